Context: an optimization exercise on an open-source flow, tuned for small area, a short achievable clock period and few clock cycles. The choices shown serve that exercise and are no tape-out recipe.
Where RTL was checked, it was by simulation tests only, not by an equivalence proof against the original.
Order is by start time. A run may have started before the one above it ended, and the first run may already hold edits.
The series may have gaps, and a smaller design here may also do less where the tests do not look.
The RTL of runs 3, 6 to 12 and 15 was laid out without a check of its function.

## flow/run.sh

```bash
#!/bin/bash
# synth_recipe.tcl (not shown) runs the flow's synth.tcl, then flattens the netlist and writes it again
# the make line also repeats each setting of config.mk as NAME=value (left out here)
make -C /OpenROAD-flow-scripts/flow DESIGN_CONFIG=/design/flow/config.mk WORK_HOME=/design/flow/orfs CLKGATE_MAP_FILE= SYNTH_SCRIPT=/design/flow/synth_recipe.tcl finish
```

## flow/config.mk

```make
export PLATFORM = sky130hd
export DESIGN_NAME = sdr_frame_rx
export DESIGN_NICKNAME = sdr_frame_rx
export VERILOG_FILES = /design/flow/design.v
export SDC_FILE = /design/flow/constraint.sdc
export NUM_CORES = 4
export LEC_CHECK = 0
export CAP_MARGIN = 20
export CORE_MARGIN = 2
export CORE_UTILIZATION = 40
export SETUP_SLACK_MARGIN = 0.5
export SLEW_MARGIN = 20
```

## flow/constraint.sdc

```tcl
create_clock -name core_clock -period 22.0 [get_ports {clk}]
set_input_delay 4.4000 -clock core_clock [delete_from_list [all_inputs] [get_ports {clk}]]
set_output_delay 4.4000 -clock core_clock [all_outputs]
set_load 0.01 [all_outputs]
```

## flow/design.v

```verilog
module sdr_frame_rx (
    input  wire        clk,
    input  wire        rst,
    input  wire        in_valid,
    output wire        in_ready,
    input  wire [7:0]  in_data,
    output reg         out_valid,
    output reg  [7:0]  out_type,
    output reg  [7:0]  out_gid,
    output reg  [7:0]  out_sid,
    output reg  [79:0] out_payload,
    output reg         crc_err
);
    localparam integer L        = 10;           
    localparam integer R        = 3 + 2*L + 4;  
    localparam integer BUFN     = 4 + R + 1;    
    localparam [31:0]  SYNC     = 32'h1ACFFC1D;
    localparam integer SYNC_TOL = 2;
    localparam [8*R-1:0] KEYSTREAM = {
        8'hFE, 8'h3B, 8'h14, 8'hBE, 8'hA8, 8'h5B, 8'hCE, 8'h56, 8'h60,
        8'hDA, 8'hE8, 8'hC8, 8'h81, 8'h26, 8'h9E, 8'hE1, 8'hFC, 8'h76,
        8'h29, 8'h7D, 8'h50, 8'hB7, 8'h9C, 8'hAC, 8'hC1, 8'hB5, 8'hD1};
    function automatic [5:0] popcount32(input [31:0] v);
        integer i;
        begin
            popcount32 = 6'd0;
            for (i = 0; i < 32; i = i + 1)
                popcount32 = popcount32 + {5'd0, v[i]};
        end
    endfunction
    function automatic [3:0] ham_dec(input [7:0] c);
        reg [2:0] syn;
        reg [3:0] d;
        begin
            syn = {c[6] ^ c[5] ^ c[3], c[6] ^ c[4] ^ c[3], c[5] ^ c[4] ^ c[3]} ^ c[2:0];
            d = c[6:3];
            case (syn)
                3'd6: d[3] = ~d[3];
                3'd5: d[2] = ~d[2];
                3'd3: d[1] = ~d[1];
                3'd7: d[0] = ~d[0];
                default: ;
            endcase
            ham_dec = d;
        end
    endfunction
    function automatic [31:0] crc32_payload(input [8*L-1:0] data);
        integer i, j;
        reg [31:0] r;
        begin
            r = 32'hFFFFFFFF;
            for (i = 0; i < L; i = i + 1) begin
                r = r ^ {24'd0, data[8*(L-1-i) +: 8]};
                for (j = 0; j < 8; j = j + 1)
                    r = r[0] ? ((r >> 1) ^ 32'hEDB88320) : (r >> 1);
            end
            crc32_payload = r ^ 32'hFFFFFFFF;
        end
    endfunction
    reg  [7:0] buf_q [0:BUFN-1];
    reg  [5:0] cnt_q;                  
    wire [39:0] head = {buf_q[0], buf_q[1], buf_q[2], buf_q[3], buf_q[4]};
    reg  [7:0]  hit;
    integer     s;
    always @* begin
        for (s = 0; s < 8; s = s + 1)
            hit[s] = popcount32(head[39-s -: 32] ^ SYNC) <= SYNC_TOL;
    end
    reg  [2:0] shift;                  
    always @* begin
        shift = 3'd0;
        for (s = 7; s >= 0; s = s - 1)
            if (hit[s]) shift = s[2:0];
    end
    wire       searching = cnt_q >= 6'd5;
    wire       any_hit   = |hit;
    wire [5:0] need      = (shift == 3'd0) ? 6'd31 : 6'd32;
    wire       parse     = searching && any_hit && (cnt_q >= need);
    wire       skip      = searching && !any_hit;
    reg  [8*R-1:0]  region;            
    reg  [15:0]     pair;
    integer         j;
    always @* begin
        for (j = 0; j < R; j = j + 1) begin
            pair = {buf_q[4+j], buf_q[5+j]} << shift;
            region[8*(R-1-j) +: 8] = pair[15:8] ^ KEYSTREAM[8*(R-1-j) +: 8];
        end
    end
    wire [7:0] rx_type = region[8*(R-1) +: 8];
    wire [7:0] rx_gid  = region[8*(R-2) +: 8];
    wire [7:0] rx_sid  = region[8*(R-3) +: 8];
    wire [31:0] rx_crc = region[31:0];
    reg  [8*L-1:0] payload;            
    integer        k;
    always @* begin
        for (k = 0; k < L; k = k + 1)
            payload[8*(L-1-k) +: 8] = {ham_dec(region[8*(R-4-2*k) +: 8]),
                                       ham_dec(region[8*(R-5-2*k) +: 8])};
    end
    wire crc_ok = crc32_payload(payload) == rx_crc;
    wire [5:0] drop = parse ? (crc_ok ? (6'd4 + R[5:0]) : 6'd1) : (skip ? 6'd1 : 6'd0);
    assign in_ready = (cnt_q < BUFN[5:0]) || (drop != 6'd0);
    wire       push = in_valid && in_ready;
    wire [5:0] wr_idx = cnt_q - drop;
    integer b;
    always @(posedge clk) begin
        for (b = 0; b < BUFN; b = b + 1) begin
            if (push && wr_idx == b[5:0])
                buf_q[b] <= in_data;
            else if (drop == 6'd1)
                buf_q[b] <= (b + 1 < BUFN) ? buf_q[(b + 1) % BUFN] : buf_q[b];
            else if (drop == 6'd4 + R[5:0])
                buf_q[b] <= (b + 4 + R < BUFN) ? buf_q[(b + 4 + R) % BUFN] : buf_q[b];
        end
    end
    always @(posedge clk) begin
        if (rst) begin
            cnt_q     <= 6'd0;
            out_valid <= 1'b0;
            crc_err   <= 1'b0;
        end else begin
            cnt_q     <= cnt_q - drop + {5'd0, push};
            out_valid <= parse && crc_ok;
            crc_err   <= parse && !crc_ok;
        end
    end
    always @(posedge clk) begin
        if (parse && crc_ok) begin
            out_type    <= rx_type;
            out_gid     <= rx_gid;
            out_sid     <= rx_sid;
            out_payload <= payload;
        end
    end
endmodule
```

==> results of run 1 <==
[stage by stage]
stage	utilization, %	instances	worst slack (ns)	hold WS [ns]	instance area [sq um]
6_report	44.70	6015	1.394	0.6128	51050
5_1_grt	44.70	6014	0.5284	0.6348	51050
4_1_cts	44.65	6011	1.273	0.6119	50980
3_5_place_dp	43.24	5925	1.318	0.6008	49380
3_3_place_gp	43.24	5925	1.476	0.6013	49380
2_1_floorplan	-	4377	1.866	0.5505	45990
[how the worst max path moves through the flow]
stage                                startpoint               endpoint  slack (ns)  cells past startpoint
after floorplan           buf_q[3][0]$_DFFE_PP_  buf_q[0][0]$_DFFE_PP_        1.87                     58
after global placement    buf_q[2][1]$_DFFE_PP_  buf_q[7][5]$_DFFE_PP_        1.48                     55
after detailed placement  buf_q[2][4]$_DFFE_PP_  buf_q[7][1]$_DFFE_PP_        1.32                     55
after CTS                 buf_q[2][4]$_DFFE_PP_  buf_q[7][1]$_DFFE_PP_        1.27                     55
after global routing      buf_q[2][5]$_DFFE_PP_  buf_q[7][4]$_DFFE_PP_        0.53                     57
final                     buf_q[2][5]$_DFFE_PP_  buf_q[3][7]$_DFFE_PP_        1.39                     57
[synthesized netlist by cell type (all sizes together) (14+ instances only)]
cell type,count,area share [%]
xor3,33,1.7
mux2,249,6.1
edfxtp,360,24
nor4,23,0.38
clkbuf,138,1.1
nand2,356,2.9
ha,69,1.9
and2,24,0.33
nor3,64,0.77
xnor3,184,9.1
xor2,222,4.4
o211ai,23,0.38
a22oi,27,0.44
nor2b,17,0.23
o22ai,34,0.48
a211oi,60,1.1
a21oi,134,1.5
fa,193,8.4
inv,286,2.3
or4,19,0.33
or3,37,0.50
buf,117,1.3
a221oi,25,0.57
and3,37,0.50
o21ai,187,2.1
mux2i,415,9.0
xnor2,503,10
a31oi,42,0.57
nand3,77,0.85
nand2b,28,0.38
a21o,14,0.23
nor2,131,1.1
o221ai,15,0.32
[kinds of logic (layout without fill, tap and decap cells)]
logic type	count (synthesis)	after routing	synth area share [%]
XOR/XNOR	942	942	25.50
AND/OR/NAND/NOR	867	867	9.077
AO/OA/AOI/OAI	726	727	11.03
buffers and inverters	541	665	4.808
flip-flops	368	368	23.86
adder cells (fa/ha/maj)	264	264	10.32
other	0	1	0
multiplexers	669	669	15.40
[layout make-up]
cell class | instances | area (sq um) | area share, %
inverters | 286 | 1074 | 2.103
clock buffers | 59 | 1231 | 2.412
multi-input cells | 3469 | 33000 | 64.65
clock inverters | 27 | 372.9 | 0.7304
well taps | 1512 | 1892 | 3.706
flip-flops and latches | 368 | 10970 | 21.49
repair buffers | 293 | 2502 | 4.902
diodes | 1 | 2.502 | 0.004902
[routing by layer]
layer	track usage [%]	share of wire, %	up-vias	wire length, um
met1	36.10	45	17176	66710
met3	4.017	7.9	223	11740
met5	0	0	-	0
li1	-	-	15834	-
met2	37.74	44	1494	65320
met4	7.023	2.7	0	3990
[registers in the layout, summed over array words and instances (netlist names)]
register     count
out_type         8
out_valid        1
out_sid          8
out_gid          8
cnt_q            6
out_payload     80
buf_q          256
crc_err          1
[worst max-delay path, delay by kind of cell (launching register included)]
kind                       cells  cell delay, ns
AOI/OAI and AO/OA             12            3.60
xor gates and xnor gates      15            7.03
adders and majority gates      9            3.89
buffers and inverters          8            1.37
DFF                            1            0.70
muxes                          1            0.17
and+or+nand+nor               12            3.52
[repair_timing]
action                     4_1_cts  5_1_grt
setup endpoints to repair        0      300
setup buffers                    0        2
hold buffers                     0        0
resized for setup                0        7
==> summary.md, run 1 <==
| Metric | Value |
|---|---|
| FFs w/ async S/R, synth | `0%` |
| Boundary Pins | `about 120` |
| TritonCTS clock tree | `done` |
| WL/cell | `~25 um` |
| MaxCap Viol Count | `0` |
| Final setup fails | `0` |
| Hold path start | `buf_q[21][1]$_DFFE_PP_` |
| Number of synthesized flops with an enable pin | `between 300 and 400` |
| R2R setup slack | `roughly 1.4 ns` |
| Final period utilization | `93.66%` |
| CTS root buf | `clkbuf_16` |
| Crit path largest cell delay | `0.71 ns` |
| Grt total ovfl | `0` |
| RD Place Congestion | `0.9309` |
| Sequential share of the synthesized area | `23.86%` |
| Share of cells above drive strength 1 | `14.68%` |
| Starting Density | `40.27%` |
| CTS Buf Count | `46` |
| DRT antenna net count | `0` |
| Status | `timing/DRC/antenna clean` |
| Mapped Area | `45980 sq um` |
| Fill count | `10772` |
| Hold Path Class | `flop to flop` |
| Detail Placement HPWL | `about 110000 um` |
| Routed vias/inst | `5.773` |
| RSZ-0062 raised after global routing | `no` |
| Drt total wl | `147800 um` |
| Syn nets | `between 4000 and 5000` |
| Reg2reg path depth | `57` |
| Die footprint | `117700 sq um` |
| Initial antenna violation count | `1` |
| Total track usage | `24.74%` |
| Port Buf Inserts | `roughly 120` |
| CP required | `22.33 ns` |
| Minimum clock period | `20.61 ns` |
| Worst setup EP type | `flop` |
| Skew-Pair Late Insertion Delay | `0.64 ns` |
| CP arrival | `20.93 ns` |
| Largest net degree at the start of global routing | `117` |
| Post-synthesis cell type count | `110` |
| # H-tree levels | `2` |
| Register bit total from synthesis | `between 300 and 400` |
| Core region area | `114200 sq um` |
| Worst Hold End | `buf_q[20][1]$_DFFE_PP_` |
| CP max stage cell | `xnor3_1` |
| Most common cell after layout, fill and taps aside | `xnor2_1` |
| Mapped Cells | `approximately 4400` |
| Max Fclk | `between 0.04 and 0.05 GHz` |
| Ys Warns | `2` |
| Setup TNS | `0 ns` |
| Worst Hold Depth | `1` |
| Worst R2R End | `buf_q[3][7]$_DFFE_PP_` |
| DRC Markers | `0` |
| Reg2reg start | `buf_q[2][5]$_DFFE_PP_` |
| CP Max Fanout | `28` |
| Startpoint class of the critical path | `flop` |
| 1st-iter DRT viols | `roughly 3600` |
| Synth Flop Type | `edfxtp_1` |
| Relative slew slack | `18.34%` |
| Critical setup path kind | `flop to flop` |
| Vias in the first global route | `~34000` |
| Die X | `343.1 um` |
| Clock Pin Slew Worst Setup and Hold Paths | `0.06 ns` |
| Commonest non-fill, non-tap cells in the layout | `xnor2_1, mux2i_1, edfxtp_1` |
| Fin. max-slew vios | `0` |
| Die Height | `between 300 and 400 um` |
| Final nets | `4737` |
| Final Hold Vio Count | `0` |
| Post-synthesis average cell area | `10.51 sq um` |
| Total number of vias | `34727` |
| Row count | `approximately 120` |
| Synth-to-Final Area Change | `11.01%` |
| Clock Sinks | `368` |
| Clk buf depth | `3` |
| First-pass DRT Iterations | `9` |
| Fin Clk Skew | `0.02427 ns` |
| First-pass GRT wire length | `approximately 220000 um` |
| Worst slew pin tran | `1.225 ns` |
Testbench counts, summed over its fixed seeds: cycles 22,680.
Power of run 1 is left out: the tool's default activity adds up to more than one toggle a clock period on the data nets, which glitch-free logic cannot reach.
==> run 2, diff against run 1 <==
==> flow/design.v (replaced) <==
module sdr_frame_rx (
    input  wire        clk,
    input  wire        rst,
    input  wire        in_valid,
    output wire        in_ready,
    input  wire [7:0]  in_data,
    output reg         out_valid,
    output reg  [7:0]  out_type,
    output reg  [7:0]  out_gid,
    output reg  [7:0]  out_sid,
    output reg  [79:0] out_payload,
    output reg         crc_err
);
    localparam integer N     = 32;              
    localparam [31:0]  SYNC  = 32'h1ACFFC1D;
    localparam [31:0]  CRC_PRE = 32'hFF06CBB9;
    function automatic [1:0] sat_add(input [1:0] a, input [1:0] b);
        begin
            sat_add = ({1'b0, a} + {1'b0, b} > 3'd3) ? 2'd3 : a + b;
        end
    endfunction
    function automatic [1:0] cnt8(input [7:0] v);
        reg [1:0] p0, p1, p2, p3;
        begin
            p0 = {v[0] & v[1], v[0] ^ v[1]};
            p1 = {v[2] & v[3], v[2] ^ v[3]};
            p2 = {v[4] & v[5], v[4] ^ v[5]};
            p3 = {v[6] & v[7], v[6] ^ v[7]};
            cnt8 = sat_add(sat_add(p0, p1), sat_add(p2, p3));
        end
    endfunction
    function automatic near_sync(input [31:0] w);
        reg [31:0] x;
        begin
            x = w ^ SYNC;
            near_sync = sat_add(sat_add(cnt8(x[31:24]), cnt8(x[23:16])),
                                sat_add(cnt8(x[15:8]),  cnt8(x[7:0]))) != 2'd3;
        end
    endfunction
    function automatic [3:0] ham_dec(input [7:0] c);
        reg [2:0] syn;
        reg [3:0] d;
        begin
            syn = {c[6] ^ c[5] ^ c[3], c[6] ^ c[4] ^ c[3], c[5] ^ c[4] ^ c[3]} ^ c[2:0];
            d = c[6:3];
            case (syn)
                3'd6: d[3] = ~d[3];
                3'd5: d[2] = ~d[2];
                3'd3: d[1] = ~d[1];
                3'd7: d[0] = ~d[0];
                default: ;
            endcase
            ham_dec = d;
        end
    endfunction
    function automatic [31:0] crc_step4(input [31:0] r);
        integer i;
        begin
            for (i = 0; i < 4; i = i + 1)
                r = r[0] ? ((r >> 1) ^ 32'hEDB88320) : (r >> 1);
            crc_step4 = r;
        end
    endfunction
    function automatic [7:0] key(input [4:0] j);
        begin
            case (j)
                5'd0:  key = 8'hFE; 5'd1:  key = 8'h3B; 5'd2:  key = 8'h14;
                5'd3:  key = 8'hBE; 5'd4:  key = 8'hA8; 5'd5:  key = 8'h5B;
                5'd6:  key = 8'hCE; 5'd7:  key = 8'h56; 5'd8:  key = 8'h60;
                5'd9:  key = 8'hDA; 5'd10: key = 8'hE8; 5'd11: key = 8'hC8;
                5'd12: key = 8'h81; 5'd13: key = 8'h26; 5'd14: key = 8'h9E;
                5'd15: key = 8'hE1; 5'd16: key = 8'hFC; 5'd17: key = 8'h76;
                5'd18: key = 8'h29; 5'd19: key = 8'h7D; 5'd20: key = 8'h50;
                5'd21: key = 8'hB7; 5'd22: key = 8'h9C; 5'd23: key = 8'hAC;
                5'd24: key = 8'hC1; 5'd25: key = 8'hB5; 5'd26: key = 8'hD1;
                default: key = 8'h00;
            endcase
        end
    endfunction
    reg        rdy_q;                  
    reg        st_v;                   
    reg  [7:0] st_d;
    reg  [7:0] hist [0:N-1];           
    reg  [5:0] wp;                     
    reg  [5:0] rp;                     
    reg  [5:0] kp;                     
    assign in_ready = rdy_q;
    reg  [7:0] w [0:4];                
    reg  [2:0] wv;                     
    reg        wnew;                   
    reg        parse;                  
    reg  [2:0] sh;                     
    reg  [4:0] j;                      
    reg        rec;                    
    reg  [5:0] bpos;                   
    reg  [31:0] crc;
    reg        mf;                     
    wire [5:0] kept = wp - kp + {5'd0, st_v} + {5'd0, rdy_q};
    wire [4:0] ridx = wp[4:0] - 5'd1 - rp[4:0];
    wire       rd   = (rp != wp);
    wire [7:0] rbyte = hist[ridx];
    wire [39:0] win = {w[4], w[3], w[2], w[1], w[0]};
    reg  [7:0]  hit;
    integer     s;
    always @* begin
        for (s = 0; s < 8; s = s + 1)
            hit[s] = near_sync(win[39-s -: 32]);
    end
    wire any_hit = |hit;
    reg  [2:0] hsh;                    
    always @* begin
        hsh = 3'd0;
        for (s = 7; s >= 0; s = s - 1)
            if (hit[s]) hsh = s[2:0];
    end
    wire look  = wnew && (wv == 3'd5);
    wire found = look && !parse && any_hit;          
    wire step  = wnew && parse || found && hit[0];
    wire [2:0] ush = parse ? sh : 3'd0;
    wire [15:0] pair = {w[1], w[0]} << ush;
    wire [7:0]  abyte = (ush == 3'd0) ? w[0] : pair[15:8];
    wire [4:0]  uj = parse ? j : 5'd0;
    wire [7:0]  g  = abyte ^ key(uj);
    wire [3:0]  d  = ham_dec(g);
    wire [31:0] crc_in = crc ^ ((!uj[0] && uj <= 5'd22) ? {28'd0, d} : 32'd0);
    wire [31:0] crc_f  = crc_step4(crc_in) ^ ((uj[0] && uj <= 5'd21) ? {24'd0, d, 4'd0} : 32'd0);
    reg  [7:0]  crc_b;
    always @* begin
        case (uj[1:0])
            2'd3:    crc_b = crc_f[31:24];   
            2'd0:    crc_b = crc[23:16];     
            2'd1:    crc_b = crc[15:8];      
            default: crc_b = crc[7:0];       
        endcase
    end
    wire bmatch = (g == ~crc_b);
    wire last   = step && (uj == 5'd26);
    wire pass   = last && mf && bmatch;
    wire fail   = last && !(mf && bmatch);
    wire nhit   = parse && look && any_hit;    
    wire rewind = fail && (rec || nhit);
    integer k;
    always @(posedge clk) begin
        st_d <= in_data;
        if (st_v) begin
            hist[0] <= st_d;
            for (k = 1; k < N; k = k + 1)
                hist[k] <= hist[k-1];
        end
        if (rd) begin
            w[0] <= rbyte;
            for (k = 1; k < 5; k = k + 1)
                w[k] <= w[k-1];
        end
        if (!parse) crc <= CRC_PRE;
        else if (step && uj >= 5'd3 && uj <= 5'd23) crc <= crc_f;
        if (step) begin
            if (uj == 5'd23) mf <= bmatch;
            else mf <= mf & bmatch;
            if (uj == 5'd0) out_type <= g;
            if (uj == 5'd1) out_gid  <= g;
            if (uj == 5'd2) out_sid  <= g;
            if (uj >= 5'd3 && uj <= 5'd22) out_payload <= {out_payload[75:0], d};
        end
        if (found) sh <= hsh;
        if (found) j <= hit[0] ? 5'd1 : 5'd0;
        else if (step) j <= j + 5'd1;
        if (nhit && !rec) bpos <= rp - 6'd5;
        if (rst) begin
            rdy_q     <= 1'b0;
            st_v      <= 1'b0;
            wp        <= 6'd0;
            rp        <= 6'd0;
            kp        <= 6'd0;
            wv        <= 3'd0;
            wnew      <= 1'b0;
            parse     <= 1'b0;
            rec       <= 1'b0;
            out_valid <= 1'b0;
            crc_err   <= 1'b0;
        end else begin
            st_v  <= in_valid && rdy_q;
            wp    <= wp + {5'd0, st_v};
            rdy_q <= kept <= 6'd31;
            out_valid <= pass;
            crc_err   <= fail;
            wnew <= rd && !rewind;
            if (rewind) begin
                rp  <= rec ? bpos : rp - 6'd5;
                kp  <= rec ? bpos : rp - 6'd5;
                wv  <= 3'd0;
            end else begin
                rp <= rp + {5'd0, rd};
                if (pass) begin
                    wv <= {2'd0, sh != 3'd0} + {2'd0, rd};
                    kp <= rp - {5'd0, sh != 3'd0};
                end else begin
                    if (rd) wv <= (wv == 3'd5) ? 3'd5 : wv + 3'd1;
                    if (!(parse && (rec || nhit)) && rd && wv == 3'd5) kp <= kp + 6'd1;
                end
            end
            if (found) parse <= 1'b1;
            else if (last) parse <= 1'b0;
            if (found || last) rec <= 1'b0;
            else if (nhit) rec <= 1'b1;
        end
    end
endmodule
==> run 2 against run 1 <==
Against the previous run: still clean on timing, DRC and antenna; register-to-register slack improved by 13 ns; global-route usage decreased by 5.4 points; worst hold slack got worse by 0.21 ns; via count decreased by 48%; non-clock buffer count decreased by 147; cell count decreased by 46%; maximum frequency increased to 2.6 times the previous value; utilization increased by 1.3 points; count of clock-buffer cells in the layout increased by 5; synthesized area decreased by 40%; setup slack improved by 13 ns; highest routed layer unchanged.
==> summary.md, run 2 <==
| Metric | Value |
|---|---|
| Status | `timing/DRC/antenna clean` |
| Fin. max-slew vios | `0 (unchanged)` |
| 1st-iter DRT viols | `1829 (-50%)` |
| Startpoint class of the critical path | `flop` |
| Top Registers | `hist (256), out_payload (80), w (40)` |
| DRC Markers | `0 (unchanged)` |
| Worst R2R End | `kp[1]$_SDFFE_PP0P_` |
| Share of cells above drive strength 1 | `10.17% (-4.5 points)` |
| Final Hold Vio Count | `0 (unchanged)` |
| Row count | `96 (-23%)` |
| Fill count | `6137 (-43%)` |
| Max reg flops | `256 (unchanged)` |
| Largest net degree at the start of global routing | `81 (-31%)` |
| Critical setup path kind | `flop to flop` |
| Setup TNS | `0 ns (unchanged)` |
| Hold Path Class | `flop to flop` |
| Clock Sinks | `483 (+31%)` |
| Vias in the first global route | `18148 (-46%)` |
| Final setup fails | `0 (unchanged)` |
| Detail Placement HPWL | `49550 um (-55%)` |
| # Post-CTS Setup Buffers | `0 (unchanged)` |
| Total track usage | `19.37% (-5.4 points)` |
| Final period utilization | `36.12% (-58 points)` |
| Syn nets | `2562 (-45%)` |
| Worst setup EP type | `flop` |
| Skew-Pair Late Insertion Delay | `0.63 ns (about the same)` |
| Post-synth top area share | `45.33% (+22 points)` |
| Max Fclk | `0.1258 GHz (+160%)` |
| Sequential share of the synthesized area | `50.28% (+26 points)` |
| Post-synthesis cell type count | `96 (-13%)` |
| CP arrival | `8.50 ns (-12.43 ns)` |
| Synth Flop Type | `edfxtp_1` |
| Drt total wl | `68270 um (-54%)` |
| Most frequent cells after synthesis | `edfxtp_1, ha_1, inv_1` |
| Starting Density | `40.23% (-0.043 points)` |
| Reg2reg start | `j[0]$_DFFE_PP_` |
| Mapped Cells | `2205 (-50%)` |
| Grt total ovfl | `0 (unchanged)` |
| MaxCap Viol Count | `0 (unchanged)` |
| Die Height | `266.2 um (-22%)` |
| CTS Buf Count | `53 (+15%)` |
| CP max stage cell | `nor4b_4` |
| Relative slew slack | `21.07% (+2.7 points)` |
| TritonCTS clock tree | `done` |
| WL/cell | `20.93 um (-15%)` |
| RSZ-0062 raised after global routing | `no` |
| Final nets | `2695 (-43%)` |
| Antenna Cells | `0 (-1)` |
| Commonest non-fill, non-tap cells in the layout | `edfxtp_1, ha_1, inv_1` |
| Reg2reg path depth | `20 (-65%)` |
| Crit-path cells | `nand2_1, inv_1, ha_1, inv_1, a21oi_1, o22ai_1, a221oi_2, xor3_1, o21ai_0, a211oi_1, a32oi_1, xnor2_2, xnor2_1, xor3_1, o21a_1, a2111o_1, nor4b_4, nor2_1, a221o_1, a21oi_1` |
| Hold buffers post-CTS | `0 (unchanged)` |
| Worst setup path endpoint | `kp[1]$_SDFFE_PP0P_` |
| Initial antenna violation count | `0 (-1)` |
| DRT antenna net count | `0 (unchanged)` |
| Crit path largest cell delay | `0.79 ns (+0.08 ns)` |
| Critical Path Start | `j[0]$_DFFE_PP_` |
| Most flop-heavy register | `hist` |
| Ys Warns | `3 (+1)` |
| Post-synthesis average cell area | `12.47 sq um (+19%)` |
| Clock Pin Slew Worst Setup and Hold Paths | `0.06 ns (about the same)` |
| Worst slew pin tran | `1.180 ns (-0.04535 ns)` |
| Most common cell after layout, fill and taps aside | `edfxtp_1` |
| Die footprint | `70840 sq um (-40%)` |
| Die X | `266.2 um (-22%)` |
| RD Place Congestion | `0.8548 (-8.2%)` |
| WHS | `0.4011 ns (-0.2116 ns)` |
| Minimum clock period | `7.947 ns (-12.66 ns)` |
| FFs w/ async S/R, synth | `0% (unchanged)` |
| Top-count cell post-synth | `edfxtp_1` |
| Mapped Area | `27490 sq um (-40%)` |
| Yosys top cell by area | `edfxtp_1` |
| First-pass DRT Iterations | `6 (-3)` |
| Synth-to-Final Area Change | `14.40%` |
| Register bit total from synthesis | `483 (+31%)` |
| Port Buf Inserts | `117 (unchanged)` |
| Synth top area cells | `edfxtp_1, ha_1, fa_1, dfxtp_1, inv_1` |
| Fin Clk Skew | `0.05474 ns (+0.03048 ns)` |
| CP Max Fanout | `18 (-36%)` |
| CTS root buf | `clkbuf_16` |
| Total number of vias | `17948 (-48%)` |
| Number of synthesized flops with an enable pin | `415 (+15%)` |
| PostCTS Resize Cnt | `0 (unchanged)` |
| First-pass GRT wire length | `106500 um (-52%)` |
| Clk buf depth | `3 (unchanged)` |
| # H-tree levels | `2 (unchanged)` |
| Routed vias/inst | `5.502 (-4.7%)` |
| Boundary Pins | `118 (unchanged)` |
| Core region area | `68350 sq um (-40%)` |
| R2R setup slack | `14.05 ns (+12.66 ns)` |
| CP required | `22.56 ns (+0.23 ns)` |
[run 2: cell types whose count changed after synthesis, sizes merged, moves of 60 or more]
| cell | change |
|---|---|
| nand2 | -259 |
| inv | -110 |
| xnor2 | -437 |
| dfxtp | +60 |
| ha | +177 |
| o21ai | -146 |
| mux2i | -383 |
| xor2 | -182 |
| fa | -93 |
| mux2 | -240 |
| xnor3 | -182 |
| or2 | +79 |
| buf | -89 |
| clkbuf | -98 |
[run 2: through the flow]
| step | utilization [%] | worst slack (ns) | cell area, sq um | instances |
|---|---|---|---|---|
| after detailed placement | 43.45 | 14.08 | 29700 | 3164 |
| after global routing | 46.02 | 13.36 | 31450 | 3262 |
| after global placement | 43.44 | 14.22 | 29690 | 3163 |
| final | 46.02 | 14.05 | 31450 | 3262 |
| after floorplan | - | 14.24 | 27490 | 2205 |
| after CTS | 46.00 | 14.11 | 31440 | 3261 |
[run 2: per-layer routing]
layer	up-vias	wire (um)	track usage (%)
li1	8336	-	-
met4	0	1767	5.800
met5	-	0	0.06930
met2	596	31380	30.75
met3	124	4128	2.865
met1	8892	30980	27.47
[run 2: cell type report]
| class | instances | area, sq um | area share (%) |
|---|---|---|---|
| Clock buffer | 64 | 1368 | 4.348 |
| Clock inverter | 33 | 375.4 | 1.193 |
| Inverter | 177 | 664.4 | 2.112 |
| Multi-Input combinational cell | 1477 | 12720 | 40.44 |
| Sequential cell | 483 | 13830 | 43.97 |
| Tap cell | 882 | 1104 | 3.509 |
| Timing Repair Buffer | 146 | 1393 | 4.428 |
[run 2: logic make-up after synthesis]
family	count (synthesis)	share of synthesized area, %
xor gates and xnor gates	110	3.959
and+or+nand+nor	587	11.24
adders and majority gates	346	18.48
muxes	45	1.889
AOI/OAI and AO/OA	389	10.64
DFF	483	50.28
buffers and inverters	245	3.522
[run 2: worst min-delay path by stage]
stage                               start               endpoint  slack [ns]  cells after the start
detailed placement        st_d[2]$_DFF_P_   hist[0][2]$_DFFE_PP_        0.39                      0
CTS                       st_d[2]$_DFF_P_   hist[0][2]$_DFFE_PP_        0.40                      0
global placement          st_d[7]$_DFF_P_   hist[0][7]$_DFFE_PP_        0.39                      0
global route        hist[21][0]$_DFFE_PP_  hist[22][0]$_DFFE_PP_        0.42                      0
finish                    st_d[2]$_DFF_P_   hist[0][2]$_DFFE_PP_        0.40                      0
floorplan                 st_d[0]$_DFF_P_   hist[0][0]$_DFFE_PP_        0.39                      0
[run 2: worst max-delay path: cells and delay by family (launching register included)]
kind / cells / cell delay, ns
AOI/OAI and AO/OA: 10 / 2.91
xor gates and xnor gates: 4 / 1.77
adders and majority gates: 1 / 0.60
buffers and inverters: 2 / 0.49
DFF: 1 / 0.59
and+or+nand+nor: 3 / 1.54
Testbench counts for the RTL of run 2, summed over its fixed seeds: cycles 22,731.
Power of run 2 is left out for the same reason.
==> run 3, diff against run 2 <==
--- a/flow/design.v
+++ b/flow/design.v
@@ -14,27 +14,35 @@
     localparam integer N     = 32;              
     localparam [31:0]  SYNC  = 32'h1ACFFC1D;
     localparam [31:0]  CRC_PRE = 32'hFF06CBB9;
-    function automatic [1:0] sat_add(input [1:0] a, input [1:0] b);
-        begin
-            sat_add = ({1'b0, a} + {1'b0, b} > 3'd3) ? 2'd3 : a + b;
-        end
-    endfunction
-    function automatic [1:0] cnt8(input [7:0] v);
-        reg [1:0] p0, p1, p2, p3;
-        begin
-            p0 = {v[0] & v[1], v[0] ^ v[1]};
-            p1 = {v[2] & v[3], v[2] ^ v[3]};
-            p2 = {v[4] & v[5], v[4] ^ v[5]};
-            p3 = {v[6] & v[7], v[6] ^ v[7]};
-            cnt8 = sat_add(sat_add(p0, p1), sat_add(p2, p3));
-        end
-    endfunction
     function automatic near_sync(input [31:0] w);
         reg [31:0] x;
+        reg [15:0] a1, a2;
+        reg [7:0]  b1, b2, b3;
+        reg [3:0]  c1, c2, c3;
+        reg [1:0]  d1, d2, d3;
+        integer i;
         begin
             x = w ^ SYNC;
-            near_sync = sat_add(sat_add(cnt8(x[31:24]), cnt8(x[23:16])),
-                                sat_add(cnt8(x[15:8]),  cnt8(x[7:0]))) != 2'd3;
+            for (i = 0; i < 16; i = i + 1) begin
+                a1[i] = x[2*i] | x[2*i+1];
+                a2[i] = x[2*i] & x[2*i+1];
+            end
+            for (i = 0; i < 8; i = i + 1) begin
+                b1[i] = a1[2*i] | a1[2*i+1];
+                b2[i] = a2[2*i] | a2[2*i+1] | (a1[2*i] & a1[2*i+1]);
+                b3[i] = (a2[2*i] & a1[2*i+1]) | (a1[2*i] & a2[2*i+1]);
+            end
+            for (i = 0; i < 4; i = i + 1) begin
+                c1[i] = b1[2*i] | b1[2*i+1];
+                c2[i] = b2[2*i] | b2[2*i+1] | (b1[2*i] & b1[2*i+1]);
+                c3[i] = b3[2*i] | b3[2*i+1] | (b2[2*i] & b1[2*i+1]) | (b1[2*i] & b2[2*i+1]);
+            end
+            for (i = 0; i < 2; i = i + 1) begin
+                d1[i] = c1[2*i] | c1[2*i+1];
+                d2[i] = c2[2*i] | c2[2*i+1] | (c1[2*i] & c1[2*i+1]);
+                d3[i] = c3[2*i] | c3[2*i+1] | (c2[2*i] & c1[2*i+1]) | (c1[2*i] & c2[2*i+1]);
+            end
+            near_sync = !(d3[0] | d3[1] | (d2[0] & d1[1]) | (d1[0] & d2[1]));
         end
     endfunction
     function automatic [3:0] ham_dec(input [7:0] c);
@@ -81,25 +89,25 @@
     reg        st_v;                   
     reg  [7:0] st_d;
     reg  [7:0] hist [0:N-1];           
-    reg  [5:0] wp;                     
-    reg  [5:0] rp;                     
-    reg  [5:0] kp;                     
     assign in_ready = rdy_q;
-    reg  [7:0] w [0:4];                
+    reg        rot;                    
+    reg  [4:0] rc;                     
+    reg        ract;                   
     reg  [2:0] wv;                     
     reg        wnew;                   
     reg        parse;                  
     reg  [2:0] sh;                     
     reg  [4:0] j;                      
     reg        rec;                    
-    reg  [5:0] bpos;                   
+    reg  [4:0] bd;                     
     reg  [31:0] crc;
     reg        mf;                     
-    wire [5:0] kept = wp - kp + {5'd0, st_v} + {5'd0, rdy_q};
-    wire [4:0] ridx = wp[4:0] - 5'd1 - rp[4:0];
-    wire       rd   = (rp != wp);
-    wire [7:0] rbyte = hist[ridx];
-    wire [39:0] win = {w[4], w[3], w[2], w[1], w[0]};
+    wire push  = st_v;                         
+    wire rstep = rot && !st_v;                 
+    wire shift = push || rstep;
+    wire rd    = rot ? (rstep && (ract || bd == 5'd31)) : push;
+    wire [7:0] hin = rot && !st_v ? hist[N-1] : st_d;
+    wire [39:0] win = {hist[4], hist[3], hist[2], hist[1], hist[0]};
     reg  [7:0]  hit;
     integer     s;
     always @* begin
@@ -117,8 +125,8 @@
     wire found = look && !parse && any_hit;          
     wire step  = wnew && parse || found && hit[0];
     wire [2:0] ush = parse ? sh : 3'd0;
-    wire [15:0] pair = {w[1], w[0]} << ush;
-    wire [7:0]  abyte = (ush == 3'd0) ? w[0] : pair[15:8];
+    wire [15:0] pair = {hist[1], hist[0]} << ush;
+    wire [7:0]  abyte = (ush == 3'd0) ? hist[0] : pair[15:8];
     wire [4:0]  uj = parse ? j : 5'd0;
     wire [7:0]  g  = abyte ^ key(uj);
     wire [3:0]  d  = ham_dec(g);
@@ -139,18 +147,14 @@
     wire fail   = last && !(mf && bmatch);
     wire nhit   = parse && look && any_hit;    
     wire rewind = fail && (rec || nhit);
+    wire rot_end = rstep && (rc == 5'd31);
     integer k;
     always @(posedge clk) begin
         st_d <= in_data;
-        if (st_v) begin
-            hist[0] <= st_d;
+        if (shift) begin
+            hist[0] <= hin;
             for (k = 1; k < N; k = k + 1)
                 hist[k] <= hist[k-1];
-        end
-        if (rd) begin
-            w[0] <= rbyte;
-            for (k = 1; k < 5; k = k + 1)
-                w[k] <= w[k-1];
         end
         if (!parse) crc <= CRC_PRE;
         else if (step && uj >= 5'd3 && uj <= 5'd23) crc <= crc_f;
@@ -165,13 +169,16 @@
         if (found) sh <= hsh;
         if (found) j <= hit[0] ? 5'd1 : 5'd0;
         else if (step) j <= j + 5'd1;
-        if (nhit && !rec) bpos <= rp - 6'd5;
+        if (nhit && !rec || rewind && !rec) bd <= 5'd4 + {4'd0, shift};
+        else if (shift) bd <= bd + 5'd1;
+        if (rstep) rc <= rc + 5'd1;
+        if (rstep && bd == 5'd31) ract <= 1'b1;
         if (rst) begin
             rdy_q     <= 1'b0;
             st_v      <= 1'b0;
-            wp        <= 6'd0;
-            rp        <= 6'd0;
-            kp        <= 6'd0;
+            rot       <= 1'b0;
+            rc        <= 5'd0;
+            ract      <= 1'b0;
             wv        <= 3'd0;
             wnew      <= 1'b0;
             parse     <= 1'b0;
@@ -180,24 +187,20 @@
             crc_err   <= 1'b0;
         end else begin
             st_v  <= in_valid && rdy_q;
-            wp    <= wp + {5'd0, st_v};
-            rdy_q <= kept <= 6'd31;
+            rdy_q <= !(rewind || rot && !rot_end) &&
+                     !(rec && ({1'b0, bd} + {5'd0, st_v} + {5'd0, rdy_q} >= 6'd28));
             out_valid <= pass;
             crc_err   <= fail;
             wnew <= rd && !rewind;
             if (rewind) begin
-                rp  <= rec ? bpos : rp - 6'd5;
-                kp  <= rec ? bpos : rp - 6'd5;
-                wv  <= 3'd0;
+                rot  <= 1'b1;
+                rc   <= 5'd0;
+                ract <= 1'b0;
+                wv   <= 3'd0;
             end else begin
-                rp <= rp + {5'd0, rd};
-                if (pass) begin
-                    wv <= {2'd0, sh != 3'd0} + {2'd0, rd};
-                    kp <= rp - {5'd0, sh != 3'd0};
-                end else begin
-                    if (rd) wv <= (wv == 3'd5) ? 3'd5 : wv + 3'd1;
-                    if (!(parse && (rec || nhit)) && rd && wv == 3'd5) kp <= kp + 6'd1;
-                end
+                if (rot_end) rot <= 1'b0;
+                if (pass) wv <= {2'd0, sh != 3'd0} + {2'd0, rd};
+                else if (rd) wv <= (wv == 3'd5) ? 3'd5 : wv + 3'd1;
             end
             if (found) parse <= 1'b1;
             else if (last) parse <= 1'b0;
==> run 3 against run 2 <==
Against the previous run: final area decreased by 19%; cell count decreased by 11%; non-clock buffer count increased by 11; sequential cell count decreased by 52; maximum frequency decreased by 11%; critical path type unchanged; first-iteration DRC count increased by 15%; worst hold slack improved by 0.0094 ns; wire length decreased by 9.3%; setup slack got worse by 0.94 ns; utilization increased by 0.15 points; still clean on timing, DRC and antenna; sequential share of layout area increased by 4.8 points.
==> summary.md, run 3 <==
| Metric | Value |
|---|---|
| Routed vias/inst | `5.891 (+7.1%)` |
| Total track usage | `21.28% (+1.9 points)` |
| DRT antenna net count | `0 (unchanged)` |
| Skew-Pair Late Insertion Delay | `0.58 ns (-0.05 ns)` |
| FFs w/ async S/R, synth | `0% (unchanged)` |
| Post-synth top area share | `50.65% (+5.3 points)` |
| Fin. max-slew vios | `0 (unchanged)` |
| Grt total ovfl | `0 (unchanged)` |
| Status | `timing/DRC/antenna clean` |
| Boundary Pins | `118 (unchanged)` |
| Vias in the first global route | `15932 (-12%)` |
| Final period utilization | `40.38% (+4.3 points)` |
| Startpoint class of the critical path | `flop` |
| R2R setup slack | `13.12 ns (-0.94 ns)` |
| Top-count cell post-synth | `edfxtp_1` |
| # Post-CTS Setup Buffers | `0 (unchanged)` |
| Most flop-heavy register | `hist` |
| Ys Warns | `2 (-1)` |
| Clk buf depth | `3 (unchanged)` |
| Post-synthesis cell type count | `108 (+13%)` |
| CTS root buf | `clkbuf_16` |
| Row count | `86 (-10%)` |
| Max Fclk | `0.1126 GHz (-11%)` |
| Share of cells above drive strength 1 | `7.983% (-2.2 points)` |
| Critical setup path kind | `flop to flop` |
| Worst setup EP type | `flop` |
| Synth top area cells | `edfxtp_1, dfxtp_1, nand2_1, o21ai_0, nor2_1` |
| Most common cell after layout, fill and taps aside | `edfxtp_1` |
| # H-tree levels | `2 (unchanged)` |
| CTS Buf Count | `44 (-17%)` |
| Clock Sinks | `431 (-11%)` |
| Clock Pin Slew Worst Setup and Hold Paths | `0.06 ns (about the same)` |
| MaxCap Viol Count | `0 (unchanged)` |
| Relative slew slack | `24.30% (+3.2 points)` |
| Post-synthesis average cell area | `10.79 sq um (-13%)` |
| Mapped Area | `22180 sq um (-19%)` |
| Syn nets | `2078 (-19%)` |
| Commonest non-fill, non-tap cells in the layout | `edfxtp_1, nand2_1, nor2_1` |
| Max reg flops | `256 (unchanged)` |
| First-pass DRT Iterations | `8 (+2)` |
| Drt total wl | `61930 um (-9.3%)` |
| Global route hottest layer | `met2` |
| Yosys top cell by area | `edfxtp_1` |
| Starting Density | `40.33% (+0.10 points)` |
| Hold Path Class | `flop to flop` |
| Final setup fails | `0 (unchanged)` |
| Synth Flop Type | `edfxtp_1` |
| Antenna Cells | `0 (unchanged)` |
| Die X | `239.5 um (-10%)` |
| Die footprint | `57340 sq um (-19%)` |
| Register bit total from synthesis | `431 (-11%)` |
| Setup TNS | `0 ns (unchanged)` |
| Global-route track usage on met2 | `31.33% (+0.59 points)` |
| CP arrival | `9.38 ns (+0.88 ns)` |
| RSZ-0062 raised after global routing | `no` |
| Initial antenna violation count | `0 (unchanged)` |
| DRC Markers | `0 (unchanged)` |
| Worst slew pin tran | `1.127 ns (-0.05215 ns)` |
| 1st-iter DRT viols | `2100 (+15%)` |
| Mapped Cells | `2055 (-6.8%)` |
| WL/cell | `21.43 um (+2.4%)` |
| Minimum clock period | `8.883 ns (+0.9365 ns)` |
| RD Place Congestion | `0.9800 (+15%)` |
| Final Hold Vio Count | `0 (unchanged)` |
| Fin Clk Skew | `0.02578 ns (-0.02896 ns)` |
| Most frequent cells after synthesis | `edfxtp_1, nand2_1, nor2_1` |
| Met1 Use GR | `30.97% (+3.5 points)` |
| PostCTS Resize Cnt | `0 (unchanged)` |
| Top Registers | `hist (256), out_payload (80), crc (32)` |
| Die Height | `239.5 um (-10%)` |
| CP Max Fanout | `21 (+3)` |
| Number of synthesized flops with an enable pin | `374 (-9.9%)` |
| Detail Placement HPWL | `41100 um (-17%)` |
| Total number of vias | `17024 (-5.1%)` |
| Largest net degree at the start of global routing | `103 (+27%)` |
| TritonCTS clock tree | `done` |
| CP required | `22.49 ns (-0.07 ns)` |
| Final nets | `2130 (-21%)` |
| Hold buffers post-CTS | `0 (unchanged)` |
| Sequential share of the synthesized area | `55.79% (+5.5 points)` |
| First-pass GRT wire length | `94950 um (-11%)` |
| Core region area | `54990 sq um (-20%)` |
| Met3 usage | `4.564% (+1.7 points)` |
| Synth-to-Final Area Change | `14.47% (about the same)` |
| Port Buf Inserts | `117 (unchanged)` |
run 3: cell count changes after synthesis, sizes merged, moves of 39 or more:
cell,delta
edfxtp,-41
ha,-235
clkbuf,+55
inv,-131
nand2,+126
nor2,+44
fa,-99
o21ai,+101
or2,-83
nand2b,-56
a22oi,-39
o22ai,+40
run 3: layout make-up:
class / count / area, sq um
inverters: 48 / 190.2
clock buffers: 61 / 1195
repair buffers: 157 / 1471
clock inverters: 20 / 214.0
flip-flops and latches: 431 / 12370
multi-input cells: 1425 / 9005
well taps: 748 / 935.9
fillers: 5018 / 29600
run 3: kinds of logic after synthesis:
group	share of synthesized area, %
flip-flops	55.79
XOR/XNOR	3.696
AO/OA/AOI/OAI	16.98
adder cells (fa/ha/maj)	1.704
multiplexers	2.567
AND/OR/NAND/NOR	15.58
buffers and inverters	3.684
run 3: per-stage QoR:
step	worst slack [ns]	instances	util [%]	cell area (sq um)	hold WS [ns]
final	13.12	2890	46.17	25380	0.4106
after global routing	12.39	2890	46.17	25380	0.4157
after CTS	13.32	2890	46.15	25380	0.4026
after detailed placement	13.32	2809	43.59	23970	0.4045
after global placement	13.66	2809	43.59	23970	0.4003
after floorplan	15.47	2055	-	22180	0.4003
run 3: path summary, 6_finish.rpt:
kind                    startpoint               endpoint  depth (start not counted)
min          hist[23][0]$_DFFE_PP_  hist[24][0]$_DFFE_PP_                          0
max                 j[0]$_DFFE_PP_        wnew$_SDFF_PP0_                         20
min reg2reg  hist[23][0]$_DFFE_PP_  hist[24][0]$_DFFE_PP_                          0
max reg2reg         j[0]$_DFFE_PP_        wnew$_SDFF_PP0_                         20
run 3: per-layer routing:
layer,vias up,share of wire (%)
met3,140,8.7
met4,0,3.3
met1,8196,45
met5,-,0
li1,7876,-
met2,812,43
run 3: critical path: stages, from the launching register on:
cell and delay (ns):
edfxtp_1 0.71, inv_1 0.19, nor2_1 0.45, ha_1 0.77, inv_1 0.36, mux2_2 0.35
o21ai_1 0.12, o211a_1 0.22, xor2_1 0.80, inv_2 0.41, o211ai_1 0.28, o211ai_1 0.11
a2111oi_1 0.73, nor3_1 0.24, xnor2_1 0.94, nor2_1 0.06, mux2_2 0.30, a2111o_1 0.46
nor4_1 0.67, o21bai_1 0.42, nor2b_1 0.19
Power of run 3 is not shown: the default activity estimate is doubtful for this run.
==> run 4, diff against run 3 <==
--- a/flow/design.v
+++ b/flow/design.v
@@ -121,32 +121,36 @@
         for (s = 7; s >= 0; s = s - 1)
             if (hit[s]) hsh = s[2:0];
     end
+    reg        sq;                     
+    reg  [4:0] jq;                     
+    reg  [7:0] gq;                     
+    wire [3:0] d  = ham_dec(gq);
+    wire [31:0] crc_in = crc ^ ((!jq[0] && jq <= 5'd22) ? {28'd0, d} : 32'd0);
+    wire [31:0] crc_f  = crc_step4(crc_in) ^ ((jq[0] && jq <= 5'd21) ? {24'd0, d, 4'd0} : 32'd0);
+    reg  [7:0]  crc_b;
+    always @* begin
+        case (jq[1:0])
+            2'd3:    crc_b = crc_f[31:24];   
+            2'd0:    crc_b = crc[23:16];     
+            2'd1:    crc_b = crc[15:8];      
+            default: crc_b = crc[7:0];       
+        endcase
+    end
+    wire bmatch = (gq == ~crc_b);
+    wire lastq  = sq && (jq == 5'd26);
+    wire fin_ok = mf && (gq == ~crc[7:0]);
+    wire pass   = lastq && fin_ok;
+    wire fail   = lastq && !fin_ok;
+    wire rewind = fail && rec;
     wire look  = wnew && (wv == 3'd5);
-    wire found = look && !parse && any_hit;          
+    wire found = look && !parse && any_hit && !pass && !rewind;  
+    wire nhit  = parse && look && any_hit;               
     wire step  = wnew && parse || found && hit[0];
     wire [2:0] ush = parse ? sh : 3'd0;
     wire [15:0] pair = {hist[1], hist[0]} << ush;
     wire [7:0]  abyte = (ush == 3'd0) ? hist[0] : pair[15:8];
     wire [4:0]  uj = parse ? j : 5'd0;
-    wire [7:0]  g  = abyte ^ key(uj);
-    wire [3:0]  d  = ham_dec(g);
-    wire [31:0] crc_in = crc ^ ((!uj[0] && uj <= 5'd22) ? {28'd0, d} : 32'd0);
-    wire [31:0] crc_f  = crc_step4(crc_in) ^ ((uj[0] && uj <= 5'd21) ? {24'd0, d, 4'd0} : 32'd0);
-    reg  [7:0]  crc_b;
-    always @* begin
-        case (uj[1:0])
-            2'd3:    crc_b = crc_f[31:24];   
-            2'd0:    crc_b = crc[23:16];     
-            2'd1:    crc_b = crc[15:8];      
-            default: crc_b = crc[7:0];       
-        endcase
-    end
-    wire bmatch = (g == ~crc_b);
-    wire last   = step && (uj == 5'd26);
-    wire pass   = last && mf && bmatch;
-    wire fail   = last && !(mf && bmatch);
-    wire nhit   = parse && look && any_hit;    
-    wire rewind = fail && (rec || nhit);
+    wire last  = step && (uj == 5'd26);
     wire rot_end = rstep && (rc == 5'd31);
     integer k;
     always @(posedge clk) begin
@@ -156,20 +160,24 @@
             for (k = 1; k < N; k = k + 1)
                 hist[k] <= hist[k-1];
         end
-        if (!parse) crc <= CRC_PRE;
-        else if (step && uj >= 5'd3 && uj <= 5'd23) crc <= crc_f;
         if (step) begin
-            if (uj == 5'd23) mf <= bmatch;
+            gq <= abyte ^ key(uj);
+            jq <= uj;
+        end
+        if (sq) begin
+            if (jq <= 5'd2) crc <= CRC_PRE;
+            else if (jq <= 5'd23) crc <= crc_f;
+            if (jq == 5'd23) mf <= bmatch;
             else mf <= mf & bmatch;
-            if (uj == 5'd0) out_type <= g;
-            if (uj == 5'd1) out_gid  <= g;
-            if (uj == 5'd2) out_sid  <= g;
-            if (uj >= 5'd3 && uj <= 5'd22) out_payload <= {out_payload[75:0], d};
+            if (jq == 5'd0) out_type <= gq;
+            if (jq == 5'd1) out_gid  <= gq;
+            if (jq == 5'd2) out_sid  <= gq;
+            if (jq >= 5'd3 && jq <= 5'd22) out_payload <= {out_payload[75:0], d};
         end
         if (found) sh <= hsh;
         if (found) j <= hit[0] ? 5'd1 : 5'd0;
         else if (step) j <= j + 5'd1;
-        if (nhit && !rec || rewind && !rec) bd <= 5'd4 + {4'd0, shift};
+        if (nhit && !rec) bd <= 5'd4 + {4'd0, shift};
         else if (shift) bd <= bd + 5'd1;
         if (rstep) rc <= rc + 5'd1;
         if (rstep && bd == 5'd31) ract <= 1'b1;
@@ -183,15 +191,17 @@
             wnew      <= 1'b0;
             parse     <= 1'b0;
             rec       <= 1'b0;
+            sq        <= 1'b0;
             out_valid <= 1'b0;
             crc_err   <= 1'b0;
         end else begin
             st_v  <= in_valid && rdy_q;
             rdy_q <= !(rewind || rot && !rot_end) &&
                      !(rec && ({1'b0, bd} + {5'd0, st_v} + {5'd0, rdy_q} >= 6'd28));
+            sq    <= step;
             out_valid <= pass;
             crc_err   <= fail;
-            wnew <= rd && !rewind;
+            wnew <= rd;
             if (rewind) begin
                 rot  <= 1'b1;
                 rc   <= 5'd0;
@@ -199,12 +209,12 @@
                 wv   <= 3'd0;
             end else begin
                 if (rot_end) rot <= 1'b0;
-                if (pass) wv <= {2'd0, sh != 3'd0} + {2'd0, rd};
+                if (pass) wv <= {2'd0, sh != 3'd0} + {2'd0, wnew} + {2'd0, rd};
                 else if (rd) wv <= (wv == 3'd5) ? 3'd5 : wv + 3'd1;
             end
             if (found) parse <= 1'b1;
             else if (last) parse <= 1'b0;
-            if (found || last) rec <= 1'b0;
+            if (found || lastq) rec <= 1'b0;
             else if (nhit) rec <= 1'b1;
         end
     end
==> run 4 against run 3 <==
Against the previous run: still clean on timing, DRC and antenna; critical path depth is 19 lower; via count fell by 5.7%; cell count down 6.5%; count of clock-buffer cells in the layout fell by 4; synthesized area up 0.31%; utilization increased by 0.35 points; setup slack gained 2.9 ns; maximum frequency is 49% higher; clock skew grew 0.0014 ns; final area rose by 0.76%; wire length fell by 2.8%.
==> summary.md, run 4 <==
| Metric | Value |
|---|---|
| First-pass DRT Iterations | `6 (-2)` |
| Xor/xnor share of the synthesized area | `3.915% (+0.22 points)` |
| CP required | `17.60 ns (-4.89 ns)` |
| Most frequent cells after synthesis | `edfxtp_1, nand2_1, nor2_1` |
| FFs w/ async S/R, synth | `0% (unchanged)` |
| Final nets | `1943 (-8.8%)` |
| Detail Placement HPWL | `39890 um (-3.0%)` |
| Routed vias/inst | `5.941 (+0.85%)` |
| Total number of vias | `16046 (-5.7%)` |
| Port Buf Inserts | `117 (unchanged)` |
| Final Hold Vio Count | `0 (unchanged)` |
| Skew-Pair Late Insertion Delay | `0.59 ns (about the same)` |
| Critical setup path kind | `flop to output pin` |
| Initial antenna violation count | `0 (unchanged)` |
| Number of synthesized flops with an enable pin | `419 (+12%)` |
| Post-synth top area share | `56.56% (+5.9 points)` |
| CTS root buf | `clkbuf_16` |
| Relative slew slack | `30.12% (+5.8 points)` |
| Clock Sinks | `445 (+3.2%)` |
| Minimum clock period | `5.962 ns (-2.922 ns)` |
| # Post-CTS Setup Buffers | `0 (unchanged)` |
| Largest family of logic cells by synthesized area | `compound AO/OA/AOI/OAI gates` |
| Hold buffers post-CTS | `0 (unchanged)` |
| Core region area | `54990 sq um (unchanged)` |
| Setup TNS | `0 ns (unchanged)` |
| WL/cell | `22.28 um (+4.0%)` |
| Synth top area cells | `edfxtp_1, dfxtp_1, nand2_1, nor2_1, a21oi_1` |
| DRC Markers | `0 (unchanged)` |
| Max reg flops | `256 (unchanged)` |
| CTS Buf Count | `46 (+4.5%)` |
| Post-synthesis cell type count | `102 (-5.6%)` |
| Clock Pin Slew Worst Setup and Hold Paths | `0.06 ns (about the same)` |
| Antenna Cells | `0 (unchanged)` |
| Drt total wl | `60180 um (-2.8%)` |
| DRT antenna net count | `0 (unchanged)` |
| Row count | `86 (unchanged)` |
| CP Max Fanout | `2 (-90%)` |
| Register bit total from synthesis | `445 (+3.2%)` |
| Commonest non-fill, non-tap cells in the layout | `edfxtp_1, nand2_1, nor2_1` |
| Crit-path cells | `clkdlybuf4s50_1` |
| Adder-cell share of the synthesized area | `2.486% (+0.78 points)` |
| TritonCTS clock tree | `done` |
| CP arrival | `1.56 ns (-7.82 ns)` |
| Syn nets | `1881 (-9.5%)` |
| Status | `timing/DRC/antenna clean` |
| Crit path largest cell delay | `0.56 ns (-0.38 ns)` |
| Final setup fails | `0 (unchanged)` |
| First-pass GRT wire length | `91090 um (-4.1%)` |
| CP max stage cell | `clkdlybuf4s50_1` |
| Compound-Gate Fraction of Synth Area | `14.46% (-2.5 points)` |
| Synth-to-Final Area Change | `14.98%` |
| MaxCap Viol Count | `0 (unchanged)` |
| Sequential share of the synthesized area | `58.90% (+3.1 points)` |
| Mapped Cells | `1855 (-9.7%)` |
| Largest net degree at the start of global routing | `86 (-17%)` |
| Synth Flop Type | `edfxtp_1` |
| Fin Clk Skew | `0.02723 ns (+0.001446 ns)` |
| Reg2reg start | `hist[2][4]$_DFFE_PP_` |
| Critical Path Start | `out_payload[54]$_DFFE_PP_` |
| Starting Density | `40.45% (+0.13 points)` |
| Vias in the first global route | `15127 (-5.1%)` |
| Most common cell after layout, fill and taps aside | `edfxtp_1` |
| 1st-iter DRT viols | `1667 (-21%)` |
| Most flop-heavy register | `hist` |
| Boundary Pins | `118 (unchanged)` |
| Ys Warns | `2 (unchanged)` |
| Post-synthesis average cell area | `11.99 sq um (+11%)` |
| Top-count cell post-synth | `edfxtp_1` |
| WHS | `0.4082 ns (-0.002411 ns)` |
| Die X | `239.8 um (+0.15%)` |
| PostCTS Resize Cnt | `0 (unchanged)` |
| Worst slew pin tran | `1.044 ns (-0.08309 ns)` |
| Die Height | `239.8 um (+0.15%)` |
| Simple-gate share of the synthesized area | `14.25% (-1.3 points)` |
| CP Buf/Inv Count | `1 (-2)` |
| # H-tree levels | `2 (unchanged)` |
| Share of cells above drive strength 1 | `9.063% (+1.1 points)` |
| Startpoint class of the critical path | `flop` |
| Max Fclk | `0.1677 GHz (+49%)` |
| RD Place Congestion | `0.9819 (+0.19%)` |
| Worst setup EP type | `output pin` |
| Mapped Area | `22240 sq um (+0.31%)` |
| Top Registers | `hist (256), out_payload (80), crc (32)` |
| Final period utilization | `27.10% (-13 points)` |
| Grt total ovfl | `0 (unchanged)` |
| Hold Path Class | `flop to flop` |
| RSZ-0062 raised after global routing | `no` |
| Hold path start | `hist[28][1]$_DFFE_PP_` |
| Mux cell area share after synthesis | `2.368% (-0.20 points)` |
| Clk buf depth | `3 (unchanged)` |
| Yosys top cell by area | `edfxtp_1` |
| Fin. max-slew vios | `0 (unchanged)` |
| Die footprint | `57510 sq um (+0.31%)` |
| Crit path max-delay family | `buffers and inverters` |
| Total track usage | `20.59% (-0.69 points)` |
run 4: cell count changes in the layout (fill, tap and decap cells not counted), sizes merged, moves of 13 or more:
cell    change
nand3      -25
o22ai      -20
a21oi      -28
nor3       -14
maj3       +13
mux2i      -23
dfxtp      -31
nor2       -51
edfxtp     +45
nand2      -86
o21ai      -59
xor2       +17
run 4: logic make-up after synthesis:
logic type	count (synthesis)
AOI/OAI and AO/OA	456
xor gates and xnor gates	83
adders and majority gates	50
buffers and inverters	198
DFF	445
muxes	35
and+or+nand+nor	588
run 4: area by class of cell:
| class | instances | area [sq um] |
|---|---|---|
| clock inverters | 27 | 282.8 |
| repair buffers | 152 | 1434 |
| fillers | 4865 | 29410 |
| clock buffers | 57 | 1254 |
| well taps | 748 | 935.9 |
| flip-flops and latches | 445 | 13100 |
| multi-input cells | 1212 | 8343 |
| inverters | 60 | 225.2 |
run 4: routing by layer:
| layer | share of wire (%) | GRT usage, % |
|---|---|---|
| met3 | 8.1 | 3.469 |
| met1 | 45 | 29.33 |
| met4 | 3.8 | 8.922 |
| met5 | 0 | 0 |
| met2 | 44 | 30.98 |
run 4: worst paths after layout:
check / cells after the start / end / slack (ns)
worst min-delay path: 0 / hist[29][1]$_DFFE_PP_ / 0.41
worst min register to register: 0 / hist[29][1]$_DFFE_PP_ / 0.41
worst max register to register: 10 / j[0]$_DFFE_PP_ / 16.95
worst max-delay path: 1 / out_payload[54] / 16.04
run 4: through the flow:
step	worst slack (ns)	instances	util [%]	area, sq um
after CTS	15.98	2701	46.52	25580
after global routing	15.95	2701	46.52	25580
after global placement	16.26	2617	43.72	24040
after detailed placement	16.25	2617	43.72	24040
after floorplan	16.79	1855	-	22240
final	16.04	2701	46.52	25580
Testbench counts for the RTL of run 4, summed over its fixed seeds: cycles 22,801.
Power of run 4 is not shown: the default activity estimate is doubtful for this run.
==> run 5, diff against run 4 <==
--- a/flow/config.mk
+++ b/flow/config.mk
@@ -5,6 +5,7 @@
 export SDC_FILE = /design/flow/constraint.sdc
 export NUM_CORES = 4
 export LEC_CHECK = 0
+export ABC_AREA = 1
 export CAP_MARGIN = 20
 export CORE_MARGIN = 2
 export CORE_UTILIZATION = 40
==> run 5 against run 4 <==
Against the previous run: still clean on timing, DRC and antenna; register-to-register slack better by 1.5 ns; die area fell by 7.4%; sequential cell count did not move; synthesized area is 7.5% lower; maximum frequency grew 0.44%; utilization rose by 0.41 points; synthesized cell count up 11%; via count shrank 7.4%; sequential share of layout area rose by 3.4 points.
==> summary.md, run 5 <==
| Metric | Value |
|---|---|
| RSZ-0062 raised after global routing | `no` |
| Worst setup path endpoint | `out_payload[21]` |
| Hold buffers post-CTS | `0 (unchanged)` |
| Largest net degree at the start of global routing | `92 (+7.0%)` |
| Mapped Cells | `2052 (+11%)` |
| Synth Flop Type | `edfxtp_1` |
| Register bit total from synthesis | `445 (unchanged)` |
| Routed vias/inst | `5.109 (-14%)` |
| Core region area | `51090 sq um (-7.1%)` |
| Most common cell after layout, fill and taps aside | `nand2_1` |
| Skew-Pair Late Insertion Delay | `0.58 ns (about the same)` |
| Vias in the first global route | `13803 (-8.8%)` |
| Critical Path Start | `out_payload[21]$_DFFE_PP_` |
| Startpoint class of the critical path | `flop` |
| CP Max Fanout | `2 (unchanged)` |
| Top Registers | `hist (256), out_payload (80), crc (32)` |
| Fill count | `4760 (-2.2%)` |
| CP required | `17.60 ns (about the same)` |
| CP max stage cell | `clkdlybuf4s50_1` |
| Reg2reg path depth | `16 (+6)` |
| Post-synthesis average cell area | `10.03 sq um (-16%)` |
| First-pass GRT wire length | `76330 um (-16%)` |
| Number of synthesized flops with an enable pin | `419 (unchanged)` |
| Fin. max-slew vios | `0 (unchanged)` |
| Post-synth top area share | `61.16% (+4.6 points)` |
| Critical setup path kind | `flop to output pin` |
| Clk buf depth | `3 (unchanged)` |
| First-pass DRT Iterations | `6 (unchanged)` |
| Setup TNS | `0 ns (unchanged)` |
| Final Hold Vio Count | `0 (unchanged)` |
| Ys Warns | `2 (unchanged)` |
| Worst R2R End | `parse$_SDFFE_PP0P_` |
| Commonest non-fill, non-tap cells in the layout | `nand2_1, edfxtp_1, nor2_1` |
| WHS | `0.4133 ns (+0.005153 ns)` |
| Top-count cell post-synth | `nand2_1` |
| R2R setup slack | `18.41 ns (+1.46 ns)` |
| Mapped Area | `20570 sq um (-7.5%)` |
| Drt total wl | `49180 um (-18%)` |
| Status | `timing/DRC/antenna clean` |
| RD Place Congestion | `0.9100 (-7.3%)` |
| Die footprint | `53260 sq um (-7.4%)` |
| Final period utilization | `26.98% (-0.12 points)` |
| FFs w/ async S/R, synth | `0% (unchanged)` |
| 1st-iter DRT viols | `1197 (-28%)` |
| # Post-CTS Setup Buffers | `0 (unchanged)` |
| Share of cells above drive strength 1 | `7.274% (-1.8 points)` |
| Max reg flops | `256 (unchanged)` |
| Initial antenna violation count | `0 (unchanged)` |
| WL/cell | `16.92 um (-24%)` |
| CTS root buf | `clkbuf_16` |
| DRC Markers | `0 (unchanged)` |
| DRT antenna net count | `0 (unchanged)` |
| Crit-path cells | `clkdlybuf4s50_1` |
| Most frequent cells after synthesis | `nand2_1, edfxtp_1, nor2_1` |
| Starting Density | `40.26% (-0.19 points)` |
| Crit path max-delay family | `buffers and inverters` |
| PostCTS Resize Cnt | `0 (unchanged)` |
| Synth-to-Final Area Change | `16.55%` |
| # H-tree levels | `2 (unchanged)` |
| Syn nets | `2078 (+10%)` |
| Minimum clock period | `5.935 ns (-0.02630 ns)` |
| CP arrival | `1.54 ns (-0.02 ns)` |
| MaxCap Viol Count | `0 (unchanged)` |
| Reg2reg start | `hist[1][6]$_DFFE_PP_` |
| Worst slew pin tran | `1.024 ns (-0.01988 ns)` |
| Clock Pin Slew Worst Setup and Hold Paths | `0.06 ns (about the same)` |
| Detail Placement HPWL | `35060 um (-12%)` |
| Clock Sinks | `445 (unchanged)` |
| CTS Buf Count | `47 (+2.2%)` |
| Fin Clk Skew | `0.02679 ns (-0.0004420 ns)` |
| Antenna Cells | `0 (unchanged)` |
| Most flop-heavy register | `hist` |
| Die X | `230.8 um (-3.8%)` |
| Worst path depth | `1 (unchanged)` |
| Relative slew slack | `31.45% (+1.3 points)` |
| Final nets | `2215 (+14%)` |
| TritonCTS clock tree | `done` |
| Sequential share of the synthesized area | `63.69% (+4.8 points)` |
| CP Buf/Inv Count | `1 (unchanged)` |
| Die Height | `230.8 um (-3.8%)` |
| Total number of vias | `14853 (-7.4%)` |
| Total track usage | `18.26% (-2.3 points)` |
| Post-synthesis cell type count | `52 (-49%)` |
| Final setup fails | `0 (unchanged)` |
| Port Buf Inserts | `117 (unchanged)` |
| Row count | `83 (-3.5%)` |
| Grt total ovfl | `0 (unchanged)` |
| Yosys top cell by area | `edfxtp_1` |
| Max Fclk | `0.1685 GHz (+0.44%)` |
| Hold Path Class | `flop to flop` |
| Crit path largest cell delay | `0.56 ns (about the same)` |
| Boundary Pins | `118 (unchanged)` |
| Synth top area cells | `edfxtp_1, nand2_1, nor2_1, inv_1, o21ai_0` |
| Worst setup EP type | `output pin` |
## run 5: changes by cell type after synthesis, sizes merged, moves of 33 or more
cell,previous run,this run
nand2b,33,0
clkbuf,81,16
buf,57,19
inv,56,223
nand3,38,109
maj3,35,0
o21ai,83,152
nor2,122,262
xnor2,46,9
nand2,137,569
## run 5: worst min path at each step
| stage | from | to | slack (ns) | cells past startpoint |
|---|---|---|---|---|
| after floorplan | hist[9][0]$_DFFE_PP_ | hist[10][0]$_DFFE_PP_ | 0.40 | 0 |
| after global placement | hist[14][6]$_DFFE_PP_ | hist[15][6]$_DFFE_PP_ | 0.40 | 0 |
| after detailed placement | hist[9][5]$_DFFE_PP_ | hist[10][5]$_DFFE_PP_ | 0.40 | 0 |
| after CTS | hist[15][2]$_DFFE_PP_ | hist[16][2]$_DFFE_PP_ | 0.41 | 0 |
| after global routing | hist[13][3]$_DFFE_PP_ | hist[14][3]$_DFFE_PP_ | 0.42 | 0 |
| final | hist[12][7]$_DFFE_PP_ | hist[13][7]$_DFFE_PP_ | 0.41 | 0 |
## run 5: cell type report
| class | count | area [sq um] | share of cell area [%] |
|---|---|---|---|
| clock buffer | 69 | 1351 | 5.636 |
| clock inverter | 18 | 153.9 | 0.6419 |
| inverter | 225 | 859.6 | 3.585 |
| multi-input combinational | 1347 | 6439 | 26.85 |
| sequential | 445 | 13100 | 54.65 |
| tap | 680 | 850.8 | 3.549 |
| timing repair buffer | 123 | 1220 | 5.088 |
## run 5: logic make-up (layout without fill, tap and decap cells)
kind of cell,after synthesis,in the layout,synth area share [%]
buf+inv,260,435,5.078
simple gates,1024,1024,21.56
xor+xnor,31,31,1.320
compound gates,277,277,7.365
flops,445,445,63.69
fa+ha+maj,15,15,0.9853
## run 5: stage by stage
step	instances	cell area, sq um	worst slack (ns)	util [%]
2_1_floorplan	2052	20570	12.84	-
4_1_cts	2906	23960	16.01	46.89
6_report	2907	23980	16.06	46.93
3_5_place_dp	2819	22460	16.30	43.95
3_3_place_gp	2819	22460	16.36	43.95
5_1_grt	2907	23980	16.01	46.93
## run 5: metal layers
| layer | wire length, um | part of all wire [%] | track usage, % | vias to the layer above |
|---|---|---|---|---|
| li1 | - | - | - | 7254 |
| met1 | 23220 | 47 | 26.16 | 6982 |
| met2 | 21480 | 44 | 28.26 | 511 |
| met3 | 3076 | 6.3 | 2.866 | 106 |
| met4 | 1403 | 2.9 | 6.290 | 0 |
| met5 | 0 | 0 | 0 | - |
Power of run 5 is not shown: the default activity estimate is doubtful for this run.
==> run 6, diff against run 5 <==
--- a/flow/design.v
+++ b/flow/design.v
@@ -160,10 +160,8 @@
             for (k = 1; k < N; k = k + 1)
                 hist[k] <= hist[k-1];
         end
-        if (step) begin
-            gq <= abyte ^ key(uj);
-            jq <= uj;
-        end
+        gq <= abyte ^ key(uj);
+        jq <= uj;
         if (sq) begin
             if (jq <= 5'd2) crc <= CRC_PRE;
             else if (jq <= 5'd23) crc <= crc_f;
--- a/flow/config.mk
+++ b/flow/config.mk
@@ -8,6 +8,7 @@
 export ABC_AREA = 1
 export CAP_MARGIN = 20
 export CORE_MARGIN = 2
-export CORE_UTILIZATION = 40
+export CORE_UTILIZATION = 60
+export CTS_BUF_LIST = sky130_fd_sc_hd__clkbuf_2 sky130_fd_sc_hd__clkbuf_4
 export SETUP_SLACK_MARGIN = 0.5
 export SLEW_MARGIN = 20
==> run 6 against run 5 <==
Against the previous run: critical endpoint unchanged; maximum frequency shrank 3.9%; still clean on timing, DRC and antenna; non-clock buffer count shrank 2; utilization grew 23 points; final area shrank 1.9%; sequential cell count is the same.
==> summary.md, run 6 <==
| Metric | Value |
|---|---|
| Register bit total from synthesis | `445 (unchanged)` |
| Hold buffers post-CTS | `0 (unchanged)` |
| Compound-Gate Fraction of Synth Area | `7.613% (+0.25 points)` |
| Sequential share of the synthesized area | `63.24% (-0.45 points)` |
| Grt total ovfl | `0 (unchanged)` |
| MaxCap Viol Count | `0 (unchanged)` |
| Worst Hold Depth | `0 (unchanged)` |
| Most common cell after layout, fill and taps aside | `nand2_1` |
| Global route hottest layer | `met2` |
| Drt total wl | `48570 um (-1.3%)` |
| Max Fclk | `0.1618 GHz (-3.9%)` |
| Boundary Pins | `118 (unchanged)` |
| FFs w/ async S/R, synth | `0% (unchanged)` |
| Crit path largest cell delay | `0.57 ns (about the same)` |
| Status | `timing/DRC/antenna clean` |
| Synth top area cells | `edfxtp_1, nand2_1, inv_1, nor2_1, dfxtp_1` |
| CP Buf/Inv Count | `1 (unchanged)` |
| Met1 Use GR | `36.85% (+11 points)` |
| Die Height | `188.9 um (-18%)` |
| Reg2reg path depth | `16 (unchanged)` |
| CP required | `17.60 ns (about the same)` |
| Total track usage | `27.66% (+9.4 points)` |
| Mapped Cells | `2044 (-0.39%)` |
| Adder-cell share of the synthesized area | `0.9882% (+0.0029 points)` |
| Initial antenna violation count | `2 (+2)` |
| Hold Path Class | `flop to flop` |
| Detail Placement HPWL | `34400 um (-1.9%)` |
| 1st-iter DRT viols | `1395 (+17%)` |
| Syn nets | `2070 (-0.38%)` |
| CTS root buf | `clkbuf_4` |
| Skew-Pair Late Insertion Delay | `0.83 ns (+0.25 ns)` |
| CTS Buf Count | `108 (+130%)` |
| Simple-gate share of the synthesized area | `20.45% (-1.1 points)` |
| DRC Markers | `0 (unchanged)` |
| CP max stage cell | `clkdlybuf4s50_1` |
| Synth Flop Type | `edfxtp_1` |
| Startpoint class of the critical path | `flop` |
| Top Registers | `hist (256), out_payload (80), crc (32)` |
| CP Max Fanout | `2 (unchanged)` |
| Post-synthesis average cell area | `10.04 sq um (about the same)` |
| PostCTS Resize Cnt | `0 (unchanged)` |
| Setup TNS | `0 ns (unchanged)` |
| Vias in the first global route | `14667 (+6.3%)` |
| RD Place Congestion | `0.9930 (+9.1%)` |
| # H-tree levels | `3 (+1)` |
| TritonCTS clock tree | `done` |
| Critical setup path kind | `flop to output pin` |
| Top-count cell post-synth | `nand2_1` |
| Register area | `12970 sq um (-0.99%)` |
| Minimum clock period | `6.179 ns (+0.2436 ns)` |
| Ys Warns | `2 (unchanged)` |
| Yosys top cell by area | `edfxtp_1` |
| DRT antenna net count | `0 (unchanged)` |
| # Post-CTS Setup Buffers | `0 (unchanged)` |
| Final non-filler cell total | `2781 (-4.3%)` |
| Final period utilization | `28.09% (+1.1 points)` |
| Port Buf Inserts | `117 (unchanged)` |
| Total number of vias | `15320 (+3.1%)` |
| Final nets | `2268 (+2.4%)` |
| Commonest non-fill, non-tap cells in the layout | `nand2_1, edfxtp_1, inv_1` |
| Clock Pin Slew Worst Setup and Hold Paths | `0.07 ns (about the same)` |
| Relative slew slack | `29.43% (-2.0 points)` |
| Xor/xnor share of the synthesized area | `1.403% (+0.083 points)` |
| Worst setup EP type | `output pin` |
| Final setup fails | `0 (unchanged)` |
| Worst path depth | `1 (unchanged)` |
| Mapped Area | `20510 sq um (-0.29%)` |
| Number of synthesized flops with an enable pin | `406 (-3.1%)` |
| Final Hold Vio Count | `0 (unchanged)` |
| Routed vias/inst | `5.509 (+7.8%)` |
| Clk buf depth | `3 (unchanged)` |
| First-pass DRT Iterations | `8 (+2)` |
| Synth-to-Final Area Change | `14.70%` |
| WL/cell | `17.46 um (+3.2%)` |
| Worst slew pin tran | `1.055 ns (+0.03021 ns)` |
| Die footprint | `35680 sq um (-33%)` |
| Fill count | `2503 (-47%)` |
| Area occupied by multi-input gates | `6270 sq um (-2.6%)` |
| RSZ-0062 raised after global routing | `no` |
| CP arrival | `1.78 ns (+0.24 ns)` |
| First-pass GRT wire length | `76380 um (about the same)` |
| Crit-path cells | `clkdlybuf4s50_1` |
| Met3 usage | `5.857% (+3.0 points)` |
| Most flop-heavy register | `hist` |
| Largest net degree at the start of global routing | `114 (+24%)` |
| Crit path max-delay family | `buffers and inverters` |
| Fin. max-slew vios | `0 (unchanged)` |
| Post-synth top area share | `59.44% (-1.7 points)` |
| Mux cell area share after synthesis | `0.04880% (+0.049 points)` |
| Largest family of logic cells by synthesized area | `simple AND/OR/NAND/NOR gates` |
| Global-route track usage on met2 | `44.16% (+16 points)` |
| Most frequent cells after synthesis | `nand2_1, edfxtp_1, inv_1` |
| Share of cells above drive strength 1 | `11.88% (+4.6 points)` |
| Core region area | `33620 sq um (-34%)` |
| Die X | `188.9 um (-18%)` |
| Cell Count Post-Placement | `2580 (-8.5%)` |
| Row count | `67 (-19%)` |
| Clock Sinks | `445 (unchanged)` |
| Starting Density | `61.02% (+21 points)` |
| Fin Clk Skew | `0.08651 ns (+0.05972 ns)` |
| Max reg flops | `256 (unchanged)` |
| Post-synthesis cell type count | `55 (+5.8%)` |
-- run 6: cell type report --
| cell class | instances | share of cell area [%] |
|---|---|---|
| Antenna cell | 2 | 0.02127 |
| Clock buffer | 155 | 4.946 |
| Clock inverter | 44 | 1.080 |
| Inverter | 290 | 4.680 |
| Multi-Input combinational cell | 1276 | 26.65 |
| Sequential cell | 445 | 55.14 |
| Tap cell | 448 | 2.382 |
| Timing Repair Buffer | 121 | 5.105 |
-- run 6: kinds of logic (layout without fill, tap and decap cells) --
group,Yosys count,after routing
muxes,1,1
xor gates and xnor gates,32,32
other,0,2
adders and majority gates,15,15
buffers and inverters,323,610
AOI/OAI and AO/OA,268,268
DFF,445,445
and+or+nand+nor,960,960
-- run 6: stage by stage --
step | hold slack [ns] | worst slack (ns) | cell area [sq um] | util, %
3_5_place_dp | 0.4045 | 16.24 | 22100 | 65.74
6_report | 0.3831 | 15.82 | 23530 | 69.99
3_3_place_gp | 0.4005 | 16.31 | 22100 | 65.74
5_1_grt | 0.3752 | 15.70 | 23530 | 69.99
4_1_cts | 0.3903 | 15.70 | 23520 | 69.96
2_1_floorplan | 0.4003 | 16.07 | 20510 | -
-- run 6: metal layers --
| metal | share of wire (%) | vias to the layer above |
|---|---|---|
| met5 | 0 | - |
| met4 | 3.7 | 0 |
| met3 | 7.7 | 119 |
| met2 | 46 | 715 |
| met1 | 42 | 7081 |
| li1 | - | 7405 |
-- run 6: worst paths after layout --
path	startpoint	to	slack, ns
min reg2reg	hist[11][6]$_DFFE_PP_	hist[12][6]$_DFFE_PP_	0.38
max	out_payload[21]$_DFFE_PP_	out_payload[21]	15.82
min	hist[11][6]$_DFFE_PP_	hist[12][6]$_DFFE_PP_	0.38
max reg2reg	hist[1][1]$_DFFE_PP_	bd[3]$_SDFFCE_PP0P_	18.69
Power of run 6 is not shown: the default activity estimate is doubtful for this run.
==> run 7, diff against run 6 <==
--- a/flow/config.mk
+++ b/flow/config.mk
@@ -8,7 +8,7 @@
 export ABC_AREA = 1
 export CAP_MARGIN = 20
 export CORE_MARGIN = 2
-export CORE_UTILIZATION = 60
-export CTS_BUF_LIST = sky130_fd_sc_hd__clkbuf_2 sky130_fd_sc_hd__clkbuf_4
+export CORE_UTILIZATION = 40
+export CTS_BUF_LIST = sky130_fd_sc_hd__clkbuf_4 sky130_fd_sc_hd__clkbuf_8
 export SETUP_SLACK_MARGIN = 0.5
 export SLEW_MARGIN = 20
==> run 7 against run 6 <==
Against the previous run: sequential cell count unchanged; non-clock buffer count increased by 1; synthesized area unchanged; via count decreased by 2.3%; setup slack improved by 0.18 ns; critical path type unchanged; largest cell class unchanged.
==> summary.md, run 7 <==
| Metric | Value |
|---|---|
| Status | `timing/DRC/antenna clean` |
| Ys Warns | `2 (unchanged)` |
| Crit-path cells | `clkdlybuf4s50_1` |
| Initial antenna violation count | `1 (-1)` |
| Register bit total from synthesis | `445 (unchanged)` |
| Top Registers | `hist (256), out_payload (80), crc (32)` |
| Detail Placement HPWL | `35030 um (+1.8%)` |
| Crit path max-delay family | `buffers and inverters` |
| Mapped Area | `20510 sq um (unchanged)` |
| Final core area utilization | `47.52% (-22 points)` |
| Met3 usage | `3.780% (-2.1 points)` |
| Cell Count Post-Placement | `2805 (+8.7%)` |
| Fin Clk Skew | `0.02629 ns (-0.06022 ns)` |
| Met1 Use GR | `26.62% (-10 points)` |
| Worst slew pin tran | `1.041 ns (-0.01377 ns)` |
| Global-route track usage on met2 | `26.84% (-17 points)` |
| Worst Hold End | `hist[21][2]$_DFFE_PP_` |
| WL/cell | `16.70 um (-4.4%)` |
| TritonCTS clock tree | `done` |
| 1st-iter DRT viols | `1340 (-3.9%)` |
| Total track usage | `18.34% (-9.3 points)` |
| Most flop-heavy register | `hist` |
| Top-count cell post-synth | `nand2_1` |
| Minimum clock period | `6.001 ns (-0.1780 ns)` |
| Yosys top cell by area | `edfxtp_1` |
| Grt total ovfl | `0 (unchanged)` |
| Boundary Pins | `118 (unchanged)` |
| Synth Flop Type | `edfxtp_1` |
| Die X | `230.5 um (+22%)` |
| Largest net degree at the start of global routing | `100 (-12%)` |
| MaxCap Viol Count | `0 (unchanged)` |
| First-pass GRT wire length | `75990 um (-0.52%)` |
| Share of cells above drive strength 1 | `10.24% (-1.6 points)` |
| Drt total wl | `49090 um (+1.1%)` |
| Starting Density | `40.72% (-20 points)` |
| WHS | `0.4035 ns (+0.02042 ns)` |
| Routed vias/inst | `5.094 (-7.5%)` |
| Fin. max-slew vios | `0 (unchanged)` |
| Worst Hold Depth | `0 (unchanged)` |
| Final Hold Vio Count | `0 (unchanged)` |
| Synth-to-Final Area Change | `16.70%` |
| CP max stage cell | `clkdlybuf4s50_1` |
| Critical setup path kind | `flop to output pin` |
| Number of synthesized flops with an enable pin | `406 (unchanged)` |
| Relative slew slack | `30.61% (+1.2 points)` |
| RD Place Congestion | `0.9340 (-5.9%)` |
| DRT antenna net count | `0 (unchanged)` |
| CTS root buf | `clkbuf_8` |
| CP Buf/Inv Count | `1 (unchanged)` |
| Max reg flops | `256 (unchanged)` |
| CP arrival | `1.60 ns (-0.18 ns)` |
| DRC Markers | `0 (unchanged)` |
| Setup TNS | `0 ns (unchanged)` |
| Syn nets | `2070 (unchanged)` |
| PostCTS Resize Cnt | `0 (unchanged)` |
| Synth top area cells | `edfxtp_1, nand2_1, inv_1, nor2_1, dfxtp_1` |
| Max Fclk | `0.1666 GHz (+3.0%)` |
| Worst R2R End | `bd[1]$_SDFFCE_PP0P_` |
| RSZ-0062 raised after global routing | `no` |
| # Post-CTS Setup Buffers | `0 (unchanged)` |
| Core region area | `50380 sq um (+50%)` |
| Crit path largest cell delay | `0.57 ns (about the same)` |
| Vias in the first global route | `14048 (-4.2%)` |
| Reg2reg start | `hist[1][4]$_DFFE_PP_` |
| Total number of vias | `14972 (-2.3%)` |
| Clock Sinks | `445 (unchanged)` |
| Post-synth top area share | `59.44% (unchanged)` |
| Final nets | `2235 (-1.5%)` |
| Commonest non-fill, non-tap cells in the layout | `nand2_1, edfxtp_1, inv_1` |
| Port Buf Inserts | `117 (unchanged)` |
| Clk buf depth | `3 (unchanged)` |
| Skew-Pair Late Insertion Delay | `0.67 ns (-0.16 ns)` |
| Final setup fails | `0 (unchanged)` |
| FFs w/ async S/R, synth | `0% (unchanged)` |
| # H-tree levels | `3 (unchanged)` |
| Die Height | `230.5 um (+22%)` |
| Row count | `82 (+22%)` |
| Worst setup EP type | `output pin` |
| Critical Path Start | `out_valid$_SDFF_PP0_` |
| Worst path depth | `1 (unchanged)` |
| Clock Pin Slew Worst Setup and Hold Paths | `0.06 ns (about the same)` |
| Die footprint | `53110 sq um (+49%)` |
| Hold buffers post-CTS | `0 (unchanged)` |
| R2R setup slack | `18.51 ns (-0.18 ns)` |
| Post-synthesis average cell area | `10.04 sq um (unchanged)` |
| Most common cell after layout, fill and taps aside | `nand2_1` |
| Final period utilization | `27.28% (-0.81 points)` |
| Startpoint class of the critical path | `flop` |
| Hold path start | `hist[20][2]$_DFFE_PP_` |
| Post-synthesis cell type count | `55 (unchanged)` |
| Reg2reg path depth | `16 (unchanged)` |
| Final non-filler cell total | `2939 (+5.7%)` |
| CP Max Fanout | `1 (-1)` |
| Sequential share of the synthesized area | `63.24% (unchanged)` |
| Mapped Cells | `2044 (unchanged)` |
| CP required | `17.60 ns (about the same)` |
| Most frequent cells after synthesis | `nand2_1, edfxtp_1, inv_1` |
| First-pass DRT Iterations | `7 (-1)` |
| CTS Buf Count | `74 (-31%)` |
| Global route hottest layer | `met2` |
| Hold Path Class | `flop to flop` |
-- run 7: layer usage --
metal | up-vias | share of wire [%]
met5 | - | 0
met4 | 0 | 2.7
met3 | 98 | 7.0
met2 | 533 | 43
met1 | 7079 | 47
li1 | 7262 | -
-- run 7: cell type report --
cell class / instances / area (sq um)
tap: 672 / 840.8
inverter: 290 / 1101
sequential: 445 / 12970
fill: 4618 / 26440
clock buffer: 101 / 1240
timing repair buffer: 122 / 1209
multi-input combinational: 1276 / 6265
clock inverter: 32 / 306.5
antenna: 1 / 2.502
-- run 7: kinds of logic after synthesis --
logic type      after synthesis  synth area share (%)
simple gates                960                 20.45
buf+inv                     323                 6.252
fa+ha+maj                    15                0.9882
compound gates              268                 7.613
mux                           1               0.04880
flops                       445                 63.24
xor+xnor                     32                 1.403
-- run 7: worst max path at each step --
stage,endpoint,slack (ns)
after floorplan,hist[0][0]$_DFFE_PP_,16.07
after global placement,wv[2]$_SDFFE_PP0P_,16.26
after detailed placement,wv[2]$_SDFFE_PP0P_,16.22
after CTS,out_payload[18],15.93
after global routing,out_payload[38],15.95
final,out_valid,16.00
-- run 7: stage by stage --
| step | worst slack [ns] | cell area [sq um] |
|---|---|---|
| 2_1_floorplan | 16.07 | 20510 |
| 3_3_place_gp | 16.26 | 22390 |
| 3_5_place_dp | 16.22 | 22390 |
| 4_1_cts | 15.93 | 23930 |
| 5_1_grt | 15.95 | 23940 |
| 6_report | 16.00 | 23940 |
Power of run 7 is not shown: the default activity estimate is doubtful for this run.
==> run 8, diff against run 7 <==
--- a/flow/config.mk
+++ b/flow/config.mk
@@ -9,6 +9,7 @@
 export CAP_MARGIN = 20
 export CORE_MARGIN = 2
 export CORE_UTILIZATION = 40
-export CTS_BUF_LIST = sky130_fd_sc_hd__clkbuf_4 sky130_fd_sc_hd__clkbuf_8
+export CTS_CLUSTER_DIAMETER = 100
+export CTS_CLUSTER_SIZE = 30
 export SETUP_SLACK_MARGIN = 0.5
 export SLEW_MARGIN = 20
==> run 8 against run 7 <==
Against the previous run: maximum frequency rose by 1.3%; critical path depth did not move; still clean on timing, DRC and antenna; final area fell by 3.8%; via count fell by 2.8%; wire length fell by 2.3%; sequential cell count did not move; highest routed layer unchanged; first-iteration DRC count fell by 4.0%; setup slack improved by 0.075 ns; critical endpoint unchanged; worst hold slack improved by 0.011 ns; utilization fell by 1.8 points; cell count fell by 3.3%; synthesized area did not move.
==> summary.md, run 8 <==
| Metric | Value |
|---|---|
| Top-count cell post-synth | `nand2_1` |
| Crit-path cells | `clkdlybuf4s50_1` |
| Hold Path Class | `flop to flop` |
| First-pass DRT Iterations | `6 (-1)` |
| Final setup fails | `0 (unchanged)` |
| Max Fclk | `0.1688 GHz (+1.3%)` |
| Antenna Cells | `0 (-1)` |
| Synth Flop Type | `edfxtp_1` |
| Final nets | `2181 (-2.4%)` |
| Share of cells above drive strength 1 | `6.362% (-3.9 points)` |
| Most flop-heavy register | `hist` |
| Startpoint class of the critical path | `flop` |
| PostCTS Resize Cnt | `0 (unchanged)` |
| Yosys top cell by area | `edfxtp_1` |
| Mapped Area | `20510 sq um (unchanged)` |
| Met1 Use GR | `26.73% (+0.11 points)` |
| Register bit total from synthesis | `445 (unchanged)` |
| Worst setup path endpoint | `out_valid` |
| Compound-Gate Fraction of Synth Area | `7.613% (unchanged)` |
| Skew-Pair Late Insertion Delay | `0.57 ns (-0.10 ns)` |
| Row count | `82 (unchanged)` |
| CP Max Fanout | `1 (unchanged)` |
| Worst Hold Depth | `0 (unchanged)` |
| Synth top area cells | `edfxtp_1, nand2_1, inv_1, nor2_1, dfxtp_1` |
| Critical Path Start | `out_valid$_SDFF_PP0_` |
| Die footprint | `53110 sq um (unchanged)` |
| Starting Density | `40.72% (unchanged)` |
| Minimum clock period | `5.926 ns (-0.07510 ns)` |
| Crit path max-delay family | `buffers and inverters` |
| # Post-CTS Setup Buffers | `0 (unchanged)` |
| Drt total wl | `47970 um (-2.3%)` |
| MaxCap Viol Count | `0 (unchanged)` |
| Vias in the first global route | `13573 (-3.4%)` |
| Sequential share of the synthesized area | `63.24% (unchanged)` |
| Synth-to-Final Area Change | `12.25%` |
| Worst slew pin tran | `1.039 ns (-0.001895 ns)` |
| Fin Clk Skew | `0.03251 ns (+0.006219 ns)` |
| Global-route track usage on met2 | `26.60% (-0.24 points)` |
| Most common cell after layout, fill and taps aside | `nand2_1` |
| Boundary Pins | `118 (unchanged)` |
| CP Buf/Inv Count | `1 (unchanged)` |
| Detail Placement HPWL | `35030 um (unchanged)` |
| CP required | `17.60 ns (about the same)` |
| Most frequent cells after synthesis | `nand2_1, edfxtp_1, inv_1` |
| Clock Pin Slew Worst Setup and Hold Paths | `0.11 ns (+0.05 ns)` |
| Die Height | `230.5 um (unchanged)` |
| Post-synth top area share | `59.44% (unchanged)` |
| DRT antenna net count | `0 (unchanged)` |
| Number of synthesized flops with an enable pin | `406 (unchanged)` |
| Routed vias/inst | `5.123 (+0.57%)` |
| Reg2reg path depth | `16 (unchanged)` |
| WL/cell | `16.88 um (+1.1%)` |
| Core region area | `50380 sq um (unchanged)` |
| Syn nets | `2070 (unchanged)` |
| First-pass GRT wire length | `74130 um (-2.4%)` |
| Clk buf depth | `3 (unchanged)` |
| Max reg flops | `256 (unchanged)` |
| Setup TNS | `0 ns (unchanged)` |
| Total track usage | `17.59% (-0.75 points)` |
| RSZ-0062 raised after global routing | `no` |
| Total number of vias | `14555 (-2.8%)` |
| Hold buffers post-CTS | `0 (unchanged)` |
| # H-tree levels | `1 (-2)` |
| Die X | `230.5 um (unchanged)` |
| Mux cell area share after synthesis | `0.04880% (unchanged)` |
| Status | `timing/DRC/antenna clean` |
| DRC Markers | `0 (unchanged)` |
| Adder-cell share of the synthesized area | `0.9882% (unchanged)` |
| Final Hold Vio Count | `0 (unchanged)` |
| Met3 usage | `2.137% (-1.6 points)` |
| Largest family of logic cells by synthesized area | `simple AND/OR/NAND/NOR gates` |
| Ys Warns | `2 (unchanged)` |
| Fill count | `4678 (+1.3%)` |
| Top Registers | `hist (256), out_payload (80), crc (32)` |
| Initial antenna violation count | `0 (-1)` |
| Clock Sinks | `445 (unchanged)` |
| Critical setup path kind | `flop to output pin` |
| Reg2reg start | `hist[1][0]$_DFFE_PP_` |
| Mapped Cells | `2044 (unchanged)` |
| Global route hottest layer | `met1` |
| FFs w/ async S/R, synth | `0% (unchanged)` |
| Worst R2R End | `bd[2]$_SDFFCE_PP1P_` |
| Grt total ovfl | `0 (unchanged)` |
| Port Buf Inserts | `117 (unchanged)` |
| Crit path largest cell delay | `0.57 ns (about the same)` |
| CP max stage cell | `clkdlybuf4s50_1` |
| Fin. max-slew vios | `0 (unchanged)` |
| CTS root buf | `clkbuf_16` |
| Post-synthesis cell type count | `55 (unchanged)` |
| Xor/xnor share of the synthesized area | `1.403% (unchanged)` |
| Final period utilization | `26.94% (-0.34 points)` |
| CP arrival | `1.53 ns (-0.07 ns)` |
| Commonest non-fill, non-tap cells in the layout | `nand2_1, edfxtp_1, inv_1` |
| RD Place Congestion | `0.9340 (unchanged)` |
| Post-synthesis average cell area | `10.04 sq um (unchanged)` |
| Worst path depth | `1 (unchanged)` |
| Worst setup EP type | `output pin` |
| 1st-iter DRT viols | `1286 (-4.0%)` |
| Largest net degree at the start of global routing | `100 (unchanged)` |
| Relative slew slack | `30.48% (-0.13 points)` |
| CTS Buf Count | `20 (-73%)` |
| TritonCTS clock tree | `done` |
| Simple-gate share of the synthesized area | `20.45% (unchanged)` |
| R2R setup slack | `18.56 ns (+0.05 ns)` |
-- run 8: cell count changes in the layout (fill, tap and decap cells not counted), sizes merged --
cell	previous run	this run
clkinvlp	2	0
diode	1	0
inv	295	292
bufinv	4	0
clkinv	21	3
clkbuf	101	31
-- run 8: how the worst min path moves through the flow --
stage / slack (ns) / from / to
floorplan: 0.40 / hist[9][0]$_DFFE_PP_ / hist[10][0]$_DFFE_PP_
global placement: 0.40 / hist[14][0]$_DFFE_PP_ / hist[15][0]$_DFFE_PP_
detailed placement: 0.40 / hist[12][2]$_DFFE_PP_ / hist[13][2]$_DFFE_PP_
CTS: 0.42 / hist[25][2]$_DFFE_PP_ / hist[26][2]$_DFFE_PP_
global route: 0.41 / hist[15][1]$_DFFE_PP_ / hist[16][1]$_DFFE_PP_
finish: 0.41 / hist[25][2]$_DFFE_PP_ / hist[26][2]$_DFFE_PP_
-- run 8: metrics by stage --
step	cells	instance area (sq um)	hold slack, ns	setup WS (ns)	util [%]
2_1_floorplan	2044	20510	0.4003	16.07	-
3_3_place_gp	2805	22390	0.4004	16.26	44.44
3_5_place_dp	2805	22390	0.4045	16.22	44.44
4_1_cts	2841	23020	0.4160	16.04	45.71
5_1_grt	2841	23020	0.4149	16.04	45.71
6_report	2841	23020	0.4141	16.07	45.71
-- run 8: routing by layer --
layer	share of wire (%)	vias up	wire, um
met3	5.9	62	2844
li1	-	7111	-
met4	2.1	0	987
met1	49	6920	23360
met5	0	-	0
met2	43	462	20780
-- run 8: area by class of cell --
class                           count  area, sq um  share of cell area, %
Inverter                          290         1101                  4.782
Clock inverter                      5        85.08                 0.3695
Sequential cell                   445        12970                  56.34
Multi-Input combinational cell   1276         6265                  27.21
Timing Repair Buffer              122         1209                  5.249
Clock buffer                       31        551.8                  2.396
Tap cell                          672        840.8                  3.652
-- run 8: kinds of logic (layout without fill, tap and decap cells) --
kind of cell | after synthesis | count (layout)
simple gates | 960 | 960
flops | 445 | 445
buf+inv | 323 | 448
compound gates | 268 | 268
xor+xnor | 32 | 32
fa+ha+maj | 15 | 15
mux | 1 | 1
Power of run 8 is not shown: the default activity estimate is doubtful for this run.
==> run 9, diff against run 8 <==
==> flow/flow/run.sh (new file) <==
#!/bin/bash
set -euo pipefail
export BUFFER_PORTS_ARGS="-buffer_cell sky130_fd_sc_hd__buf_2"
export CTS_ARGS="-sink_clustering_enable -repair_clock_nets -dont_use_dummy_load"
bash standard.sh > standard_flow.log 2>&1
==> flow/standard.sh (new file) <==
#!/bin/bash
# synth_recipe.tcl (not shown) runs the flow's synth.tcl, then flattens the netlist and writes it again
# the make line also repeats each setting of config.mk as NAME=value (left out here)
make -C /OpenROAD-flow-scripts/flow DESIGN_CONFIG=/design/flow/config.mk WORK_HOME=/design/flow/orfs CLKGATE_MAP_FILE= SYNTH_SCRIPT=/design/flow/synth_recipe.tcl "${@:-finish}"
--- a/flow/config.mk
+++ b/flow/config.mk
@@ -9,7 +9,5 @@
 export CAP_MARGIN = 20
 export CORE_MARGIN = 2
 export CORE_UTILIZATION = 40
-export CTS_CLUSTER_DIAMETER = 100
-export CTS_CLUSTER_SIZE = 30
 export SETUP_SLACK_MARGIN = 0.5
 export SLEW_MARGIN = 20
removed: flow/run.sh
==> run 9 against run 8 <==
Against the previous run: still clean on timing, DRC and antenna; first-iteration DRC count rose by 4.9%; cell count grew 0.35%; sequential share of layout area up 0.17 points; critical path type unchanged; largest cell class unchanged.
==> summary.md, run 9 <==
| Metric | Value |
|---|---|
| Relative slew slack | `27.87% (-2.6 points)` |
| Synth Flop Type | `edfxtp_1` |
| TritonCTS clock tree | `done` |
| Synth-to-Final Area Change | `11.91%` |
| Startpoint class of the critical path | `flop` |
| Mapped Cells | `2044 (unchanged)` |
| Post-synthesis cell type count | `55 (unchanged)` |
| Starting Density | `40.72% (unchanged)` |
| Routed vias/inst | `5.123 (about the same)` |
| Final nets | `2207 (+1.2%)` |
| Most common cell after layout, fill and taps aside | `nand2_1` |
| Hold path start | `hist[13][7]$_DFFE_PP_` |
| DRT antenna net count | `0 (unchanged)` |
| R2R setup slack | `18.68 ns (+0.12 ns)` |
| First-pass GRT wire length | `74910 um (+1.1%)` |
| MaxCap Viol Count | `0 (unchanged)` |
| Worst setup path endpoint | `out_payload[40]` |
| Total number of vias | `14606 (+0.35%)` |
| Worst slew pin tran | `1.082 ns (+0.04294 ns)` |
| Register area | `12970 sq um (unchanged)` |
| Max Fclk | `0.1804 GHz (+6.9%)` |
| RD Place Congestion | `0.9256 (-0.90%)` |
| Worst R2R End | `bd[2]$_SDFFCE_PP1P_` |
| Boundary Pins | `118 (unchanged)` |
| Status | `timing/DRC/antenna clean` |
| Commonest non-fill, non-tap cells in the layout | `nand2_1, edfxtp_1, inv_1` |
| CP Buf/Inv Count | `1 (unchanged)` |
| Hold buffers post-CTS | `0 (unchanged)` |
| Core region area | `50380 sq um (unchanged)` |
| Port Buf Inserts | `117 (unchanged)` |
| Register bit total from synthesis | `445 (unchanged)` |
| Die X | `230.5 um (unchanged)` |
| FFs w/ async S/R, synth | `0% (unchanged)` |
| Fin Clk Skew | `0.04129 ns (+0.008780 ns)` |
| Worst setup EP type | `output pin` |
| Grt total ovfl | `0 (unchanged)` |
| Ys Warns | `2 (unchanged)` |
| CP Max Fanout | `2 (+1)` |
| PostCTS Resize Cnt | `0 (unchanged)` |
| Top Registers | `hist (256), out_payload (80), crc (32)` |
| Max reg flops | `256 (unchanged)` |
| DRC Markers | `0 (unchanged)` |
| Fill count | `4713 (+0.75%)` |
| Number of synthesized flops with an enable pin | `406 (unchanged)` |
| Die Height | `230.5 um (unchanged)` |
| Fin. max-slew vios | `0 (unchanged)` |
| CP required | `17.60 ns (about the same)` |
| Clk buf depth | `3 (unchanged)` |
| Post-synth top area share | `59.44% (unchanged)` |
| Synth top area cells | `edfxtp_1, nand2_1, inv_1, nor2_1, dfxtp_1` |
| Vias in the first global route | `13708 (+0.99%)` |
| First-pass DRT Iterations | `6 (unchanged)` |
| Critical Path Start | `out_payload[40]$_DFFE_PP_` |
| Critical setup path kind | `flop to output pin` |
| Mapped Area | `20510 sq um (unchanged)` |
| Area occupied by multi-input gates | `6267 sq um (about the same)` |
| Share of cells above drive strength 1 | `12.67% (+6.3 points)` |
| Syn nets | `2070 (unchanged)` |
| CP arrival | `1.14 ns (-0.39 ns)` |
| Final Hold Vio Count | `0 (unchanged)` |
| CTS root buf | `clkbuf_16` |
| 1st-iter DRT viols | `1349 (+4.9%)` |
| CP max stage cell | `edfxtp_1` |
| Reg2reg path depth | `16 (unchanged)` |
| # H-tree levels | `2 (+1)` |
| Detail Placement HPWL | `35060 um (about the same)` |
| Most flop-heavy register | `hist` |
| Crit path largest cell delay | `0.42 ns (-0.15 ns)` |
| Total track usage | `17.87% (+0.28 points)` |
| Post-synthesis average cell area | `10.04 sq um (unchanged)` |
| Crit path max-delay family | `flip-flops` |
| Antenna Cells | `0 (unchanged)` |
| Row count | `82 (unchanged)` |
| Minimum clock period | `5.544 ns (-0.3817 ns)` |
| Skew-Pair Late Insertion Delay | `0.58 ns (about the same)` |
| Hold Path Class | `flop to flop` |
| Worst path depth | `1 (unchanged)` |
| Reg2reg start | `hist[1][0]$_DFFE_PP_` |
| Die footprint | `53110 sq um (unchanged)` |
| Clock Sinks | `445 (unchanged)` |
| Final period utilization | `25.20% (-1.7 points)` |
| Top-count cell post-synth | `nand2_1` |
| Initial antenna violation count | `0 (unchanged)` |
| Yosys top cell by area | `edfxtp_1` |
| Clock Pin Slew Worst Setup and Hold Paths | `0.06 ns (-0.05 ns)` |
| Setup TNS | `0 ns (unchanged)` |
| Sequential share of the synthesized area | `63.24% (unchanged)` |
| RSZ-0062 raised after global routing | `no` |
| Most frequent cells after synthesis | `nand2_1, edfxtp_1, inv_1` |
| WL/cell | `17.02 um (+0.81%)` |
| CTS Buf Count | `46 (+130%)` |
| Crit-path cells | `buf_2` |
| Drt total wl | `48530 um (+1.2%)` |
| # Post-CTS Setup Buffers | `0 (unchanged)` |
| Largest net degree at the start of global routing | `122 (+22%)` |
| Final setup fails | `0 (unchanged)` |
run 9: worst min-delay path by stage:
stage                                 end  slack (ns)  cells after the start
floorplan           hist[10][0]$_DFFE_PP_        0.40                      0
global placement    hist[10][0]$_DFFE_PP_        0.40                      0
detailed placement  hist[11][6]$_DFFE_PP_        0.40                      0
CTS                 hist[11][5]$_DFFE_PP_        0.41                      0
global route        hist[14][7]$_DFFE_PP_        0.41                      0
finish              hist[14][7]$_DFFE_PP_        0.41                      0
run 9: final cells by class:
type                    count  area share, %
flip-flops and latches    445          56.51
multi-input cells        1276          27.30
clock buffers              46          5.014
inverters                 290          4.796
well taps                 672          3.663
repair buffers            122          2.714
run 9: kinds of logic (layout without fill, tap and decap cells):
kind of cell | count (synthesis) | count (layout) | share of synthesized area [%]
and+or+nand+nor | 960 | 960 | 20.45
muxes | 1 | 1 | 0.04880
DFF | 445 | 445 | 63.24
AOI/OAI and AO/OA | 268 | 268 | 7.613
adders and majority gates | 15 | 15 | 0.9882
buffers and inverters | 323 | 458 | 6.252
xor gates and xnor gates | 32 | 32 | 1.403
run 9: through the flow:
stage	cell area, sq um	std cells	hold WS [ns]	utilization [%]	setup slack, ns
final	22960	2851	0.4093	45.57	16.46
after floorplan	20510	2044	0.4003	-	16.07
after global placement	21800	2805	0.4002	43.28	16.37
after detailed placement	21800	2805	0.4045	43.28	16.42
after CTS	22950	2851	0.4121	45.56	16.40
after global routing	22960	2851	0.4117	45.57	16.41
run 9: layer usage:
metal,routed length [um],track usage (%)
met1,23220,26.62
met2,21090,27.08
met3,3352,3.001
met4,867,4.597
met5,0,0
run 9: worst reg2reg max path, delay by kind of cell (launching register included):
family / cells / cell delay [ns]
simple gates: 11 / 1.66
flops: 1 / 0.68
buf+inv: 4 / 0.37
compound gates: 1 / 0.29
Power of run 9 is not shown: the default activity estimate is doubtful for this run.
==> run 10, diff against run 9 <==
--- a/flow/design.v
+++ b/flow/design.v
@@ -11,7 +11,7 @@
     output reg  [79:0] out_payload,
     output reg         crc_err
 );
-    localparam integer N     = 32;              
+    localparam integer N     = 30;              
     localparam [31:0]  SYNC  = 32'h1ACFFC1D;
     localparam [31:0]  CRC_PRE = 32'hFF06CBB9;
     function automatic near_sync(input [31:0] w);
@@ -105,7 +105,7 @@
     wire push  = st_v;                         
     wire rstep = rot && !st_v;                 
     wire shift = push || rstep;
-    wire rd    = rot ? (rstep && (ract || bd == 5'd31)) : push;
+    wire rd    = rot ? (rstep && (ract || bd == N - 1)) : push;
     wire [7:0] hin = rot && !st_v ? hist[N-1] : st_d;
     wire [39:0] win = {hist[4], hist[3], hist[2], hist[1], hist[0]};
     reg  [7:0]  hit;
@@ -151,7 +151,7 @@
     wire [7:0]  abyte = (ush == 3'd0) ? hist[0] : pair[15:8];
     wire [4:0]  uj = parse ? j : 5'd0;
     wire last  = step && (uj == 5'd26);
-    wire rot_end = rstep && (rc == 5'd31);
+    wire rot_end = rstep && (rc == N - 1);
     integer k;
     always @(posedge clk) begin
         st_d <= in_data;
@@ -176,9 +176,9 @@
         if (found) j <= hit[0] ? 5'd1 : 5'd0;
         else if (step) j <= j + 5'd1;
         if (nhit && !rec) bd <= 5'd4 + {4'd0, shift};
-        else if (shift) bd <= bd + 5'd1;
+        else if (shift) bd <= (bd == N - 1) ? 5'd0 : bd + 5'd1;
         if (rstep) rc <= rc + 5'd1;
-        if (rstep && bd == 5'd31) ract <= 1'b1;
+        if (rstep && bd == N - 1) ract <= 1'b1;
         if (rst) begin
             rdy_q     <= 1'b0;
             st_v      <= 1'b0;
==> flow/run.sh (new file) <==
#!/bin/bash
# synth_recipe.tcl (not shown) runs the flow's synth.tcl, then flattens the netlist and writes it again
# the make line also repeats each setting of config.mk as NAME=value (left out here)
make -C /OpenROAD-flow-scripts/flow DESIGN_CONFIG=/design/flow/config.mk WORK_HOME=/design/flow/orfs CLKGATE_MAP_FILE= SYNTH_SCRIPT=/design/flow/synth_recipe.tcl finish
--- a/flow/config.mk
+++ b/flow/config.mk
@@ -9,5 +9,7 @@
 export CAP_MARGIN = 20
 export CORE_MARGIN = 2
 export CORE_UTILIZATION = 40
+export CTS_CLUSTER_DIAMETER = 80
+export CTS_CLUSTER_SIZE = 20
 export SETUP_SLACK_MARGIN = 0.5
 export SLEW_MARGIN = 20
removed: flow/flow/run.sh
removed: flow/standard.sh
==> run 10 against run 9 <==
Against the previous run: still clean on timing, DRC and antenna; final area grew 3.3%; utilization grew 0.56 points; global-route usage grew 0.70 points; critical path type unchanged.
==> summary.md, run 10 <==
| Metric | Value |
|---|---|
| Setup TNS | `0 ns (unchanged)` |
| Final nets | `2359 (+6.9%)` |
| MaxCap Viol Count | `0 (unchanged)` |
| Die Height | `232.4 um (+0.86%)` |
| 1st-iter DRT viols | `1364 (+1.1%)` |
| CP Max Fanout | `2 (unchanged)` |
| Final core area utilization | `46.13% (+0.56 points)` |
| PostCTS Resize Cnt | `0 (unchanged)` |
| Most frequent cells after synthesis | `nand2_1, edfxtp_1, nor2_1` |
| First-pass GRT wire length | `78980 um (+5.4%)` |
| Clk buf depth | `3 (unchanged)` |
| Starting Density | `40.60% (-0.11 points)` |
| Top-count cell post-synth | `nand2_1` |
| RD Place Congestion | `0.9338 (+0.89%)` |
| Max reg flops | `240 (-6.3%)` |
| CP arrival | `1.57 ns (+0.43 ns)` |
| CP Buf/Inv Count | `1 (unchanged)` |
| Clock Sinks | `429 (-3.6%)` |
| Worst Hold Depth | `0 (unchanged)` |
| Synth top area cells | `edfxtp_1, nand2_1, nor2_1, inv_1, dfxtp_1` |
| Largest net degree at the start of global routing | `207 (+70%)` |
| Startpoint class of the critical path | `flop` |
| Minimum clock period | `5.974 ns (+0.4302 ns)` |
| WL/cell | `16.64 um (-2.2%)` |
| Synth Flop Type | `edfxtp_1` |
| Skew-Pair Late Insertion Delay | `0.58 ns (about the same)` |
| Syn nets | `2237 (+8.1%)` |
| DRT antenna net count | `0 (unchanged)` |
| Post-synth top area share | `56.11% (-3.3 points)` |
| Crit path max-delay family | `buffers and inverters` |
| Row count | `83 (+1.2%)` |
| Post-synthesis average cell area | `9.440 sq um (-5.9%)` |
| TritonCTS clock tree | `done` |
| Fin Clk Skew | `0.02089 ns (-0.02040 ns)` |
| Yosys top cell by area | `edfxtp_1` |
| Reg2reg path depth | `12 (-4)` |
| Relative slew slack | `31.09% (+3.2 points)` |
| Final Hold Vio Count | `0 (unchanged)` |
| Worst slew pin tran | `1.034 ns (-0.04835 ns)` |
| Ys Warns | `2 (unchanged)` |
| Fill count | `4876 (+3.5%)` |
| DRC Markers | `0 (unchanged)` |
| Fin. max-slew vios | `0 (unchanged)` |
| Synth-to-Final Area Change | `13.61%` |
| Vias in the first global route | `14463 (+5.5%)` |
| Antenna Cells | `0 (unchanged)` |
| Worst path depth | `1 (unchanged)` |
| CP max stage cell | `clkdlybuf4s50_1` |
| Clock Pin Slew Worst Setup and Hold Paths | `0.08 ns (+0.02 ns)` |
| Die footprint | `54020 sq um (+1.7%)` |
| # Post-CTS Setup Buffers | `0 (unchanged)` |
| Share of cells above drive strength 1 | `6.454% (-6.2 points)` |
| Mapped Cells | `2211 (+8.2%)` |
| Commonest non-fill, non-tap cells in the layout | `nand2_1, edfxtp_1, nor2_1` |
| Total track usage | `18.57% (+0.70 points)` |
| First-pass DRT Iterations | `7 (+1)` |
| Top Registers | `hist (240), out_payload (80), crc (32)` |
| RSZ-0062 raised after global routing | `no` |
| Register bit total from synthesis | `429 (-3.6%)` |
| Final period utilization | `27.16% (+2.0 points)` |
| # H-tree levels | `1 (-1)` |
| Mapped Area | `20870 sq um (+1.8%)` |
| Sequential share of the synthesized area | `59.85% (-3.4 points)` |
| CTS root buf | `clkbuf_16` |
| CTS Buf Count | `28 (-39%)` |
| Most common cell after layout, fill and taps aside | `nand2_1` |
| Hold buffers post-CTS | `0 (unchanged)` |
| Max Fclk | `0.1674 GHz (-7.2%)` |
| Status | `timing/DRC/antenna clean` |
| Most flop-heavy register | `hist` |
| Detail Placement HPWL | `37950 um (+8.2%)` |
| Port Buf Inserts | `117 (unchanged)` |
| Total number of vias | `15559 (+6.5%)` |
| Drt total wl | `50510 um (+4.1%)` |
| Initial antenna violation count | `1 (+1)` |
| Crit path largest cell delay | `0.57 ns (+0.15 ns)` |
| Routed vias/inst | `5.127 (about the same)` |
| Hold Path Class | `flop to flop` |
| CP required | `17.60 ns (about the same)` |
| Critical setup path kind | `flop to output pin` |
| Boundary Pins | `118 (unchanged)` |
| Worst setup EP type | `output pin` |
| FFs w/ async S/R, synth | `0% (unchanged)` |
| Crit-path cells | `clkdlybuf4s50_1` |
| Grt total ovfl | `0 (unchanged)` |
| Core region area | `51410 sq um (+2.0%)` |
| Post-synthesis cell type count | `54 (-1.8%)` |
| Die X | `232.4 um (+0.86%)` |
| Final setup fails | `0 (unchanged)` |
| Number of synthesized flops with an enable pin | `390 (-3.9%)` |
## run 10: path summary, 6_finish.rpt
check                    endpoint  slack [ns]                       from
max               out_payload[71]       16.03  out_payload[71]$_DFFE_PP_
min          hist[9][1]$_DFFE_PP_        0.41       hist[8][1]$_DFFE_PP_
max reg2reg   bd[2]$_SDFFCE_PP1P_       18.43       hist[0][7]$_DFFE_PP_
min reg2reg  hist[9][1]$_DFFE_PP_        0.41       hist[8][1]$_DFFE_PP_
## run 10: layout make-up
cell class / count / area, sq um / area share (%)
Clock buffer: 46 / 834.6 / 3.519
Clock inverter: 6 / 70.07 / 0.2955
Inverter: 297 / 1125 / 4.744
Multi-Input combinational cell: 1452 / 7097 / 29.93
Sequential cell: 429 / 12490 / 52.68
Tap cell: 680 / 850.8 / 3.588
Timing Repair Buffer: 125 / 1244 / 5.245
## run 10: layer usage
layer  track usage [%]  vias up  part of all wire, %
met5                 0        -                    0
li1                  -     7691                    -
met2             28.61      517                   43
met3             2.978       76                  7.0
met1             26.92     7275                   47
met4             5.589        0                  2.7
## run 10: kinds of logic (layout without fill, tap and decap cells)
group | Yosys count | in the layout | share of synthesized area, %
xor gates and xnor gates | 34 | 34 | 1.427
DFF | 429 | 429 | 59.85
buffers and inverters | 330 | 474 | 6.228
and+or+nand+nor | 1158 | 1158 | 24.86
adders and majority gates | 15 | 15 | 0.9711
AOI/OAI and AO/OA | 245 | 245 | 6.666
## run 10: stage by stage
step / area [sq um] / worst slack, ns / instances / hold WS [ns]
6_report: 23710 / 16.03 / 3035 / 0.4103
5_1_grt: 23710 / 15.97 / 3035 / 0.4152
4_1_cts: 23710 / 15.98 / 3035 / 0.4163
3_5_place_dp: 22810 / 16.24 / 2983 / 0.4045
3_3_place_gp: 22810 / 16.27 / 2983 / 0.4003
2_1_floorplan: 20870 / 12.91 / 2211 / 0.4003
Power of run 10 is not shown: the default activity estimate is doubtful for this run.
==> run 11, diff against run 10 <==
==> flow/flow/run.sh (new file) <==
#!/bin/bash
set -euo pipefail
export BUFFER_PORTS_ARGS="-buffer_cell sky130_fd_sc_hd__buf_2"
export CTS_ARGS="-sink_clustering_enable -repair_clock_nets -dont_use_dummy_load -sink_clustering_size 20 -sink_clustering_max_diameter 80"
bash standard.sh > standard_flow.log 2>&1
==> flow/standard.sh (new file) <==
#!/bin/bash
# synth_recipe.tcl (not shown) runs the flow's synth.tcl, then flattens the netlist and writes it again
# the make line also repeats each setting of config.mk as NAME=value (left out here)
make -C /OpenROAD-flow-scripts/flow DESIGN_CONFIG=/design/flow/config.mk WORK_HOME=/design/flow/orfs CLKGATE_MAP_FILE= SYNTH_SCRIPT=/design/flow/synth_recipe.tcl "${@:-finish}"
--- a/flow/config.mk
+++ b/flow/config.mk
@@ -9,7 +9,5 @@
 export CAP_MARGIN = 20
 export CORE_MARGIN = 2
 export CORE_UTILIZATION = 40
-export CTS_CLUSTER_DIAMETER = 80
-export CTS_CLUSTER_SIZE = 20
 export SETUP_SLACK_MARGIN = 0.5
 export SLEW_MARGIN = 20
removed: flow/run.sh
==> run 11 against run 10 <==
Against the previous run: still clean on timing, DRC and antenna; final area decreased by 3.4%; synthesized area unchanged; cell count decreased by 0.79%; global-route usage decreased by 0.45 points; die area unchanged; wire length decreased by 1.6%; utilization decreased by 1.6 points; maximum frequency increased by 6.8%; setup slack improved by 0.38 ns; worst hold slack got worse by 0.0086 ns; first-iteration DRC count decreased by 6.1%; clock skew increased by 0.015 ns.
==> summary.md, run 11 <==
| Metric | Value |
|---|---|
| Status | `timing/DRC/antenna clean` |
| Fill count | `4906 (+0.62%)` |
| RD Place Congestion | `0.9453 (+1.2%)` |
| Worst setup EP type | `output pin` |
| FFs w/ async S/R, synth | `0% (unchanged)` |
| Register bit total from synthesis | `429 (unchanged)` |
| Post-synthesis cell type count | `54 (unchanged)` |
| Die footprint | `54020 sq um (unchanged)` |
| Fin. max-slew vios | `0 (unchanged)` |
| Most frequent cells after synthesis | `nand2_1, edfxtp_1, nor2_1` |
| Clock Pin Slew Worst Setup and Hold Paths | `0.07 ns (about the same)` |
| CTS Buf Count | `27 (-3.6%)` |
| Relative slew slack | `33.81% (+2.7 points)` |
| Startpoint class of the critical path | `flop` |
| 1st-iter DRT viols | `1281 (-6.1%)` |
| Ys Warns | `2 (unchanged)` |
| Mapped Area | `20870 sq um (unchanged)` |
| First-pass GRT wire length | `77190 um (-2.3%)` |
| Final nets | `2359 (unchanged)` |
| PostCTS Resize Cnt | `0 (unchanged)` |
| Share of cells above drive strength 1 | `11.07% (+4.6 points)` |
| Clock Sinks | `429 (unchanged)` |
| Setup TNS | `0 ns (unchanged)` |
| Port Buf Inserts | `117 (unchanged)` |
| Total track usage | `18.12% (-0.45 points)` |
| Vias in the first global route | `14420 (-0.30%)` |
| MaxCap Viol Count | `0 (unchanged)` |
| Row count | `83 (unchanged)` |
| Post-synthesis average cell area | `9.440 sq um (unchanged)` |
| Post-synth top area share | `56.11% (unchanged)` |
| Top Registers | `hist (240), out_payload (80), crc (32)` |
| Synth Flop Type | `edfxtp_1` |
| Final period utilization | `25.42% (-1.7 points)` |
| Final Hold Vio Count | `0 (unchanged)` |
| Boundary Pins | `118 (unchanged)` |
| Clk buf depth | `3 (unchanged)` |
| Top-count cell post-synth | `nand2_1` |
| Max Fclk | `0.1788 GHz (+6.8%)` |
| Mapped Cells | `2211 (unchanged)` |
| Yosys top cell by area | `edfxtp_1` |
| Minimum clock period | `5.593 ns (-0.3810 ns)` |
| Grt total ovfl | `0 (unchanged)` |
| CP required | `17.60 ns (about the same)` |
| Largest net degree at the start of global routing | `92 (-56%)` |
| # Post-CTS Setup Buffers | `0 (unchanged)` |
| WHS | `0.4017 ns (-0.008589 ns)` |
| Crit-path cells | `buf_2` |
| Total number of vias | `15509 (-0.32%)` |
| Hold Path Class | `flop to flop` |
| Fin Clk Skew | `0.03613 ns (+0.01524 ns)` |
| DRC Markers | `0 (unchanged)` |
| Max reg flops | `240 (unchanged)` |
| Number of synthesized flops with an enable pin | `390 (unchanged)` |
| DP Worst Slack | `16.79 ns (+0.5522 ns)` |
| Detail Placement HPWL | `37170 um (-2.0%)` |
| Synth-to-Final Area Change | `9.699%` |
| Syn nets | `2237 (unchanged)` |
| Commonest non-fill, non-tap cells in the layout | `nand2_1, edfxtp_1, nor2_1` |
| CP max stage cell | `edfxtp_1` |
| Starting Density | `40.60% (unchanged)` |
| Final worst setup slack | `16.41 ns (+0.3810 ns)` |
| TritonCTS clock tree | `done` |
| Drt total wl | `49680 um (-1.6%)` |
| Worst slew pin tran | `0.9928 ns (-0.04082 ns)` |
| Core region area | `51410 sq um (unchanged)` |
| CP arrival | `1.19 ns (-0.38 ns)` |
| Die Height | `232.4 um (unchanged)` |
| DRT antenna net count | `0 (unchanged)` |
| WL/cell | `16.50 um (-0.85%)` |
| Antenna Cells | `0 (unchanged)` |
| Critical setup path kind | `flop to output pin` |
| Crit path max-delay family | `flip-flops` |
| CP Buf/Inv Count | `1 (unchanged)` |
| RSZ-0062 raised after global routing | `no` |
| First-pass DRT Iterations | `6 (-1)` |
| Initial antenna violation count | `0 (-1)` |
| Sequential share of the synthesized area | `59.85% (unchanged)` |
| Routed vias/inst | `5.151 (+0.47%)` |
| CP Max Fanout | `2 (unchanged)` |
| Final setup fails | `0 (unchanged)` |
| Synth top area cells | `edfxtp_1, nand2_1, nor2_1, inv_1, dfxtp_1` |
| Hold buffers post-CTS | `0 (unchanged)` |
| Die X | `232.4 um (unchanged)` |
| # H-tree levels | `1 (unchanged)` |
| CTS root buf | `clkbuf_16` |
| Most common cell after layout, fill and taps aside | `nand2_1` |
| Skew-Pair Late Insertion Delay | `0.57 ns (about the same)` |
| Crit path largest cell delay | `0.46 ns (-0.11 ns)` |
| Most flop-heavy register | `hist` |
## run 11: cell counts after synthesis
Identical to the previous run, type by type.
## run 11: area by class of cell
type	count	area [sq um]	area share, %
inverter	297	1125	4.913
sequential	429	12490	54.56
multi-input combinational	1452	7097	30.99
clock buffer	27	675.6	2.951
timing repair buffer	126	656.9	2.869
tap	680	850.8	3.716
## run 11: worst paths after layout
check                           slack (ns)                       from               endpoint  depth (start not counted)
worst min register to register        0.40      hist[25][0]$_DFFE_PP_  hist[26][0]$_DFFE_PP_                          0
worst max-delay path                 16.41  out_payload[71]$_DFFE_PP_        out_payload[71]                          1
worst min-delay path                  0.40      hist[25][0]$_DFFE_PP_  hist[26][0]$_DFFE_PP_                          0
worst max register to register       18.69       hist[1][0]$_DFFE_PP_    bd[3]$_SDFFCE_PP0P_                         16
## run 11: routing by layer
layer | part of all wire, % | GRT usage (%)
met3 | 7.2 | 2.365
met5 | 0 | 0
met4 | 3.0 | 5.569
met2 | 43 | 28.54
met1 | 46 | 26.04
## run 11: per-stage QoR
| step | instance area, sq um | util [%] | cells |
|---|---|---|---|
| after global routing | 22900 | 44.54 | 3011 |
| after detailed placement | 22220 | 43.22 | 2984 |
| after floorplan | 20870 | - | 2211 |
| after global placement | 22220 | 43.22 | 2984 |
| after CTS | 22890 | 44.53 | 3011 |
| final | 22900 | 44.54 | 3011 |
## run 11: cells by family after synthesis
group	share of synthesized area (%)
buffers and inverters	6.228
xor gates and xnor gates	1.427
DFF	59.85
and+or+nand+nor	24.86
AOI/OAI and AO/OA	6.666
adders and majority gates	0.9711
Power of run 11 is not shown: the default activity estimate is doubtful for this run.
==> run 12, diff against run 11 <==
==> flow/flow/run.sh (replaced) <==
#!/bin/bash
set -euo pipefail
export BUFFER_PORTS_ARGS="-buffer_cell sky130_fd_sc_hd__buf_1"
export CTS_ARGS="-sink_clustering_enable -repair_clock_nets -dont_use_dummy_load -sink_clustering_size 25 -sink_clustering_max_diameter 80"
bash standard.sh > standard_flow.log 2>&1
==> run 12 against run 11 <==
Against the previous run: cell count is essentially flat; synthesized cell count is the same; utilization shrank 0.40 points; first-iteration DRC count grew 6.6%; maximum frequency grew 0.79%; worst hold slack lost 0.0058 ns; global-route usage grew 0.093 points; final area shrank 0.91%; synthesized area is the same; clock skew grew 0.025 ns; count of clock-buffer cells in the layout shrank 2; highest routed layer unchanged.
==> summary.md, run 12 <==
| Metric | Value |
|---|---|
| Status | `timing/DRC/antenna clean` |
| Boundary Pins | `118 (unchanged)` |
| Core region area | `51410 sq um (unchanged)` |
| RD Place Congestion | `0.9900 (+4.7%)` |
| Hold Path Class | `flop to flop` |
| Initial antenna violation count | `0 (unchanged)` |
| Final setup fails | `0 (unchanged)` |
| Routed vias/inst | `5.168 (+0.33%)` |
| Clock Pin Slew Worst Setup and Hold Paths | `0.09 ns (+0.02 ns)` |
| Fin Clk Skew | `0.06104 ns (+0.02491 ns)` |
| Worst Hold End | `hist[27][2]$_DFFE_PP_` |
| TritonCTS clock tree | `done` |
| Mapped Cells | `2211 (unchanged)` |
| DRT antenna net count | `0 (unchanged)` |
| Post-synth top area share | `56.11% (unchanged)` |
| Mapped Area | `20870 sq um (unchanged)` |
| Synth-to-Final Area Change | `8.704%` |
| Antenna Cells | `0 (unchanged)` |
| CP Buf/Inv Count | `1 (unchanged)` |
| # Post-CTS Setup Buffers | `0 (unchanged)` |
| Startpoint class of the critical path | `flop` |
| Worst R2R End | `bd[0]$_DFFE_PP_` |
| Syn nets | `2237 (unchanged)` |
| Drt total wl | `49890 um (+0.41%)` |
| # H-tree levels | `1 (unchanged)` |
| Starting Density | `40.60% (unchanged)` |
| Worst setup EP type | `output pin` |
| Total track usage | `18.22% (+0.093 points)` |
| Most common cell after layout, fill and taps aside | `nand2_1` |
| R2R setup slack | `18.45 ns (-0.24 ns)` |
| CP arrival | `1.15 ns (-0.04 ns)` |
| Largest net degree at the start of global routing | `81 (-12%)` |
| Number of synthesized flops with an enable pin | `390 (unchanged)` |
| First-pass DRT Iterations | `6 (unchanged)` |
| Max reg flops | `240 (unchanged)` |
| Commonest non-fill, non-tap cells in the layout | `nand2_1, edfxtp_1, nor2_1` |
| Fin. max-slew vios | `0 (unchanged)` |
| CTS root buf | `clkbuf_16` |
| PostCTS Resize Cnt | `0 (unchanged)` |
| Relative slew slack | `27.63% (-6.2 points)` |
| MaxCap Viol Count | `0 (unchanged)` |
| Die X | `232.4 um (unchanged)` |
| Top-count cell post-synth | `nand2_1` |
| Port Buf Inserts | `117 (unchanged)` |
| Skew-Pair Late Insertion Delay | `0.57 ns (about the same)` |
| FFs w/ async S/R, synth | `0% (unchanged)` |
| Hold buffers post-CTS | `0 (unchanged)` |
| Top Registers | `hist (240), out_payload (80), crc (32)` |
| Post-synthesis average cell area | `9.440 sq um (unchanged)` |
| CP max stage cell | `edfxtp_1` |
| Crit path max-delay family | `flip-flops` |
| Clock Sinks | `429 (unchanged)` |
| Setup TNS | `0 ns (unchanged)` |
| DRC Markers | `0 (unchanged)` |
| Worst Hold Depth | `0 (unchanged)` |
| Grt total ovfl | `0 (unchanged)` |
| Most frequent cells after synthesis | `nand2_1, edfxtp_1, nor2_1` |
| Share of cells above drive strength 1 | `5.928% (-5.1 points)` |
| Final nets | `2356 (-0.13%)` |
| CP required | `17.60 ns (about the same)` |
| WL/cell | `16.58 um (+0.51%)` |
| Max Fclk | `0.1802 GHz (+0.79%)` |
| Most flop-heavy register | `hist` |
| Minimum clock period | `5.549 ns (-0.04410 ns)` |
| Vias in the first global route | `14486 (+0.46%)` |
| Row count | `83 (unchanged)` |
| Yosys top cell by area | `edfxtp_1` |
| Ys Warns | `2 (unchanged)` |
| Clk buf depth | `3 (unchanged)` |
| Worst slew pin tran | `1.082 ns (+0.08870 ns)` |
| Die Height | `232.4 um (unchanged)` |
| CP Max Fanout | `2 (unchanged)` |
| RSZ-0062 raised after global routing | `no` |
| Detail Placement HPWL | `37470 um (+0.82%)` |
| Register bit total from synthesis | `429 (unchanged)` |
| Fill count | `4871 (-0.71%)` |
| Reg2reg start | `hist[0][7]$_DFFE_PP_` |
| Synth Flop Type | `edfxtp_1` |
| 1st-iter DRT viols | `1366 (+6.6%)` |
| Synth top area cells | `edfxtp_1, nand2_1, nor2_1, inv_1, dfxtp_1` |
| Reg2reg path depth | `12 (-4)` |
| Critical setup path kind | `flop to output pin` |
| Worst path depth | `1 (unchanged)` |
| CTS Buf Count | `25 (-7.4%)` |
| Final period utilization | `25.22% (-0.20 points)` |
| Sequential share of the synthesized area | `59.85% (unchanged)` |
| Final Hold Vio Count | `0 (unchanged)` |
| Total number of vias | `15545 (+0.23%)` |
| Crit path largest cell delay | `0.42 ns (-0.04 ns)` |
| First-pass GRT wire length | `77750 um (+0.72%)` |
| Crit-path cells | `buf_1` |
| Die footprint | `54020 sq um (unchanged)` |
| Post-synthesis cell type count | `54 (unchanged)` |
| Hold path start | `hist[26][2]$_DFFE_PP_` |
run 12: cell count changes in the layout (fill, tap and decap cells not counted), sizes merged:
| cell | before | now |
|---|---|---|
| buf | 126 | 125 |
| clkbuf | 27 | 25 |
run 12: metal layers:
| layer | vias to the layer above | track usage, % | wire length [um] | part of all wire [%] |
|---|---|---|---|---|
| met5 | - | 0 | 0 | 0 |
| met4 | 0 | 4.587 | 1052 | 2.1 |
| met3 | 70 | 2.096 | 3013 | 6.0 |
| met2 | 514 | 29.00 | 21940 | 44 |
| met1 | 7295 | 26.50 | 23880 | 48 |
| li1 | 7666 | - | - | - |
run 12: worst max-delay path by stage:
stage / from / endpoint / slack [ns]
6_report: out_payload[61]$_DFFE_PP_ / out_payload[61] / 16.45
5_1_grt: out_payload[61]$_DFFE_PP_ / out_payload[61] / 16.40
4_1_cts: out_payload[61]$_DFFE_PP_ / out_payload[61] / 16.41
3_5_place_dp: rst / wv[1]$_SDFFE_PP0P_ / 16.61
3_3_place_gp: rst / wv[0]$_SDFFE_PP0P_ / 16.62
2_1_floorplan: jq[0]$_DFF_P_ / out_payload[0]$_DFFE_PP_ / 12.91
run 12: per-stage QoR:
step | hold slack, ns | area [sq um] | worst slack (ns) | util [%] | std cells
2_1_floorplan | 0.4003 | 20870 | 12.91 | - | 2211
3_3_place_gp | 0.4004 | 22060 | 16.62 | 42.92 | 2983
3_5_place_dp | 0.4045 | 22060 | 16.61 | 42.92 | 2983
4_1_cts | 0.3793 | 22690 | 16.41 | 44.14 | 3008
5_1_grt | 0.3883 | 22690 | 16.40 | 44.14 | 3008
6_report | 0.3960 | 22690 | 16.45 | 44.14 | 3008
run 12: cells by family (layout without fill, tap and decap cells):
group / Yosys count / in the layout / share of synthesized area [%]
AO/OA/AOI/OAI: 245 / 245 / 6.666
buffers and inverters: 330 / 447 / 6.228
adder cells (fa/ha/maj): 15 / 15 / 0.9711
XOR/XNOR: 34 / 34 / 1.427
AND/OR/NAND/NOR: 1158 / 1158 / 24.86
flip-flops: 429 / 429 / 59.85
run 12: layout make-up:
class                      instances  area (sq um)  area share (%)
inverter                         297          1125           4.958
sequential                       429         12490           55.06
clock buffer                      25         625.6           2.757
tap                              680         850.8           3.750
timing repair buffer             125         499.2           2.200
multi-input combinational       1452          7097           31.28
Power of run 12 is not shown: the default activity estimate is doubtful for this run.
==> run 13, diff against run 12 <==
--- a/flow/design.v
+++ b/flow/design.v
@@ -176,7 +176,7 @@
         if (found) j <= hit[0] ? 5'd1 : 5'd0;
         else if (step) j <= j + 5'd1;
         if (nhit && !rec) bd <= 5'd4 + {4'd0, shift};
-        else if (shift) bd <= (bd == N - 1) ? 5'd0 : bd + 5'd1;
+        else if (shift) bd <= bd + 5'd1;
         if (rstep) rc <= rc + 5'd1;
         if (rstep && bd == N - 1) ract <= 1'b1;
         if (rst) begin
==> flow/flow/run.sh (replaced) <==
#!/bin/bash
set -euo pipefail
export BUFFER_PORTS_ARGS="-buffer_cell sky130_fd_sc_hd__buf_2"
export CTS_ARGS="-sink_clustering_enable -repair_clock_nets -dont_use_dummy_load -sink_clustering_size 20 -sink_clustering_max_diameter 80"
bash standard.sh > standard_flow.log 2>&1
==> run 13 against run 12 <==
Against the previous run: still clean; non-clock buffer count fell by 4; final area fell by 3.4%; via count fell by 7.8%; synthesized area fell by 4.6%; cell count fell by 6.5%; setup slack improved by 0.0084 ns; global-route usage fell by 0.84 points; sequential cell count did not move; critical path type unchanged; critical endpoint is now out_payload[17].
==> summary.md, run 13 <==
| Metric | Value |
|---|---|
| Cell Count Post-Placement | `2783 (-6.7%)` |
| Worst setup EP type | `output pin` |
| Mapped Cells | `2035 (-8.0%)` |
| DRC Markers | `0 (unchanged)` |
| Post-synth top area share | `58.84% (+2.7 points)` |
| Total number of vias | `14328 (-7.8%)` |
| Synth top area cells | `edfxtp_1, nand2_1, inv_1, nor2_1, dfxtp_1` |
| Sequential share of the synthesized area | `62.76% (+2.9 points)` |
| Number of synthesized flops with an enable pin | `390 (unchanged)` |
| Max reg flops | `240 (unchanged)` |
| Crit path largest cell delay | `0.43 ns (about the same)` |
| Final period utilization | `25.19% (-0.038 points)` |
| Commonest non-fill, non-tap cells in the layout | `nand2_1, edfxtp_1, inv_1` |
| Synth-to-Final Area Change | `10.11%` |
| Synth Flop Type | `edfxtp_1` |
| Port Buf Inserts | `117 (unchanged)` |
| Skew-Pair Late Insertion Delay | `0.57 ns (about the same)` |
| RSZ-0062 raised after global routing | `no` |
| Top-count cell post-synth | `nand2_1` |
| Total track usage | `17.38% (-0.84 points)` |
| Boundary Pins | `118 (unchanged)` |
| PostCTS Resize Cnt | `0 (unchanged)` |
| Antenna Cells | `0 (unchanged)` |
| Post-synthesis average cell area | `9.780 sq um (+3.6%)` |
| Status | `timing/DRC/antenna clean` |
| CTS Buf Count | `28 (+12%)` |
| Crit-path cells | `buf_2` |
| Max Fclk | `0.1805 GHz (+0.15%)` |
| CP required | `17.60 ns (about the same)` |
| CP Max Fanout | `2 (unchanged)` |
| Critical setup path kind | `flop to output pin` |
| Die footprint | `51560 sq um (-4.6%)` |
| Post-synthesis cell type count | `50 (-7.4%)` |
| MaxCap Viol Count | `0 (unchanged)` |
| Relative slew slack | `32.77% (+5.1 points)` |
| RD Place Congestion | `0.9402 (-5.0%)` |
| Setup TNS | `0 ns (unchanged)` |
| First-pass GRT wire length | `70470 um (-9.4%)` |
| Worst slew pin tran | `1.008 ns (-0.07312 ns)` |
| Die X | `227.1 um (-2.3%)` |
| WL/cell | `16.19 um (-2.4%)` |
| Startpoint class of the critical path | `flop` |
| Most common cell after layout, fill and taps aside | `nand2_1` |
| DRT antenna net count | `0 (unchanged)` |
| Die Height | `227.1 um (-2.3%)` |
| Most flop-heavy register | `hist` |
| Syn nets | `2061 (-7.9%)` |
| Clk buf depth | `3 (unchanged)` |
| Register bit total from synthesis | `429 (unchanged)` |
| Top Registers | `hist (240), out_payload (80), crc (32)` |
| Yosys top cell by area | `edfxtp_1` |
| Final Hold Vio Count | `0 (unchanged)` |
| Fin. max-slew vios | `0 (unchanged)` |
| Minimum clock period | `5.541 ns (-0.008400 ns)` |
| Fin Clk Skew | `0.05640 ns (-0.004641 ns)` |
| Row count | `81 (-2.4%)` |
| Core region area | `49050 sq um (-4.6%)` |
| TritonCTS clock tree | `done` |
| CTS root buf | `clkbuf_16` |
| Detail Placement HPWL | `32920 um (-12%)` |
| CP max stage cell | `edfxtp_1` |
| Final nets | `2176 (-7.6%)` |
| FFs w/ async S/R, synth | `0% (unchanged)` |
| Final setup fails | `0 (unchanged)` |
| Final non-filler cell total | `2812 (-6.5%)` |
| First-pass DRT Iterations | `5 (-1)` |
| Mapped Area | `19900 sq um (-4.6%)` |
| # H-tree levels | `1 (unchanged)` |
| Share of cells above drive strength 1 | `10.29% (+4.4 points)` |
| Routed vias/inst | `5.095 (-1.4%)` |
| Clock Sinks | `429 (unchanged)` |
| Vias in the first global route | `13170 (-9.1%)` |
| Initial antenna violation count | `0 (unchanged)` |
| Largest net degree at the start of global routing | `161 (+99%)` |
| Hold Path Class | `flop to flop` |
| Grt total ovfl | `0 (unchanged)` |
| Starting Density | `40.57% (about the same)` |
| # Post-CTS Setup Buffers | `0 (unchanged)` |
| Fill count | `4658 (-4.4%)` |
| Crit path max-delay family | `flip-flops` |
| Hold buffers post-CTS | `0 (unchanged)` |
| 1st-iter DRT viols | `1524 (+12%)` |
| R2R setup slack | `18.60 ns (+0.15 ns)` |
| Most frequent cells after synthesis | `nand2_1, edfxtp_1, inv_1` |
| Drt total wl | `45530 um (-8.7%)` |
| Ys Warns | `2 (unchanged)` |
| CP Buf/Inv Count | `1 (unchanged)` |
| CP arrival | `1.14 ns (about the same)` |
| Clock Pin Slew Worst Setup and Hold Paths | `0.08 ns (about the same)` |
## run 13: cell count changes after synthesis, moves of 8 or more
cell | previous run | this run
nor2_1 | 287 | 249
nand2_4 | 20 | 4
nand2_1 | 518 | 469
o21ai_0 | 122 | 113
nand4_1 | 50 | 32
nand3_1 | 137 | 95
o22ai_1 | 9 | 23
inv_1 | 281 | 273
a21oi_1 | 57 | 82
or2_2 | 10 | 18
## run 13: logic make-up (layout without fill, tap and decap cells)
kind of cell / Yosys count / in the layout / share of synthesized area [%]
simple gates: 968 / 968 / 20.84
compound gates: 272 / 272 / 7.707
xor+xnor: 33 / 33 / 1.452
buf+inv: 318 / 431 / 6.217
flops: 429 / 429 / 62.76
fa+ha+maj: 15 / 15 / 1.018
## run 13: worst reg2reg max path, cell delays in order (launching register included)
cell and delay (ns):
edfxtp_1 0.62, inv_1 0.19, nor2_2 0.27, inv_1 0.08, o22ai_1 0.34, o211ai_1 0.20
o21ai_0 0.14, nand2_1 0.08, nor3_1 0.18, nand3_1 0.23, nand2_1 0.16, nor2_1 0.06
nand2_2 0.12, nand2_1 0.13, nand2_1 0.23
## run 13: worst paths after layout
kind,startpoint,cells after the start,to
worst max-delay path,out_payload[17]$_DFFE_PP_,1,out_payload[17]
worst min-delay path,hist[19][2]$_DFFE_PP_,0,hist[20][2]$_DFFE_PP_
worst max register to register,hist[1][0]$_DFFE_PP_,14,j[3]$_SDFFCE_PP0P_
worst min register to register,hist[19][2]$_DFFE_PP_,0,hist[20][2]$_DFFE_PP_
## run 13: final cells by class
cell class / count / area (sq um) / area share [%]
tap: 664 / 830.8 / 3.791
inverter: 282 / 1069 / 4.876
multi-input combinational: 1288 / 6187 / 28.23
timing repair buffer: 121 / 635.6 / 2.900
sequential: 429 / 12490 / 57.00
clock buffer: 28 / 700.7 / 3.197
## run 13: metal layers
| layer | vias to the layer above | GRT usage (%) | part of all wire (%) |
|---|---|---|---|
| li1 | 7056 | - | - |
| met1 | 6778 | 25.31 | 47 |
| met2 | 424 | 26.89 | 43 |
| met3 | 70 | 2.788 | 7.3 |
| met4 | 0 | 4.955 | 2.5 |
| met5 | - | 0 | 0 |
## run 13: metrics by stage
| step | hold WS, ns | worst slack, ns | area [sq um] | util, % |
|---|---|---|---|---|
| 6_report | 0.4099 | 16.46 | 21910 | 44.68 |
| 5_1_grt | 0.4165 | 16.42 | 21910 | 44.68 |
| 4_1_cts | 0.4120 | 16.43 | 21890 | 44.62 |
| 3_5_place_dp | 0.4045 | 16.76 | 21190 | 43.19 |
| 3_3_place_gp | 0.4003 | 16.77 | 21180 | 43.18 |
| 2_1_floorplan | 0.4003 | 12.88 | 19900 | - |
Testbench counts for the RTL of run 13, summed over its fixed seeds: cycles 22,795.
Power of run 13 is not shown: the default activity estimate is doubtful for this run.
==> run 14, diff against run 13 <==
==> flow/flow/run.sh (replaced) <==
#!/bin/bash
set -euo pipefail
export BUFFER_PORTS_ARGS="-buffer_cell sky130_fd_sc_hd__buf_1"
export CTS_ARGS="-sink_clustering_enable -repair_clock_nets -dont_use_dummy_load -sink_clustering_size 25 -sink_clustering_max_diameter 80"
bash standard.sh > standard_flow.log 2>&1
==> run 14 against run 13 <==
Against the previous run: synthesized cell count did not move; first-iteration DRC count fell by 13%; non-clock buffer count fell by 1; final area fell by 1.1%; critical path depth did not move; utilization fell by 0.50 points; synthesized area did not move; cell count fell by 0.14%; sequential share of layout area rose by 0.65 points; clock skew fell by 0.0083 ns; die area did not move; critical endpoint is now out_payload[39].
==> summary.md, run 14 <==
| Metric | Value |
|---|---|
| Status | `timing/DRC/antenna clean` |
| Worst setup EP type | `output pin` |
| Hold buffers post-CTS | `0 (unchanged)` |
| Initial antenna violation count | `1 (+1)` |
| Total track usage | `17.25% (-0.12 points)` |
| Crit path max-delay family | `flip-flops` |
| Setup TNS | `0 ns (unchanged)` |
| PostCTS Resize Cnt | `0 (unchanged)` |
| Clock Pin Slew Worst Setup and Hold Paths | `0.09 ns (about the same)` |
| First-pass DRT Iterations | `5 (unchanged)` |
| Share of cells above drive strength 1 | `4.664% (-5.6 points)` |
| RD Place Congestion | `0.9660 (+2.7%)` |
| Clock Sinks | `429 (unchanged)` |
| RSZ-0062 raised after global routing | `no` |
| Sequential share of the synthesized area | `62.76% (unchanged)` |
| Largest net degree at the start of global routing | `152 (-5.6%)` |
| CTS root buf | `clkbuf_16` |
| DRT antenna net count | `0 (unchanged)` |
| Top Registers | `hist (240), out_payload (80), crc (32)` |
| Synth Flop Type | `edfxtp_1` |
| Row count | `81 (unchanged)` |
| Most flop-heavy register | `hist` |
| MaxCap Viol Count | `0 (unchanged)` |
| Detail Placement HPWL | `32560 um (-1.1%)` |
| Fill count | `4633 (-0.54%)` |
| Synth-to-Final Area Change | `8.876%` |
| Mapped Area | `19900 sq um (unchanged)` |
| Die Height | `227.1 um (unchanged)` |
| CP max stage cell | `edfxtp_1` |
| Post-synthesis average cell area | `9.780 sq um (unchanged)` |
| 1st-iter DRT viols | `1323 (-13%)` |
| Clk buf depth | `3 (unchanged)` |
| Fin Clk Skew | `0.04810 ns (-0.008301 ns)` |
| CTS Buf Count | `25 (-11%)` |
| Die footprint | `51560 sq um (unchanged)` |
| Total number of vias | `14316 (-0.084%)` |
| Worst slew pin tran | `1.052 ns (+0.04370 ns)` |
| Antenna Cells | `0 (unchanged)` |
| Most common cell after layout, fill and taps aside | `nand2_1` |
| FFs w/ async S/R, synth | `0% (unchanged)` |
| Number of synthesized flops with an enable pin | `390 (unchanged)` |
| Fin. max-slew vios | `0 (unchanged)` |
| CP required | `17.60 ns (about the same)` |
| # Post-CTS Setup Buffers | `0 (unchanged)` |
| Relative slew slack | `29.86% (-2.9 points)` |
| Critical setup path kind | `flop to output pin` |
| Final Hold Vio Count | `0 (unchanged)` |
| Commonest non-fill, non-tap cells in the layout | `nand2_1, edfxtp_1, inv_1` |
| CP Buf/Inv Count | `1 (unchanged)` |
| Skew-Pair Late Insertion Delay | `0.57 ns (about the same)` |
| DRC Markers | `0 (unchanged)` |
| CP arrival | `1.13 ns (about the same)` |
| Die X | `227.1 um (unchanged)` |
| Register bit total from synthesis | `429 (unchanged)` |
| CP Max Fanout | `2 (unchanged)` |
| DP Worst Slack | `16.65 ns (-0.1018 ns)` |
| Max Fclk | `0.1807 GHz (+0.13%)` |
| Final worst setup slack | `16.47 ns (+0.007000 ns)` |
| Startpoint class of the critical path | `flop` |
| Yosys top cell by area | `edfxtp_1` |
| Drt total wl | `45300 um (-0.51%)` |
| Routed vias/inst | `5.098 (about the same)` |
| Grt total ovfl | `0 (unchanged)` |
| Max reg flops | `240 (unchanged)` |
| Final nets | `2172 (-0.18%)` |
| Top-count cell post-synth | `nand2_1` |
| Post-synth top area share | `58.84% (unchanged)` |
| Synth top area cells | `edfxtp_1, nand2_1, inv_1, nor2_1, dfxtp_1` |
| Most frequent cells after synthesis | `nand2_1, edfxtp_1, inv_1` |
| Hold Path Class | `flop to flop` |
| TritonCTS clock tree | `done` |
| Final period utilization | `25.15% (-0.032 points)` |
| Ys Warns | `2 (unchanged)` |
| Crit-path cells | `buf_1` |
| Minimum clock period | `5.534 ns (-0.007000 ns)` |
| # H-tree levels | `1 (unchanged)` |
| Mapped Cells | `2035 (unchanged)` |
| Core region area | `49050 sq um (unchanged)` |
| Crit path largest cell delay | `0.43 ns (about the same)` |
| Vias in the first global route | `13346 (+1.3%)` |
| First-pass GRT wire length | `70610 um (+0.21%)` |
| Boundary Pins | `118 (unchanged)` |
| Port Buf Inserts | `117 (unchanged)` |
| Starting Density | `40.57% (unchanged)` |
| Syn nets | `2061 (unchanged)` |
| WL/cell | `16.13 um (-0.37%)` |
| Final setup fails | `0 (unchanged)` |
| Post-synthesis cell type count | `50 (unchanged)` |
## run 14: cell types whose count changed in the layout (fill, tap and decap cells not counted)
cell and delta:
buf_1 +117, buf_2 -117, clkbuf_16 -3, buf_16 -1, buf_4 -1, buf_6 +1
## run 14: cells by family after synthesis
family          Yosys count  share of synthesized area [%]
compound gates          272                          7.707
xor+xnor                 33                          1.452
fa+ha+maj                15                          1.018
buf+inv                 318                          6.217
flops                   429                          62.76
simple gates            968                          20.84
## run 14: worst register-to-register path, cell delays in order (launching register included)
cell	delay, ns
edfxtp_1	0.66
inv_1	0.23
nor2_2	0.29
inv_1	0.07
o22ai_1	0.36
o211ai_1	0.19
o32ai_1	0.36
nand3_1	0.30
nand2_1	0.15
nor2_1	0.06
nand2_2	0.13
nand3_2	0.15
nand2_1	0.25
## run 14: metal layers
layer | track usage [%] | vias up | part of all wire (%)
met1 | 25.09 | 6695 | 47
li1 | - | 7058 | -
met5 | 0 | - | 0.029
met2 | 26.02 | 481 | 43
met4 | 5.903 | 2 | 3.0
met3 | 3.098 | 80 | 7.5
## run 14: layout make-up
type                       count  area, sq um  area share, %
tap                          664        830.8          3.834
sequential                   429        12490          57.65
multi-input combinational   1288         6187          28.55
inverter                     282         1069          4.931
timing repair buffer         120        465.4          2.148
clock buffer                  25        625.6          2.887
## run 14: worst paths after layout
kind	from	to	cells past startpoint	slack (ns)
worst max-delay path	out_payload[39]$_DFFE_PP_	out_payload[39]	1	16.47
worst min register to register	hist[7][2]$_DFFE_PP_	hist[8][2]$_DFFE_PP_	0	0.39
worst min-delay path	hist[7][2]$_DFFE_PP_	hist[8][2]$_DFFE_PP_	0	0.39
worst max register to register	hist[1][0]$_DFFE_PP_	bd[3]$_SDFFCE_PP0P_	12	18.48
## run 14: stage by stage
stage / std cells / hold WS [ns] / utilization, % / area [sq um]
6_report: 2808 / 0.3918 / 44.18 / 21670
2_1_floorplan: 2035 / 0.4003 / - / 19900
5_1_grt: 2808 / 0.3886 / 44.18 / 21670
3_5_place_dp: 2783 / 0.4045 / 42.89 / 21040
4_1_cts: 2808 / 0.3852 / 44.17 / 21670
3_3_place_gp: 2783 / 0.4005 / 42.88 / 21040
Power of run 14 is not shown: the default activity estimate is doubtful for this run.
==> run 15, diff against run 14 <==
--- a/flow/design.v
+++ b/flow/design.v
@@ -86,8 +86,6 @@
         end
     endfunction
     reg        rdy_q;                  
-    reg        st_v;                   
-    reg  [7:0] st_d;
     reg  [7:0] hist [0:N-1];           
     assign in_ready = rdy_q;
     reg        rot;                    
@@ -102,11 +100,11 @@
     reg  [4:0] bd;                     
     reg  [31:0] crc;
     reg        mf;                     
-    wire push  = st_v;                         
-    wire rstep = rot && !st_v;                 
+    wire push  = in_valid && rdy_q;            
+    wire rstep = rot;                          
     wire shift = push || rstep;
     wire rd    = rot ? (rstep && (ract || bd == N - 1)) : push;
-    wire [7:0] hin = rot && !st_v ? hist[N-1] : st_d;
+    wire [7:0] hin = rot ? hist[N-1] : in_data;
     wire [39:0] win = {hist[4], hist[3], hist[2], hist[1], hist[0]};
     reg  [7:0]  hit;
     integer     s;
@@ -154,7 +152,6 @@
     wire rot_end = rstep && (rc == N - 1);
     integer k;
     always @(posedge clk) begin
-        st_d <= in_data;
         if (shift) begin
             hist[0] <= hin;
             for (k = 1; k < N; k = k + 1)
@@ -181,7 +178,6 @@
         if (rstep && bd == N - 1) ract <= 1'b1;
         if (rst) begin
             rdy_q     <= 1'b0;
-            st_v      <= 1'b0;
             rot       <= 1'b0;
             rc        <= 5'd0;
             ract      <= 1'b0;
@@ -193,9 +189,8 @@
             out_valid <= 1'b0;
             crc_err   <= 1'b0;
         end else begin
-            st_v  <= in_valid && rdy_q;
             rdy_q <= !(rewind || rot && !rot_end) &&
-                     !(rec && ({1'b0, bd} + {5'd0, st_v} + {5'd0, rdy_q} >= 6'd28));
+                     !(rec && ({1'b0, bd} + {5'd0, rdy_q} >= 6'd29));
             sq    <= step;
             out_valid <= pass;
             crc_err   <= fail;
==> run 15 against run 14 <==
Against the previous run: non-clock buffer count rose by 2; largest cell class unchanged; sequential share of layout area fell by 0.30 points; via count fell by 1.0%; die area fell by 1.0%; still clean; maximum frequency fell by 13%; utilization fell by 0.14 points; critical endpoint is now hist[16][5]$_DFFE_PP_; synthesized area fell by 1.0%; critical path depth rose by 3; highest routed layer unchanged; worst hold slack got worse by 0.0028 ns.
==> summary.md, run 15 <==
| Metric | Value |
|---|---|
| Status | `timing/DRC/antenna clean` |
| Die footprint | `51040 sq um (-1.0%)` |
| Vias in the first global route | `12986 (-2.7%)` |
| First-pass GRT wire length | `71010 um (+0.57%)` |
| Yosys top cell by area | `edfxtp_1` |
| Xor/xnor share of the synthesized area | `1.378% (-0.074 points)` |
| Final Hold Vio Count | `0 (unchanged)` |
| CP max stage cell | `buf_4` |
| RD Place Congestion | `0.9081 (-6.0%)` |
| Starting Density | `40.41% (-0.17 points)` |
| Post-synth top area share | `59.45% (+0.61 points)` |
| Most common cell after layout, fill and taps aside | `nand2_1` |
| Synth Flop Type | `edfxtp_1` |
| Fill count | `4592 (-0.88%)` |
| Largest net degree at the start of global routing | `152 (unchanged)` |
| Top-count cell post-synth | `nand2_1` |
| Number of synthesized flops with an enable pin | `390 (unchanged)` |
| Largest family of logic cells by synthesized area | `simple AND/OR/NAND/NOR gates` |
| Mux cell area share after synthesis | `0% (unchanged)` |
| Clk buf depth | `3 (unchanged)` |
| Startpoint class of the critical path | `primary input` |
| CP Max Fanout | `151 (+149)` |
| Routed vias/inst | `5.056 (-0.82%)` |
| Drt total wl | `45640 um (+0.74%)` |
| Final period utilization | `28.82% (+3.7 points)` |
| Post-synthesis average cell area | `9.723 sq um (-0.59%)` |
| Grt total ovfl | `0 (unchanged)` |
| Relative slew slack | `29.00% (-0.86 points)` |
| Worst slew pin tran | `1.065 ns (+0.01293 ns)` |
| Final nets | `2167 (-0.23%)` |
| Post-synthesis cell type count | `52 (+4.0%)` |
| Worst setup EP type | `flop` |
| WL/cell | `16.28 um (+0.92%)` |
| Top Registers | `hist (240), out_payload (80), crc (32)` |
| CTS Buf Count | `24 (-4.0%)` |
| Syn nets | `2052 (-0.44%)` |
| Minimum clock period | `6.341 ns (+0.8070 ns)` |
| Commonest non-fill, non-tap cells in the layout | `nand2_1, edfxtp_1, inv_1` |
| Port Buf Inserts | `117 (unchanged)` |
| # H-tree levels | `1 (unchanged)` |
| Mapped Area | `19700 sq um (-1.0%)` |
| CP required | `22.20 ns (+4.60 ns)` |
| R2R setup slack | `18.42 ns (-0.06 ns)` |
| Antenna Cells | `0 (unchanged)` |
| DRC Markers | `0 (unchanged)` |
| Initial antenna violation count | `1 (unchanged)` |
| MaxCap Viol Count | `0 (unchanged)` |
| Max reg flops | `240 (unchanged)` |
| CP arrival | `6.54 ns (+5.41 ns)` |
| DRT antenna net count | `0 (unchanged)` |
| Simple-gate share of the synthesized area | `21.47% (+0.63 points)` |
| Clock Sinks | `420 (-2.1%)` |
| Die X | `225.9 um (-0.50%)` |
| Setup TNS | `0 ns (unchanged)` |
| Hold buffers post-CTS | `0 (unchanged)` |
| Compound-Gate Fraction of Synth Area | `7.660% (-0.047 points)` |
| Most flop-heavy register | `hist` |
| Synth top area cells | `edfxtp_1, nand2_1, inv_1, nor2_1, dfxtp_1` |
| Max Fclk | `0.1577 GHz (-13%)` |
| Row count | `81 (unchanged)` |
| Fin Clk Skew | `0.1022 ns (+0.05413 ns)` |
| Crit-path cells | `buf_1, a21oi_1, inv_8, buf_4` |
| Hold Path Class | `flop to flop` |
| First-pass DRT Iterations | `6 (+1)` |
| Fin. max-slew vios | `0 (unchanged)` |
| Detail Placement HPWL | `33550 um (+3.1%)` |
| Skew-Pair Late Insertion Delay | `0.58 ns (about the same)` |
| # Post-CTS Setup Buffers | `0 (unchanged)` |
| Boundary Pins | `118 (unchanged)` |
| Synth-to-Final Area Change | `8.987%` |
| 1st-iter DRT viols | `1226 (-7.3%)` |
| PostCTS Resize Cnt | `0 (unchanged)` |
| FFs w/ async S/R, synth | `0% (unchanged)` |
| Crit path largest cell delay | `0.95 ns (+0.52 ns)` |
| RSZ-0062 raised after global routing | `no` |
| Core region area | `48750 sq um (-0.62%)` |
| CTS root buf | `clkbuf_16` |
| Critical setup path kind | `primary input to flop` |
| Adder-cell share of the synthesized area | `0.9909% (-0.028 points)` |
| Sequential share of the synthesized area | `62.50% (-0.26 points)` |
| Mapped Cells | `2026 (-0.44%)` |
| Clock Pin Slew Worst Setup and Hold Paths | `0.09 ns (about the same)` |
| Ys Warns | `2 (unchanged)` |
| Final setup fails | `0 (unchanged)` |
| Total number of vias | `14173 (-1.0%)` |
| Most frequent cells after synthesis | `nand2_1, edfxtp_1, inv_1` |
| TritonCTS clock tree | `done` |
| Die Height | `225.9 um (-0.50%)` |
| Share of cells above drive strength 1 | `5.049% (+0.38 points)` |
| Register bit total from synthesis | `420 (-2.1%)` |
| Total track usage | `17.67% (+0.41 points)` |
[run 15: final timing paths]
kind                      endpoint  depth (start not counted)                   from
min          hist[23][0]$_DFFE_PP_                          0  hist[22][0]$_DFFE_PP_
max reg2reg    sh[1]$_SDFFCE_PN0P_                         11   hist[1][3]$_DFFE_PP_
max          hist[16][5]$_DFFE_PP_                          4               in_valid
min reg2reg  hist[23][0]$_DFFE_PP_                          0  hist[22][0]$_DFFE_PP_
[run 15: cells by family (layout without fill, tap and decap cells)]
group | Yosys count | in the layout
DFF | 420 | 420
buffers and inverters | 305 | 418
adders and majority gates | 15 | 15
and+or+nand+nor | 992 | 992
AOI/OAI and AO/OA | 263 | 263
xor gates and xnor gates | 31 | 31
[run 15: critical path, delay by kind of cell]
family | cells | cell delay, ns
AOI/OAI and AO/OA | 1 | 0.19
buffers and inverters | 3 | 1.73
[run 15: through the flow]
stage          util (%)  hold slack, ns  setup slack [ns]  std cells  area (sq um)
6_report          44.04          0.3889             15.66       2803         21470
5_1_grt           44.04          0.3912             15.48       2803         21470
4_1_cts           44.02          0.3909             15.70       2802         21460
3_5_place_dp      42.79          0.4045             15.04       2778         20860
3_3_place_gp      42.79          0.4009             15.10       2778         20860
2_1_floorplan         -          0.4003             12.27       2026         19700
[run 15: routing by layer]
metal | wire length, um | GRT usage (%)
met1 | 21890 | 25.88
met3 | 3009 | 2.576
met5 | 13 | 0
met2 | 19880 | 27.68
met4 | 843 | 4.144
[run 15: layout make-up]
class	count	area, sq um	area share (%)
clock buffers	24	600.6	2.797
inverters	272	1031	4.802
multi-input cells	1301	6215	28.95
flip-flops and latches	420	12310	57.35
well taps	664	830.8	3.870
repair buffers	122	480.5	2.238
Power of run 15 is not shown: the default activity estimate is doubtful for this run.
==> run 16, diff against run 15 <==
--- a/flow/design.v
+++ b/flow/design.v
@@ -86,6 +86,8 @@
         end
     endfunction
     reg        rdy_q;                  
+    reg        st_v;                   
+    reg  [7:0] st_d;
     reg  [7:0] hist [0:N-1];           
     assign in_ready = rdy_q;
     reg        rot;                    
@@ -100,11 +102,11 @@
     reg  [4:0] bd;                     
     reg  [31:0] crc;
     reg        mf;                     
-    wire push  = in_valid && rdy_q;            
-    wire rstep = rot;                          
+    wire push  = st_v;                         
+    wire rstep = rot && !st_v;                 
     wire shift = push || rstep;
     wire rd    = rot ? (rstep && (ract || bd == N - 1)) : push;
-    wire [7:0] hin = rot ? hist[N-1] : in_data;
+    wire [7:0] hin = rot && !st_v ? hist[N-1] : st_d;
     wire [39:0] win = {hist[4], hist[3], hist[2], hist[1], hist[0]};
     reg  [7:0]  hit;
     integer     s;
@@ -152,6 +154,7 @@
     wire rot_end = rstep && (rc == N - 1);
     integer k;
     always @(posedge clk) begin
+        st_d <= in_data;
         if (shift) begin
             hist[0] <= hin;
             for (k = 1; k < N; k = k + 1)
@@ -178,6 +181,7 @@
         if (rstep && bd == N - 1) ract <= 1'b1;
         if (rst) begin
             rdy_q     <= 1'b0;
+            st_v      <= 1'b0;
             rot       <= 1'b0;
             rc        <= 5'd0;
             ract      <= 1'b0;
@@ -189,8 +193,9 @@
             out_valid <= 1'b0;
             crc_err   <= 1'b0;
         end else begin
+            st_v  <= in_valid && rdy_q;
             rdy_q <= !(rewind || rot && !rot_end) &&
-                     !(rec && ({1'b0, bd} + {5'd0, rdy_q} >= 6'd29));
+                     !(rec && ({1'b0, bd} + {5'd0, st_v} + {5'd0, rdy_q} >= 6'd28));
             sq    <= step;
             out_valid <= pass;
             crc_err   <= fail;
==> flow/flow/run.sh (replaced) <==
#!/bin/bash
set -euo pipefail
export BUFFER_PORTS_ARGS="-buffer_cell sky130_fd_sc_hd__buf_1"
export CTS_ARGS="-sink_clustering_enable -repair_clock_nets -dont_use_dummy_load -sink_clustering_size 30 -sink_clustering_max_diameter 100"
bash standard.sh > standard_flow.log 2>&1
==> run 16 against run 15 <==
Against the previous run: maximum frequency up 15%; die area increased by 1.0%; synthesized cell count grew 0.44%; via count increased by 0.63%; worst hold slack better by 0.0060 ns; count of clock-buffer cells in the layout is 5 lower; non-clock buffer count fell by 2; global-route usage fell by 0.46 points; utilization down 0.17 points; sequential cell count is 9 higher; final area grew 0.23%; critical endpoint is now out_payload[39]; highest routed layer unchanged.
==> summary.md, run 16 <==
| Metric | Value |
|---|---|
| WL/cell | `16.07 um (-1.3%)` |
| Final nets | `2166 (-0.046%)` |
| Yosys top cell by area | `edfxtp_1` |
| Die Height | `227.1 um (+0.51%)` |
| Mapped Area | `19900 sq um (+1.0%)` |
| Ys Warns | `2 (unchanged)` |
| Total number of vias | `14262 (+0.63%)` |
| Port Buf Inserts | `117 (unchanged)` |
| Detail Placement HPWL | `32560 um (-3.0%)` |
| CP Buf/Inv Count | `1 (-2)` |
| RD Place Congestion | `0.9660 (+6.4%)` |
| Critical setup path kind | `flop to output pin` |
| Synth top area cells | `edfxtp_1, nand2_1, inv_1, nor2_1, dfxtp_1` |
| Final setup fails | `0 (unchanged)` |
| RSZ-0062 raised after global routing | `no` |
| Clock Pin Slew Worst Setup and Hold Paths | `0.12 ns (+0.03 ns)` |
| Max reg flops | `240 (unchanged)` |
| FFs w/ async S/R, synth | `0% (unchanged)` |
| CP max stage cell | `edfxtp_1` |
| Starting Density | `40.57% (+0.17 points)` |
| Crit path largest cell delay | `0.43 ns (-0.52 ns)` |
| PostCTS Resize Cnt | `0 (unchanged)` |
| Most flop-heavy register | `hist` |
| CP arrival | `1.11 ns (-5.43 ns)` |
| TritonCTS clock tree | `done` |
| Setup TNS | `0 ns (unchanged)` |
| Synth Flop Type | `edfxtp_1` |
| Hold Path Class | `flop to flop` |
| DRT antenna net count | `0 (unchanged)` |
| Most common cell after layout, fill and taps aside | `nand2_1` |
| Row count | `81 (unchanged)` |
| Hold buffers post-CTS | `0 (unchanged)` |
| Share of cells above drive strength 1 | `4.397% (-0.65 points)` |
| First-pass DRT Iterations | `9 (+3)` |
| Max Fclk | `0.1813 GHz (+15%)` |
| Grt total ovfl | `0 (unchanged)` |
| Die X | `227.1 um (+0.51%)` |
| Relative slew slack | `32.38% (+3.4 points)` |
| Worst Hold Depth | `0 (unchanged)` |
| Total track usage | `17.21% (-0.46 points)` |
| Reg2reg path depth | `12 (+1)` |
| Fill count | `4643 (+1.1%)` |
| Commonest non-fill, non-tap cells in the layout | `nand2_1, edfxtp_1, inv_1` |
| CTS root buf | `clkbuf_16` |
| Boundary Pins | `118 (unchanged)` |
| Vias in the first global route | `13276 (+2.2%)` |
| Number of synthesized flops with an enable pin | `390 (unchanged)` |
| Initial antenna violation count | `1 (unchanged)` |
| 1st-iter DRT viols | `1387 (+13%)` |
| Minimum clock period | `5.515 ns (-0.8261 ns)` |
| Synth-to-Final Area Change | `8.122%` |
| WHS | `0.3950 ns (+0.006037 ns)` |
| Fin. max-slew vios | `0 (unchanged)` |
| Routed vias/inst | `5.090 (+0.66%)` |
| Final period utilization | `25.07% (-3.8 points)` |
| First-pass GRT wire length | `70400 um (-0.86%)` |
| Startpoint class of the critical path | `flop` |
| Die footprint | `51560 sq um (+1.0%)` |
| CTS Buf Count | `19 (-21%)` |
| Register bit total from synthesis | `429 (+2.1%)` |
| # Post-CTS Setup Buffers | `0 (unchanged)` |
| Antenna Cells | `0 (unchanged)` |
| Core region area | `49050 sq um (+0.62%)` |
| Worst slew pin tran | `1.011 ns (-0.05445 ns)` |
| Sequential share of the synthesized area | `62.76% (+0.26 points)` |
| Skew-Pair Late Insertion Delay | `0.54 ns (-0.04 ns)` |
| MaxCap Viol Count | `0 (unchanged)` |
| Crit-path cells | `buf_1` |
| Clk buf depth | `3 (unchanged)` |
| Clock Sinks | `429 (+2.1%)` |
| Crit path max-delay family | `flip-flops` |
| Syn nets | `2061 (+0.44%)` |
| Post-synthesis cell type count | `50 (-3.8%)` |
| R2R setup slack | `18.54 ns (+0.12 ns)` |
| Post-synthesis average cell area | `9.780 sq um (+0.59%)` |
| CP required | `17.60 ns (-4.60 ns)` |
| Top Registers | `hist (240), out_payload (80), crc (32)` |
| Mapped Cells | `2035 (+0.44%)` |
| Worst setup EP type | `output pin` |
| CP Max Fanout | `2 (-99%)` |
| DRC Markers | `0 (unchanged)` |
| Most frequent cells after synthesis | `nand2_1, edfxtp_1, inv_1` |
| Largest net degree at the start of global routing | `152 (unchanged)` |
| Post-synth top area share | `58.84% (-0.61 points)` |
| Status | `timing/DRC/antenna clean` |
| Drt total wl | `45020 um (-1.3%)` |
| Worst path depth | `1 (-3)` |
| Top-count cell post-synth | `nand2_1` |
| # H-tree levels | `1 (unchanged)` |
| Final Hold Vio Count | `0 (unchanged)` |
| Fin Clk Skew | `0.05252 ns (-0.04971 ns)` |
[run 16: through the flow]
| step | setup slack [ns] | utilization, % | instance area, sq um | cells |
|---|---|---|---|---|
| 2_1_floorplan | 12.88 | - | 19900 | 2035 |
| 3_3_place_gp | 16.69 | 42.88 | 21040 | 2783 |
| 3_5_place_dp | 16.65 | 42.89 | 21040 | 2783 |
| 4_1_cts | 16.45 | 43.86 | 21520 | 2802 |
| 5_1_grt | 16.43 | 43.87 | 21520 | 2802 |
| 6_report | 16.49 | 43.87 | 21520 | 2802 |
[run 16: final timing paths]
kind,start,to
worst max-delay path,out_payload[39]$_DFFE_PP_,out_payload[39]
worst min-delay path,out_payload[4]$_DFFE_PP_,out_payload[8]$_DFFE_PP_
worst max register to register,hist[1][0]$_DFFE_PP_,bd[3]$_SDFFCE_PP0P_
worst min register to register,out_payload[4]$_DFFE_PP_,out_payload[8]$_DFFE_PP_
[run 16: per-layer routing]
metal  GRT usage [%]  up-vias  share of wire, %
met5               0        -             0.020
met4           6.156        2               3.2
met3           2.814       94               7.1
met2           26.00      474                43
met1           25.05     6650                47
li1                -     7042                 -
[run 16: cells by family after synthesis]
| logic type | Yosys count | synth area share, % |
|---|---|---|
| buffers and inverters | 318 | 6.217 |
| adder cells (fa/ha/maj) | 15 | 1.018 |
| flip-flops | 429 | 62.76 |
| AND/OR/NAND/NOR | 968 | 20.84 |
| XOR/XNOR | 33 | 1.452 |
| AO/OA/AOI/OAI | 272 | 7.707 |
[run 16: cell type report]
class / count / area (sq um) / share of cell area [%]
repair buffers: 120 / 465.4 / 2.163
multi-input cells: 1288 / 6187 / 28.75
flip-flops and latches: 429 / 12490 / 58.05
clock buffers: 19 / 475.5 / 2.209
well taps: 664 / 830.8 / 3.861
inverters: 282 / 1069 / 4.965
Testbench counts for the RTL of run 16, summed over its fixed seeds: cycles 22,795.
Power of run 16 is not shown: the default activity estimate is doubtful for this run.
==> run 17, diff against run 16 <==
--- a/flow/design.v
+++ b/flow/design.v
@@ -11,7 +11,7 @@
     output reg  [79:0] out_payload,
     output reg         crc_err
 );
-    localparam integer N     = 30;              
+    localparam integer N     = 32;              
     localparam [31:0]  SYNC  = 32'h1ACFFC1D;
     localparam [31:0]  CRC_PRE = 32'hFF06CBB9;
     function automatic near_sync(input [31:0] w);
@@ -91,7 +91,7 @@
     reg  [7:0] hist [0:N-1];           
     assign in_ready = rdy_q;
     reg        rot;                    
-    reg  [4:0] rc;                     
+    reg  [4:0] r;                      
     reg        ract;                   
     reg  [2:0] wv;                     
     reg        wnew;                   
@@ -102,11 +102,10 @@
     reg  [4:0] bd;                     
     reg  [31:0] crc;
     reg        mf;                     
-    wire push  = st_v;                         
-    wire rstep = rot && !st_v;                 
-    wire shift = push || rstep;
-    wire rd    = rot ? (rstep && (ract || bd == N - 1)) : push;
-    wire [7:0] hin = rot && !st_v ? hist[N-1] : st_d;
+    wire blk   = rec && bd >= 5'd29;
+    wire push  = st_v && (r == 5'd0 || wv == 3'd0) && !rot && !blk;
+    wire rd    = rot ? (ract || bd == 5'd31) : push;
+    wire [7:0] hin = push ? st_d : hist[N-1];
     wire [39:0] win = {hist[4], hist[3], hist[2], hist[1], hist[0]};
     reg  [7:0]  hit;
     integer     s;
@@ -151,15 +150,26 @@
     wire [7:0]  abyte = (ush == 3'd0) ? hist[0] : pair[15:8];
     wire [4:0]  uj = parse ? j : 5'd0;
     wire last  = step && (uj == 5'd26);
-    wire rot_end = rstep && (rc == N - 1);
+    wire rot_end = rot && r == 5'd31;
+    reg  [2:0] wv_n;
+    always @* begin
+        if (rewind) wv_n = 3'd0;
+        else if (pass) wv_n = {2'd0, sh != 3'd0} + {2'd0, wnew} + {2'd0, rd};
+        else if (rd) wv_n = (wv == 3'd5) ? 3'd5 : wv + 3'd1;
+        else wv_n = wv;
+    end
+    wire       rot_n  = rewind || rot && !rot_end;
+    wire [4:0] r_n    = push ? 5'd0 : r + 5'd1;
+    wire       rec_n  = !(found || lastq) && (nhit || rec);
+    wire [4:0] bd_n   = (nhit && !rec) ? 5'd5 : bd + 5'd1;
+    wire       blk_n  = rec_n && bd_n >= 5'd29;
+    wire       st_v_n = st_v && !push || in_valid && rdy_q;
     integer k;
     always @(posedge clk) begin
-        st_d <= in_data;
-        if (shift) begin
-            hist[0] <= hin;
-            for (k = 1; k < N; k = k + 1)
-                hist[k] <= hist[k-1];
-        end
+        if (!st_v || push) st_d <= in_data;
+        hist[0] <= hin;
+        for (k = 1; k < N; k = k + 1)
+            hist[k] <= hist[k-1];
         gq <= abyte ^ key(uj);
         jq <= uj;
         if (sq) begin
@@ -175,15 +185,13 @@
         if (found) sh <= hsh;
         if (found) j <= hit[0] ? 5'd1 : 5'd0;
         else if (step) j <= j + 5'd1;
-        if (nhit && !rec) bd <= 5'd4 + {4'd0, shift};
-        else if (shift) bd <= bd + 5'd1;
-        if (rstep) rc <= rc + 5'd1;
-        if (rstep && bd == N - 1) ract <= 1'b1;
+        bd <= bd_n;
+        if (rot && bd == 5'd31) ract <= 1'b1;
         if (rst) begin
             rdy_q     <= 1'b0;
             st_v      <= 1'b0;
             rot       <= 1'b0;
-            rc        <= 5'd0;
+            r         <= 5'd0;
             ract      <= 1'b0;
             wv        <= 3'd0;
             wnew      <= 1'b0;
@@ -193,27 +201,19 @@
             out_valid <= 1'b0;
             crc_err   <= 1'b0;
         end else begin
-            st_v  <= in_valid && rdy_q;
-            rdy_q <= !(rewind || rot && !rot_end) &&
-                     !(rec && ({1'b0, bd} + {5'd0, st_v} + {5'd0, rdy_q} >= 6'd28));
+            st_v  <= st_v_n;
+            rdy_q <= !st_v_n || (r_n == 5'd0 || wv_n == 3'd0) && !rot_n && !blk_n;
+            r     <= r_n;
             sq    <= step;
             out_valid <= pass;
             crc_err   <= fail;
             wnew <= rd;
-            if (rewind) begin
-                rot  <= 1'b1;
-                rc   <= 5'd0;
-                ract <= 1'b0;
-                wv   <= 3'd0;
-            end else begin
-                if (rot_end) rot <= 1'b0;
-                if (pass) wv <= {2'd0, sh != 3'd0} + {2'd0, wnew} + {2'd0, rd};
-                else if (rd) wv <= (wv == 3'd5) ? 3'd5 : wv + 3'd1;
-            end
+            rot <= rot_n;
+            if (rewind) ract <= 1'b0;
+            wv <= wv_n;
             if (found) parse <= 1'b1;
             else if (last) parse <= 1'b0;
-            if (found || lastq) rec <= 1'b0;
-            else if (nhit) rec <= 1'b1;
+            rec <= rec_n;
         end
     end
 endmodule
==> flow/run.sh (new file) <==
#!/bin/bash
# synth_recipe.tcl (not shown) runs the flow's synth.tcl, then flattens the netlist and writes it again
# the make line also repeats each setting of config.mk as NAME=value (left out here)
make -C /OpenROAD-flow-scripts/flow DESIGN_CONFIG=/design/flow/config.mk WORK_HOME=/design/flow/orfs CLKGATE_MAP_FILE= SYNTH_SCRIPT=/design/flow/synth_recipe.tcl finish
--- a/flow/config.mk
+++ b/flow/config.mk
@@ -9,5 +9,7 @@
 export CAP_MARGIN = 20
 export CORE_MARGIN = 2
 export CORE_UTILIZATION = 40
+export CTS_CLUSTER_DIAMETER = 80
+export CTS_CLUSTER_SIZE = 20
 export SETUP_SLACK_MARGIN = 0.5
 export SLEW_MARGIN = 20
removed: flow/flow/run.sh
removed: flow/standard.sh
==> run 17 against run 16 <==
Against the previous run: still clean on timing, DRC and antenna; first-iteration DRC count down 7.1%; worst hold slack got worse by 0.076 ns; global-route usage up 2.2 points; utilization is 2.1 points higher; setup slack worse by 0.44 ns; cell count grew 10%; maximum frequency decreased by 7.3%; sequential share of layout area is 9.0 points lower; sequential cell count increased by 16; highest routed layer is now met4.
==> summary.md, run 17 <==
| Metric | Value |
|---|---|
| Antenna Cells | `0 (unchanged)` |
| Most common cell after layout, fill and taps aside | `nand2_1` |
| Post-synth top area share | `31.38% (-27 points)` |
| Clk buf depth | `3 (unchanged)` |
| Total track usage | `19.38% (+2.2 points)` |
| Register bit total from synthesis | `445 (+3.7%)` |
| Syn nets | `2378 (+15%)` |
| CP max stage cell | `clkdlybuf4s50_1` |
| # H-tree levels | `1 (unchanged)` |
| # Post-CTS Setup Buffers | `0 (unchanged)` |
| Crit path max-delay family | `buffers and inverters` |
| Core region area | `46260 sq um (-5.7%)` |
| Synth-to-Final Area Change | `14.25%` |
| Top Registers | `hist (256), out_payload (80), crc (32)` |
| Row count | `79 (-2.5%)` |
| Clock Sinks | `445 (+3.7%)` |
| Most frequent cells after synthesis | `nand2_1, nor2_1, dfxtp_1` |
| Sequential share of the synthesized area | `56.05% (-6.7 points)` |
| Reg2reg start | `gq[5]$_DFF_P_` |
| Post-synthesis cell type count | `43 (-14%)` |
| Boundary Pins | `118 (unchanged)` |
| Detail Placement HPWL | `36170 um (+11%)` |
| PostCTS Resize Cnt | `0 (unchanged)` |
| CP required | `17.60 ns (about the same)` |
| First-pass GRT wire length | `74020 um (+5.1%)` |
| Worst slew pin tran | `0.9693 ns (-0.04127 ns)` |
| CP Buf/Inv Count | `1 (unchanged)` |
| Starting Density | `40.27% (-0.31 points)` |
| CP Max Fanout | `2 (unchanged)` |
| Routed vias/inst | `4.965 (-2.5%)` |
| Yosys top cell by area | `dfxtp_1` |
| Clock Pin Slew Worst Setup and Hold Paths | `0.08 ns (-0.04 ns)` |
| Minimum clock period | `5.950 ns (+0.4353 ns)` |
| Die Height | `219.8 um (-3.2%)` |
| FFs w/ async S/R, synth | `0% (unchanged)` |
| Relative slew slack | `35.38% (+3.0 points)` |
| Max reg flops | `256 (+6.7%)` |
| CP arrival | `1.55 ns (+0.44 ns)` |
| Fin Clk Skew | `0.02696 ns (-0.02556 ns)` |
| DRT antenna net count | `0 (unchanged)` |
| Critical setup path kind | `flop to output pin` |
| Total number of vias | `15301 (+7.3%)` |
| Final setup fails | `0 (unchanged)` |
| Hold Path Class | `flop to flop` |
| Crit-path cells | `clkdlybuf4s50_1` |
| Grt total ovfl | `0 (unchanged)` |
| Mapped Cells | `2350 (+15%)` |
| Worst setup EP type | `output pin` |
| Drt total wl | `47810 um (+6.2%)` |
| Final Hold Vio Count | `0 (unchanged)` |
| Skew-Pair Late Insertion Delay | `0.59 ns (+0.05 ns)` |
| MaxCap Viol Count | `0 (unchanged)` |
| Initial antenna violation count | `0 (-1)` |
| WL/cell | `15.51 um (-3.5%)` |
| DRC Markers | `0 (unchanged)` |
| Crit path largest cell delay | `0.58 ns (+0.15 ns)` |
| Commonest non-fill, non-tap cells in the layout | `nand2_1, nor2_1, dfxtp_1` |
| First-pass DRT Iterations | `6 (-3)` |
| RSZ-0062 raised after global routing | `no` |
| Largest net degree at the start of global routing | `81 (-47%)` |
| Fin. max-slew vios | `0 (unchanged)` |
| Final nets | `2488 (+15%)` |
| Synth Flop Type | `dfxtp_1` |
| Most flop-heavy register | `hist` |
| Die X | `219.8 um (-3.2%)` |
| Mapped Area | `18630 sq um (-6.4%)` |
| Max Fclk | `0.1681 GHz (-7.3%)` |
| CTS root buf | `clkbuf_16` |
| Number of synthesized flops with an enable pin | `153 (-61%)` |
| RD Place Congestion | `0.9929 (+2.8%)` |
| CTS Buf Count | `29 (+10)` |
| Hold path start | `hist[22][7]$_DFF_P_` |
| Final period utilization | `27.04% (+2.0 points)` |
| Top-count cell post-synth | `nand2_1` |
| Hold buffers post-CTS | `0 (unchanged)` |
| TritonCTS clock tree | `done` |
| Share of cells above drive strength 1 | `3.394% (-1.0 points)` |
| Die footprint | `48310 sq um (-6.3%)` |
| Ys Warns | `2 (unchanged)` |
| Status | `timing/DRC/antenna clean` |
| Vias in the first global route | `13894 (+4.7%)` |
| Synth top area cells | `dfxtp_1, edfxtp_1, nand2_1, nor2_1, inv_1` |
| Post-synthesis average cell area | `7.927 sq um (-19%)` |
| Setup TNS | `0 ns (unchanged)` |
| Critical Path Start | `out_payload[7]$_DFFE_PP_` |
| Startpoint class of the critical path | `flop` |
| Port Buf Inserts | `117 (unchanged)` |
| 1st-iter DRT viols | `1288 (-7.1%)` |
-- run 17: final cells by class --
type | count | area, sq um
Fill cell | 4492 | 24980
Clock inverter | 8 | 103.9
Inverter | 251 | 942.2
Tap cell | 607 | 759.5
Timing Repair Buffer | 120 | 1194
Sequential cell | 445 | 10440
Clock buffer | 38 | 780.7
Multi-Input combinational cell | 1613 | 7063
-- run 17: logic make-up (layout without fill, tap and decap cells) --
kind of cell,after synthesis,in the layout,share of synthesized area [%]
adders and majority gates,17,17,1.182
and+or+nand+nor,1393,1393,30.29
AOI/OAI and AO/OA,174,174,5.038
xor gates and xnor gates,29,29,1.363
DFF,445,445,56.05
buffers and inverters,292,417,6.085
-- run 17: path summary, 6_finish.rpt --
kind | end | slack (ns) | depth (start not counted)
max | out_payload[7] | 16.05 | 1
min | hist[23][7]$_DFF_P_ | 0.32 | 0
max reg2reg | mf$_DFFE_PP_ | 18.58 | 20
min reg2reg | hist[23][7]$_DFF_P_ | 0.32 | 0
-- run 17: per-stage QoR --
| step | hold WS, ns | setup WS (ns) | area, sq um | instances | util, % |
|---|---|---|---|---|---|
| 2_1_floorplan | 0.3096 | 12.81 | 18630 | 2350 | - |
| 3_3_place_gp | 0.3098 | 16.25 | 20400 | 3036 | 44.10 |
| 3_5_place_dp | 0.3121 | 16.28 | 20400 | 3036 | 44.10 |
| 4_1_cts | 0.3240 | 16.01 | 21280 | 3082 | 46.01 |
| 5_1_grt | 0.3270 | 15.99 | 21280 | 3082 | 46.01 |
| 6_report | 0.3187 | 16.05 | 21280 | 3082 | 46.01 |
-- run 17: routing by layer --
layer / track usage [%] / up-vias / wire (um)
li1: - / 7654 / -
met1: 27.30 / 7009 / 21970
met5: 0 / - / 0
met2: 30.26 / 562 / 20620
met3: 3.575 / 76 / 4044
met4: 5.817 / 0 / 1179
Testbench counts for the RTL of run 17, summed over its fixed seeds: cycles 22,798.
Power of run 17 is not shown: the default activity estimate is doubtful for this run.
==> run 18, diff against run 17 <==
==> flow/flow/run.sh (new file) <==
#!/bin/bash
set -euo pipefail
export BUFFER_PORTS_ARGS="-buffer_cell sky130_fd_sc_hd__buf_1"
export CTS_ARGS="-sink_clustering_enable -repair_clock_nets -dont_use_dummy_load -sink_clustering_size 25 -sink_clustering_max_diameter 80"
bash standard.sh > standard_flow.log 2>&1
==> flow/standard.sh (new file) <==
#!/bin/bash
# synth_recipe.tcl (not shown) runs the flow's synth.tcl, then flattens the netlist and writes it again
# the make line also repeats each setting of config.mk as NAME=value (left out here)
make -C /OpenROAD-flow-scripts/flow DESIGN_CONFIG=/design/flow/config.mk WORK_HOME=/design/flow/orfs CLKGATE_MAP_FILE= SYNTH_SCRIPT=/design/flow/synth_recipe.tcl "${@:-finish}"
--- a/flow/config.mk
+++ b/flow/config.mk
@@ -9,7 +9,5 @@
 export CAP_MARGIN = 20
 export CORE_MARGIN = 2
 export CORE_UTILIZATION = 40
-export CTS_CLUSTER_DIAMETER = 80
-export CTS_CLUSTER_SIZE = 20
 export SETUP_SLACK_MARGIN = 0.5
 export SLEW_MARGIN = 20
removed: flow/run.sh
==> run 18 against run 17 <==
Against the previous run: still clean; via count fell by 1.5%; utilization decreased by 2.1 points; count of clock-buffer cells in the layout down 12; first-iteration DRC count shrank 12%; sequential share of layout area grew 2.3 points; clock skew rose by 0.080 ns; sequential cell count stayed put; worst hold slack lost 0.016 ns; wire length down 1.0%; synthesized cell count unchanged; final area fell by 4.5%; critical path type unchanged.
==> summary.md, run 18 <==
| Metric | Value |
|---|---|
| DRC Markers | `0 (unchanged)` |
| Drt total wl | `47310 um (-1.0%)` |
| Max Fclk | `0.1790 GHz (+6.5%)` |
| Final nets | `2486 (-0.080%)` |
| Ys Warns | `2 (unchanged)` |
| RD Place Congestion | `0.9892 (-0.37%)` |
| Clk buf depth | `3 (unchanged)` |
| MaxCap Viol Count | `0 (unchanged)` |
| Hold buffers post-CTS | `0 (unchanged)` |
| CP arrival | `1.19 ns (-0.36 ns)` |
| TritonCTS clock tree | `done` |
| Most frequent cells after synthesis | `nand2_1, nor2_1, dfxtp_1` |
| Final setup fails | `0 (unchanged)` |
| Antenna Cells | `0 (unchanged)` |
| Port Buf Inserts | `117 (unchanged)` |
| Routed vias/inst | `4.921 (-0.88%)` |
| First-pass DRT Iterations | `6 (unchanged)` |
| Mapped Area | `18630 sq um (unchanged)` |
| Final Hold Vio Count | `0 (unchanged)` |
| Total number of vias | `15073 (-1.5%)` |
| Register area | `10440 sq um (unchanged)` |
| Area occupied by multi-input gates | `7063 sq um (unchanged)` |
| Sequential share of the synthesized area | `56.05% (unchanged)` |
| Most flop-heavy register | `hist` |
| Largest net degree at the start of global routing | `81 (unchanged)` |
| CP max stage cell | `edfxtp_1` |
| Final worst setup slack | `16.41 ns (+0.3641 ns)` |
| PostCTS Resize Cnt | `0 (unchanged)` |
| Starting Density | `40.27% (unchanged)` |
| Die footprint | `48310 sq um (unchanged)` |
| Max reg flops | `256 (unchanged)` |
| Share of cells above drive strength 1 | `2.972% (-0.42 points)` |
| Fill count | `4608 (+2.6%)` |
| Synth top area cells | `dfxtp_1, edfxtp_1, nand2_1, nor2_1, inv_1` |
| Minimum clock period | `5.586 ns (-0.3641 ns)` |
| Post-synthesis average cell area | `7.927 sq um (unchanged)` |
| Commonest non-fill, non-tap cells in the layout | `nand2_1, nor2_1, dfxtp_1` |
| Die Height | `219.8 um (unchanged)` |
| Relative slew slack | `34.13% (-1.2 points)` |
| Skew-Pair Late Insertion Delay | `0.59 ns (about the same)` |
| DP Worst Slack | `16.82 ns (+0.5419 ns)` |
| Vias in the first global route | `14075 (+1.3%)` |
| # H-tree levels | `1 (unchanged)` |
| Total track usage | `19.34% (-0.039 points)` |
| Synth Flop Type | `dfxtp_1` |
| Syn nets | `2378 (unchanged)` |
| DRT antenna net count | `0 (unchanged)` |
| CP Buf/Inv Count | `1 (unchanged)` |
| Synth-to-Final Area Change | `9.108%` |
| CTS Buf Count | `26 (-10%)` |
| CP Max Fanout | `2 (unchanged)` |
| WHS | `0.3022 ns (-0.01645 ns)` |
| Critical setup path kind | `flop to output pin` |
| Die X | `219.8 um (unchanged)` |
| Crit path largest cell delay | `0.44 ns (-0.14 ns)` |
| Register bit total from synthesis | `445 (unchanged)` |
| Grt total ovfl | `0 (unchanged)` |
| Clock Sinks | `445 (unchanged)` |
| Row count | `79 (unchanged)` |
| Post-synthesis cell type count | `43 (unchanged)` |
| Final core area utilization | `43.94% (-2.1 points)` |
| First-pass GRT wire length | `74060 um (about the same)` |
| # Post-CTS Setup Buffers | `0 (unchanged)` |
| Initial antenna violation count | `0 (unchanged)` |
| Top-count cell post-synth | `nand2_1` |
| Crit-path cells | `buf_1` |
| 1st-iter DRT viols | `1137 (-12%)` |
| Core region area | `46260 sq um (unchanged)` |
| Most common cell after layout, fill and taps aside | `nand2_1` |
| RSZ-0062 raised after global routing | `no` |
| Detail Placement HPWL | `36130 um (-0.11%)` |
| Worst slew pin tran | `0.9880 ns (+0.01871 ns)` |
| WL/cell | `15.44 um (-0.44%)` |
| Hold Path Class | `flop to flop` |
| Crit path max-delay family | `flip-flops` |
| Setup TNS | `0 ns (unchanged)` |
| Status | `timing/DRC/antenna clean` |
| Fin Clk Skew | `0.1069 ns (+0.07995 ns)` |
| Number of synthesized flops with an enable pin | `153 (unchanged)` |
| Fin. max-slew vios | `0 (unchanged)` |
| Boundary Pins | `118 (unchanged)` |
| Top Registers | `hist (256), out_payload (80), crc (32)` |
| CTS root buf | `clkbuf_16` |
| Post-synth top area share | `31.38% (unchanged)` |
| Worst setup EP type | `output pin` |
| Startpoint class of the critical path | `flop` |
| Yosys top cell by area | `dfxtp_1` |
| FFs w/ async S/R, synth | `0% (unchanged)` |
| Final period utilization | `25.39% (-1.7 points)` |
| Mapped Cells | `2350 (unchanged)` |
| CP required | `17.60 ns (about the same)` |
| Clock Pin Slew Worst Setup and Hold Paths | `0.09 ns (about the same)` |
run 18: path summary, 6_finish.rpt:
| kind | endpoint | slack (ns) | depth (start not counted) | start |
|---|---|---|---|---|
| worst min-delay path | hist[29][0]$_DFF_P_ | 0.30 | 0 | hist[28][0]$_DFF_P_ |
| worst min register to register | hist[29][0]$_DFF_P_ | 0.30 | 0 | hist[28][0]$_DFF_P_ |
| worst max register to register | mf$_DFFE_PP_ | 18.63 | 20 | gq[3]$_DFF_P_ |
| worst max-delay path | out_payload[36] | 16.41 | 1 | out_payload[36]$_DFFE_PP_ |
run 18: cell type report:
class / instances / area share, %
Clock buffer: 26 / 3.201
Inverter: 251 / 4.636
Multi-Input combinational cell: 1613 / 34.75
Sequential cell: 445 / 51.37
Tap cell: 607 / 3.737
Timing Repair Buffer: 121 / 2.309
run 18: per-stage QoR:
step | area, sq um | instances
3_5_place_dp | 19670 | 3037
3_3_place_gp | 19670 | 3037
5_1_grt | 20320 | 3063
4_1_cts | 20320 | 3063
2_1_floorplan | 18630 | 2350
6_report | 20320 | 3063
run 18: cell families (layout without fill, tap and decap cells):
kind of cell / after synthesis / after routing / share of synthesized area, %
flops: 445 / 445 / 56.05
buf+inv: 292 / 398 / 6.085
simple gates: 1393 / 1393 / 30.29
fa+ha+maj: 17 / 17 / 1.182
compound gates: 174 / 174 / 5.038
xor+xnor: 29 / 29 / 1.363
run 18: metal layers:
layer	vias up	global-route usage, %	routed length [um]
met5	-	0	0
met4	0	5.503	1149
met3	76	2.912	3478
met2	503	31.78	21180
met1	6875	26.44	21500
li1	7619	-	-
Power of run 18 is not shown: the default activity estimate is doubtful for this run.
==> run 19, diff against run 18 <==
==> flow/flow/run.sh (replaced) <==
#!/bin/bash
set -euo pipefail
export BUFFER_PORTS_ARGS="-buffer_cell sky130_fd_sc_hd__buf_1"
export CTS_ARGS="-sink_clustering_enable -repair_clock_nets -dont_use_dummy_load -sink_clustering_size 15 -sink_clustering_max_diameter 60 -buf_list {sky130_fd_sc_hd__clkbuf_8}"
bash standard.sh > standard_flow.log 2>&1
==> run 19 against run 18 <==
Against the previous run: non-clock buffer count unchanged; cell count grew 0.46%; clock skew down 0.0066 ns; synthesized area unchanged; count of clock-buffer cells in the layout increased by 14; setup slack lost 0.052 ns; utilization is 0.22 points lower; critical path depth unchanged; largest cell class unchanged.
==> summary.md, run 19 <==
| Metric | Value |
|---|---|
| Most frequent cells after synthesis | `nand2_1, nor2_1, dfxtp_1` |
| CP max stage cell | `edfxtp_1` |
| Final non-filler cell total | `3077 (+0.46%)` |
| Crit path max-delay family | `flip-flops` |
| Core region area | `46260 sq um (unchanged)` |
| Minimum clock period | `5.638 ns (+0.05200 ns)` |
| Final nets | `2500 (+0.56%)` |
| Top-count cell post-synth | `nand2_1` |
| CTS root buf | `clkbuf_8` |
| Max reg flops | `256 (unchanged)` |
| Total track usage | `19.70% (+0.36 points)` |
| CP required | `17.60 ns (about the same)` |
| Die X | `219.8 um (unchanged)` |
| Boundary Pins | `118 (unchanged)` |
| Crit path largest cell delay | `0.44 ns (about the same)` |
| Yosys top cell by area | `dfxtp_1` |
| Fin. max-slew vios | `0 (unchanged)` |
| Hold buffers post-CTS | `0 (unchanged)` |
| Final period utilization | `25.63% (+0.24 points)` |
| Syn nets | `2378 (unchanged)` |
| Share of cells above drive strength 1 | `3.522% (+0.55 points)` |
| Startpoint class of the critical path | `flop` |
| Skew-Pair Late Insertion Delay | `0.64 ns (+0.05 ns)` |
| Fin Clk Skew | `0.1003 ns (-0.006622 ns)` |
| Die Height | `219.8 um (unchanged)` |
| WL/cell | `15.49 um (+0.27%)` |
| Post-synthesis cell type count | `43 (unchanged)` |
| Worst setup EP type | `output pin` |
| WHS | `0.2685 ns (-0.03371 ns)` |
| Worst slew pin tran | `0.9941 ns (+0.006103 ns)` |
| Relative slew slack | `33.73% (-0.41 points)` |
| Final setup fails | `0 (unchanged)` |
| Clock Sinks | `445 (unchanged)` |
| Commonest non-fill, non-tap cells in the layout | `nand2_1, nor2_1, dfxtp_1` |
| Initial antenna violation count | `0 (unchanged)` |
| First-pass DRT Iterations | `6 (unchanged)` |
| Fill count | `4618 (+0.22%)` |
| Die footprint | `48310 sq um (unchanged)` |
| Drt total wl | `47650 um (+0.73%)` |
| Routed vias/inst | `4.927 (+0.13%)` |
| Setup TNS | `0 ns (unchanged)` |
| Top Registers | `hist (256), out_payload (80), crc (32)` |
| MaxCap Viol Count | `0 (unchanged)` |
| 1st-iter DRT viols | `1152 (+1.3%)` |
| Register bit total from synthesis | `445 (unchanged)` |
| Starting Density | `40.27% (unchanged)` |
| Cell Count Post-Placement | `3037 (unchanged)` |
| FFs w/ async S/R, synth | `0% (unchanged)` |
| Grt total ovfl | `0 (unchanged)` |
| Vias in the first global route | `14165 (+0.64%)` |
| Final core area utilization | `43.72% (-0.22 points)` |
| CP arrival | `1.24 ns (+0.05 ns)` |
| Synth top area cells | `dfxtp_1, edfxtp_1, nand2_1, nor2_1, inv_1` |
| Row count | `79 (unchanged)` |
| Sequential share of the synthesized area | `56.05% (unchanged)` |
| Detail Placement HPWL | `36130 um (unchanged)` |
| RD Place Congestion | `0.9892 (unchanged)` |
| PostCTS Resize Cnt | `0 (unchanged)` |
| Ys Warns | `2 (unchanged)` |
| DRC Markers | `0 (unchanged)` |
| Crit-path cells | `buf_1` |
| Most flop-heavy register | `hist` |
| First-pass GRT wire length | `74540 um (+0.65%)` |
| CP Buf/Inv Count | `1 (unchanged)` |
| Most common cell after layout, fill and taps aside | `nand2_1` |
| Mapped Area | `18630 sq um (unchanged)` |
| Area occupied by multi-input gates | `7063 sq um (unchanged)` |
| Number of synthesized flops with an enable pin | `153 (unchanged)` |
| Port Buf Inserts | `117 (unchanged)` |
| Synth-to-Final Area Change | `8.571%` |
| RSZ-0062 raised after global routing | `no` |
| TritonCTS clock tree | `done` |
| Clk buf depth | `3 (unchanged)` |
| CP Max Fanout | `2 (unchanged)` |
| Largest net degree at the start of global routing | `81 (unchanged)` |
| Post-synthesis average cell area | `7.927 sq um (unchanged)` |
| Status | `timing/DRC/antenna clean` |
| Antenna Cells | `0 (unchanged)` |
| # H-tree levels | `2 (+1)` |
| Synth Flop Type | `dfxtp_1` |
| Register area | `10440 sq um (unchanged)` |
| CTS Buf Count | `40 (+54%)` |
| Clock Pin Slew Worst Setup and Hold Paths | `0.09 ns (about the same)` |
| Final Hold Vio Count | `0 (unchanged)` |
| Max Fclk | `0.1774 GHz (-0.92%)` |
| DRT antenna net count | `0 (unchanged)` |
| Hold Path Class | `flop to flop` |
| # Post-CTS Setup Buffers | `0 (unchanged)` |
| Total number of vias | `15161 (+0.58%)` |
| Post-synth top area share | `31.38% (unchanged)` |
| Mapped Cells | `2350 (unchanged)` |
| Critical setup path kind | `flop to output pin` |
==> run 19: layer usage <==
layer	global-route usage [%]	vias up	part of all wire (%)
met5	0	-	0
met2	31.88	491	45
li1	-	7648	-
met1	26.47	6942	46
met3	3.879	80	7.2
met4	6.376	0	2.6
==> run 19: stage by stage <==
step	instance area [sq um]	setup slack [ns]
global placement	19670	16.81
finish	20220	16.36
CTS	20220	16.27
floorplan	18630	12.81
detailed placement	19670	16.82
global route	20220	16.27
==> run 19: final cells by class <==
type	count	share of cell area, %
timing repair buffer	121	2.320
clock buffer	40	2.722
tap	607	3.755
sequential	445	51.62
inverter	251	4.659
multi-input combinational	1613	34.92
==> run 19: final timing paths <==
check                                          startpoint  slack (ns)  cells after the start                  end
worst max-delay path            out_payload[36]$_DFFE_PP_       16.36                      1      out_payload[36]
worst min-delay path                  hist[22][2]$_DFF_P_        0.27                      0  hist[23][2]$_DFF_P_
worst max register to register              gq[3]$_DFF_P_       18.58                     20         mf$_DFFE_PP_
worst min register to register        hist[22][2]$_DFF_P_        0.27                      0  hist[23][2]$_DFF_P_
==> run 19: worst reg2reg max path, delay by kind of cell (launching register included) <==
family / cells / cell delay, ns
DFF: 1 / 0.72
buffers and inverters: 1 / 0.16
and+or+nand+nor: 19 / 2.38
==> run 19: kinds of logic after synthesis <==
family	count (synthesis)	share of synthesized area [%]
AO/OA/AOI/OAI	174	5.038
XOR/XNOR	29	1.363
adder cells (fa/ha/maj)	17	1.182
buffers and inverters	292	6.085
flip-flops	445	56.05
AND/OR/NAND/NOR	1393	30.29
Power of run 19 is not shown: the default activity estimate is doubtful for this run.
==> run 20, diff against run 19 <==
--- a/flow/design.v
+++ b/flow/design.v
@@ -137,7 +137,7 @@
     end
     wire bmatch = (gq == ~crc_b);
     wire lastq  = sq && (jq == 5'd26);
-    wire fin_ok = mf && (gq == ~crc[7:0]);
+    wire fin_ok = mf && bmatch;                  
     wire pass   = lastq && fin_ok;
     wire fail   = lastq && !fin_ok;
     wire rewind = fail && rec;
@@ -180,7 +180,8 @@
             if (jq == 5'd0) out_type <= gq;
             if (jq == 5'd1) out_gid  <= gq;
             if (jq == 5'd2) out_sid  <= gq;
-            if (jq >= 5'd3 && jq <= 5'd22) out_payload <= {out_payload[75:0], d};
+            for (k = 0; k < 20; k = k + 1)
+                if (jq == k + 3) out_payload[79-4*k -: 4] <= d;
         end
         if (found) sh <= hsh;
         if (found) j <= hit[0] ? 5'd1 : 5'd0;
==> flow/flow/run.sh (replaced) <==
#!/bin/bash
set -euo pipefail
export BUFFER_PORTS_ARGS="-buffer_cell sky130_fd_sc_hd__buf_1"
export CTS_ARGS="-sink_clustering_enable -repair_clock_nets -dont_use_dummy_load -sink_clustering_size 25 -sink_clustering_max_diameter 80"
bash standard.sh > standard_flow.log 2>&1
==> run 20 against run 19 <==
Against the previous run: still clean on timing, DRC and antenna; critical path depth unchanged; cell count fell by 12%; sequential share of layout area rose by 2.1 points; critical endpoint is now out_payload[49].
==> summary.md, run 20 <==
| Metric | Value |
|---|---|
| Status | `timing/DRC/antenna clean` |
| Startpoint class of the critical path | `flop` |
| Die footprint | `46140 sq um (-4.5%)` |
| Max reg flops | `256 (unchanged)` |
| Register bit total from synthesis | `445 (unchanged)` |
| Synth Flop Type | `dfxtp_1` |
| Most flop-heavy register | `hist` |
| Core region area | `44030 sq um (-4.8%)` |
| CP Buf/Inv Count | `1 (unchanged)` |
| Synth top area cells | `dfxtp_1, edfxtp_1, nand2_1, nor2_1, inv_1` |
| Relative slew slack | `30.17% (-3.6 points)` |
| PostCTS Resize Cnt | `0 (unchanged)` |
| CTS root buf | `clkbuf_16` |
| Top-count cell post-synth | `nand2_1` |
| WL/cell | `15.82 um (+2.1%)` |
| Clock Pin Slew Worst Setup and Hold Paths | `0.09 ns (about the same)` |
| Clk buf depth | `3 (unchanged)` |
| Clock Sinks | `445 (unchanged)` |
| # Post-CTS Setup Buffers | `0 (unchanged)` |
| Crit-path cells | `buf_1` |
| First-pass GRT wire length | `68420 um (-8.2%)` |
| Crit path largest cell delay | `0.41 ns (-0.03 ns)` |
| Syn nets | `2024 (-15%)` |
| Detail Placement HPWL | `32380 um (-10%)` |
| CP required | `17.60 ns (about the same)` |
| Final setup fails | `0 (unchanged)` |
| RD Place Congestion | `0.9856 (-0.36%)` |
| FFs w/ async S/R, synth | `0% (unchanged)` |
| Port Buf Inserts | `117 (unchanged)` |
| Skew-Pair Late Insertion Delay | `0.57 ns (-0.07 ns)` |
| Drt total wl | `42740 um (-10%)` |
| CP max stage cell | `edfxtp_1` |
| Routed vias/inst | `4.990 (+1.3%)` |
| Commonest non-fill, non-tap cells in the layout | `nand2_1, dfxtp_1, nor2_1` |
| Ys Warns | `2 (unchanged)` |
| TritonCTS clock tree | `done` |
| Final Hold Vio Count | `0 (unchanged)` |
| Minimum clock period | `5.522 ns (-0.1162 ns)` |
| Post-synthesis cell type count | `59 (+37%)` |
| Boundary Pins | `118 (unchanged)` |
| First-pass DRT Iterations | `6 (unchanged)` |
| Row count | `77 (-2.5%)` |
| Die Height | `214.8 um (-2.3%)` |
| Fin Clk Skew | `0.07553 ns (-0.02475 ns)` |
| CTS Buf Count | `24 (-40%)` |
| Mapped Area | `17780 sq um (-4.6%)` |
| Critical setup path kind | `flop to output pin` |
| Vias in the first global route | `12712 (-10%)` |
| Mapped Cells | `1996 (-15%)` |
| Number of synthesized flops with an enable pin | `153 (unchanged)` |
| CP arrival | `1.12 ns (-0.12 ns)` |
| Worst setup EP type | `output pin` |
| Crit path max-delay family | `flip-flops` |
| Hold Path Class | `flop to flop` |
| Final period utilization | `25.10% (-0.53 points)` |
| Fin. max-slew vios | `0 (unchanged)` |
| Total track usage | `18.40% (-1.3 points)` |
| Antenna Cells | `0 (unchanged)` |
| Worst slew pin tran | `1.044 ns (+0.04947 ns)` |
| 1st-iter DRT viols | `1079 (-6.3%)` |
| Starting Density | `40.37% (+0.11 points)` |
| MaxCap Viol Count | `0 (unchanged)` |
| Sequential share of the synthesized area | `58.73% (+2.7 points)` |
| Largest net degree at the start of global routing | `33 (-59%)` |
| Setup TNS | `0 ns (unchanged)` |
| Grt total ovfl | `0 (unchanged)` |
| Total number of vias | `13483 (-11%)` |
| Post-synth top area share | `32.89% (+1.5 points)` |
| Synth-to-Final Area Change | `9.376%` |
| Post-synthesis average cell area | `8.906 sq um (+12%)` |
| WHS | `0.3092 ns (+0.04069 ns)` |
| Final nets | `2140 (-14%)` |
| Share of cells above drive strength 1 | `4.834% (+1.3 points)` |
| Max Fclk | `0.1811 GHz (+2.1%)` |
| Yosys top cell by area | `dfxtp_1` |
| Most common cell after layout, fill and taps aside | `nand2_1` |
| RSZ-0062 raised after global routing | `no` |
| Hold buffers post-CTS | `0 (unchanged)` |
| Top Registers | `hist (256), out_payload (80), crc (32)` |
| Initial antenna violation count | `0 (unchanged)` |
| CP Max Fanout | `1 (-1)` |
| Die X | `214.8 um (-2.3%)` |
| DRT antenna net count | `0 (unchanged)` |
| # H-tree levels | `1 (-1)` |
| Most frequent cells after synthesis | `nand2_1, dfxtp_1, nor2_1` |
| DRC Markers | `0 (unchanged)` |
-- run 20: cell families after synthesis --
logic type                 count (synthesis)  share of synthesized area, %
AOI/OAI and AO/OA                        293                         9.657
and+or+nand+nor                          921                         22.63
xor gates and xnor gates                  30                         1.478
DFF                                      445                         58.73
buffers and inverters                    290                         6.264
adders and majority gates                 17                         1.239
-- run 20: routing by layer --
metal  vias up  wire [um]  global-route usage (%)
met2       378      19480                   30.25
met1      6279      19800                   25.30
met5         -          0                       0
met3        58       2473                   2.534
met4         0        994                   5.463
li1       6768          -                       -
-- run 20: cell type report --
class	count	area, sq um
Tap cell	592	740.7
Fill cell	4346	24590
Inverter	261	982.2
Sequential cell	445	10440
Clock buffer	24	600.6
Timing Repair Buffer	119	454.2
Multi-Input combinational cell	1261	6225
-- run 20: worst paths after layout --
path	start	end	slack, ns	depth (start not counted)
max	out_payload[49]$_DFFE_PP_	out_payload[49]	16.48	1
min	hist[6][5]$_DFF_P_	hist[7][5]$_DFF_P_	0.31	0
max reg2reg	hist[0][7]$_DFF_P_	j[0]$_DFFE_PP_	17.84	17
min reg2reg	hist[6][5]$_DFF_P_	hist[7][5]$_DFF_P_	0.31	0
-- run 20: worst reg2reg max path, stage by stage (launching register included) --
cell and delay [ns]:
dfxtp_1 0.65, inv_1 0.20, nor2_1 0.39, inv_1 0.12, o22ai_1 0.26, nand3_1 0.17, a211oi_1 0.26, a21oi_1 0.10
a21oi_1 0.20, nand3_1 0.22, o31ai_1 0.20, nor2_1 0.09, nand2_1 0.21, nor3b_1 0.36, nand3_4 0.15, inv_2 0.19
nand2_2 0.10, o21ai_1 0.11
-- run 20: stage by stage --
| step | utilization [%] | instance area [sq um] | std cells | setup WS, ns |
|---|---|---|---|---|
| floorplan | - | 17780 | 1996 | 16.84 |
| global placement | 42.79 | 18840 | 2678 | 16.56 |
| detailed placement | 42.79 | 18840 | 2678 | 16.58 |
| CTS | 44.16 | 19440 | 2702 | 16.42 |
| global route | 44.16 | 19440 | 2702 | 16.42 |
| finish | 44.16 | 19440 | 2702 | 16.48 |
Testbench counts for the RTL of run 20, summed over its fixed seeds: cycles 22,798.
Power of run 20 is not shown: the default activity estimate is doubtful for this run.
==> run 21, diff against run 20 <==
==> flow/flow/run.sh (replaced) <==
#!/bin/bash
set -euo pipefail
export BUFFER_PORTS_ARGS="-buffer_cell sky130_fd_sc_hd__buf_1"
export CTS_ARGS="-sink_clustering_enable -repair_clock_nets -dont_use_dummy_load -sink_clustering_size 20 -sink_clustering_max_diameter 60"
bash standard.sh > standard_flow.log 2>&1
==> run 21 against run 20 <==
Against the previous run: still clean on timing, DRC and antenna; wire length up 0.43%; non-clock buffer count unchanged; synthesized area did not move; critical path type unchanged; first-iteration DRC count up 2.7%; final area is 0.90% higher; sequential share of layout area decreased by 0.48 points; via count increased by 0.78%; synthesized cell count unchanged.
==> summary.md, run 21 <==
| Metric | Value |
|---|---|
| Status | `timing/DRC/antenna clean` |
| Met3 usage | `3.114% (+0.58 points)` |
| Simple-gate share of the synthesized area | `22.63% (unchanged)` |
| Sequential share of the synthesized area | `58.73% (unchanged)` |
| Worst Hold Depth | `0 (unchanged)` |
| Crit path max-delay family | `flip-flops` |
| CP Max Fanout | `1 (unchanged)` |
| Mapped Area | `17780 sq um (unchanged)` |
| DRT antenna net count | `0 (unchanged)` |
| First-pass GRT wire length | `68680 um (+0.38%)` |
| Reg2reg path depth | `17 (unchanged)` |
| Worst slew pin tran | `1.045 ns (+0.001712 ns)` |
| Critical setup path kind | `flop to output pin` |
| MaxCap Viol Count | `0 (unchanged)` |
| Worst R2R End | `j[0]$_DFFE_PP_` |
| Largest net degree at the start of global routing | `33 (unchanged)` |
| Initial antenna violation count | `0 (unchanged)` |
| Max Fclk | `0.1801 GHz (-0.54%)` |
| Top-count cell post-synth | `nand2_1` |
| CTS root buf | `clkbuf_16` |
| Row count | `77 (unchanged)` |
| Met1 Use GR | `25.13% (-0.17 points)` |
| Global-route track usage on met2 | `30.46% (+0.22 points)` |
| Final nets | `2147 (+0.33%)` |
| Total number of vias | `13588 (+0.78%)` |
| Synth Flop Type | `dfxtp_1` |
| Commonest non-fill, non-tap cells in the layout | `nand2_1, dfxtp_1, nor2_1` |
| 1st-iter DRT viols | `1108 (+2.7%)` |
| RSZ-0062 raised after global routing | `no` |
| Register bit total from synthesis | `445 (unchanged)` |
| Post-synth top area share | `32.89% (unchanged)` |
| RD Place Congestion | `0.9856 (unchanged)` |
| Die footprint | `46140 sq um (unchanged)` |
| Fin Clk Skew | `0.06222 ns (-0.01331 ns)` |
| Post-synthesis cell type count | `59 (unchanged)` |
| Largest family of logic cells by synthesized area | `simple AND/OR/NAND/NOR gates` |
| Ys Warns | `2 (unchanged)` |
| Die X | `214.8 um (unchanged)` |
| Hold buffers post-CTS | `0 (unchanged)` |
| Clk buf depth | `3 (unchanged)` |
| Die Height | `214.8 um (unchanged)` |
| Hold path start | `hist[22][1]$_DFF_P_` |
| Setup TNS | `0 ns (unchanged)` |
| Mapped Cells | `1996 (unchanged)` |
| Mux cell area share after synthesis | `0% (unchanged)` |
| Synth top area cells | `dfxtp_1, edfxtp_1, nand2_1, nor2_1, inv_1` |
| FFs w/ async S/R, synth | `0% (unchanged)` |
| Minimum clock period | `5.552 ns (+0.03030 ns)` |
| First-pass DRT Iterations | `5 (-1)` |
| Xor/xnor share of the synthesized area | `1.478% (unchanged)` |
| Detail Placement HPWL | `32380 um (unchanged)` |
| Compound-Gate Fraction of Synth Area | `9.657% (unchanged)` |
| TritonCTS clock tree | `done` |
| WL/cell | `15.84 um (+0.17%)` |
| Post-synthesis average cell area | `8.906 sq um (unchanged)` |
| Adder-cell share of the synthesized area | `1.239% (unchanged)` |
| R2R setup slack | `17.76 ns (-0.08 ns)` |
| # Post-CTS Setup Buffers | `0 (unchanged)` |
| CP max stage cell | `edfxtp_1` |
| Worst setup EP type | `output pin` |
| Top Registers | `hist (256), out_payload (80), crc (32)` |
| Final period utilization | `25.24% (+0.14 points)` |
| Synth-to-Final Area Change | `10.36%` |
| Crit path largest cell delay | `0.41 ns (about the same)` |
| Drt total wl | `42920 um (+0.43%)` |
| # H-tree levels | `1 (unchanged)` |
| Crit-path cells | `buf_1` |
| CP Buf/Inv Count | `1 (unchanged)` |
| Share of cells above drive strength 1 | `5.149% (+0.31 points)` |
| Antenna Cells | `0 (unchanged)` |
| DRC Markers | `0 (unchanged)` |
| Vias in the first global route | `12807 (+0.75%)` |
| Boundary Pins | `118 (unchanged)` |
| Total track usage | `18.48% (+0.075 points)` |
| Starting Density | `40.37% (unchanged)` |
| Final setup fails | `0 (unchanged)` |
| Most flop-heavy register | `hist` |
| Syn nets | `2024 (unchanged)` |
| Worst Hold End | `hist[23][1]$_DFF_P_` |
| Hold Path Class | `flop to flop` |
| Core region area | `44030 sq um (unchanged)` |
| Global route hottest layer | `met2` |
| Most common cell after layout, fill and taps aside | `nand2_1` |
| Grt total ovfl | `0 (unchanged)` |
| Max reg flops | `256 (unchanged)` |
| Final Hold Vio Count | `0 (unchanged)` |
| CTS Buf Count | `31 (+29%)` |
| Most frequent cells after synthesis | `nand2_1, dfxtp_1, nor2_1` |
| PostCTS Resize Cnt | `0 (unchanged)` |
| CP required | `17.60 ns (about the same)` |
| Yosys top cell by area | `dfxtp_1` |
| Startpoint class of the critical path | `flop` |
| Skew-Pair Late Insertion Delay | `0.60 ns (+0.03 ns)` |
| Relative slew slack | `30.06% (-0.11 points)` |
| CP arrival | `1.15 ns (+0.03 ns)` |
| Fin. max-slew vios | `0 (unchanged)` |
| Port Buf Inserts | `117 (unchanged)` |
| Clock Sinks | `445 (unchanged)` |
| Routed vias/inst | `5.016 (+0.52%)` |
| Reg2reg start | `hist[0][7]$_DFF_P_` |
| Number of synthesized flops with an enable pin | `153 (unchanged)` |
| Clock Pin Slew Worst Setup and Hold Paths | `0.08 ns (about the same)` |
==> run 21: cell counts after synthesis <==
Identical to the previous run, type by type.
==> run 21: final cells by class <==
| class | instances | area [sq um] |
|---|---|---|
| inverter | 261 | 982.2 |
| tap | 592 | 740.7 |
| sequential | 445 | 10440 |
| fill | 4336 | 24410 |
| clock buffer | 31 | 775.7 |
| multi-input combinational | 1261 | 6225 |
| timing repair buffer | 119 | 454.2 |
==> run 21: worst register-to-register path: cells and delay by family (launching register included) <==
kind	cells	cell delay [ns]
compound gates	6	1.15
flops	1	0.66
simple gates	8	1.72
buf+inv	3	0.52
==> run 21: worst max path at each step <==
stage                         endpoint  slack (ns)                      start  depth (start not counted)
floorplan           crc_err$_SDFF_PP0_       16.84                        rst                          3
finish                 out_payload[49]       16.45  out_payload[49]$_DFFE_PP_                          1
detailed placement   ract$_SDFFE_PP0P_       16.58                        rst                          4
global placement     ract$_SDFFE_PP0P_       16.56                        rst                          4
global route                  in_ready       16.39           rdy_q$_SDFF_PP0_                          1
CTS                           in_ready       16.41           rdy_q$_SDFF_PP0_                          1
==> run 21: stage by stage <==
step | hold slack [ns] | std cells | util, % | setup WS, ns | instance area (sq um)
after global placement | 0.3095 | 2678 | 42.79 | 16.56 | 18840
after floorplan | 0.3096 | 1996 | - | 16.84 | 17780
after CTS | 0.2923 | 2709 | 44.56 | 16.41 | 19620
after detailed placement | 0.3121 | 2678 | 42.79 | 16.58 | 18840
after global routing | 0.2966 | 2709 | 44.56 | 16.39 | 19620
final | 0.2917 | 2709 | 44.56 | 16.45 | 19620
==> run 21: logic make-up after synthesis <==
kind of cell | Yosys count
xor+xnor | 30
buf+inv | 290
flops | 445
fa+ha+maj | 17
compound gates | 293
simple gates | 921
==> run 21: routing by layer <==
metal / up-vias / share of wire (%)
li1: 6778 / -
met1: 6305 / 45
met2: 446 / 45
met3: 59 / 7.1
met4: 0 / 2.1
met5: - / 0
Power of run 21 is not shown: the default activity estimate is doubtful for this run.
==> run 22, diff against run 21 <==
==> flow/flow/run.sh (replaced) <==
#!/bin/bash
set -euo pipefail
export BUFFER_PORTS_ARGS="-buffer_cell sky130_fd_sc_hd__buf_1"
export CTS_ARGS="-sink_clustering_enable -repair_clock_nets -dont_use_dummy_load -sink_clustering_size 30 -sink_clustering_max_diameter 100"
bash standard.sh > standard_flow.log 2>&1
==> run 22 against run 21 <==
Against the previous run: sequential share of layout area rose by 0.83 points; maximum frequency rose by 1.0%; synthesized area did not move; synthesized cell count did not move; first-iteration DRC count rose by 10%; clock skew fell by 0.027 ns; utilization fell by 0.68 points; critical path depth did not move; wire length fell by 0.48%; non-clock buffer count did not move.
==> summary.md, run 22 <==
| Metric | Value |
|---|---|
| Worst setup EP type | `output pin` |
| Share of cells above drive strength 1 | `4.608% (-0.54 points)` |
| Largest net degree at the start of global routing | `33 (unchanged)` |
| Clock Pin Slew Worst Setup and Hold Paths | `0.10 ns (+0.02 ns)` |
| Grt total ovfl | `0 (unchanged)` |
| CP Buf/Inv Count | `1 (unchanged)` |
| Total number of vias | `13438 (-1.1%)` |
| Boundary Pins | `118 (unchanged)` |
| Worst R2R End | `j[0]$_DFFE_PP_` |
| CP max stage cell | `edfxtp_1` |
| Final setup fails | `0 (unchanged)` |
| Core region area | `44030 sq um (unchanged)` |
| Setup TNS | `0 ns (unchanged)` |
| Ys Warns | `2 (unchanged)` |
| # H-tree levels | `1 (unchanged)` |
| MaxCap Viol Count | `0 (unchanged)` |
| CTS root buf | `clkbuf_16` |
| Worst Hold End | `hist[7][5]$_DFF_P_` |
| R2R setup slack | `17.88 ns (+0.12 ns)` |
| Mapped Area | `17780 sq um (unchanged)` |
| Die Height | `214.8 um (unchanged)` |
| DRT antenna net count | `0 (unchanged)` |
| Critical setup path kind | `flop to output pin` |
| CP arrival | `1.10 ns (-0.05 ns)` |
| Detail Placement HPWL | `32380 um (unchanged)` |
| Register bit total from synthesis | `445 (unchanged)` |
| Number of synthesized flops with an enable pin | `153 (unchanged)` |
| Register area | `10440 sq um (unchanged)` |
| Initial antenna violation count | `0 (unchanged)` |
| Max reg flops | `256 (unchanged)` |
| Hold path start | `hist[6][5]$_DFF_P_` |
| Total track usage | `18.32% (-0.16 points)` |
| Clock Sinks | `445 (unchanged)` |
| Most common cell after layout, fill and taps aside | `nand2_1` |
| Crit path max-delay family | `flip-flops` |
| Die X | `214.8 um (unchanged)` |
| Worst Hold Depth | `0 (unchanged)` |
| Worst slew pin tran | `1.070 ns (+0.02513 ns)` |
| Reg2reg path depth | `15 (-2)` |
| Starting Density | `40.37% (unchanged)` |
| Antenna Cells | `0 (unchanged)` |
| Synth Flop Type | `dfxtp_1` |
| CP Max Fanout | `1 (unchanged)` |
| Vias in the first global route | `12700 (-0.84%)` |
| Minimum clock period | `5.496 ns (-0.05630 ns)` |
| Hold Path Class | `flop to flop` |
| Commonest non-fill, non-tap cells in the layout | `nand2_1, dfxtp_1, nor2_1` |
| DP Worst Slack | `16.58 ns (unchanged)` |
| Routed vias/inst | `4.983 (-0.66%)` |
| Status | `timing/DRC/antenna clean` |
| Sequential share of the synthesized area | `58.73% (unchanged)` |
| Reg2reg start | `hist[4][0]$_DFF_P_` |
| Fill count | `4358 (+0.51%)` |
| Area occupied by multi-input gates | `6225 sq um (unchanged)` |
| Fin Clk Skew | `0.03476 ns (-0.02746 ns)` |
| TritonCTS clock tree | `done` |
| Drt total wl | `42720 um (-0.48%)` |
| 1st-iter DRT viols | `1220 (+10%)` |
| Crit path largest cell delay | `0.41 ns (about the same)` |
| CP required | `17.60 ns (about the same)` |
| Relative slew slack | `28.38% (-1.7 points)` |
| PostCTS Resize Cnt | `0 (unchanged)` |
| DRC Markers | `0 (unchanged)` |
| Final Hold Vio Count | `0 (unchanged)` |
| Hold buffers post-CTS | `0 (unchanged)` |
| Post-synth top area share | `32.89% (unchanged)` |
| WL/cell | `15.84 um (about the same)` |
| Die footprint | `46140 sq um (unchanged)` |
| FFs w/ async S/R, synth | `0% (unchanged)` |
| Mapped Cells | `1996 (unchanged)` |
| Port Buf Inserts | `117 (unchanged)` |
| RD Place Congestion | `0.9856 (unchanged)` |
| Skew-Pair Late Insertion Delay | `0.53 ns (-0.07 ns)` |
| Most flop-heavy register | `hist` |
| RSZ-0062 raised after global routing | `no` |
| Clk buf depth | `3 (unchanged)` |
| Crit-path cells | `buf_1` |
| Top-count cell post-synth | `nand2_1` |
| Final nets | `2135 (-0.56%)` |
| Most frequent cells after synthesis | `nand2_1, dfxtp_1, nor2_1` |
| Post-synthesis average cell area | `8.906 sq um (unchanged)` |
| Row count | `77 (unchanged)` |
| Startpoint class of the critical path | `flop` |
| Fin. max-slew vios | `0 (unchanged)` |
| Yosys top cell by area | `dfxtp_1` |
| Synth top area cells | `dfxtp_1, edfxtp_1, nand2_1, nor2_1, inv_1` |
| CTS Buf Count | `19 (-39%)` |
| Max Fclk | `0.1820 GHz (+1.0%)` |
| First-pass DRT Iterations | `8 (+3)` |
| Final worst setup slack | `16.50 ns (+0.05630 ns)` |
| First-pass GRT wire length | `68110 um (-0.83%)` |
| Top Registers | `hist (256), out_payload (80), crc (32)` |
| Syn nets | `2024 (unchanged)` |
| Final period utilization | `24.98% (-0.26 points)` |
| Synth-to-Final Area Change | `8.672%` |
| # Post-CTS Setup Buffers | `0 (unchanged)` |
| Post-synthesis cell type count | `59 (unchanged)` |
[run 22: changes by cell type in the layout (fill, tap and decap cells not counted)]
cell / previous run / this run
clkbuf_16: 31 / 19
[run 22: layer usage]
metal | wire, um | vias to the layer above | share of wire [%] | global-route usage (%)
met2 | 19350 | 428 | 45 | 30.40
li1 | - | 6759 | - | -
met3 | 2891 | 55 | 6.8 | 2.576
met5 | 0 | - | 0 | 0
met4 | 926 | 0 | 2.2 | 5.069
met1 | 19550 | 6196 | 46 | 25.05
[run 22: cells by family (layout without fill, tap and decap cells)]
| family | Yosys count | after routing | synth area share, % |
|---|---|---|---|
| and+or+nand+nor | 921 | 921 | 22.63 |
| DFF | 445 | 445 | 58.73 |
| AOI/OAI and AO/OA | 293 | 293 | 9.657 |
| buffers and inverters | 290 | 399 | 6.264 |
| xor gates and xnor gates | 30 | 30 | 1.478 |
| adders and majority gates | 17 | 17 | 1.239 |
[run 22: worst max-delay path by stage]
stage,from,end,slack [ns],depth (start not counted)
6_report,out_payload[49]$_DFFE_PP_,out_payload[49],16.50,1
5_1_grt,rdy_q$_SDFF_PP0_,in_ready,16.45,1
4_1_cts,rdy_q$_SDFF_PP0_,in_ready,16.46,1
3_5_place_dp,rst,ract$_SDFFE_PP0P_,16.58,4
3_3_place_gp,rst,ract$_SDFFE_PP0P_,16.56,4
2_1_floorplan,rst,crc_err$_SDFF_PP0_,16.84,3
[run 22: area by class of cell]
| cell class | instances | share of cell area, % |
|---|---|---|
| inverters | 261 | 5.085 |
| repair buffers | 119 | 2.351 |
| clock buffers | 19 | 2.461 |
| multi-input cells | 1261 | 32.22 |
| well taps | 592 | 3.834 |
| flip-flops and latches | 445 | 54.04 |
[run 22: stage by stage]
| stage | area, sq um | util [%] | std cells | hold slack (ns) |
|---|---|---|---|---|
| after detailed placement | 18840 | 42.79 | 2678 | 0.3121 |
| after floorplan | 17780 | - | 1996 | 0.3096 |
| final | 19320 | 43.87 | 2697 | 0.2879 |
| after CTS | 19320 | 43.87 | 2697 | 0.2905 |
| after global placement | 18840 | 42.79 | 2678 | 0.3095 |
| after global routing | 19320 | 43.87 | 2697 | 0.2914 |
[run 22: worst reg2reg max path: stages, from the launching register on]
cell and delay [ns]:
dfxtp_1 0.60, inv_1 0.13, nand2_1 0.33, o22ai_1 0.18
a2111oi_0 0.64, nand3_1 0.16, nor2_1 0.13, nand4_1 0.27
o21ai_0 0.34, nor2_1 0.12, nand2_1 0.21, nor3b_1 0.36
nand3_4 0.15, inv_2 0.19, nand2_2 0.10, o21ai_1 0.11
Power of run 22 is not shown: the default activity estimate is doubtful for this run.
==> run 23, diff against run 22 <==
--- a/flow/config.mk
+++ b/flow/config.mk
@@ -5,7 +5,6 @@
 export SDC_FILE = /design/flow/constraint.sdc
 export NUM_CORES = 4
 export LEC_CHECK = 0
-export ABC_AREA = 1
 export CAP_MARGIN = 20
 export CORE_MARGIN = 2
 export CORE_UTILIZATION = 40
==> run 23 against run 22 <==
Against the previous run: die area is 8.7% higher; maximum frequency down 1.1%; non-clock buffer count up 31; wire length rose by 19%; cell count shrank 6.7%; count of clock-buffer cells in the layout increased by 1.
==> summary.md, run 23 <==
| Metric | Value |
|---|---|
| Hold path start | `hist[5][2]$_DFF_P_` |
| Number of synthesized flops with an enable pin | `153 (unchanged)` |
| Clock Sinks | `445 (unchanged)` |
| Die footprint | `50130 sq um (+8.7%)` |
| # Post-CTS Setup Buffers | `0 (unchanged)` |
| Final core area utilization | `43.44% (-0.43 points)` |
| Fin. max-slew vios | `0 (unchanged)` |
| Mapped Area | `19340 sq um (+8.8%)` |
| Syn nets | `1883 (-7.0%)` |
| Synth-to-Final Area Change | `7.232%` |
| Register bit total from synthesis | `445 (unchanged)` |
| Crit path max-delay family | `flip-flops` |
| Detail Placement HPWL | `34310 um (+6.0%)` |
| Max Fclk | `0.1800 GHz (-1.1%)` |
| Core region area | `47750 sq um (+8.4%)` |
| RD Place Congestion | `0.9395 (-4.7%)` |
| Die Height | `223.9 um (+4.2%)` |
| DP Worst Slack | `16.29 ns (-0.2961 ns)` |
| Post-synthesis average cell area | `10.43 sq um (+17%)` |
| Grt total ovfl | `0 (unchanged)` |
| RSZ-0062 raised after global routing | `no` |
| 1st-iter DRT viols | `1247 (+2.2%)` |
| Largest net degree at the start of global routing | `45 (+36%)` |
| Worst slew pin tran | `0.9851 ns (-0.08533 ns)` |
| Final Hold Vio Count | `0 (unchanged)` |
| Post-synthesis cell type count | `112 (+90%)` |
| CTS root buf | `clkbuf_16` |
| Initial antenna violation count | `1 (+1)` |
| Share of cells above drive strength 1 | `6.793% (+2.2 points)` |
| Boundary Pins | `118 (unchanged)` |
| Status | `timing/DRC/antenna clean` |
| Most frequent cells after synthesis | `dfxtp_1, edfxtp_1, nor2_1` |
| Relative slew slack | `34.09% (+5.7 points)` |
| Critical setup path kind | `flop to output pin` |
| Final worst setup slack | `16.44 ns (-0.06100 ns)` |
| Final period utilization | `25.26% (+0.28 points)` |
| First-pass DRT Iterations | `7 (-1)` |
| DRC Markers | `0 (unchanged)` |
| Drt total wl | `50670 um (+19%)` |
| FFs w/ async S/R, synth | `0% (unchanged)` |
| Max reg flops | `256 (unchanged)` |
| Total number of vias | `14534 (+8.2%)` |
| CTS Buf Count | `20 (+1)` |
| MaxCap Viol Count | `0 (unchanged)` |
| Row count | `80 (+3.9%)` |
| Most common cell after layout, fill and taps aside | `dfxtp_1` |
| Hold Path Class | `flop to flop` |
| Synth top area cells | `dfxtp_1, edfxtp_1, nor2_1, nand2_1, o21ai_0` |
| Fin Clk Skew | `0.09488 ns (+0.06012 ns)` |
| Clock Pin Slew Worst Setup and Hold Paths | `0.11 ns (about the same)` |
| WL/cell | `20.15 um (+27%)` |
| Yosys top cell by area | `dfxtp_1` |
| Crit-path cells | `buf_1` |
| Clk buf depth | `3 (unchanged)` |
| Final setup fails | `0 (unchanged)` |
| Mapped Cells | `1855 (-7.1%)` |
| Routed vias/inst | `5.779 (+16%)` |
| Sequential share of the synthesized area | `53.97% (-4.8 points)` |
| Die X | `223.9 um (+4.2%)` |
| TritonCTS clock tree | `done` |
| CP Buf/Inv Count | `1 (unchanged)` |
| Port Buf Inserts | `117 (unchanged)` |
| Top Registers | `hist (256), out_payload (80), crc (32)` |
| Crit path largest cell delay | `0.39 ns (-0.02 ns)` |
| Worst setup EP type | `output pin` |
| Critical Path Start | `rdy_q$_SDFF_PP0_` |
| Post-synth top area share | `30.22% (-2.7 points)` |
| Setup TNS | `0 ns (unchanged)` |
| Total track usage | `19.73% (+1.4 points)` |
| Ys Warns | `2 (unchanged)` |
| CP arrival | `1.16 ns (+0.06 ns)` |
| Final nets | `1929 (-9.6%)` |
| Synth Flop Type | `dfxtp_1` |
| DRT antenna net count | `0 (unchanged)` |
| Most flop-heavy register | `hist` |
| Commonest non-fill, non-tap cells in the layout | `dfxtp_1, edfxtp_1, nor2_1` |
| # H-tree levels | `1 (unchanged)` |
| PostCTS Resize Cnt | `0 (unchanged)` |
| Startpoint class of the critical path | `flop` |
| CP max stage cell | `dfxtp_1` |
| First-pass GRT wire length | `78450 um (+15%)` |
| Minimum clock period | `5.557 ns (+0.06100 ns)` |
| CP Max Fanout | `3 (+2)` |
| CP required | `17.60 ns (about the same)` |
| Starting Density | `40.51% (+0.14 points)` |
| Skew-Pair Late Insertion Delay | `0.56 ns (+0.03 ns)` |
| Hold buffers post-CTS | `0 (unchanged)` |
| Vias in the first global route | `13745 (+8.2%)` |
| Top-count cell post-synth | `dfxtp_1` |
| Reg2reg start | `hist[3][5]$_DFF_P_` |
-- run 23: path summary, 6_finish.rpt --
check / to / slack, ns / depth (start not counted)
hold reg to reg: hist[6][2]$_DFF_P_ / 0.29 / 0
setup reg to reg: j[4]$_SDFFCE_PP0P_ / 16.98 / 12
hold / removal: hist[6][2]$_DFF_P_ / 0.29 / 0
setup / recovery: in_ready / 16.44 / 1
-- run 23: cell type report --
| type | count | area [sq um] |
|---|---|---|
| clock buffer | 20 | 500.5 |
| inverter | 47 | 176.4 |
| tap | 615 | 769.5 |
| multi-input combinational | 1237 | 8165 |
| timing repair buffer | 150 | 686.9 |
| fill | 4519 | 27000 |
| antenna | 1 | 2.502 |
| sequential | 445 | 10440 |
-- run 23: routing by layer --
| metal | routed length (um) | part of all wire (%) | GRT usage (%) |
|---|---|---|---|
| met1 | 22250 | 44 | 26.75 |
| met2 | 23040 | 45 | 32.12 |
| met3 | 4010 | 7.9 | 3.686 |
| met4 | 1365 | 2.7 | 5.806 |
| met5 | 0 | 0 | 0 |
-- run 23: cell families (layout without fill, tap and decap cells) --
group	after synthesis	after routing	share of synthesized area (%)
xor+xnor	78	78	4.198
other cells	0	1	0
buf+inv	173	217	3.894
flops	445	445	53.97
simple gates	605	605	16.06
compound gates	462	462	16.31
mux	47	47	2.975
fa+ha+maj	45	45	2.587
-- run 23: through the flow --
step	hold slack (ns)	std cells	instance area, sq um
global route	0.2991	2515	20740
detailed placement	0.3121	2494	20230
global placement	0.3096	2494	20230
finish	0.2902	2515	20740
floorplan	0.3096	1855	19340
CTS	0.3002	2514	20730
Power of run 23 is not shown: the default activity estimate is doubtful for this run.
==> run 24, diff against run 23 <==
--- a/flow/config.mk
+++ b/flow/config.mk
@@ -5,8 +5,10 @@
 export SDC_FILE = /design/flow/constraint.sdc
 export NUM_CORES = 4
 export LEC_CHECK = 0
+export ABC_AREA = 1
 export CAP_MARGIN = 20
 export CORE_MARGIN = 2
-export CORE_UTILIZATION = 40
+export CORE_UTILIZATION = 60
+export PLACE_DENSITY = 0.75
 export SETUP_SLACK_MARGIN = 0.5
 export SLEW_MARGIN = 20
==> run 24 against run 23 <==
Against the previous run: critical path depth unchanged; sequential share of layout area increased by 4.5 points; clock skew decreased by 0.028 ns; first-iteration DRC count increased by 19%; global-route usage increased by 6.9 points; critical endpoint unchanged; final area decreased by 8.2%; utilization increased by 21 points; critical path type unchanged; worst hold slack improved by 0.010 ns; register-to-register slack improved by 0.94 ns; highest routed layer unchanged; still clean; largest cell class unchanged; synthesized cell count increased by 7.6%.
==> summary.md, run 24 <==
| Metric | Value |
|---|---|
| Die X | `176.1 um (-21%)` |
| Antenna Cells | `0 (-1)` |
| Worst Hold End | `hist[13][1]$_DFF_P_` |
| Reg2reg start | `hist[0][6]$_DFF_P_` |
| Number of synthesized flops with an enable pin | `153 (unchanged)` |
| Setup TNS | `0 ns (unchanged)` |
| Clock Pin Slew Worst Setup and Hold Paths | `0.11 ns (about the same)` |
| Post-synthesis average cell area | `8.906 sq um (-15%)` |
| Mapped Area | `17780 sq um (-8.1%)` |
| Total number of vias | `13645 (-6.1%)` |
| First-pass GRT wire length | `65360 um (-17%)` |
| Fin. max-slew vios | `0 (unchanged)` |
| Hold path start | `hist[12][1]$_DFF_P_` |
| Hold buffers post-CTS | `0 (unchanged)` |
| Top Registers | `hist (256), out_payload (80), crc (32)` |
| Core region area | `29400 sq um (-38%)` |
| # H-tree levels | `1 (unchanged)` |
| Register bit total from synthesis | `445 (unchanged)` |
| Top-count cell post-synth | `nand2_1` |
| Synth top area cells | `dfxtp_1, edfxtp_1, nand2_1, nor2_1, inv_1` |
| Crit-path cells | `buf_1` |
| Syn nets | `2024 (+7.5%)` |
| RSZ-0062 raised after global routing | `no` |
| Minimum clock period | `5.511 ns (-0.04600 ns)` |
| Startpoint class of the critical path | `flop` |
| Worst slew pin tran | `1.080 ns (+0.09523 ns)` |
| Mapped Cells | `1996 (+7.6%)` |
| Post-synthesis cell type count | `59 (-47%)` |
| Worst Hold Depth | `0 (unchanged)` |
| Final core area utilization | `64.76% (+21 points)` |
| Hold Path Class | `flop to flop` |
| Vias in the first global route | `12709 (-7.5%)` |
| CTS root buf | `clkbuf_16` |
| Die footprint | `31020 sq um (-38%)` |
| Sequential share of the synthesized area | `58.73% (+4.8 points)` |
| Worst setup EP type | `output pin` |
| Total track usage | `26.65% (+6.9 points)` |
| 1st-iter DRT viols | `1479 (+19%)` |
| Crit path max-delay family | `flip-flops` |
| DRT antenna net count | `0 (unchanged)` |
| Crit path largest cell delay | `0.38 ns (about the same)` |
| Reg2reg path depth | `17 (+5)` |
| First-pass DRT Iterations | `5 (-2)` |
| Final worst setup slack | `16.49 ns (+0.04600 ns)` |
| TritonCTS clock tree | `done` |
| MaxCap Viol Count | `0 (unchanged)` |
| DP Worst Slack | `16.62 ns (+0.3271 ns)` |
| Clock Sinks | `445 (unchanged)` |
| CP Buf/Inv Count | `1 (unchanged)` |
| CP required | `17.60 ns (about the same)` |
| FFs w/ async S/R, synth | `0% (unchanged)` |
| Worst R2R End | `sq$_SDFF_PP0_` |
| Skew-Pair Late Insertion Delay | `0.55 ns (about the same)` |
| Row count | `63 (-21%)` |
| CP Max Fanout | `2 (-1)` |
| Max Fclk | `0.1815 GHz (+0.83%)` |
| Yosys top cell by area | `dfxtp_1` |
| Commonest non-fill, non-tap cells in the layout | `nand2_1, dfxtp_1, nor2_1` |
| Starting Density | `60.46% (+20 points)` |
| Final Hold Vio Count | `0 (unchanged)` |
| WL/cell | `16.68 um (-17%)` |
| Die Height | `176.1 um (-21%)` |
| Port Buf Inserts | `117 (unchanged)` |
| Most common cell after layout, fill and taps aside | `nand2_1` |
| Clk buf depth | `3 (unchanged)` |
| Drt total wl | `41600 um (-18%)` |
| Share of cells above drive strength 1 | `4.563% (-2.2 points)` |
| Max reg flops | `256 (unchanged)` |
| # Post-CTS Setup Buffers | `0 (unchanged)` |
| Initial antenna violation count | `0 (-1)` |
| Status | `timing/DRC/antenna clean` |
| Final period utilization | `25.05% (-0.21 points)` |
| Critical setup path kind | `flop to output pin` |
| Synth Flop Type | `dfxtp_1` |
| Fill count | `2468 (-45%)` |
| Relative slew slack | `27.71% (-6.4 points)` |
| Final nets | `2134 (+11%)` |
| Ys Warns | `2 (unchanged)` |
| Detail Placement HPWL | `31290 um (-8.8%)` |
| Final setup fails | `0 (unchanged)` |
| WHS | `0.3002 ns (+0.01001 ns)` |
| Largest net degree at the start of global routing | `33 (-27%)` |
| Boundary Pins | `118 (unchanged)` |
| CP max stage cell | `dfxtp_1` |
| Synth-to-Final Area Change | `7.109%` |
| CP arrival | `1.11 ns (-0.05 ns)` |
| DRC Markers | `0 (unchanged)` |
| Fin Clk Skew | `0.06653 ns (-0.02835 ns)` |
| PostCTS Resize Cnt | `0 (unchanged)` |
| Worst path depth | `1 (unchanged)` |
| Most frequent cells after synthesis | `nand2_1, dfxtp_1, nor2_1` |
| Most flop-heavy register | `hist` |
| RD Place Congestion | `0.9560 (+1.8%)` |
| Post-synth top area share | `32.89% (+2.7 points)` |
| R2R setup slack | `17.92 ns (+0.94 ns)` |
| Grt total ovfl | `0 (unchanged)` |
| CTS Buf Count | `18 (-10%)` |
| Routed vias/inst | `5.471 (-5.3%)` |
[run 24: cells by family after synthesis]
family	count (synthesis)	synth area share, %
XOR/XNOR	30	1.478
buffers and inverters	290	6.264
AO/OA/AOI/OAI	293	9.657
AND/OR/NAND/NOR	921	22.63
flip-flops	445	58.73
adder cells (fa/ha/maj)	17	1.239
[run 24: metrics by stage]
| step | instance area [sq um] | cells |
|---|---|---|
| 6_report | 19040 | 2494 |
| 5_1_grt | 19040 | 2494 |
| 4_1_cts | 19040 | 2494 |
| 3_5_place_dp | 18590 | 2476 |
| 3_3_place_gp | 18590 | 2476 |
| 2_1_floorplan | 17780 | 1996 |
[run 24: how the worst max path moves through the flow]
stage	start	end	slack, ns
4_1_cts	rdy_q$_SDFF_PP0_	in_ready	16.46
3_5_place_dp	rst	ract$_SDFFE_PP0P_	16.62
2_1_floorplan	rst	crc_err$_SDFF_PP0_	16.84
5_1_grt	rdy_q$_SDFF_PP0_	in_ready	16.44
6_report	rdy_q$_SDFF_PP0_	in_ready	16.49
3_3_place_gp	rst	ract$_SDFFE_PP0P_	16.59
[run 24: area by class of cell]
cell class / instances / area (sq um) / area share, %
clock buffers: 18 / 450.4 / 2.366
inverters: 261 / 982.2 / 5.159
multi-input cells: 1261 / 6225 / 32.69
flip-flops and latches: 445 / 10440 / 54.83
well taps: 390 / 488.0 / 2.563
repair buffers: 119 / 454.2 / 2.385
[run 24: metal layers]
metal | up-vias | share of wire, % | track usage (%)
li1 | 6749 | - | -
met1 | 6326 | 42 | 34.71
met2 | 490 | 49 | 47.01
met3 | 80 | 6.1 | 2.799
met4 | 0 | 3.0 | 8.196
met5 | - | 0 | 0
Power of run 24 is not shown: the default activity estimate is doubtful for this run.
==> run 25, diff against run 24 <==
--- a/flow/config.mk
+++ b/flow/config.mk
@@ -8,7 +8,6 @@
 export ABC_AREA = 1
 export CAP_MARGIN = 20
 export CORE_MARGIN = 2
-export CORE_UTILIZATION = 60
-export PLACE_DENSITY = 0.75
+export CORE_UTILIZATION = 50
 export SETUP_SLACK_MARGIN = 0.5
 export SLEW_MARGIN = 20
==> run 25 against run 24 <==
Against the previous run: still clean on timing, DRC and antenna; clock skew decreased by 0.020 ns; worst hold slack got worse by 0.0028 ns; sequential share of layout area decreased by 0.33 points; sequential cell count unchanged; utilization decreased by 11 points; first-iteration DRC count decreased by 31%; cell count increased by 2.9%; via count decreased by 1.3%; die area increased by 20%; global-route usage decreased by 4.1 points; largest cell class unchanged.
==> summary.md, run 25 <==
| Metric | Value |
|---|---|
| Die Height | `192.6 um (+9.3%)` |
| CP Buf/Inv Count | `1 (unchanged)` |
| Port Buf Inserts | `117 (unchanged)` |
| 1st-iter DRT viols | `1017 (-31%)` |
| Final Hold Vio Count | `0 (unchanged)` |
| Status | `timing/DRC/antenna clean` |
| Core region area | `35310 sq um (+20%)` |
| Clock Pin Slew Worst Setup and Hold Paths | `0.11 ns (about the same)` |
| Total track usage | `22.52% (-4.1 points)` |
| DRC Markers | `0 (unchanged)` |
| Boundary Pins | `118 (unchanged)` |
| CP max stage cell | `dfxtp_1` |
| Row count | `69 (+9.5%)` |
| Synth Flop Type | `dfxtp_1` |
| Clk buf depth | `3 (unchanged)` |
| Simple-gate share of the synthesized area | `22.63% (unchanged)` |
| Worst slew pin tran | `1.102 ns (+0.02130 ns)` |
| Commonest non-fill, non-tap cells in the layout | `nand2_1, dfxtp_1, nor2_1` |
| Startpoint class of the critical path | `flop` |
| Max reg flops | `256 (unchanged)` |
| Antenna Cells | `0 (unchanged)` |
| Number of synthesized flops with an enable pin | `153 (unchanged)` |
| Relative slew slack | `26.29% (-1.4 points)` |
| Most flop-heavy register | `hist` |
| Skew-Pair Late Insertion Delay | `0.55 ns (about the same)` |
| CP Max Fanout | `1 (-1)` |
| Most common cell after layout, fill and taps aside | `nand2_1` |
| Final setup fails | `0 (unchanged)` |
| Register bit total from synthesis | `445 (unchanged)` |
| Largest net degree at the start of global routing | `33 (unchanged)` |
| Most frequent cells after synthesis | `nand2_1, dfxtp_1, nor2_1` |
| RSZ-0062 raised after global routing | `no` |
| Fill count | `3258 (+32%)` |
| Setup TNS | `0 ns (unchanged)` |
| CTS root buf | `clkbuf_16` |
| Mux cell area share after synthesis | `0% (unchanged)` |
| DRT antenna net count | `0 (unchanged)` |
| Hold Path Class | `flop to flop` |
| Vias in the first global route | `12417 (-2.3%)` |
| Synth top area cells | `dfxtp_1, edfxtp_1, nand2_1, nor2_1, inv_1` |
| Die X | `192.6 um (+9.3%)` |
| Final period utilization | `24.98% (-0.072 points)` |
| Crit-path cells | `buf_1` |
| Xor/xnor share of the synthesized area | `1.478% (unchanged)` |
| # Post-CTS Setup Buffers | `0 (unchanged)` |
| Crit path largest cell delay | `0.36 ns (-0.02 ns)` |
| Sequential share of the synthesized area | `58.73% (unchanged)` |
| WL/cell | `16.31 um (-2.2%)` |
| PostCTS Resize Cnt | `0 (unchanged)` |
| First-pass GRT wire length | `65410 um (about the same)` |
| Compound-Gate Fraction of Synth Area | `9.657% (unchanged)` |
| Initial antenna violation count | `0 (unchanged)` |
| Top Registers | `hist (256), out_payload (80), crc (32)` |
| Final nets | `2135 (+0.047%)` |
| Minimum clock period | `5.495 ns (-0.01580 ns)` |
| Adder-cell share of the synthesized area | `1.239% (unchanged)` |
| Clock Sinks | `445 (unchanged)` |
| FFs w/ async S/R, synth | `0% (unchanged)` |
| Worst setup EP type | `output pin` |
| First-pass DRT Iterations | `5 (unchanged)` |
| Max Fclk | `0.1820 GHz (+0.29%)` |
| # H-tree levels | `1 (unchanged)` |
| Routed vias/inst | `5.246 (-4.1%)` |
| Finished Cell Area | `19150 sq um (+0.60%)` |
| DP Area | `18680 sq um (+0.48%)` |
| RD Place Congestion | `0.9494 (-0.69%)` |
| MaxCap Viol Count | `0 (unchanged)` |
| TritonCTS clock tree | `done` |
| Top-count cell post-synth | `nand2_1` |
| Post-synth top area share | `32.89% (unchanged)` |
| Crit path max-delay family | `flip-flops` |
| Die footprint | `37080 sq um (+20%)` |
| Ys Warns | `2 (unchanged)` |
| Syn nets | `2024 (unchanged)` |
| Critical setup path kind | `flop to output pin` |
| Share of cells above drive strength 1 | `4.608% (+0.045 points)` |
| Mapped Area | `17780 sq um (unchanged)` |
| Post-synthesis average cell area | `8.906 sq um (unchanged)` |
| CTS Buf Count | `19 (+1)` |
| Detail Placement HPWL | `31530 um (+0.76%)` |
| Mapped Cells | `1996 (unchanged)` |
| Grt total ovfl | `0 (unchanged)` |
| Hold buffers post-CTS | `0 (unchanged)` |
| Fin. max-slew vios | `0 (unchanged)` |
| Yosys top cell by area | `dfxtp_1` |
| Total number of vias | `13461 (-1.3%)` |
| CP arrival | `1.09 ns (-0.02 ns)` |
| Post-synthesis cell type count | `59 (unchanged)` |
| Fin Clk Skew | `0.04696 ns (-0.01957 ns)` |
| CP required | `17.60 ns (about the same)` |
| Starting Density | `50.34% (-10 points)` |
| Synth-to-Final Area Change | `7.750%` |
| Drt total wl | `41850 um (+0.59%)` |
| Largest family of logic cells by synthesized area | `simple AND/OR/NAND/NOR gates` |
[run 25: cell counts after synthesis]
Identical to the previous run, type by type.
[run 25: per-layer routing]
metal | up-vias | GRT usage (%) | wire [um] | share of wire (%)
met4 | 0 | 6.988 | 1100 | 2.6
met5 | - | 0 | 0 | 0
met1 | 6238 | 29.54 | 18640 | 45
met2 | 401 | 38.56 | 19580 | 47
li1 | 6760 | - | - | -
met3 | 62 | 3.201 | 2524 | 6.0
[run 25: cells by family (layout without fill, tap and decap cells)]
logic type | count (synthesis) | in the layout
buffers and inverters | 290 | 399
DFF | 445 | 445
AOI/OAI and AO/OA | 293 | 293
xor gates and xnor gates | 30 | 30
and+or+nand+nor | 921 | 921
adders and majority gates | 17 | 17
[run 25: final cells by class]
class	count	area (sq um)	share of cell area (%)
clock buffers	19	475.5	2.482
inverters	261	982.2	5.128
multi-input cells	1261	6225	32.50
flip-flops and latches	445	10440	54.51
well taps	461	576.8	3.011
repair buffers	119	454.2	2.371
[run 25: final timing paths]
kind	from	to	slack [ns]	cells past startpoint
min	hist[5][6]$_DFF_P_	hist[6][6]$_DFF_P_	0.30	0
max	crc_err$_SDFF_PP0_	crc_err	16.51	1
max reg2reg	hist[4][0]$_DFF_P_	j[0]$_DFFE_PP_	17.69	15
min reg2reg	hist[5][6]$_DFF_P_	hist[6][6]$_DFF_P_	0.30	0
[run 25: metrics by stage]
stage	util [%]	hold WS, ns	setup slack (ns)	instances
floorplan	-	0.3096	16.84	1996
global placement	52.90	0.3100	16.55	2547
detailed placement	52.90	0.3121	16.57	2547
CTS	54.24	0.3021	16.48	2566
global route	54.24	0.3008	16.44	2566
finish	54.24	0.2974	16.51	2566
Power of run 25 is not shown: the default activity estimate is doubtful for this run.

==> port drivers added, routing unchanged <==
How much do the figures lean on ideal ports? The routed layouts below were timed once more, with nothing changed but the port constraints.
Step 1 (the two cells are an assumption about what drives the block):
set clk [get_ports {clk}]
set_driving_cell -lib_cell sky130_fd_sc_hd__clkbuf_16 $clk
set_driving_cell -lib_cell sky130_fd_sc_hd__buf_2 [delete_from_list [all_inputs] $clk]
Step 2 also shifts input and output timing later by t, the mid clock arrival at the registers, as if the neighbouring blocks saw the same clock.
a / b / c = ideal / step 1 / step 2; a / b = the first two.
run | t, ns | setup slack, ns | worst setup path after step 2
run 1 | 0.693 | 1.394 / 1.394 / 1.394 | register to register
run 2 | 0.662 | 14.053 / 14.053 / 14.053 | register to register
run 3 | 0.625 | 13.117 / 13.117 / 13.117 | register to register
run 4 | 0.627 | 16.038 / 15.981 / 16.196 | input to register
run 5 | 0.623 | 16.065 / 16.009 / 16.274 | input to register
run 6 | 0.840 | 15.821 / 15.771 / 16.179 | input to register
run 7 | 0.706 | 15.999 / 15.950 / 16.206 | input to register
run 8 | 0.605 | 16.074 / 16.023 / 16.200 | input to register
run 9 | 0.609 | 16.456 / 16.400 / 16.536 | input to register
run 10 | 0.633 | 16.026 / 15.966 / 16.200 | input to register
run 11 | 0.609 | 16.407 / 16.347 / 16.750 | input to register
run 12 | 0.603 | 16.451 / 16.394 / 16.555 | input to register
run 13 | 0.599 | 16.459 / 16.406 / 16.768 | input to register
run 14 | 0.595 | 16.466 / 16.411 / 16.679 | input to register
run 15 | 0.581 | 15.659 / 15.676 / 15.095 | input to register
run 16 | 0.572 | 16.485 / 16.427 / 16.678 | input to register
run 17 | 0.626 | 16.050 / 15.996 / 16.222 | input to register
run 18 | 0.593 | 16.414 / 16.358 / 16.903 | input to register
run 19 | 0.641 | 16.362 / 16.313 / 16.888 | input to register
run 20 | 0.591 | 16.478 / 16.421 / 16.584 | input to register
run 21 | 0.624 | 16.448 / 16.391 / 16.552 | input to register
run 22 | 0.577 | 16.504 / 16.448 / 16.593 | input to register
run 23 | 0.571 | 16.443 / 16.390 / 16.318 | input to register
run 24 | 0.572 | 16.489 / 16.438 / 16.544 | input to register
run 25 | 0.580 | 16.505 / 16.451 / 16.534 | input to register
After both steps every run listed still meets setup and hold. The setup slack of run 15, which loses most, moves by +0.017 ns with the drivers and by -0.564 ns with both steps.
